Source: an optimization exercise on an open RTL-to-GDS flow (aim: small area). Production flows keep margins and buffers that such runs may drop.
Only simulation tests tie the RTL to the original design; equivalence was not proved.
Runs are listed by start time; runs that overlapped did not see each other's results, and the first one shown may already differ from the original design.
Some runs may be left out. An edit can pass the tests and still lose a function that they never use.
Power is estimated from default activity; no workload was simulated.

[flow/constraint.sdc]
create_clock -name core_clock -period 20.0 [get_ports {clk}]
set_input_delay 4.0000 -clock core_clock [delete_from_list [all_inputs] [get_ports {clk}]]
set_output_delay 4.0000 -clock core_clock [all_outputs]
set_load 0.01 [all_outputs]
[flow/design.v]
module mbcore (
    input  wire        clk,
    input  wire        rst,             
    input  wire        host_valid,
    input  wire        host_write,
    input  wire [5:0]  host_addr,
    input  wire [31:0] host_wdata,
    output reg  [31:0] host_rdata,
    input  wire        tick,
    input  wire        link_mode,
    output reg         link_req,
    output reg  [1:0]  link_op,         
    output reg  [31:0] link_wdata,
    input  wire        link_ack,
    input  wire        link_err,
    input  wire [31:0] link_code,
    input  wire [31:0] link_rdata,
    output wire [31:0] pay_addr,
    input  wire [31:0] pay_rdata,
    input  wire [4:0]  img_addr,
    output reg  [31:0] img_data,
    output reg         ev_valid,
    output reg         ev_kind,
    output reg  [31:0] ev_data
);
    localparam [15:0] CKS_POLY_P2P = 16'hA517;
    localparam [15:0] CKS_ACC0_P2P = 16'hFFF8;
    localparam [15:0] CKS_POLY_SH  = 16'hC37B;
    localparam [15:0] CKS_ACC0_SH  = 16'hC387;
    localparam [31:0] KSC_MUL      = 32'h6F646573;
    localparam [31:0] LOAD_BASE    = 32'h02000000;
    localparam [31:0] PROBE        = 32'hFA57B007;
    localparam [31:0] P_KEY_P2P    = 32'h20796220;
    localparam [31:0] P_KEY_SH     = 32'h43202F2F;
    localparam [31:0] P_IMAGE_LEN  = 32'd128;
    localparam [31:0] P_ACK_WAIT_TICKS = 32'd3;
    localparam [5:0] A_CMD = 6'h00, A_OPA = 6'h01, A_OPB = 6'h02, A_RESULT = 6'h03,
                     A_CMDSTAT = 6'h04, A_CKS_ACC = 6'h05, A_CKS_POLY = 6'h06,
                     A_CKS_HH = 6'h07, A_CKS_HL = 6'h08, A_CKS_CTL = 6'h09,
                     A_KSC_SEED = 6'h0A, A_KSC_KEY = 6'h0B, A_KSC_CTL = 6'h0C,
                     A_SEQ_STAT = 6'h0D, A_SEQ_LEN = 6'h0E, A_SEQ_BASE = 6'h0F,
                     A_SEQ_ATT = 6'h10, A_SEQ_WCNT = 6'h11, A_SEQ_LASTW = 6'h12,
                     A_SEQ_TERR = 6'h13, A_SEQ_WAIT = 6'h14;
    localparam [3:0] E_OK = 4'd0, E_ILLEGAL_OP = 4'd1, E_RSVD_BITS = 4'd2,
                     E_NOT_INIT = 4'd3, E_SEQ_BUSY = 4'd4;
    localparam [2:0] S_IDLE = 3'd0, S_SEND = 3'd1, S_ACK = 3'd2, S_SIZE = 3'd3,
                     S_STREAM = 3'd4, S_DONE = 3'd5, S_FAILED = 3'd6;
    localparam [1:0] SUB_CHECK = 2'd0, SUB_BULK = 2'd1;
    localparam [1:0] SUB_PROBE_W = 2'd0, SUB_PROBE_R = 2'd1, SUB_WAIT = 2'd2;
    localparam [2:0] C_NONE = 3'd0, C_OK = 3'd1, C_PRECOND = 3'd2, C_TIMEOUT = 3'd3,
                     C_TRANSPORT = 3'd4;
    localparam [1:0] OP_SEND_BULK = 2'd0, OP_WRITE_WORD = 2'd1, OP_READ_WORD = 2'd2;
    reg [31:0] opa, opb, result;
    reg [3:0]  cmd_err, cmd_op;
    reg [15:0] cks_acc, cks_poly;
    reg [31:0] cks_hh, cks_hl;
    reg        cks_v, cks_mode;
    reg [31:0] ksc_seed, ksc_key;
    reg        ksc_v, ksc_mode;
    reg [2:0]  seq_state;
    reg [1:0]  seq_sub;
    reg [2:0]  seq_code;
    reg        seq_vmatch;
    reg [31:0] seq_len, seq_base;
    reg [4:0]  seq_att;
    reg [31:0] seq_wcnt, seq_lastw, seq_terr, seq_wait;
    wire seq_busy = (seq_state == S_SEND) || (seq_state == S_ACK) ||
                    (seq_state == S_SIZE) || (seq_state == S_STREAM);
    always @* begin
        case (host_addr)
            A_OPA:      host_rdata = opa;
            A_OPB:      host_rdata = opb;
            A_RESULT:   host_rdata = result;
            A_CMDSTAT:  host_rdata = {24'd0, cmd_op, cmd_err};
            A_CKS_ACC:  host_rdata = {16'd0, cks_acc};
            A_CKS_POLY: host_rdata = {16'd0, cks_poly};
            A_CKS_HH:   host_rdata = cks_hh;
            A_CKS_HL:   host_rdata = cks_hl;
            A_CKS_CTL:  host_rdata = {30'd0, cks_mode, cks_v};
            A_KSC_SEED: host_rdata = ksc_seed;
            A_KSC_KEY:  host_rdata = ksc_key;
            A_KSC_CTL:  host_rdata = {30'd0, ksc_mode, ksc_v};
            A_SEQ_STAT: host_rdata = {19'd0, seq_busy, seq_vmatch, seq_code, 3'd0, seq_sub, seq_state};
            A_SEQ_LEN:  host_rdata = seq_len;
            A_SEQ_BASE: host_rdata = seq_base;
            A_SEQ_ATT:  host_rdata = {27'd0, seq_att};
            A_SEQ_WCNT: host_rdata = seq_wcnt;
            A_SEQ_LASTW: host_rdata = seq_lastw;
            A_SEQ_TERR: host_rdata = seq_terr;
            A_SEQ_WAIT: host_rdata = seq_wait;
            default:    host_rdata = 32'd0;
        endcase
    end
    wire        cmd_wr   = host_valid && host_write && (host_addr == A_CMD);
    wire [3:0]  c_op     = host_wdata[3:0];
    wire        c_mode   = host_wdata[4];
    reg  [3:0]  c_err;
    always @* begin
        if (c_op == 4'd0 || c_op > 4'd6)
            c_err = E_ILLEGAL_OP;
        else if (host_wdata[31:5] != 27'd0)
            c_err = E_RSVD_BITS;
        else if (c_mode && c_op != 4'd1 && c_op != 4'd4)
            c_err = E_RSVD_BITS;
        else if ((c_op == 4'd2 || c_op == 4'd3) && !cks_v)
            c_err = E_NOT_INIT;
        else if (c_op == 4'd5 && !ksc_v)
            c_err = E_NOT_INIT;
        else if (c_op == 4'd6 && seq_busy)
            c_err = E_SEQ_BUSY;
        else
            c_err = E_OK;
    end
    wire do_cmd = cmd_wr && (c_err == E_OK);
    wire [31:0] crc_composed = ({16'hFFFF, 16'd0} | ({24'd0, cks_hl[7:0]} << 8)) + cks_hh;
    wire [31:0] crc_word = (c_op == 4'd3) ? crc_composed : opa;
    reg [15:0] fold_a;
    reg [31:0] fold_w;
    reg        fold_fb;
    integer    i;
    always @* begin
        fold_a = cks_acc;
        fold_w = crc_word;
        for (i = 0; i < 32; i = i + 1) begin
            fold_fb = fold_a[0] ^ fold_w[0];
            fold_a  = fold_a >> 1;
            fold_w  = fold_w >> 1;
            if (fold_fb)
                fold_a = fold_a ^ cks_poly;
        end
    end
    wire [31:0] ksc_next   = ksc_seed * KSC_MUL + 32'd1;
    wire [31:0] ksc_off    = ~(opb + LOAD_BASE) + 32'd1;
    wire [31:0] ksc_masked = ksc_next ^ opa ^ ksc_off ^ ksc_key;
    wire [33:0] seq_bytes_sent = {seq_wcnt, 2'b00};
    wire        seq_more       = seq_bytes_sent < {2'b00, seq_len};
    wire [31:0] seq_expected   = LOAD_BASE + seq_len - 32'd4;
    assign pay_addr = seq_base + {seq_wcnt[29:0], 2'b00};
    always @* begin
        link_req   = 1'b0;
        link_op    = OP_WRITE_WORD;
        link_wdata = 32'd0;
        case (seq_state)
            S_SEND: if (seq_sub == SUB_BULK) begin
                link_req   = 1'b1;
                link_op    = OP_SEND_BULK;
                link_wdata = P_IMAGE_LEN;
            end
            S_ACK: if (seq_sub == SUB_PROBE_W) begin
                link_req   = 1'b1;
                link_op    = OP_WRITE_WORD;
                link_wdata = PROBE;
            end else if (seq_sub == SUB_PROBE_R) begin
                link_req   = 1'b1;
                link_op    = OP_READ_WORD;
            end
            S_SIZE: begin
                link_req   = 1'b1;
                link_op    = OP_WRITE_WORD;
                link_wdata = {2'b00, seq_len[31:2]};
            end
            S_STREAM: if (seq_more) begin
                link_req   = 1'b1;
                link_op    = OP_WRITE_WORD;
                link_wdata = pay_rdata;
            end
            default: ;
        endcase
    end
    wire link_done = link_req && link_ack;
    always @(posedge clk) begin
        if (rst) begin
            opa <= 32'd0; opb <= 32'd0; result <= 32'd0;
            cmd_err <= 4'd0; cmd_op <= 4'd0;
            cks_acc <= 16'd0; cks_poly <= 16'd0; cks_hh <= 32'd0; cks_hl <= 32'd0;
            cks_v <= 1'b0; cks_mode <= 1'b0;
            ksc_seed <= 32'd0; ksc_key <= 32'd0; ksc_v <= 1'b0; ksc_mode <= 1'b0;
            seq_state <= S_IDLE; seq_sub <= 2'd0; seq_code <= C_NONE; seq_vmatch <= 1'b0;
            seq_len <= 32'd0; seq_base <= 32'd0; seq_att <= 5'd0;
            seq_wcnt <= 32'd0; seq_lastw <= 32'd0; seq_terr <= 32'd0; seq_wait <= 32'd0;
            ev_valid <= 1'b0; ev_kind <= 1'b0; ev_data <= 32'd0;
        end else begin
            ev_valid <= 1'b0;
            if (host_valid && host_write && host_addr == A_OPA) opa <= host_wdata;
            if (host_valid && host_write && host_addr == A_OPB) opb <= host_wdata;
            if (cmd_wr) begin
                cmd_err <= c_err;
                cmd_op  <= c_op;
            end
            if (do_cmd) begin
                case (c_op)
                    4'd1: begin  
                        cks_poly <= c_mode ? CKS_POLY_P2P : CKS_POLY_SH;
                        cks_acc  <= c_mode ? CKS_ACC0_P2P : CKS_ACC0_SH;
                        cks_hh   <= opa;
                        cks_hl   <= opb;
                        cks_mode <= c_mode;
                        cks_v    <= 1'b1;
                    end
                    4'd2, 4'd3: begin  
                        cks_acc <= fold_a;
                        result  <= {16'd0, fold_a};
                    end
                    4'd4: begin  
                        ksc_seed <= opa;
                        ksc_key  <= c_mode ? P_KEY_P2P : P_KEY_SH;
                        ksc_mode <= c_mode;
                        ksc_v    <= 1'b1;
                    end
                    4'd5: begin  
                        ksc_seed <= ksc_next;
                        result   <= ksc_masked;
                    end
                    4'd6: begin  
                        seq_len    <= opa;
                        seq_base   <= opb;
                        seq_att    <= 5'd0;
                        seq_wcnt   <= 32'd0;
                        seq_lastw  <= 32'd0;
                        seq_terr   <= 32'd0;
                        seq_wait   <= 32'd0;
                        seq_code   <= C_NONE;
                        seq_vmatch <= 1'b0;
                        seq_state  <= S_SEND;
                        seq_sub    <= SUB_CHECK;
                    end
                    default: ;
                endcase
            end
            case (seq_state)
                S_SEND: begin
                    if (seq_sub == SUB_CHECK) begin
                        if (link_mode) begin
                            seq_state <= S_FAILED;
                            seq_code  <= C_PRECOND;
                            seq_sub   <= 2'd0;
                        end else begin
                            seq_sub <= SUB_BULK;
                        end
                    end else if (link_done) begin
                        seq_state <= S_ACK;
                        seq_sub   <= SUB_PROBE_W;
                    end
                end
                S_ACK: begin
                    case (seq_sub)
                        SUB_PROBE_W: if (link_done) begin
                            if (link_err) begin
                                seq_terr  <= link_code;
                                seq_state <= S_FAILED;
                                seq_code  <= C_TRANSPORT;
                                seq_sub   <= 2'd0;
                            end else begin
                                seq_sub <= SUB_PROBE_R;
                            end
                        end
                        SUB_PROBE_R: if (link_done) begin
                            if (link_err) begin
                                seq_terr  <= link_code;
                                seq_state <= S_FAILED;
                                seq_code  <= C_TRANSPORT;
                                seq_sub   <= 2'd0;
                            end else begin
                                seq_att <= seq_att + 5'd1;
                                if (link_rdata == PROBE) begin
                                    seq_state <= S_SIZE;
                                    seq_sub   <= 2'd0;
                                end else begin
                                    seq_sub  <= SUB_WAIT;
                                    seq_wait <= P_ACK_WAIT_TICKS;
                                end
                            end
                        end
                        SUB_WAIT: begin
                            if (seq_wait == 32'd0) begin
                                if (seq_att < 5'd16) begin
                                    seq_sub <= SUB_PROBE_W;
                                end else begin
                                    seq_state <= S_FAILED;
                                    seq_code  <= C_TIMEOUT;
                                    seq_sub   <= 2'd0;
                                end
                            end else if (tick) begin
                                seq_wait <= seq_wait - 32'd1;
                            end
                        end
                        default: ;
                    endcase
                end
                S_SIZE: if (link_done) begin
                    if (link_err) begin
                        seq_terr  <= link_code;
                        seq_state <= S_FAILED;
                        seq_code  <= C_TRANSPORT;
                    end else begin
                        seq_state <= S_STREAM;
                    end
                end
                S_STREAM: begin
                    if (seq_more) begin
                        if (link_done) begin
                            if (link_err) begin
                                seq_terr  <= link_code;
                                seq_state <= S_FAILED;
                                seq_code  <= C_TRANSPORT;
                            end else begin
                                seq_lastw <= pay_rdata;
                                seq_wcnt  <= seq_wcnt + 32'd1;
                                ev_valid  <= 1'b1;
                                ev_kind   <= 1'b0;
                                ev_data   <= pay_rdata;
                            end
                        end
                    end else begin
                        if (seq_wcnt != 32'd0 && seq_lastw == seq_expected) begin
                            seq_vmatch <= 1'b1;
                            ev_valid   <= 1'b1;
                            ev_kind    <= 1'b1;
                            ev_data    <= seq_lastw;
                        end
                        seq_state <= S_DONE;
                        seq_code  <= C_OK;
                    end
                end
                default: ;
            endcase
        end
    end
    always @* begin
        case (img_addr)
            5'd0: img_data = 32'hDF21ACCD;
            5'd1: img_data = 32'h7AB381FF;
            5'd2: img_data = 32'h677F492C;
            5'd3: img_data = 32'h8D64B06C;
            5'd4: img_data = 32'h4E0CD47D;
            5'd5: img_data = 32'hFB85CCCB;
            5'd6: img_data = 32'hF9A3F02F;
            5'd7: img_data = 32'h4ADBCDCA;
            5'd8: img_data = 32'hDF6E6274;
            5'd9: img_data = 32'hC9AD9B24;
            5'd10: img_data = 32'hCE517C19;
            5'd11: img_data = 32'h35153EE0;
            5'd12: img_data = 32'hFA2C7A3A;
            5'd13: img_data = 32'hAA2562DF;
            5'd14: img_data = 32'hF7358AD1;
            5'd15: img_data = 32'h933063E4;
            5'd16: img_data = 32'h6CF363DF;
            5'd17: img_data = 32'h6C4B6EB4;
            5'd18: img_data = 32'h3ADA6B61;
            5'd19: img_data = 32'hCBE23B3C;
            5'd20: img_data = 32'hF81FACB4;
            5'd21: img_data = 32'hB41AB262;
            5'd22: img_data = 32'h4C4D9ED1;
            5'd23: img_data = 32'h870A7665;
            5'd24: img_data = 32'h1AC594A8;
            5'd25: img_data = 32'hC1D38B08;
            5'd26: img_data = 32'h90050224;
            5'd27: img_data = 32'h924478C2;
            5'd28: img_data = 32'hC241405D;
            5'd29: img_data = 32'h4BFF3D7D;
            5'd30: img_data = 32'h024B4379;
            5'd31: img_data = 32'h513D67A8;
        endcase
    end
endmodule
[flow/run.sh]
#!/bin/bash
# synth_recipe.tcl (not shown) runs the flow's synth.tcl, then flattens the netlist and writes it again
# the make line also repeats each setting of config.mk as NAME=value (left out here)
make -C /OpenROAD-flow-scripts/flow DESIGN_CONFIG=/design/flow/config.mk WORK_HOME=/design/flow/orfs CLKGATE_MAP_FILE= SYNTH_SCRIPT=/design/flow/synth_recipe.tcl finish
[flow/config.mk]
export PLATFORM = sky130hd
export DESIGN_NAME = mbcore
export DESIGN_NICKNAME = mbcore
export VERILOG_FILES = /design/flow/design.v
export SDC_FILE = /design/flow/constraint.sdc
export NUM_CORES = 4
export LEC_CHECK = 0
export CAP_MARGIN = 20
export CORE_MARGIN = 2
export CORE_UTILIZATION = 40
export PLACE_DENSITY = 0.6
export SLEW_MARGIN = 20
==> reports/results.ini, run 1 <==
[floorplanning]
ios=312
die_area_um2=116000
die_w_um=340
start_util_pct=40.2
rows=123
die-height_um=340
core-area_um2=112000

[hold_path]
hold_start=cks_hl[30]$_SDFFE_PP0P_
hold_depth=2
min_to=cks_hl[30]$_SDFFE_PP0P_
hold_class=reg -> reg

[timing]
period_share_pct=82.2
setup_viol=0
finClkSkew_ns=0.0184
rsz0062_at_grt=false
relSlewSlack_pct=19.4
tns_ns=0
hold_ws_ns=0.452
drv_slew=0
fin_crit_ns=16.44
worst_pin_slew_ns=1.20
hold_viol_final=0
fmax_ghz=0.0608

[layout]
final.fill_count=11200
nNetsFinal=6546
multi_input_area_um2=32800
seq_area_um2=9240
final_cells=7455
drive_gt1_share_pct=5.98
final_cell_mix=nand2_1, a21oi_1, dfxtp_1, inv_1, xnor2_1
final_common_cell=nand2_1
syn_to_final_growth_pct=13.9

[worst_setup_path]
reg2reg_depth=35
worstSetupStartpointType=input pin
cp.arrival_ns=16.98
critical_path_peak_fanout=15
cpPeakStageDelay_ns=0.85
regToRegSetupSlack_ns=7.03
worstPathRequired_ns=20.54
reg2reg_from=cks_poly[8]$_SDFFE_PP0P_
slowest_stage=and4bb_1
r2r-end=result[1]$_SDFFE_PP0P_
critPathKind=in -> reg
cp-end-kind=flop

[pwr]
switchingPower_uw=608
swShare_pct=26.8
peakVddDrop_v=0.0000619
internal_power_mw=1.66
power.leakage_nw=20.1
power_density_nw_per_um2=44.1
fin_total_pwr_mw=2.27
power.share.clock_pct=47.1
combinationalPowerShare_pct=11.6
pwr-share-seq_pct=41.3

[global_routing]
grt_pass1_wl_mm=278
grtUsageTotal_pct=31.6
overflow=0
antenna_found_initial=4
grt_pass1_vias=41900
grt_max_degree=186

[synthesis]
async_flop_share_pct=0
yosys-top-cells-area=dfxtp_1, fa_1, ha_1
seq_area_frac_synth_pct=20.4
synth_fp_nets=6469
yosysTopAreaCell=dfxtp_1
ys_warn_count=1
syn_area_um2=45100
synth_top_area_share_pct=20.4
synth_cell_types=112
synth-seq-cells=461
synth_flop_cell=dfxtp_1
synth_enable_flop_cells=0
synthCells=5834
syn_avg_cell_area_um2=7.74

[clock_network]
cts_buffers=54
post-cts-setup-buffers=0
clock_latency_ns=0.64
cts_max_level=2
clk_pin_slew_ns=0.06
cts.sinks=461
cts_resized=0
cts_tree=built
cts.path.max_buffers=3
cts_root_buf=clkbuf_16
ctsHoldBuffers=0

[placement]
gp_congestion=1.04
port_buffers=311
post-place-cells=7354
hpwlAfterDp_mm=144

[detailed_routing]
num_vias=44600
via_per_inst=5.99
drt.antenna.violating_nets=0
dr.pass1.iters=9
avgRoutedWirePerCell_um=25.2
detail_route.iter0.violations=5049
wirelength_mm=188
drc=0

[run]
drv_cap=0

[outcome]
status=no timing/DRC/antenna violations

==> how the worst max path moves through the flow <==
stage | from | end | cells after the start
2_1_floorplan | host_wdata[0] | result[4]$_SDFFE_PP0P_ | 39
3_3_place_gp | host_wdata[2] | cks_acc[2]$_SDFFE_PP0P_ | 36
3_5_place_dp | host_wdata[2] | result[1]$_SDFFE_PP0P_ | 36
4_1_cts | host_wdata[2] | cks_acc[2]$_SDFFE_PP0P_ | 36
5_1_grt | host_wdata[2] | result[1]$_SDFFE_PP0P_ | 36
6_report | host_wdata[2] | result[1]$_SDFFE_PP0P_ | 36
==> per-stage QoR <==
| step | area [um^2] | setup slack (ns) | utilization, % |
|---|---|---|---|
| floorplan | 45100 | 6.02 | - |
| global placement | 49500 | 3.41 | 44.1 |
| detailed placement | 49500 | 3.18 | 44.1 |
| CTS | 51400 | 3.79 | 45.8 |
| global route | 51400 | 2.72 | 45.8 |
| finish | 51400 | 3.56 | 45.8 |
==> cell type report <==
class / count / share of cell area (%)
Antenna cell: 1 / 0.00487
Clock buffer: 79 / 3.07
Clock inverter: 20 / 0.582
Inverter: 458 / 3.34
Multi-Input combinational cell: 4517 / 63.7
Sequential cell: 461 / 18.0
Tap cell: 1500 / 3.65
Timing Repair Buffer: 419 / 7.65
==> synthesized netlist by cell type, types with 54 or more instances <==
cell type / count
nand2_1: 895
a21oi_1: 568
dfxtp_1: 461
inv_1: 456
xnor2_1: 420
clkbuf_1: 336
nor2_1: 335
ha_1: 296
fa_1: 192
o21ai_0: 188
nand3_1: 184
xor2_1: 121
a22oi_1: 109
nor3_1: 98
or3_1: 60
a221oi_1: 59
mux2i_1: 58
o211ai_1: 54
==> routing by layer <==
layer	vias up	GRT usage [%]	routed length (um)
met4	0	16.2	12000
li1	20300	-	-
met5	-	0	0
met2	2169	50.4	84600
met1	21600	41.0	75300
met3	486	5.29	16100
==> critical path, delay by kind of cell <==
family | cells | cell delay (ns)
buf+inv | 1 | 0.71
compound gates | 18 | 4.84
simple gates | 5 | 2.19
xor+xnor | 12 | 5.19
==> logic make-up after synthesis <==
group	synth area share [%]
AND/OR/NAND/NOR	19.3
AO/OA/AOI/OAI	20.5
buffers and inverters	7.27
XOR/XNOR	13.6
adder cells (fa/ha/maj)	16.7
flip-flops	20.4
multiplexers	2.17
==> power groups by stage <==
stage	combinational (mW)	sequential, mW	clock [mW]
final	0.262	0.937	1.07
after CTS	0.257	0.936	1.07
after detailed placement	0.256	0.956	0
after floorplan	0.146	0.945	0
after global routing	0.277	0.936	1.11
after global placement	0.257	0.956	0
==> run 2, diff against run 1 <==
==> flow/design.v (replaced) <==
module mbcore (
    input  wire        clk,
    input  wire        rst,             
    input  wire        host_valid,
    input  wire        host_write,
    input  wire [5:0]  host_addr,
    input  wire [31:0] host_wdata,
    output reg  [31:0] host_rdata,
    input  wire        tick,
    input  wire        link_mode,
    output reg         link_req,
    output reg  [1:0]  link_op,         
    output reg  [31:0] link_wdata,
    input  wire        link_ack,
    input  wire        link_err,
    input  wire [31:0] link_code,
    input  wire [31:0] link_rdata,
    output wire [31:0] pay_addr,
    input  wire [31:0] pay_rdata,
    input  wire [4:0]  img_addr,
    output reg  [31:0] img_data,
    output wire        ev_valid,
    output wire        ev_kind,
    output wire [31:0] ev_data
);
    localparam [15:0] CKS_POLY_P2P = 16'hA517;
    localparam [15:0] CKS_ACC0_P2P = 16'hFFF8;
    localparam [15:0] CKS_POLY_SH  = 16'hC37B;
    localparam [15:0] CKS_ACC0_SH  = 16'hC387;
    localparam [31:0] PROBE        = 32'hFA57B007;
    localparam [31:0] P_KEY_P2P    = 32'h20796220;
    localparam [31:0] P_KEY_SH     = 32'h43202F2F;
    localparam [31:0] P_IMAGE_LEN  = 32'd128;
    localparam [2:0] S_IDLE = 3'd0, S_SEND = 3'd1, S_ACK = 3'd2, S_SIZE = 3'd3,
                     S_STREAM = 3'd4, S_DONE = 3'd5, S_FAILED = 3'd6;
    localparam [1:0] F_PRECOND = 2'd0, F_TIMEOUT = 2'd1, F_TRANSPORT = 2'd2;
    reg [31:0] opa, opb, result;
    reg [2:0]  cmd_err;
    reg [3:0]  cmd_op;
    reg [15:0] cks_acc;
    reg [31:0] cks_hh, cks_hl;
    reg        cks_v, cks_mode;
    reg [31:0] ksc_seed;
    reg        ksc_v, ksc_mode;
    reg [2:0]  st;
    reg [1:0]  sb;
    reg [31:0] seq_len, seq_base;
    reg [4:0]  seq_att;
    reg [30:0] seq_wcnt;
    reg [31:0] seq_lastw, seq_terr;
    reg [1:0]  seq_wait;
    reg        evv;
    wire busy      = (st == S_SEND) || (st == S_ACK) || (st == S_SIZE) || (st == S_STREAM);
    wire in_send   = (st == S_SEND);
    wire in_ack    = (st == S_ACK);
    wire st_done   = (st == S_DONE);
    wire st_failed = (st == S_FAILED);
    wire [15:0] cks_poly = cks_mode ? CKS_POLY_P2P : (cks_v ? CKS_POLY_SH : 16'd0);
    wire [31:0] ksc_key  = ksc_mode ? P_KEY_P2P : (ksc_v ? P_KEY_SH : 32'd0);
    wire [1:0] seq_sub  = (in_send || in_ack) ? sb : 2'd0;
    wire [2:0] seq_code = st_done ? 3'd1 : (st_failed ? ({1'b0, sb} + 3'd2) : 3'd0);
    wire       seq_vm   = st_done & sb[0];
    always @* begin
        case (host_addr)
            6'h01: host_rdata = opa;
            6'h02: host_rdata = opb;
            6'h03: host_rdata = result;
            6'h04: host_rdata = {24'd0, cmd_op, 1'b0, cmd_err};
            6'h05: host_rdata = {16'd0, cks_acc};
            6'h06: host_rdata = {16'd0, cks_poly};
            6'h07: host_rdata = cks_hh;
            6'h08: host_rdata = cks_hl;
            6'h09: host_rdata = {30'd0, cks_mode, cks_v};
            6'h0A: host_rdata = ksc_seed;
            6'h0B: host_rdata = ksc_key;
            6'h0C: host_rdata = {30'd0, ksc_mode, ksc_v};
            6'h0D: host_rdata = {19'd0, busy, seq_vm, seq_code, 3'd0, seq_sub, st};
            6'h0E: host_rdata = seq_len;
            6'h0F: host_rdata = seq_base;
            6'h10: host_rdata = {27'd0, seq_att};
            6'h11: host_rdata = {1'b0, seq_wcnt};
            6'h12: host_rdata = seq_lastw;
            6'h13: host_rdata = seq_terr;
            6'h14: host_rdata = {30'd0, seq_wait};
            default: host_rdata = 32'd0;
        endcase
    end
    wire        host_wr = host_valid && host_write;
    wire        cmd_wr  = host_wr && (host_addr == 6'h00);
    wire [3:0]  c_op    = host_wdata[3:0];
    wire        c_mode  = host_wdata[4];
    reg  [2:0]  c_err;
    always @* begin
        if (c_op == 4'd0 || c_op > 4'd6)
            c_err = 3'd1;
        else if (host_wdata[31:5] != 27'd0)
            c_err = 3'd2;
        else if (c_mode && c_op != 4'd1 && c_op != 4'd4)
            c_err = 3'd2;
        else if ((c_op == 4'd2 || c_op == 4'd3) && !cks_v)
            c_err = 3'd3;
        else if (c_op == 4'd5 && !ksc_v)
            c_err = 3'd3;
        else if (c_op == 4'd6 && busy)
            c_err = 3'd4;
        else
            c_err = 3'd0;
    end
    wire do_cmd    = cmd_wr && (c_err == 3'd0);
    wire do_cinit  = do_cmd && (c_op == 4'd1);
    wire do_cfold  = do_cmd && (c_op == 4'd2 || c_op == 4'd3);
    wire do_kinit  = do_cmd && (c_op == 4'd4);
    wire do_xform  = do_cmd && (c_op == 4'd5);
    wire do_start  = do_cmd && (c_op == 4'd6);
    wire [31:0] crc_fin;
    wire        fin_c16;
    assign crc_fin[7:0] = cks_hh[7:0];
    mb_add #(8)  u_fin_lo (.a(cks_hh[15:8]),  .b(cks_hl[7:0]), .ci(1'b0),    .s(crc_fin[15:8]),  .co(fin_c16));
    mb_add #(16) u_fin_hi (.a(cks_hh[31:16]), .b(16'hFFFF),    .ci(fin_c16), .s(crc_fin[31:16]), .co());
    wire [31:0] crc_word = c_op[0] ? crc_fin : opa;    
    wire [15:0] fold_a;
    mb_crc u_crc (.a(cks_acc), .w(crc_word), .m(cks_mode), .f(fold_a));
    wire [31:0] ksc_next;
    mb_mul u_mul (.x(ksc_seed), .r(ksc_next));
    wire [31:0] ksc_off;
    mb_add #(32) u_off (.a(~opb), .b(32'hFE000001), .ci(1'b0), .s(ksc_off), .co());
    wire [31:0] ksc_masked = ksc_next ^ opa ^ ksc_off ^ ksc_key;
    wire more_c;
    mb_add #(30) u_more (.a(seq_wcnt[29:0]), .b(~seq_len[31:2]), .ci(seq_len[1:0] == 2'd0),
                         .s(), .co(more_c));
    wire seq_more = !seq_wcnt[30] && !more_c;
    wire [31:0] seq_expected;    
    mb_add #(32) u_exp (.a(seq_len), .b(32'h01FFFFFC), .ci(1'b0), .s(seq_expected), .co());
    wire vmatch_now = (seq_wcnt != 31'd0) && (seq_lastw == seq_expected);
    assign pay_addr[1:0] = seq_base[1:0];
    mb_add #(30) u_pay (.a(seq_base[31:2]), .b(seq_wcnt[29:0]), .ci(1'b0), .s(pay_addr[31:2]), .co());
    wire [30:0] wcnt_inc;
    mb_add #(31) u_winc (.a(seq_wcnt), .b(31'd0), .ci(1'b1), .s(wcnt_inc), .co());
    wire [4:0] att_inc;
    mb_add #(5)  u_ainc (.a(seq_att), .b(5'd0), .ci(1'b1), .s(att_inc), .co());
    always @* begin
        link_req   = 1'b0;
        link_op    = 2'd1;
        link_wdata = 32'd0;
        case (st)
            S_SEND: if (sb[0]) begin
                link_req   = 1'b1;
                link_op    = 2'd0;
                link_wdata = P_IMAGE_LEN;
            end
            S_ACK: if (sb == 2'd0) begin
                link_req   = 1'b1;
                link_wdata = PROBE;
            end else if (sb == 2'd1) begin
                link_req   = 1'b1;
                link_op    = 2'd2;
            end
            S_SIZE: begin
                link_req   = 1'b1;
                link_wdata = {2'b00, seq_len[31:2]};
            end
            S_STREAM: if (seq_more) begin
                link_req   = 1'b1;
                link_wdata = pay_rdata;
            end
            default: ;
        endcase
    end
    wire link_done = link_req && link_ack;
    assign ev_valid = evv;
    assign ev_kind  = st_done;
    assign ev_data  = seq_lastw;
    always @(posedge clk) begin
        if (rst) begin
            opa <= 32'd0; opb <= 32'd0; result <= 32'd0;
            cmd_err <= 3'd0; cmd_op <= 4'd0;
            cks_acc <= 16'd0; cks_hh <= 32'd0; cks_hl <= 32'd0;
            cks_v <= 1'b0; cks_mode <= 1'b0;
            ksc_seed <= 32'd0; ksc_v <= 1'b0; ksc_mode <= 1'b0;
            st <= S_IDLE; sb <= 2'd0;
            seq_len <= 32'd0; seq_base <= 32'd0; seq_att <= 5'd0;
            seq_wcnt <= 31'd0; seq_lastw <= 32'd0; seq_terr <= 32'd0; seq_wait <= 2'd0;
            evv <= 1'b0;
        end else begin
            evv <= 1'b0;
            if (host_wr && host_addr == 6'h01) opa <= host_wdata;
            if (host_wr && host_addr == 6'h02) opb <= host_wdata;
            if (cmd_wr) begin
                cmd_err <= c_err;
                cmd_op  <= c_op;
            end
            if (do_cinit) begin
                cks_acc  <= c_mode ? CKS_ACC0_P2P : CKS_ACC0_SH;
                cks_hh   <= opa;
                cks_hl   <= opb;
                cks_mode <= c_mode;
                cks_v    <= 1'b1;
            end
            if (do_cfold) begin
                cks_acc <= fold_a;
                result  <= {16'd0, fold_a};
            end
            if (do_kinit) begin
                ksc_seed <= opa;
                ksc_mode <= c_mode;
                ksc_v    <= 1'b1;
            end
            if (do_xform) begin
                ksc_seed <= ksc_next;
                result   <= ksc_masked;
            end
            if (do_start) begin
                seq_len   <= opa;
                seq_base  <= opb;
                seq_att   <= 5'd0;
                seq_wcnt  <= 31'd0;
                seq_lastw <= 32'd0;
                seq_terr  <= 32'd0;
                seq_wait  <= 2'd0;
                st        <= S_SEND;
                sb        <= 2'd0;
            end
            case (st)
                S_SEND: begin
                    if (!sb[0]) begin
                        if (link_mode) begin
                            st <= S_FAILED;
                            sb <= F_PRECOND;
                        end else begin
                            sb <= 2'd1;
                        end
                    end else if (link_done) begin
                        st <= S_ACK;
                        sb <= 2'd0;
                    end
                end
                S_ACK: begin
                    case (sb)
                        2'd0: if (link_done) begin
                            if (link_err) begin
                                seq_terr <= link_code;
                                st       <= S_FAILED;
                                sb       <= F_TRANSPORT;
                            end else begin
                                sb <= 2'd1;
                            end
                        end
                        2'd1: if (link_done) begin
                            if (link_err) begin
                                seq_terr <= link_code;
                                st       <= S_FAILED;
                                sb       <= F_TRANSPORT;
                            end else begin
                                seq_att <= att_inc;
                                if (link_rdata == PROBE) begin
                                    st <= S_SIZE;
                                    sb <= 2'd0;
                                end else begin
                                    sb       <= 2'd2;
                                    seq_wait <= 2'd3;
                                end
                            end
                        end
                        2'd2: begin
                            if (seq_wait == 2'd0) begin
                                if (!seq_att[4]) begin
                                    sb <= 2'd0;
                                end else begin
                                    st <= S_FAILED;
                                    sb <= F_TIMEOUT;
                                end
                            end else if (tick) begin
                                seq_wait <= seq_wait - 2'd1;
                            end
                        end
                        default: ;
                    endcase
                end
                S_SIZE: if (link_done) begin
                    if (link_err) begin
                        seq_terr <= link_code;
                        st       <= S_FAILED;
                        sb       <= F_TRANSPORT;
                    end else begin
                        st <= S_STREAM;
                    end
                end
                S_STREAM: begin
                    if (seq_more) begin
                        if (link_done) begin
                            if (link_err) begin
                                seq_terr <= link_code;
                                st       <= S_FAILED;
                                sb       <= F_TRANSPORT;
                            end else begin
                                seq_lastw <= pay_rdata;
                                seq_wcnt  <= wcnt_inc;
                                evv       <= 1'b1;
                            end
                        end
                    end else begin
                        st <= S_DONE;
                        sb <= {1'b0, vmatch_now};
                        evv <= vmatch_now;
                    end
                end
                default: ;
            endcase
        end
    end
    always @* begin
        case (img_addr)
            5'd0: img_data = 32'hDF21ACCD;
            5'd1: img_data = 32'h7AB381FF;
            5'd2: img_data = 32'h677F492C;
            5'd3: img_data = 32'h8D64B06C;
            5'd4: img_data = 32'h4E0CD47D;
            5'd5: img_data = 32'hFB85CCCB;
            5'd6: img_data = 32'hF9A3F02F;
            5'd7: img_data = 32'h4ADBCDCA;
            5'd8: img_data = 32'hDF6E6274;
            5'd9: img_data = 32'hC9AD9B24;
            5'd10: img_data = 32'hCE517C19;
            5'd11: img_data = 32'h35153EE0;
            5'd12: img_data = 32'hFA2C7A3A;
            5'd13: img_data = 32'hAA2562DF;
            5'd14: img_data = 32'hF7358AD1;
            5'd15: img_data = 32'h933063E4;
            5'd16: img_data = 32'h6CF363DF;
            5'd17: img_data = 32'h6C4B6EB4;
            5'd18: img_data = 32'h3ADA6B61;
            5'd19: img_data = 32'hCBE23B3C;
            5'd20: img_data = 32'hF81FACB4;
            5'd21: img_data = 32'hB41AB262;
            5'd22: img_data = 32'h4C4D9ED1;
            5'd23: img_data = 32'h870A7665;
            5'd24: img_data = 32'h1AC594A8;
            5'd25: img_data = 32'hC1D38B08;
            5'd26: img_data = 32'h90050224;
            5'd27: img_data = 32'h924478C2;
            5'd28: img_data = 32'hC241405D;
            5'd29: img_data = 32'h4BFF3D7D;
            5'd30: img_data = 32'h024B4379;
            5'd31: img_data = 32'h513D67A8;
        endcase
    end
endmodule
module mb_add #(parameter N = 32) (
    input  wire [N-1:0] a,
    input  wire [N-1:0] b,
    input  wire         ci,
    output wire [N-1:0] s,
    output wire         co
);
    wire [N:0] c;
    assign c[0] = ci;
    genvar i;
    generate
        for (i = 0; i < N; i = i + 1) begin : g_bit
            assign s[i]   = a[i] ^ b[i] ^ c[i];
            assign c[i+1] = (a[i] & b[i]) | (a[i] & c[i]) | (b[i] & c[i]);
        end
    endgenerate
    assign co = c[N];
endmodule
module mb_mul (input wire [31:0] x, output wire [31:0] r);
    wire [31:0] y;
    assign y[0] = x[0];
    assign y[1] = x[1];
    wire s1 = x[2] ^ ~x[0] ^ 1'b1;
    wire c2 = (x[2] & ~x[0]) | (x[2] & 1'b1) | (~x[0] & 1'b1);
    assign y[2] = s1;
    wire s3 = x[3] ^ ~x[1] ^ c2;
    wire c4 = (x[3] & ~x[1]) | (x[3] & c2) | (~x[1] & c2);
    assign y[3] = s3;
    wire s5 = x[4] ^ ~x[2] ^ c4;
    wire c6 = (x[4] & ~x[2]) | (x[4] & c4) | (~x[2] & c4);
    assign y[4] = s5;
    wire s7 = x[5] ^ ~x[3] ^ ~x[0];
    wire c8 = (x[5] & ~x[3]) | (x[5] & ~x[0]) | (~x[3] & ~x[0]);
    wire s9 = 1'b1 ^ c6 ^ s7;
    wire c10 = (1'b1 & c6) | (1'b1 & s7) | (c6 & s7);
    assign y[5] = s9;
    wire s11 = x[6] ^ ~x[4] ^ ~x[1];
    wire c12 = (x[6] & ~x[4]) | (x[6] & ~x[1]) | (~x[4] & ~x[1]);
    wire s13 = c8 ^ c10 ^ s11;
    wire c14 = (c8 & c10) | (c8 & s11) | (c10 & s11);
    assign y[6] = s13;
    wire s15 = x[7] ^ ~x[5] ^ ~x[2];
    wire c16 = (x[7] & ~x[5]) | (x[7] & ~x[2]) | (~x[5] & ~x[2]);
    wire s17 = c12 ^ c14 ^ s15;
    wire c18 = (c12 & c14) | (c12 & s15) | (c14 & s15);
    assign y[7] = s17;
    wire s19 = x[8] ^ ~x[6] ^ ~x[3];
    wire c20 = (x[8] & ~x[6]) | (x[8] & ~x[3]) | (~x[6] & ~x[3]);
    wire s21 = c16 ^ c18 ^ s19;
    wire c22 = (c16 & c18) | (c16 & s19) | (c18 & s19);
    assign y[8] = s21;
    wire s23 = x[9] ^ ~x[7] ^ ~x[4];
    wire c24 = (x[9] & ~x[7]) | (x[9] & ~x[4]) | (~x[7] & ~x[4]);
    wire s25 = c20 ^ c22 ^ s23;
    wire c26 = (c20 & c22) | (c20 & s23) | (c22 & s23);
    assign y[9] = s25;
    wire s27 = x[10] ^ ~x[8] ^ ~x[5];
    wire c28 = (x[10] & ~x[8]) | (x[10] & ~x[5]) | (~x[8] & ~x[5]);
    wire s29 = c24 ^ c26 ^ s27;
    wire c30 = (c24 & c26) | (c24 & s27) | (c26 & s27);
    assign y[10] = s29;
    wire s31 = x[11] ^ ~x[9] ^ ~x[6];
    wire c32 = (x[11] & ~x[9]) | (x[11] & ~x[6]) | (~x[9] & ~x[6]);
    wire s33 = x[0] ^ c28 ^ c30;
    wire c34 = (x[0] & c28) | (x[0] & c30) | (c28 & c30);
    wire s35 = s31 ^ s33;
    wire c36 = s31 & s33;
    assign y[11] = s35;
    wire s37 = x[12] ^ ~x[10] ^ ~x[7];
    wire c38 = (x[12] & ~x[10]) | (x[12] & ~x[7]) | (~x[10] & ~x[7]);
    wire s39 = x[1] ^ c32 ^ c34;
    wire c40 = (x[1] & c32) | (x[1] & c34) | (c32 & c34);
    wire s41 = c36 ^ s37 ^ s39;
    wire c42 = (c36 & s37) | (c36 & s39) | (s37 & s39);
    assign y[12] = s41;
    wire s43 = x[13] ^ ~x[11] ^ ~x[8];
    wire c44 = (x[13] & ~x[11]) | (x[13] & ~x[8]) | (~x[11] & ~x[8]);
    wire s45 = x[2] ^ c38 ^ c40;
    wire c46 = (x[2] & c38) | (x[2] & c40) | (c38 & c40);
    wire s47 = c42 ^ s43 ^ s45;
    wire c48 = (c42 & s43) | (c42 & s45) | (s43 & s45);
    assign y[13] = s47;
    wire s49 = x[14] ^ ~x[12] ^ ~x[9];
    wire c50 = (x[14] & ~x[12]) | (x[14] & ~x[9]) | (~x[12] & ~x[9]);
    wire s51 = x[3] ^ c44 ^ c46;
    wire c52 = (x[3] & c44) | (x[3] & c46) | (c44 & c46);
    wire s53 = c48 ^ s49 ^ s51;
    wire c54 = (c48 & s49) | (c48 & s51) | (s49 & s51);
    assign y[14] = s53;
    wire s55 = x[15] ^ ~x[13] ^ ~x[10];
    wire c56 = (x[15] & ~x[13]) | (x[15] & ~x[10]) | (~x[13] & ~x[10]);
    wire s57 = x[4] ^ c50 ^ c52;
    wire c58 = (x[4] & c50) | (x[4] & c52) | (c50 & c52);
    wire s59 = c54 ^ s55 ^ s57;
    wire c60 = (c54 & s55) | (c54 & s57) | (s55 & s57);
    assign y[15] = s59;
    wire s61 = x[16] ^ ~x[14] ^ ~x[11];
    wire c62 = (x[16] & ~x[14]) | (x[16] & ~x[11]) | (~x[14] & ~x[11]);
    wire s63 = x[5] ^ c56 ^ c58;
    wire c64 = (x[5] & c56) | (x[5] & c58) | (c56 & c58);
    wire s65 = c60 ^ s61 ^ s63;
    wire c66 = (c60 & s61) | (c60 & s63) | (s61 & s63);
    assign y[16] = s65;
    wire s67 = x[17] ^ ~x[15] ^ ~x[12];
    wire c68 = (x[17] & ~x[15]) | (x[17] & ~x[12]) | (~x[15] & ~x[12]);
    wire s69 = x[6] ^ c62 ^ c64;
    wire c70 = (x[6] & c62) | (x[6] & c64) | (c62 & c64);
    wire s71 = c66 ^ s67 ^ s69;
    wire c72 = (c66 & s67) | (c66 & s69) | (s67 & s69);
    assign y[17] = s71;
    wire s73 = x[18] ^ ~x[16] ^ ~x[13];
    wire c74 = (x[18] & ~x[16]) | (x[18] & ~x[13]) | (~x[16] & ~x[13]);
    wire s75 = x[7] ^ c68 ^ c70;
    wire c76 = (x[7] & c68) | (x[7] & c70) | (c68 & c70);
    wire s77 = c72 ^ s73 ^ s75;
    wire c78 = (c72 & s73) | (c72 & s75) | (s73 & s75);
    assign y[18] = s77;
    wire s79 = x[19] ^ ~x[17] ^ ~x[14];
    wire c80 = (x[19] & ~x[17]) | (x[19] & ~x[14]) | (~x[17] & ~x[14]);
    wire s81 = x[8] ^ c74 ^ c76;
    wire c82 = (x[8] & c74) | (x[8] & c76) | (c74 & c76);
    wire s83 = c78 ^ s79 ^ s81;
    wire c84 = (c78 & s79) | (c78 & s81) | (s79 & s81);
    assign y[19] = s83;
    wire s85 = x[20] ^ ~x[18] ^ ~x[15];
    wire c86 = (x[20] & ~x[18]) | (x[20] & ~x[15]) | (~x[18] & ~x[15]);
    wire s87 = x[9] ^ c80 ^ c82;
    wire c88 = (x[9] & c80) | (x[9] & c82) | (c80 & c82);
    wire s89 = c84 ^ s85 ^ s87;
    wire c90 = (c84 & s85) | (c84 & s87) | (s85 & s87);
    assign y[20] = s89;
    wire s91 = x[21] ^ ~x[19] ^ ~x[16];
    wire c92 = (x[21] & ~x[19]) | (x[21] & ~x[16]) | (~x[19] & ~x[16]);
    wire s93 = x[10] ^ c86 ^ c88;
    wire c94 = (x[10] & c86) | (x[10] & c88) | (c86 & c88);
    wire s95 = c90 ^ s91 ^ s93;
    wire c96 = (c90 & s91) | (c90 & s93) | (s91 & s93);
    assign y[21] = s95;
    wire s97 = x[22] ^ ~x[20] ^ ~x[17];
    wire c98 = (x[22] & ~x[20]) | (x[22] & ~x[17]) | (~x[20] & ~x[17]);
    wire s99 = x[11] ^ c92 ^ c94;
    wire c100 = (x[11] & c92) | (x[11] & c94) | (c92 & c94);
    wire s101 = c96 ^ s97 ^ s99;
    wire c102 = (c96 & s97) | (c96 & s99) | (s97 & s99);
    assign y[22] = s101;
    wire s103 = x[23] ^ ~x[21] ^ ~x[18];
    wire c104 = (x[23] & ~x[21]) | (x[23] & ~x[18]) | (~x[21] & ~x[18]);
    wire s105 = x[12] ^ c98 ^ c100;
    wire c106 = (x[12] & c98) | (x[12] & c100) | (c98 & c100);
    wire s107 = c102 ^ s103 ^ s105;
    wire c108 = (c102 & s103) | (c102 & s105) | (s103 & s105);
    assign y[23] = s107;
    wire s109 = x[24] ^ ~x[22] ^ ~x[19];
    wire c110 = (x[24] & ~x[22]) | (x[24] & ~x[19]) | (~x[22] & ~x[19]);
    wire s111 = x[13] ^ c104 ^ c106;
    wire c112 = (x[13] & c104) | (x[13] & c106) | (c104 & c106);
    wire s113 = c108 ^ s109 ^ s111;
    wire c114 = (c108 & s109) | (c108 & s111) | (s109 & s111);
    assign y[24] = s113;
    wire s115 = x[25] ^ ~x[23] ^ ~x[20];
    wire c116 = (x[25] & ~x[23]) | (x[25] & ~x[20]) | (~x[23] & ~x[20]);
    wire s117 = x[14] ^ c110 ^ c112;
    wire c118 = (x[14] & c110) | (x[14] & c112) | (c110 & c112);
    wire s119 = c114 ^ s115 ^ s117;
    wire c120 = (c114 & s115) | (c114 & s117) | (s115 & s117);
    assign y[25] = s119;
    wire s121 = x[26] ^ ~x[24] ^ ~x[21];
    wire c122 = (x[26] & ~x[24]) | (x[26] & ~x[21]) | (~x[24] & ~x[21]);
    wire s123 = x[15] ^ c116 ^ c118;
    wire c124 = (x[15] & c116) | (x[15] & c118) | (c116 & c118);
    wire s125 = c120 ^ s121 ^ s123;
    wire c126 = (c120 & s121) | (c120 & s123) | (s121 & s123);
    assign y[26] = s125;
    wire s127 = x[27] ^ ~x[25] ^ ~x[22];
    wire c128 = (x[27] & ~x[25]) | (x[27] & ~x[22]) | (~x[25] & ~x[22]);
    wire s129 = x[16] ^ c122 ^ c124;
    wire c130 = (x[16] & c122) | (x[16] & c124) | (c122 & c124);
    wire s131 = c126 ^ s127 ^ s129;
    wire c132 = (c126 & s127) | (c126 & s129) | (s127 & s129);
    assign y[27] = s131;
    wire s133 = x[28] ^ ~x[26] ^ ~x[23];
    wire c134 = (x[28] & ~x[26]) | (x[28] & ~x[23]) | (~x[26] & ~x[23]);
    wire s135 = x[17] ^ c128 ^ c130;
    wire c136 = (x[17] & c128) | (x[17] & c130) | (c128 & c130);
    wire s137 = c132 ^ s133 ^ s135;
    wire c138 = (c132 & s133) | (c132 & s135) | (s133 & s135);
    assign y[28] = s137;
    wire s139 = x[29] ^ ~x[27] ^ ~x[24];
    wire c140 = (x[29] & ~x[27]) | (x[29] & ~x[24]) | (~x[27] & ~x[24]);
    wire s141 = x[18] ^ c134 ^ c136;
    wire c142 = (x[18] & c134) | (x[18] & c136) | (c134 & c136);
    wire s143 = c138 ^ s139 ^ s141;
    wire c144 = (c138 & s139) | (c138 & s141) | (s139 & s141);
    assign y[29] = s143;
    wire s145 = x[30] ^ ~x[28] ^ ~x[25];
    wire c146 = (x[30] & ~x[28]) | (x[30] & ~x[25]) | (~x[28] & ~x[25]);
    wire s147 = x[19] ^ c140 ^ c142;
    wire c148 = (x[19] & c140) | (x[19] & c142) | (c140 & c142);
    wire s149 = c144 ^ s145 ^ s147;
    wire c150 = (c144 & s145) | (c144 & s147) | (s145 & s147);
    assign y[30] = s149;
    assign y[31] = x[31] ^ ~x[29] ^ ~x[26] ^ x[20] ^ c146 ^ c148 ^ c150;
    wire [31:0] r0;
    assign r0[0] = ~x[0];
    wire s151 = ~x[1] ^ 1'b1;
    wire c152 = ~x[1] & 1'b1;
    assign r0[1] = s151;
    wire s153 = ~x[2] ^ y[0] ^ c152;
    wire c154 = (~x[2] & y[0]) | (~x[2] & c152) | (y[0] & c152);
    assign r0[2] = s153;
    wire s155 = ~x[3] ^ y[1] ^ c154;
    wire c156 = (~x[3] & y[1]) | (~x[3] & c154) | (y[1] & c154);
    assign r0[3] = s155;
    wire s157 = ~x[4] ^ y[2] ^ c156;
    wire c158 = (~x[4] & y[2]) | (~x[4] & c156) | (y[2] & c156);
    assign r0[4] = s157;
    wire s159 = ~x[5] ^ y[3] ^ c158;
    wire c160 = (~x[5] & y[3]) | (~x[5] & c158) | (y[3] & c158);
    assign r0[5] = s159;
    wire s161 = ~x[6] ^ y[4] ^ c160;
    wire c162 = (~x[6] & y[4]) | (~x[6] & c160) | (y[4] & c160);
    assign r0[6] = s161;
    wire s163 = ~x[7] ^ y[5] ^ c162;
    wire c164 = (~x[7] & y[5]) | (~x[7] & c162) | (y[5] & c162);
    assign r0[7] = s163;
    wire s165 = ~x[8] ^ y[6] ^ c164;
    wire c166 = (~x[8] & y[6]) | (~x[8] & c164) | (y[6] & c164);
    assign r0[8] = s165;
    wire s167 = ~x[9] ^ y[7] ^ ~y[0];
    wire c168 = (~x[9] & y[7]) | (~x[9] & ~y[0]) | (y[7] & ~y[0]);
    wire s169 = 1'b1 ^ c166 ^ s167;
    wire c170 = (1'b1 & c166) | (1'b1 & s167) | (c166 & s167);
    assign r0[9] = s169;
    wire s171 = ~x[10] ^ y[8] ^ ~y[1];
    wire c172 = (~x[10] & y[8]) | (~x[10] & ~y[1]) | (y[8] & ~y[1]);
    wire s173 = c168 ^ c170 ^ s171;
    wire c174 = (c168 & c170) | (c168 & s171) | (c170 & s171);
    assign r0[10] = s173;
    wire s175 = ~x[11] ^ y[9] ^ ~y[2];
    wire c176 = (~x[11] & y[9]) | (~x[11] & ~y[2]) | (y[9] & ~y[2]);
    wire s177 = c172 ^ c174 ^ s175;
    wire c178 = (c172 & c174) | (c172 & s175) | (c174 & s175);
    assign r0[11] = s177;
    wire s179 = ~x[12] ^ y[10] ^ ~y[3];
    wire c180 = (~x[12] & y[10]) | (~x[12] & ~y[3]) | (y[10] & ~y[3]);
    wire s181 = c176 ^ c178 ^ s179;
    wire c182 = (c176 & c178) | (c176 & s179) | (c178 & s179);
    assign r0[12] = s181;
    wire s183 = ~x[13] ^ y[11] ^ ~y[4];
    wire c184 = (~x[13] & y[11]) | (~x[13] & ~y[4]) | (y[11] & ~y[4]);
    wire s185 = c180 ^ c182 ^ s183;
    wire c186 = (c180 & c182) | (c180 & s183) | (c182 & s183);
    assign r0[13] = s185;
    wire s187 = ~x[14] ^ y[12] ^ ~y[5];
    wire c188 = (~x[14] & y[12]) | (~x[14] & ~y[5]) | (y[12] & ~y[5]);
    wire s189 = c184 ^ c186 ^ s187;
    wire c190 = (c184 & c186) | (c184 & s187) | (c186 & s187);
    assign r0[14] = s189;
    wire s191 = ~x[15] ^ y[13] ^ ~y[6];
    wire c192 = (~x[15] & y[13]) | (~x[15] & ~y[6]) | (y[13] & ~y[6]);
    wire s193 = c188 ^ c190 ^ s191;
    wire c194 = (c188 & c190) | (c188 & s191) | (c190 & s191);
    assign r0[15] = s193;
    wire s195 = ~x[16] ^ y[14] ^ ~y[7];
    wire c196 = (~x[16] & y[14]) | (~x[16] & ~y[7]) | (y[14] & ~y[7]);
    wire s197 = c192 ^ c194 ^ s195;
    wire c198 = (c192 & c194) | (c192 & s195) | (c194 & s195);
    assign r0[16] = s197;
    wire s199 = ~x[17] ^ y[15] ^ ~y[8];
    wire c200 = (~x[17] & y[15]) | (~x[17] & ~y[8]) | (y[15] & ~y[8]);
    wire s201 = c196 ^ c198 ^ s199;
    wire c202 = (c196 & c198) | (c196 & s199) | (c198 & s199);
    assign r0[17] = s201;
    wire s203 = ~x[18] ^ y[16] ^ ~y[9];
    wire c204 = (~x[18] & y[16]) | (~x[18] & ~y[9]) | (y[16] & ~y[9]);
    wire s205 = y[0] ^ c200 ^ c202;
    wire c206 = (y[0] & c200) | (y[0] & c202) | (c200 & c202);
    wire s207 = s203 ^ s205;
    wire c208 = s203 & s205;
    assign r0[18] = s207;
    wire s209 = ~x[19] ^ y[17] ^ ~y[10];
    wire c210 = (~x[19] & y[17]) | (~x[19] & ~y[10]) | (y[17] & ~y[10]);
    wire s211 = y[1] ^ c204 ^ c206;
    wire c212 = (y[1] & c204) | (y[1] & c206) | (c204 & c206);
    wire s213 = c208 ^ s209 ^ s211;
    wire c214 = (c208 & s209) | (c208 & s211) | (s209 & s211);
    assign r0[19] = s213;
    wire s215 = ~x[20] ^ y[18] ^ ~y[11];
    wire c216 = (~x[20] & y[18]) | (~x[20] & ~y[11]) | (y[18] & ~y[11]);
    wire s217 = y[2] ^ c210 ^ c212;
    wire c218 = (y[2] & c210) | (y[2] & c212) | (c210 & c212);
    wire s219 = c214 ^ s215 ^ s217;
    wire c220 = (c214 & s215) | (c214 & s217) | (s215 & s217);
    assign r0[20] = s219;
    wire s221 = ~x[21] ^ y[19] ^ ~y[12];
    wire c222 = (~x[21] & y[19]) | (~x[21] & ~y[12]) | (y[19] & ~y[12]);
    wire s223 = y[3] ^ c216 ^ c218;
    wire c224 = (y[3] & c216) | (y[3] & c218) | (c216 & c218);
    wire s225 = c220 ^ s221 ^ s223;
    wire c226 = (c220 & s221) | (c220 & s223) | (s221 & s223);
    assign r0[21] = s225;
    wire s227 = ~x[22] ^ y[20] ^ ~y[13];
    wire c228 = (~x[22] & y[20]) | (~x[22] & ~y[13]) | (y[20] & ~y[13]);
    wire s229 = y[4] ^ c222 ^ c224;
    wire c230 = (y[4] & c222) | (y[4] & c224) | (c222 & c224);
    wire s231 = c226 ^ s227 ^ s229;
    wire c232 = (c226 & s227) | (c226 & s229) | (s227 & s229);
    assign r0[22] = s231;
    wire s233 = ~x[23] ^ y[21] ^ ~y[14];
    wire c234 = (~x[23] & y[21]) | (~x[23] & ~y[14]) | (y[21] & ~y[14]);
    wire s235 = y[5] ^ c228 ^ c230;
    wire c236 = (y[5] & c228) | (y[5] & c230) | (c228 & c230);
    wire s237 = c232 ^ s233 ^ s235;
    wire c238 = (c232 & s233) | (c232 & s235) | (s233 & s235);
    assign r0[23] = s237;
    wire s239 = ~x[24] ^ y[22] ^ ~y[15];
    wire c240 = (~x[24] & y[22]) | (~x[24] & ~y[15]) | (y[22] & ~y[15]);
    wire s241 = y[6] ^ c234 ^ c236;
    wire c242 = (y[6] & c234) | (y[6] & c236) | (c234 & c236);
    wire s243 = c238 ^ s239 ^ s241;
    wire c244 = (c238 & s239) | (c238 & s241) | (s239 & s241);
    assign r0[24] = s243;
    wire s245 = ~x[25] ^ y[23] ^ ~y[16];
    wire c246 = (~x[25] & y[23]) | (~x[25] & ~y[16]) | (y[23] & ~y[16]);
    wire s247 = y[7] ^ c240 ^ c242;
    wire c248 = (y[7] & c240) | (y[7] & c242) | (c240 & c242);
    wire s249 = c244 ^ s245 ^ s247;
    wire c250 = (c244 & s245) | (c244 & s247) | (s245 & s247);
    assign r0[25] = s249;
    wire s251 = ~x[26] ^ y[24] ^ ~y[17];
    wire c252 = (~x[26] & y[24]) | (~x[26] & ~y[17]) | (y[24] & ~y[17]);
    wire s253 = y[8] ^ c246 ^ c248;
    wire c254 = (y[8] & c246) | (y[8] & c248) | (c246 & c248);
    wire s255 = c250 ^ s251 ^ s253;
    wire c256 = (c250 & s251) | (c250 & s253) | (s251 & s253);
    assign r0[26] = s255;
    wire s257 = ~x[27] ^ y[25] ^ ~y[18];
    wire c258 = (~x[27] & y[25]) | (~x[27] & ~y[18]) | (y[25] & ~y[18]);
    wire s259 = y[9] ^ c252 ^ c254;
    wire c260 = (y[9] & c252) | (y[9] & c254) | (c252 & c254);
    wire s261 = c256 ^ s257 ^ s259;
    wire c262 = (c256 & s257) | (c256 & s259) | (s257 & s259);
    assign r0[27] = s261;
    wire s263 = ~x[28] ^ y[26] ^ ~y[19];
    wire c264 = (~x[28] & y[26]) | (~x[28] & ~y[19]) | (y[26] & ~y[19]);
    wire s265 = y[10] ^ y[0] ^ c258;
    wire c266 = (y[10] & y[0]) | (y[10] & c258) | (y[0] & c258);
    wire s267 = c260 ^ c262 ^ s263;
    wire c268 = (c260 & c262) | (c260 & s263) | (c262 & s263);
    wire s269 = s265 ^ s267;
    wire c270 = s265 & s267;
    assign r0[28] = s269;
    wire s271 = ~x[29] ^ y[27] ^ ~y[20];
    wire c272 = (~x[29] & y[27]) | (~x[29] & ~y[20]) | (y[27] & ~y[20]);
    wire s273 = y[11] ^ y[1] ^ c264;
    wire c274 = (y[11] & y[1]) | (y[11] & c264) | (y[1] & c264);
    wire s275 = c266 ^ c268 ^ c270;
    wire c276 = (c266 & c268) | (c266 & c270) | (c268 & c270);
    wire s277 = s271 ^ s273 ^ s275;
    wire c278 = (s271 & s273) | (s271 & s275) | (s273 & s275);
    assign r0[29] = s277;
    wire s279 = ~x[30] ^ y[28] ^ ~y[21];
    wire c280 = (~x[30] & y[28]) | (~x[30] & ~y[21]) | (y[28] & ~y[21]);
    wire s281 = y[12] ^ y[2] ^ c272;
    wire c282 = (y[12] & y[2]) | (y[12] & c272) | (y[2] & c272);
    wire s283 = c274 ^ c276 ^ c278;
    wire c284 = (c274 & c276) | (c274 & c278) | (c276 & c278);
    wire s285 = s279 ^ s281 ^ s283;
    wire c286 = (s279 & s281) | (s279 & s283) | (s281 & s283);
    assign r0[30] = s285;
    assign r0[31] = ~x[31] ^ y[29] ^ ~y[22] ^ y[13] ^ y[3] ^ x[0] ^ c280 ^ c282 ^ c284 ^ c286;
    assign r = r0;
endmodule
module mb_crc (input wire [15:0] a, input wire [31:0] w, input wire m, output wire [15:0] f);
    wire [15:0] u = a ^ w[15:0];
    wire x32 = u[4] ^ w[25];
    wire x33 = u[2] ^ w[23];
    wire x34 = u[5] ^ w[26];
    wire x35 = u[6] ^ w[27];
    wire x36 = u[1] ^ u[15];
    wire x37 = u[3] ^ w[24];
    wire x38 = w[28] ^ w[31];
    wire x39 = u[0] ^ u[8];
    wire x40 = u[7] ^ u[13];
    wire x41 = u[1] ^ w[21];
    wire x42 = u[9] ^ w[30];
    wire x43 = u[11] ^ u[14];
    wire x44 = u[7] ^ x33;
    wire x45 = u[8] ^ u[10];
    wire x46 = u[11] ^ w[22];
    wire x47 = u[12] ^ w[29];
    wire x48 = u[14] ^ w[16];
    wire x49 = w[17] ^ x38;
    wire x50 = w[20] ^ w[30];
    wire x51 = u[0] ^ u[9];
    wire x52 = u[2] ^ u[12];
    wire x53 = u[3] ^ x32;
    wire x54 = u[10] ^ w[26];
    wire x55 = u[15] ^ w[20];
    wire x56 = u[15] ^ w[28];
    wire x57 = w[16] ^ x35;
    wire x58 = w[17] ^ x36;
    wire x59 = w[18] ^ w[22];
    wire x60 = w[19] ^ w[29];
    wire x61 = w[21] ^ w[22];
    wire x62 = x35 ^ x39;
    wire x63 = u[0] ^ w[31];
    wire x64 = u[1] ^ x42;
    wire x65 = u[2] ^ u[6];
    wire x66 = u[3] ^ w[29];
    wire x67 = u[4] ^ u[14];
    wire x68 = u[5] ^ w[19];
    wire x69 = u[9] ^ w[17];
    wire x70 = u[10] ^ w[28];
    wire x71 = u[12] ^ x33;
    wire x72 = u[13] ^ w[25];
    wire x73 = u[13] ^ x39;
    wire x74 = w[16] ^ w[27];
    wire x75 = w[17] ^ x34;
    wire x76 = w[18] ^ w[23];
    wire x77 = w[18] ^ x41;
    wire x78 = w[19] ^ x46;
    wire x79 = w[20] ^ x32;
    wire x80 = w[21] ^ x49;
    wire x81 = w[24] ^ w[27];
    wire x82 = w[24] ^ x43;
    wire x83 = w[25] ^ x55;
    wire x84 = w[26] ^ x48;
    wire x85 = w[29] ^ x34;
    wire x86 = w[30] ^ x53;
    wire x87 = w[31] ^ x61;
    wire x88 = x32 ^ x40;
    wire x89 = x34 ^ x36;
    wire x90 = x37 ^ x43;
    wire x91 = x37 ^ x45;
    wire x92 = x41 ^ x62;
    wire x93 = x44 ^ x60;
    assign f[0] = (u[13] ^ x32 ^ x36 ^ x52 ^ x87) ^ (m ? (x37 ^ x69 ^ x70) : (w[18] ^ x48 ^ x62 ^ x85));
    assign f[1] = (u[9] ^ x47 ^ x76 ^ x80) ^ (m ? (w[16] ^ x82 ^ x89) : (u[7] ^ w[19] ^ x39 ^ x86));
    assign f[2] = (w[19] ^ w[21] ^ x42 ^ x57) ^ (m ? (u[1] ^ u[4] ^ w[18] ^ x38 ^ x66) : (u[10] ^ u[14] ^ w[24] ^ x52 ^ x83));
    assign f[3] = (u[3] ^ w[21] ^ x40 ^ x83) ^ (m ? (w[24] ^ x47 ^ x64 ^ x68) : (w[16] ^ x46 ^ x49 ^ x54));
    assign f[4] = (x63 ^ x65 ^ x72) ^ (m ? (u[4] ^ x45 ^ x50 ^ x61 ^ x84) : (u[5] ^ u[11] ^ w[23] ^ x58));
    assign f[5] = (u[5] ^ x81 ^ x88) ^ (m ? (w[28] ^ x43 ^ x54 ^ x71) : (u[8] ^ u[15] ^ x66 ^ x87));
    assign f[6] = (u[13] ^ w[27] ^ x47 ^ x56) ^ (m ? (u[6] ^ u[8] ^ w[25] ^ x34 ^ x90) : (w[31] ^ x33 ^ x42 ^ x77));
    assign f[7] = (u[12] ^ w[26] ^ w[30] ^ x32 ^ x35 ^ x56) ^ (m ? (w[29] ^ x40 ^ x48 ^ x51) : (x68 ^ x77 ^ x91));
    assign f[8] = (x38 ^ x40 ^ x74 ^ x85) ^ (m ? (u[14] ^ w[30] ^ x45 ^ x58) : (x51 ^ x65 ^ x78 ^ x79));
    assign f[9] = (u[10] ^ u[13] ^ w[16] ^ x59 ^ x86) ^ (m ? (x47 ^ x82 ^ x92) : (x44 ^ x49 ^ x55));
    assign f[10] = (x58 ^ x71 ^ x72 ^ x78) ^ (m ? (u[7] ^ x34 ^ x38 ^ x42 ^ x67) : (x35 ^ x37));
    assign f[11] = (w[28] ^ x76 ^ x79 ^ x84) ^ (m ? (u[5] ^ w[22] ^ w[29] ^ x69 ^ x92) : (x37 ^ x40 ^ x52));
    assign f[12] = (u[15] ^ w[21] ^ x60 ^ x75 ^ x81) ^ (m ? (u[6] ^ x44 ^ x59 ^ x64 ^ x70) : (u[14] ^ x53 ^ x73));
    assign f[13] = (w[25] ^ w[28] ^ x50 ^ x57 ^ x59) ^ (m ? (u[11] ^ w[31] ^ x91 ^ x93) : (x51 ^ x67 ^ x89));
    assign f[14] = (x36 ^ x54 ^ x93) ^ (m ? (x46 ^ x50 ^ x73) : (u[5] ^ x57 ^ x80));
    assign f[15] = (u[12] ^ x41 ^ x50 ^ x63 ^ x90) ^ (m ? (u[8] ^ u[9] ^ x33 ^ x74) : (x56 ^ x75 ^ x88));
endmodule
==> reports/results.ini, run 2 <==
[worst_setup_path]
cp-end-kind=output pin
worstPathRequired_ns=16.00
critPathKind=reg -> out
reg2reg_depth=49
cp.arrival_ns=12.94
cpPeakStageDelay_ns=0.57
crit_family=adder cells
worstSetupStartpointType=flop
critPathBufInv=3
critical_path_peak_fanout=5
reg2reg_from=ksc_seed[0]$_SDFFE_PP0P_
regToRegSetupSlack_ns=3.19
r2r-end=result[31]$_SDFFE_PP0P_
slowest_stage=clkdlybuf4s50_1
path_common_cell=fa_1

[global_routing]
met1_usage_pct=45.9
grtUsageTotal_pct=33.9
busiest_layer=met2
grt_use_met2_pct=52.5
grt_max_degree=107
grt_pass1_wl_mm=194
grtUsageMet3_pct=6.51
overflow=0
grt_pass1_vias=27400
antenna_found_initial=2

[layout]
final_util_pct=47.6
nNetsFinal=4322
n_antenna_cell=0
final_cell_mix=nand2_1, dfxtp_1, a21oi_1, clkdlybuf4s50_1, xnor2_1
final_common_cell=nand2_1
final.fill_count=7332
syn_to_final_growth_pct=17.9
seq_area_um2=7830
multi_input_area_um2=20400
drive_gt1_share_pct=5.12

[clock_network]
cts_max_level=2
cts.path.max_buffers=3
clock_latency_ns=0.64
clk_pin_slew_ns=0.06
cts_root_buf=clkbuf_16
cts_tree=built
post-cts-setup-buffers=0
cts_buffers=47
cts.sinks=391
cts_resized=0
ctsHoldBuffers=0

[synthesis]
synth_cell_types=84
synthCells=3718
synth_top_area_share_pct=26.0
synth_fp_nets=4167
synth_flop_cell=dfxtp_1
synth-seq-cells=391
synth_enable_flop_cells=0
synth_commonest_cells=nand2_1, dfxtp_1, a21oi_1
syn_avg_cell_area_um2=8.10
async_flop_share_pct=0
syn_area_um2=30100
yosys-top-cells-area=dfxtp_1, fa_1, nand2_1
yosysTopAreaCell=dfxtp_1
ys_warn_count=1
yosysMostFrequentCell=nand2_1
seq_area_frac_synth_pct=26.0

[timing]
hold_viol_final=0
worst_pin_slew_ns=1.19
drv_slew=0
relSlewSlack_pct=18.9
tns_ns=0
period_share_pct=84.7
fmax_ghz=0.0590
finClkSkew_ns=0.0544
hold_ws_ns=0.454
fin_crit_ns=16.94
rsz0062_at_grt=false
setup_viol=0

[placement]
gp_congestion=1.02
port_buffers=311
hpwlAfterDp_mm=102

[run]
drv_cap=0

[hold_path]
hold_start=cks_hl[18]$_SDFFE_PP0P_
hold_depth=2
min_to=cks_hl[18]$_SDFFE_PP0P_
hold_class=reg -> reg

[floorplanning]
die_w_um=278
core-area_um2=74600
rows=100
ios=312
die-height_um=278
start_util_pct=40.4
die_area_um2=77500

[detailed_routing]
dr.pass1.iters=6
drt.antenna.violating_nets=0
detail_route.iter0.violations=4267
wirelength_mm=135
avgRoutedWirePerCell_um=27.6
via_per_inst=6.06
drc=0
num_vias=29500

[pwr]
power.leakage_nw=12.7
power_density_nw_per_um2=57.6
peakVddDrop_v=0.0000516

[outcome]
status=no timing/DRC/antenna violations

-- run 2: changes by cell type in the layout (fill, tap and decap cells not counted), moves of 156 or more --
cell and change:
xnor2_1 -156, ha_1 -159, a21oi_1 -178, nand2_1 -196
nor2_1 -197, inv_1 -206
-- run 2: layer usage --
layer  share of wire [%]  vias up  routed length, um
met3                  10      327              13900
li1                    -    13000                  -
met4                 5.4        2               7280
met5               0.010        -                 14
met2                  44     1823              59800
met1                  40    14300              53500
-- run 2: area by class of cell --
type,instances,area share (%)
Inverter,253,2.67
Timing Repair Buffer,375,10.1
Clock inverter,19,0.652
Clock buffer,66,3.79
Sequential cell,391,22.0
Multi-Input combinational cell,2805,57.3
Tap cell,969,3.41
-- run 2: worst min-delay path, cell delays in order (launching register included) --
cell and delay (ns):
dfxtp_1 0.31, nand2_1 0.05, a21oi_1 0.05
-- run 2: logic make-up (layout without fill, tap and decap cells) --
logic type	count (synthesis)	after routing	synth area share (%)
AND/OR/NAND/NOR	1168	1168	17.1
flip-flops	391	391	26.0
multiplexers	57	57	2.02
AO/OA/AOI/OAI	884	884	18.5
XOR/XNOR	393	393	12.9
buffers and inverters	522	713	6.80
adder cells (fa/ha/maj)	303	303	16.7
-- run 2: per-stage QoR --
step	setup slack, ns	instances	cell area [um^2]	total power [mW]
after detailed placement	3.14	4793	33900	1.15
after floorplan	4.27	3718	30100	1.01
after global placement	3.33	4793	33900	1.15
final	3.06	4878	35500	2.05
after CTS	2.99	4878	35500	2.04
after global routing	2.55	4878	35500	2.10
-- run 2: power breakdown --
part / total, mW / switching (mW) / internal, mW
Sequential: 0.792 / 0.00861 / 0.784
Clock: 0.903 / 0.391 / 0.512
Combinational: 0.351 / 0.206 / 0.145
Total: 2.05 / 0.605 / 1.44
-- run 2: how the worst max path moves through the flow --
| stage | start | slack [ns] | to | depth (start not counted) |
|---|---|---|---|---|
| finish | seq_wcnt[0]$_SDFF_PP0_ | 3.06 | pay_addr[31] | 34 |
| global route | ksc_seed[0]$_SDFFE_PP0P_ | 2.55 | result[31]$_SDFFE_PP0P_ | 49 |
| CTS | seq_wcnt[0]$_SDFF_PP0_ | 2.99 | pay_addr[31] | 34 |
| detailed placement | ksc_seed[0]$_SDFFE_PP0P_ | 3.14 | result[31]$_SDFFE_PP0P_ | 49 |
| global placement | ksc_seed[0]$_SDFFE_PP0P_ | 3.33 | result[31]$_SDFFE_PP0P_ | 49 |
| floorplan | ksc_seed[0]$_SDFFE_PP0P_ | 4.27 | result[31]$_SDFFE_PP0P_ | 49 |
==> run 3, diff against run 2 <==
--- a/flow/design.v
+++ b/flow/design.v
@@ -124,5 +124,5 @@
     mb_mul u_mul (.x(ksc_seed), .r(ksc_next));
-    wire [31:0] ksc_off;
-    mb_add #(32) u_off (.a(~opb), .b(32'hFE000001), .ci(1'b0), .s(ksc_off), .co());
-    wire [31:0] ksc_masked = ksc_next ^ opa ^ ksc_off ^ ksc_key;
+    wire [31:0] ksc_offn;
+    mb_add #(32) u_off (.a(opb), .b(32'h01FFFFFF), .ci(1'b0), .s(ksc_offn), .co());
+    wire [31:0] ksc_masked = ~(ksc_next ^ opa ^ ksc_offn ^ ksc_key);
     wire more_c;
@@ -366,355 +366,384 @@
 module mb_mul (input wire [31:0] x, output wire [31:0] r);
-    wire [31:0] y;
-    assign y[0] = x[0];
-    assign y[1] = x[1];
-    wire s1 = x[2] ^ ~x[0] ^ 1'b1;
-    wire c2 = (x[2] & ~x[0]) | (x[2] & 1'b1) | (~x[0] & 1'b1);
-    assign y[2] = s1;
-    wire s3 = x[3] ^ ~x[1] ^ c2;
-    wire c4 = (x[3] & ~x[1]) | (x[3] & c2) | (~x[1] & c2);
-    assign y[3] = s3;
-    wire s5 = x[4] ^ ~x[2] ^ c4;
-    wire c6 = (x[4] & ~x[2]) | (x[4] & c4) | (~x[2] & c4);
-    assign y[4] = s5;
-    wire s7 = x[5] ^ ~x[3] ^ ~x[0];
-    wire c8 = (x[5] & ~x[3]) | (x[5] & ~x[0]) | (~x[3] & ~x[0]);
-    wire s9 = 1'b1 ^ c6 ^ s7;
-    wire c10 = (1'b1 & c6) | (1'b1 & s7) | (c6 & s7);
-    assign y[5] = s9;
-    wire s11 = x[6] ^ ~x[4] ^ ~x[1];
-    wire c12 = (x[6] & ~x[4]) | (x[6] & ~x[1]) | (~x[4] & ~x[1]);
+    wire s1 = x[2] ^ x[0];
+    wire c2 = x[2] & x[0];
+    wire s3 = x[3] ^ x[1] ^ x[0];
+    wire c4 = (x[3] & x[1]) | (x[3] & x[0]) | (x[1] & x[0]);
+    wire s5 = c2 ^ s3;
+    wire c6 = c2 & s3;
+    wire s7 = x[4] ^ x[2] ^ x[1];
+    wire c8 = (x[4] & x[2]) | (x[4] & x[1]) | (x[2] & x[1]);
+    wire s9 = c4 ^ c6 ^ s7;
+    wire c10 = (c4 & c6) | (c4 & s7) | (c6 & s7);
+    wire s11 = x[5] ^ x[3] ^ x[2];
+    wire c12 = (x[5] & x[3]) | (x[5] & x[2]) | (x[3] & x[2]);
     wire s13 = c8 ^ c10 ^ s11;
     wire c14 = (c8 & c10) | (c8 & s11) | (c10 & s11);
-    assign y[6] = s13;
-    wire s15 = x[7] ^ ~x[5] ^ ~x[2];
-    wire c16 = (x[7] & ~x[5]) | (x[7] & ~x[2]) | (~x[5] & ~x[2]);
+    wire s15 = x[6] ^ x[4] ^ x[3];
+    wire c16 = (x[6] & x[4]) | (x[6] & x[3]) | (x[4] & x[3]);
     wire s17 = c12 ^ c14 ^ s15;
     wire c18 = (c12 & c14) | (c12 & s15) | (c14 & s15);
-    assign y[7] = s17;
-    wire s19 = x[8] ^ ~x[6] ^ ~x[3];
-    wire c20 = (x[8] & ~x[6]) | (x[8] & ~x[3]) | (~x[6] & ~x[3]);
-    wire s21 = c16 ^ c18 ^ s19;
-    wire c22 = (c16 & c18) | (c16 & s19) | (c18 & s19);
-    assign y[8] = s21;
-    wire s23 = x[9] ^ ~x[7] ^ ~x[4];
-    wire c24 = (x[9] & ~x[7]) | (x[9] & ~x[4]) | (~x[7] & ~x[4]);
-    wire s25 = c20 ^ c22 ^ s23;
-    wire c26 = (c20 & c22) | (c20 & s23) | (c22 & s23);
-    assign y[9] = s25;
-    wire s27 = x[10] ^ ~x[8] ^ ~x[5];
-    wire c28 = (x[10] & ~x[8]) | (x[10] & ~x[5]) | (~x[8] & ~x[5]);
-    wire s29 = c24 ^ c26 ^ s27;
-    wire c30 = (c24 & c26) | (c24 & s27) | (c26 & s27);
-    assign y[10] = s29;
-    wire s31 = x[11] ^ ~x[9] ^ ~x[6];
-    wire c32 = (x[11] & ~x[9]) | (x[11] & ~x[6]) | (~x[9] & ~x[6]);
-    wire s33 = x[0] ^ c28 ^ c30;
-    wire c34 = (x[0] & c28) | (x[0] & c30) | (c28 & c30);
-    wire s35 = s31 ^ s33;
-    wire c36 = s31 & s33;
-    assign y[11] = s35;
-    wire s37 = x[12] ^ ~x[10] ^ ~x[7];
-    wire c38 = (x[12] & ~x[10]) | (x[12] & ~x[7]) | (~x[10] & ~x[7]);
-    wire s39 = x[1] ^ c32 ^ c34;
-    wire c40 = (x[1] & c32) | (x[1] & c34) | (c32 & c34);
+    wire s19 = x[7] ^ x[5] ^ x[4];
+    wire c20 = (x[7] & x[5]) | (x[7] & x[4]) | (x[5] & x[4]);
+    wire s21 = x[0] ^ c16 ^ c18;
+    wire c22 = (x[0] & c16) | (x[0] & c18) | (c16 & c18);
+    wire s23 = s19 ^ s21;
+    wire c24 = s19 & s21;
+    wire s25 = x[8] ^ x[6] ^ x[5];
+    wire c26 = (x[8] & x[6]) | (x[8] & x[5]) | (x[6] & x[5]);
+    wire s27 = x[1] ^ c20 ^ c22;
+    wire c28 = (x[1] & c20) | (x[1] & c22) | (c20 & c22);
+    wire s29 = c24 ^ s25 ^ s27;
+    wire c30 = (c24 & s25) | (c24 & s27) | (s25 & s27);
+    wire s31 = x[9] ^ x[7] ^ x[6];
+    wire c32 = (x[9] & x[7]) | (x[9] & x[6]) | (x[7] & x[6]);
+    wire s33 = x[2] ^ c26 ^ c28;
+    wire c34 = (x[2] & c26) | (x[2] & c28) | (c26 & c28);
+    wire s35 = c30 ^ s31 ^ s33;
+    wire c36 = (c30 & s31) | (c30 & s33) | (s31 & s33);
+    wire s37 = x[10] ^ x[8] ^ x[7];
+    wire c38 = (x[10] & x[8]) | (x[10] & x[7]) | (x[8] & x[7]);
+    wire s39 = x[3] ^ c32 ^ c34;
+    wire c40 = (x[3] & c32) | (x[3] & c34) | (c32 & c34);
     wire s41 = c36 ^ s37 ^ s39;
     wire c42 = (c36 & s37) | (c36 & s39) | (s37 & s39);
-    assign y[12] = s41;
-    wire s43 = x[13] ^ ~x[11] ^ ~x[8];
-    wire c44 = (x[13] & ~x[11]) | (x[13] & ~x[8]) | (~x[11] & ~x[8]);
-    wire s45 = x[2] ^ c38 ^ c40;
-    wire c46 = (x[2] & c38) | (x[2] & c40) | (c38 & c40);
+    wire s43 = x[11] ^ x[9] ^ x[8];
+    wire c44 = (x[11] & x[9]) | (x[11] & x[8]) | (x[9] & x[8]);
+    wire s45 = x[4] ^ c38 ^ c40;
+    wire c46 = (x[4] & c38) | (x[4] & c40) | (c38 & c40);
     wire s47 = c42 ^ s43 ^ s45;
     wire c48 = (c42 & s43) | (c42 & s45) | (s43 & s45);
-    assign y[13] = s47;
-    wire s49 = x[14] ^ ~x[12] ^ ~x[9];
-    wire c50 = (x[14] & ~x[12]) | (x[14] & ~x[9]) | (~x[12] & ~x[9]);
-    wire s51 = x[3] ^ c44 ^ c46;
-    wire c52 = (x[3] & c44) | (x[3] & c46) | (c44 & c46);
+    wire s49 = x[12] ^ x[10] ^ x[9];
+    wire c50 = (x[12] & x[10]) | (x[12] & x[9]) | (x[10] & x[9]);
+    wire s51 = x[5] ^ c44 ^ c46;
+    wire c52 = (x[5] & c44) | (x[5] & c46) | (c44 & c46);
     wire s53 = c48 ^ s49 ^ s51;
     wire c54 = (c48 & s49) | (c48 & s51) | (s49 & s51);
-    assign y[14] = s53;
-    wire s55 = x[15] ^ ~x[13] ^ ~x[10];
-    wire c56 = (x[15] & ~x[13]) | (x[15] & ~x[10]) | (~x[13] & ~x[10]);
-    wire s57 = x[4] ^ c50 ^ c52;
-    wire c58 = (x[4] & c50) | (x[4] & c52) | (c50 & c52);
+    wire s55 = x[13] ^ x[11] ^ x[10];
+    wire c56 = (x[13] & x[11]) | (x[13] & x[10]) | (x[11] & x[10]);
+    wire s57 = x[6] ^ c50 ^ c52;
+    wire c58 = (x[6] & c50) | (x[6] & c52) | (c50 & c52);
     wire s59 = c54 ^ s55 ^ s57;
     wire c60 = (c54 & s55) | (c54 & s57) | (s55 & s57);
-    assign y[15] = s59;
-    wire s61 = x[16] ^ ~x[14] ^ ~x[11];
-    wire c62 = (x[16] & ~x[14]) | (x[16] & ~x[11]) | (~x[14] & ~x[11]);
-    wire s63 = x[5] ^ c56 ^ c58;
-    wire c64 = (x[5] & c56) | (x[5] & c58) | (c56 & c58);
+    wire s61 = x[14] ^ x[12] ^ x[11];
+    wire c62 = (x[14] & x[12]) | (x[14] & x[11]) | (x[12] & x[11]);
+    wire s63 = x[7] ^ c56 ^ c58;
+    wire c64 = (x[7] & c56) | (x[7] & c58) | (c56 & c58);
     wire s65 = c60 ^ s61 ^ s63;
     wire c66 = (c60 & s61) | (c60 & s63) | (s61 & s63);
-    assign y[16] = s65;
-    wire s67 = x[17] ^ ~x[15] ^ ~x[12];
-    wire c68 = (x[17] & ~x[15]) | (x[17] & ~x[12]) | (~x[15] & ~x[12]);
-    wire s69 = x[6] ^ c62 ^ c64;
-    wire c70 = (x[6] & c62) | (x[6] & c64) | (c62 & c64);
+    wire s67 = x[15] ^ x[13] ^ x[12];
+    wire c68 = (x[15] & x[13]) | (x[15] & x[12]) | (x[13] & x[12]);
+    wire s69 = x[8] ^ c62 ^ c64;
+    wire c70 = (x[8] & c62) | (x[8] & c64) | (c62 & c64);
     wire s71 = c66 ^ s67 ^ s69;
     wire c72 = (c66 & s67) | (c66 & s69) | (s67 & s69);
-    assign y[17] = s71;
-    wire s73 = x[18] ^ ~x[16] ^ ~x[13];
-    wire c74 = (x[18] & ~x[16]) | (x[18] & ~x[13]) | (~x[16] & ~x[13]);
-    wire s75 = x[7] ^ c68 ^ c70;
-    wire c76 = (x[7] & c68) | (x[7] & c70) | (c68 & c70);
+    wire s73 = x[16] ^ x[14] ^ x[13];
+    wire c74 = (x[16] & x[14]) | (x[16] & x[13]) | (x[14] & x[13]);
+    wire s75 = x[9] ^ c68 ^ c70;
+    wire c76 = (x[9] & c68) | (x[9] & c70) | (c68 & c70);
     wire s77 = c72 ^ s73 ^ s75;
     wire c78 = (c72 & s73) | (c72 & s75) | (s73 & s75);
-    assign y[18] = s77;
-    wire s79 = x[19] ^ ~x[17] ^ ~x[14];
-    wire c80 = (x[19] & ~x[17]) | (x[19] & ~x[14]) | (~x[17] & ~x[14]);
-    wire s81 = x[8] ^ c74 ^ c76;
-    wire c82 = (x[8] & c74) | (x[8] & c76) | (c74 & c76);
+    wire s79 = x[17] ^ x[15] ^ x[14];
+    wire c80 = (x[17] & x[15]) | (x[17] & x[14]) | (x[15] & x[14]);
+    wire s81 = x[10] ^ c74 ^ c76;
+    wire c82 = (x[10] & c74) | (x[10] & c76) | (c74 & c76);
     wire s83 = c78 ^ s79 ^ s81;
     wire c84 = (c78 & s79) | (c78 & s81) | (s79 & s81);
-    assign y[19] = s83;
-    wire s85 = x[20] ^ ~x[18] ^ ~x[15];
-    wire c86 = (x[20] & ~x[18]) | (x[20] & ~x[15]) | (~x[18] & ~x[15]);
-    wire s87 = x[9] ^ c80 ^ c82;
-    wire c88 = (x[9] & c80) | (x[9] & c82) | (c80 & c82);
+    wire s85 = x[18] ^ x[16] ^ x[15];
+    wire c86 = (x[18] & x[16]) | (x[18] & x[15]) | (x[16] & x[15]);
+    wire s87 = x[11] ^ c80 ^ c82;
+    wire c88 = (x[11] & c80) | (x[11] & c82) | (c80 & c82);
     wire s89 = c84 ^ s85 ^ s87;
     wire c90 = (c84 & s85) | (c84 & s87) | (s85 & s87);
-    assign y[20] = s89;
-    wire s91 = x[21] ^ ~x[19] ^ ~x[16];
-    wire c92 = (x[21] & ~x[19]) | (x[21] & ~x[16]) | (~x[19] & ~x[16]);
-    wire s93 = x[10] ^ c86 ^ c88;
-    wire c94 = (x[10] & c86) | (x[10] & c88) | (c86 & c88);
+    wire s91 = x[19] ^ x[17] ^ x[16];
+    wire c92 = (x[19] & x[17]) | (x[19] & x[16]) | (x[17] & x[16]);
+    wire s93 = x[12] ^ c86 ^ c88;
+    wire c94 = (x[12] & c86) | (x[12] & c88) | (c86 & c88);
     wire s95 = c90 ^ s91 ^ s93;
     wire c96 = (c90 & s91) | (c90 & s93) | (s91 & s93);
-    assign y[21] = s95;
-    wire s97 = x[22] ^ ~x[20] ^ ~x[17];
-    wire c98 = (x[22] & ~x[20]) | (x[22] & ~x[17]) | (~x[20] & ~x[17]);
-    wire s99 = x[11] ^ c92 ^ c94;
-    wire c100 = (x[11] & c92) | (x[11] & c94) | (c92 & c94);
+    wire s97 = x[20] ^ x[18] ^ x[17];
+    wire c98 = (x[20] & x[18]) | (x[20] & x[17]) | (x[18] & x[17]);
+    wire s99 = x[13] ^ c92 ^ c94;
+    wire c100 = (x[13] & c92) | (x[13] & c94) | (c92 & c94);
     wire s101 = c96 ^ s97 ^ s99;
     wire c102 = (c96 & s97) | (c96 & s99) | (s97 & s99);
-    assign y[22] = s101;
-    wire s103 = x[23] ^ ~x[21] ^ ~x[18];
-    wire c104 = (x[23] & ~x[21]) | (x[23] & ~x[18]) | (~x[21] & ~x[18]);
-    wire s105 = x[12] ^ c98 ^ c100;
-    wire c106 = (x[12] & c98) | (x[12] & c100) | (c98 & c100);
+    wire s103 = x[21] ^ x[19] ^ x[18];
+    wire c104 = (x[21] & x[19]) | (x[21] & x[18]) | (x[19] & x[18]);
+    wire s105 = x[14] ^ c98 ^ c100;
+    wire c106 = (x[14] & c98) | (x[14] & c100) | (c98 & c100);
     wire s107 = c102 ^ s103 ^ s105;
     wire c108 = (c102 & s103) | (c102 & s105) | (s103 & s105);
-    assign y[23] = s107;
-    wire s109 = x[24] ^ ~x[22] ^ ~x[19];
-    wire c110 = (x[24] & ~x[22]) | (x[24] & ~x[19]) | (~x[22] & ~x[19]);
-    wire s111 = x[13] ^ c104 ^ c106;
-    wire c112 = (x[13] & c104) | (x[13] & c106) | (c104 & c106);
+    wire s109 = x[22] ^ x[20] ^ x[19];
+    wire c110 = (x[22] & x[20]) | (x[22] & x[19]) | (x[20] & x[19]);
+    wire s111 = x[15] ^ c104 ^ c106;
+    wire c112 = (x[15] & c104) | (x[15] & c106) | (c104 & c106);
     wire s113 = c108 ^ s109 ^ s111;
     wire c114 = (c108 & s109) | (c108 & s111) | (s109 & s111);
-    assign y[24] = s113;
-    wire s115 = x[25] ^ ~x[23] ^ ~x[20];
-    wire c116 = (x[25] & ~x[23]) | (x[25] & ~x[20]) | (~x[23] & ~x[20]);
-    wire s117 = x[14] ^ c110 ^ c112;
-    wire c118 = (x[14] & c110) | (x[14] & c112) | (c110 & c112);
+    wire s115 = x[23] ^ x[21] ^ x[20];
+    wire c116 = (x[23] & x[21]) | (x[23] & x[20]) | (x[21] & x[20]);
+    wire s117 = x[16] ^ c110 ^ c112;
+    wire c118 = (x[16] & c110) | (x[16] & c112) | (c110 & c112);
     wire s119 = c114 ^ s115 ^ s117;
     wire c120 = (c114 & s115) | (c114 & s117) | (s115 & s117);
-    assign y[25] = s119;
-    wire s121 = x[26] ^ ~x[24] ^ ~x[21];
-    wire c122 = (x[26] & ~x[24]) | (x[26] & ~x[21]) | (~x[24] & ~x[21]);
-    wire s123 = x[15] ^ c116 ^ c118;
-    wire c124 = (x[15] & c116) | (x[15] & c118) | (c116 & c118);
+    wire s121 = x[24] ^ x[22] ^ x[21];
+    wire c122 = (x[24] & x[22]) | (x[24] & x[21]) | (x[22] & x[21]);
+    wire s123 = x[17] ^ c116 ^ c118;
+    wire c124 = (x[17] & c116) | (x[17] & c118) | (c116 & c118);
     wire s125 = c120 ^ s121 ^ s123;
     wire c126 = (c120 & s121) | (c120 & s123) | (s121 & s123);
-    assign y[26] = s125;
-    wire s127 = x[27] ^ ~x[25] ^ ~x[22];
-    wire c128 = (x[27] & ~x[25]) | (x[27] & ~x[22]) | (~x[25] & ~x[22]);
-    wire s129 = x[16] ^ c122 ^ c124;
-    wire c130 = (x[16] & c122) | (x[16] & c124) | (c122 & c124);
+    wire s127 = x[25] ^ x[23] ^ x[22];
+    wire c128 = (x[25] & x[23]) | (x[25] & x[22]) | (x[23] & x[22]);
+    wire s129 = x[18] ^ c122 ^ c124;
+    wire c130 = (x[18] & c122) | (x[18] & c124) | (c122 & c124);
     wire s131 = c126 ^ s127 ^ s129;
     wire c132 = (c126 & s127) | (c126 & s129) | (s127 & s129);
-    assign y[27] = s131;
-    wire s133 = x[28] ^ ~x[26] ^ ~x[23];
-    wire c134 = (x[28] & ~x[26]) | (x[28] & ~x[23]) | (~x[26] & ~x[23]);
-    wire s135 = x[17] ^ c128 ^ c130;
-    wire c136 = (x[17] & c128) | (x[17] & c130) | (c128 & c130);
+    wire s133 = x[26] ^ x[24] ^ x[23];
+    wire c134 = (x[26] & x[24]) | (x[26] & x[23]) | (x[24] & x[23]);
+    wire s135 = x[19] ^ c128 ^ c130;
+    wire c136 = (x[19] & c128) | (x[19] & c130) | (c128 & c130);
     wire s137 = c132 ^ s133 ^ s135;
     wire c138 = (c132 & s133) | (c132 & s135) | (s133 & s135);
-    assign y[28] = s137;
-    wire s139 = x[29] ^ ~x[27] ^ ~x[24];
-    wire c140 = (x[29] & ~x[27]) | (x[29] & ~x[24]) | (~x[27] & ~x[24]);
-    wire s141 = x[18] ^ c134 ^ c136;
-    wire c142 = (x[18] & c134) | (x[18] & c136) | (c134 & c136);
+    wire s139 = x[27] ^ x[25] ^ x[24];
+    wire c140 = (x[27] & x[25]) | (x[27] & x[24]) | (x[25] & x[24]);
+    wire s141 = x[20] ^ c134 ^ c136;
+    wire c142 = (x[20] & c134) | (x[20] & c136) | (c134 & c136);
     wire s143 = c138 ^ s139 ^ s141;
     wire c144 = (c138 & s139) | (c138 & s141) | (s139 & s141);
-    assign y[29] = s143;
-    wire s145 = x[30] ^ ~x[28] ^ ~x[25];
-    wire c146 = (x[30] & ~x[28]) | (x[30] & ~x[25]) | (~x[28] & ~x[25]);
-    wire s147 = x[19] ^ c140 ^ c142;
-    wire c148 = (x[19] & c140) | (x[19] & c142) | (c140 & c142);
+    wire s145 = x[28] ^ x[26] ^ x[25];
+    wire c146 = (x[28] & x[26]) | (x[28] & x[25]) | (x[26] & x[25]);
+    wire s147 = x[21] ^ c140 ^ c142;
+    wire c148 = (x[21] & c140) | (x[21] & c142) | (c140 & c142);
     wire s149 = c144 ^ s145 ^ s147;
     wire c150 = (c144 & s145) | (c144 & s147) | (s145 & s147);
-    assign y[30] = s149;
-    assign y[31] = x[31] ^ ~x[29] ^ ~x[26] ^ x[20] ^ c146 ^ c148 ^ c150;
+    wire s151 = x[29] ^ x[27] ^ x[26];
+    wire c152 = (x[29] & x[27]) | (x[29] & x[26]) | (x[27] & x[26]);
+    wire s153 = x[22] ^ c146 ^ c148;
+    wire c154 = (x[22] & c146) | (x[22] & c148) | (c146 & c148);
+    wire s155 = c150 ^ s151 ^ s153;
+    wire c156 = (c150 & s151) | (c150 & s153) | (s151 & s153);
+    wire s157 = x[30] ^ x[28] ^ x[27];
+    wire c158 = (x[30] & x[28]) | (x[30] & x[27]) | (x[28] & x[27]);
+    wire s159 = x[23] ^ c152 ^ c154;
+    wire c160 = (x[23] & c152) | (x[23] & c154) | (c152 & c154);
+    wire s161 = c156 ^ s157 ^ s159;
+    wire c162 = (c156 & s157) | (c156 & s159) | (s157 & s159);
+    wire [31:0] y0;
+    assign y0[0] = x[0];
+    assign y0[1] = x[1];
+    assign y0[2] = s1;
+    assign y0[3] = s5;
+    assign y0[4] = s9;
+    assign y0[5] = s13;
+    assign y0[6] = s17;
+    assign y0[7] = s23;
+    assign y0[8] = s29;
+    assign y0[9] = s35;
+    assign y0[10] = s41;
+    assign y0[11] = s47;
+    assign y0[12] = s53;
+    assign y0[13] = s59;
+    assign y0[14] = s65;
+    assign y0[15] = s71;
+    assign y0[16] = s77;
+    assign y0[17] = s83;
+    assign y0[18] = s89;
+    assign y0[19] = s95;
+    assign y0[20] = s101;
+    assign y0[21] = s107;
+    assign y0[22] = s113;
+    assign y0[23] = s119;
+    assign y0[24] = s125;
+    assign y0[25] = s131;
+    assign y0[26] = s137;
+    assign y0[27] = s143;
+    assign y0[28] = s149;
+    assign y0[29] = s155;
+    assign y0[30] = s161;
+    assign y0[31] = x[31] ^ x[29] ^ x[28] ^ x[24] ^ c158 ^ c160 ^ c162;
+    wire [31:0] y = {y0[31], y0[30], y0[29], y0[28], y0[27], y0[26], y0[25], y0[24], y0[23], y0[22], y0[21], y0[20], y0[19], y0[18], y0[17], y0[16], y0[15], y0[14], y0[13], y0[12], y0[11], y0[10], y0[9], y0[8], y0[7], y0[6], y0[5], y0[4], y0[3], y0[2], y0[1], y0[0]};
+    wire s163 = y[2] ^ y[1];
+    wire c164 = y[2] | y[1];
+    wire s165 = y[3] ^ c164;
+    wire c166 = y[3] | c164;
+    wire s167 = y[4] ^ c166;
+    wire c168 = y[4] | c166;
+    wire s169 = y[5] ^ c168;
+    wire c170 = y[5] | c168;
+    wire s171 = y[6] ^ c170;
+    wire c172 = y[6] | c170;
+    wire s173 = y[7] ^ c172;
+    wire c174 = y[7] | c172;
+    wire s175 = y[8] ^ c174;
+    wire c176 = y[8] | c174;
+    wire s177 = y[9] ^ x[0] ^ c176;
+    wire c178 = (y[9] & x[0]) | (y[9] & c176) | (x[0] & c176);
+    wire s179 = y[10] ^ x[1] ^ c178;
+    wire c180 = (y[10] & x[1]) | (y[10] & c178) | (x[1] & c178);
+    wire s181 = s177 ^ s179;
+    wire c182 = s177 | s179;
+    wire s183 = y[11] ^ x[2] ^ c180;
+    wire c184 = (y[11] & x[2]) | (y[11] & c180) | (x[2] & c180);
+    wire n185 = ~y[0];
+    wire s186 = c182 ^ s183 ^ n185;
+    wire c187 = (c182 & s183) | (c182 & n185) | (s183 & n185);
+    wire s188 = y[12] ^ x[3] ^ c184;
+    wire c189 = (y[12] & x[3]) | (y[12] & c184) | (x[3] & c184);
+    wire n190 = ~y[1];
+    wire s191 = c187 ^ s188 ^ n190;
+    wire c192 = (c187 & s188) | (c187 & n190) | (s188 & n190);
+    wire s193 = y[13] ^ x[4] ^ c189;
+    wire c194 = (y[13] & x[4]) | (y[13] & c189) | (x[4] & c189);
+    wire n195 = ~y[2];
+    wire s196 = c192 ^ s193 ^ n195;
+    wire c197 = (c192 & s193) | (c192 & n195) | (s193 & n195);
+    wire s198 = y[14] ^ x[5] ^ c194;
+    wire c199 = (y[14] & x[5]) | (y[14] & c194) | (x[5] & c194);
+    wire n200 = ~y[3];
+    wire s201 = c197 ^ s198 ^ n200;
+    wire c202 = (c197 & s198) | (c197 & n200) | (s198 & n200);
+    wire s203 = y[15] ^ x[6] ^ c199;
+    wire c204 = (y[15] & x[6]) | (y[15] & c199) | (x[6] & c199);
+    wire n205 = ~y[4];
+    wire s206 = c202 ^ s203 ^ n205;
+    wire c207 = (c202 & s203) | (c202 & n205) | (s203 & n205);
+    wire s208 = y[16] ^ x[7] ^ c204;
+    wire c209 = (y[16] & x[7]) | (y[16] & c204) | (x[7] & c204);
+    wire n210 = ~y[5];
+    wire s211 = c207 ^ s208 ^ n210;
+    wire c212 = (c207 & s208) | (c207 & n210) | (s208 & n210);
+    wire s213 = y[17] ^ x[8] ^ c209;
+    wire c214 = (y[17] & x[8]) | (y[17] & c209) | (x[8] & c209);
+    wire n215 = ~y[6];
+    wire s216 = c212 ^ s213 ^ n215;
+    wire c217 = (c212 & s213) | (c212 & n215) | (s213 & n215);
+    wire s218 = y[18] ^ x[9] ^ c214;
+    wire c219 = (y[18] & x[9]) | (y[18] & c214) | (x[9] & c214);
+    wire n220 = ~y[7];
+    wire s221 = c217 ^ s218 ^ n220;
+    wire c222 = (c217 & s218) | (c217 & n220) | (s218 & n220);
+    wire s223 = y[19] ^ x[10] ^ c219;
+    wire c224 = (y[19] & x[10]) | (y[19] & c219) | (x[10] & c219);
+    wire n225 = ~y[8];
+    wire s226 = c222 ^ s223 ^ n225;
+    wire c227 = (c222 & s223) | (c222 & n225) | (s223 & n225);
+    wire s228 = y[20] ^ x[11] ^ c224;
+    wire c229 = (y[20] & x[11]) | (y[20] & c224) | (x[11] & c224);
+    wire n230 = ~y[9];
+    wire s231 = c227 ^ s228 ^ n230;
+    wire c232 = (c227 & s228) | (c227 & n230) | (s228 & n230);
+    wire s233 = y[21] ^ x[12] ^ y[0];
+    wire c234 = (y[21] & x[12]) | (y[21] & y[0]) | (x[12] & y[0]);
+    wire s235 = c229 ^ c232 ^ s233;
+    wire c236 = (c229 & c232) | (c229 & s233) | (c232 & s233);
+    wire s237 = ~(y[10] ^ s235);
+    wire c238 = y[10] | ~s235;
+    wire s239 = y[22] ^ x[13] ^ y[1];
+    wire c240 = (y[22] & x[13]) | (y[22] & y[1]) | (x[13] & y[1]);
+    wire s241 = c234 ^ c236 ^ s239;
+    wire c242 = (c234 & c236) | (c234 & s239) | (c236 & s239);
+    wire n243 = ~s241;
+    wire s244 = n243 ^ y[11] ^ c238;
+    wire c245 = (n243 & y[11]) | (n243 & c238) | (y[11] & c238);
+    wire s246 = y[23] ^ x[14] ^ y[2];
+    wire c247 = (y[23] & x[14]) | (y[23] & y[2]) | (x[14] & y[2]);
+    wire s248 = c240 ^ c242 ^ s246;
+    wire c249 = (c240 & c242) | (c240 & s246) | (c242 & s246);
+    wire n250 = ~s248;
+    wire s251 = n250 ^ y[12] ^ c245;
+    wire c252 = (n250 & y[12]) | (n250 & c245) | (y[12] & c245);
+    wire s253 = y[24] ^ x[15] ^ y[3];
+    wire c254 = (y[24] & x[15]) | (y[24] & y[3]) | (x[15] & y[3]);
+    wire s255 = c247 ^ c249 ^ s253;
+    wire c256 = (c247 & c249) | (c247 & s253) | (c249 & s253);
+    wire s257 = y[13] ^ x[0] ^ c252;
+    wire c258 = (y[13] & x[0]) | (y[13] & c252) | (x[0] & c252);
+    wire s259 = s255 ^ s257;
+    wire c260 = ~s255 & s257;
+    wire s261 = y[25] ^ x[16] ^ y[4];
+    wire c262 = (y[25] & x[16]) | (y[25] & y[4]) | (x[16] & y[4]);
+    wire s263 = c254 ^ c256 ^ s261;
+    wire c264 = (c254 & c256) | (c254 & s261) | (c256 & s261);
+    wire s265 = y[14] ^ x[1] ^ c258;
+    wire c266 = (y[14] & x[1]) | (y[14] & c258) | (x[1] & c258);
+    wire n267 = ~s263;
+    wire s268 = n267 ^ c260 ^ s265;
+    wire c269 = (n267 & c260) | (n267 & s265) | (c260 & s265);
+    wire s270 = y[26] ^ x[17] ^ y[5];
+    wire c271 = (y[26] & x[17]) | (y[26] & y[5]) | (x[17] & y[5]);
+    wire s272 = c262 ^ c264 ^ s270;
+    wire c273 = (c262 & c264) | (c262 & s270) | (c264 & s270);
+    wire s274 = y[15] ^ x[2] ^ c266;
+    wire c275 = (y[15] & x[2]) | (y[15] & c266) | (x[2] & c266);
+    wire n276 = ~s272;
+    wire s277 = n276 ^ c269 ^ s274;
+    wire c278 = (n276 & c269) | (n276 & s274) | (c269 & s274);
+    wire s279 = y[27] ^ x[18] ^ y[6];
+    wire c280 = (y[27] & x[18]) | (y[27] & y[6]) | (x[18] & y[6]);
+    wire s281 = c271 ^ c273 ^ s279;
+    wire c282 = (c271 & c273) | (c271 & s279) | (c273 & s279);
+    wire s283 = y[16] ^ x[3] ^ c275;
+    wire c284 = (y[16] & x[3]) | (y[16] & c275) | (x[3] & c275);
+    wire n285 = ~s281;
+    wire s286 = n285 ^ c278 ^ s283;
+    wire c287 = (n285 & c278) | (n285 & s283) | (c278 & s283);
+    wire s288 = y[28] ^ x[19] ^ y[7];
+    wire c289 = (y[28] & x[19]) | (y[28] & y[7]) | (x[19] & y[7]);
+    wire s290 = c280 ^ c282 ^ s288;
+    wire c291 = (c280 & c282) | (c280 & s288) | (c282 & s288);
+    wire s292 = y[17] ^ x[4] ^ c284;
+    wire c293 = (y[17] & x[4]) | (y[17] & c284) | (x[4] & c284);
+    wire n294 = ~s290;
+    wire s295 = n294 ^ c287 ^ s292;
+    wire c296 = (n294 & c287) | (n294 & s292) | (c287 & s292);
+    wire s297 = y[29] ^ x[20] ^ y[8];
+    wire c298 = (y[29] & x[20]) | (y[29] & y[8]) | (x[20] & y[8]);
+    wire s299 = c289 ^ c291 ^ s297;
+    wire c300 = (c289 & c291) | (c289 & s297) | (c291 & s297);
+    wire s301 = y[18] ^ x[5] ^ c293;
+    wire c302 = (y[18] & x[5]) | (y[18] & c293) | (x[5] & c293);
+    wire n303 = ~s299;
+    wire s304 = n303 ^ c296 ^ s301;
+    wire c305 = (n303 & c296) | (n303 & s301) | (c296 & s301);
+    wire s306 = y[30] ^ x[21] ^ y[9];
+    wire c307 = (y[30] & x[21]) | (y[30] & y[9]) | (x[21] & y[9]);
+    wire s308 = c298 ^ c300 ^ s306;
+    wire c309 = (c298 & c300) | (c298 & s306) | (c300 & s306);
+    wire s310 = y[19] ^ x[6] ^ c302;
+    wire c311 = (y[19] & x[6]) | (y[19] & c302) | (x[6] & c302);
+    wire n312 = ~s308;
+    wire s313 = n312 ^ c305 ^ s310;
+    wire c314 = (n312 & c305) | (n312 & s310) | (c305 & s310);
     wire [31:0] r0;
-    assign r0[0] = ~x[0];
-    wire s151 = ~x[1] ^ 1'b1;
-    wire c152 = ~x[1] & 1'b1;
-    assign r0[1] = s151;
-    wire s153 = ~x[2] ^ y[0] ^ c152;
-    wire c154 = (~x[2] & y[0]) | (~x[2] & c152) | (y[0] & c152);
-    assign r0[2] = s153;
-    wire s155 = ~x[3] ^ y[1] ^ c154;
-    wire c156 = (~x[3] & y[1]) | (~x[3] & c154) | (y[1] & c154);
-    assign r0[3] = s155;
-    wire s157 = ~x[4] ^ y[2] ^ c156;
-    wire c158 = (~x[4] & y[2]) | (~x[4] & c156) | (y[2] & c156);
-    assign r0[4] = s157;
-    wire s159 = ~x[5] ^ y[3] ^ c158;
-    wire c160 = (~x[5] & y[3]) | (~x[5] & c158) | (y[3] & c158);
-    assign r0[5] = s159;
-    wire s161 = ~x[6] ^ y[4] ^ c160;
-    wire c162 = (~x[6] & y[4]) | (~x[6] & c160) | (y[4] & c160);
-    assign r0[6] = s161;
-    wire s163 = ~x[7] ^ y[5] ^ c162;
-    wire c164 = (~x[7] & y[5]) | (~x[7] & c162) | (y[5] & c162);
-    assign r0[7] = s163;
-    wire s165 = ~x[8] ^ y[6] ^ c164;
-    wire c166 = (~x[8] & y[6]) | (~x[8] & c164) | (y[6] & c164);
-    assign r0[8] = s165;
-    wire s167 = ~x[9] ^ y[7] ^ ~y[0];
-    wire c168 = (~x[9] & y[7]) | (~x[9] & ~y[0]) | (y[7] & ~y[0]);
-    wire s169 = 1'b1 ^ c166 ^ s167;
-    wire c170 = (1'b1 & c166) | (1'b1 & s167) | (c166 & s167);
-    assign r0[9] = s169;
-    wire s171 = ~x[10] ^ y[8] ^ ~y[1];
-    wire c172 = (~x[10] & y[8]) | (~x[10] & ~y[1]) | (y[8] & ~y[1]);
-    wire s173 = c168 ^ c170 ^ s171;
-    wire c174 = (c168 & c170) | (c168 & s171) | (c170 & s171);
-    assign r0[10] = s173;
-    wire s175 = ~x[11] ^ y[9] ^ ~y[2];
-    wire c176 = (~x[11] & y[9]) | (~x[11] & ~y[2]) | (y[9] & ~y[2]);
-    wire s177 = c172 ^ c174 ^ s175;
-    wire c178 = (c172 & c174) | (c172 & s175) | (c174 & s175);
-    assign r0[11] = s177;
-    wire s179 = ~x[12] ^ y[10] ^ ~y[3];
-    wire c180 = (~x[12] & y[10]) | (~x[12] & ~y[3]) | (y[10] & ~y[3]);
-    wire s181 = c176 ^ c178 ^ s179;
-    wire c182 = (c176 & c178) | (c176 & s179) | (c178 & s179);
-    assign r0[12] = s181;
-    wire s183 = ~x[13] ^ y[11] ^ ~y[4];
-    wire c184 = (~x[13] & y[11]) | (~x[13] & ~y[4]) | (y[11] & ~y[4]);
-    wire s185 = c180 ^ c182 ^ s183;
-    wire c186 = (c180 & c182) | (c180 & s183) | (c182 & s183);
-    assign r0[13] = s185;
-    wire s187 = ~x[14] ^ y[12] ^ ~y[5];
-    wire c188 = (~x[14] & y[12]) | (~x[14] & ~y[5]) | (y[12] & ~y[5]);
-    wire s189 = c184 ^ c186 ^ s187;
-    wire c190 = (c184 & c186) | (c184 & s187) | (c186 & s187);
-    assign r0[14] = s189;
-    wire s191 = ~x[15] ^ y[13] ^ ~y[6];
-    wire c192 = (~x[15] & y[13]) | (~x[15] & ~y[6]) | (y[13] & ~y[6]);
-    wire s193 = c188 ^ c190 ^ s191;
-    wire c194 = (c188 & c190) | (c188 & s191) | (c190 & s191);
-    assign r0[15] = s193;
-    wire s195 = ~x[16] ^ y[14] ^ ~y[7];
-    wire c196 = (~x[16] & y[14]) | (~x[16] & ~y[7]) | (y[14] & ~y[7]);
-    wire s197 = c192 ^ c194 ^ s195;
-    wire c198 = (c192 & c194) | (c192 & s195) | (c194 & s195);
-    assign r0[16] = s197;
-    wire s199 = ~x[17] ^ y[15] ^ ~y[8];
-    wire c200 = (~x[17] & y[15]) | (~x[17] & ~y[8]) | (y[15] & ~y[8]);
-    wire s201 = c196 ^ c198 ^ s199;
-    wire c202 = (c196 & c198) | (c196 & s199) | (c198 & s199);
-    assign r0[17] = s201;
-    wire s203 = ~x[18] ^ y[16] ^ ~y[9];
-    wire c204 = (~x[18] & y[16]) | (~x[18] & ~y[9]) | (y[16] & ~y[9]);
-    wire s205 = y[0] ^ c200 ^ c202;
-    wire c206 = (y[0] & c200) | (y[0] & c202) | (c200 & c202);
-    wire s207 = s203 ^ s205;
-    wire c208 = s203 & s205;
-    assign r0[18] = s207;
-    wire s209 = ~x[19] ^ y[17] ^ ~y[10];
-    wire c210 = (~x[19] & y[17]) | (~x[19] & ~y[10]) | (y[17] & ~y[10]);
-    wire s211 = y[1] ^ c204 ^ c206;
-    wire c212 = (y[1] & c204) | (y[1] & c206) | (c204 & c206);
-    wire s213 = c208 ^ s209 ^ s211;
-    wire c214 = (c208 & s209) | (c208 & s211) | (s209 & s211);
-    assign r0[19] = s213;
-    wire s215 = ~x[20] ^ y[18] ^ ~y[11];
-    wire c216 = (~x[20] & y[18]) | (~x[20] & ~y[11]) | (y[18] & ~y[11]);
-    wire s217 = y[2] ^ c210 ^ c212;
-    wire c218 = (y[2] & c210) | (y[2] & c212) | (c210 & c212);
-    wire s219 = c214 ^ s215 ^ s217;
-    wire c220 = (c214 & s215) | (c214 & s217) | (s215 & s217);
-    assign r0[20] = s219;
-    wire s221 = ~x[21] ^ y[19] ^ ~y[12];
-    wire c222 = (~x[21] & y[19]) | (~x[21] & ~y[12]) | (y[19] & ~y[12]);
-    wire s223 = y[3] ^ c216 ^ c218;
-    wire c224 = (y[3] & c216) | (y[3] & c218) | (c216 & c218);
-    wire s225 = c220 ^ s221 ^ s223;
-    wire c226 = (c220 & s221) | (c220 & s223) | (s221 & s223);
-    assign r0[21] = s225;
-    wire s227 = ~x[22] ^ y[20] ^ ~y[13];
-    wire c228 = (~x[22] & y[20]) | (~x[22] & ~y[13]) | (y[20] & ~y[13]);
-    wire s229 = y[4] ^ c222 ^ c224;
-    wire c230 = (y[4] & c222) | (y[4] & c224) | (c222 & c224);
-    wire s231 = c226 ^ s227 ^ s229;
-    wire c232 = (c226 & s227) | (c226 & s229) | (s227 & s229);
-    assign r0[22] = s231;
-    wire s233 = ~x[23] ^ y[21] ^ ~y[14];
-    wire c234 = (~x[23] & y[21]) | (~x[23] & ~y[14]) | (y[21] & ~y[14]);
-    wire s235 = y[5] ^ c228 ^ c230;
-    wire c236 = (y[5] & c228) | (y[5] & c230) | (c228 & c230);
-    wire s237 = c232 ^ s233 ^ s235;
-    wire c238 = (c232 & s233) | (c232 & s235) | (s233 & s235);
-    assign r0[23] = s237;
-    wire s239 = ~x[24] ^ y[22] ^ ~y[15];
-    wire c240 = (~x[24] & y[22]) | (~x[24] & ~y[15]) | (y[22] & ~y[15]);
-    wire s241 = y[6] ^ c234 ^ c236;
-    wire c242 = (y[6] & c234) | (y[6] & c236) | (c234 & c236);
-    wire s243 = c238 ^ s239 ^ s241;
-    wire c244 = (c238 & s239) | (c238 & s241) | (s239 & s241);
-    assign r0[24] = s243;
-    wire s245 = ~x[25] ^ y[23] ^ ~y[16];
-    wire c246 = (~x[25] & y[23]) | (~x[25] & ~y[16]) | (y[23] & ~y[16]);
-    wire s247 = y[7] ^ c240 ^ c242;
-    wire c248 = (y[7] & c240) | (y[7] & c242) | (c240 & c242);
-    wire s249 = c244 ^ s245 ^ s247;
-    wire c250 = (c244 & s245) | (c244 & s247) | (s245 & s247);
-    assign r0[25] = s249;
-    wire s251 = ~x[26] ^ y[24] ^ ~y[17];
-    wire c252 = (~x[26] & y[24]) | (~x[26] & ~y[17]) | (y[24] & ~y[17]);
-    wire s253 = y[8] ^ c246 ^ c248;
-    wire c254 = (y[8] & c246) | (y[8] & c248) | (c246 & c248);
-    wire s255 = c250 ^ s251 ^ s253;
-    wire c256 = (c250 & s251) | (c250 & s253) | (s251 & s253);
-    assign r0[26] = s255;
-    wire s257 = ~x[27] ^ y[25] ^ ~y[18];
-    wire c258 = (~x[27] & y[25]) | (~x[27] & ~y[18]) | (y[25] & ~y[18]);
-    wire s259 = y[9] ^ c252 ^ c254;
-    wire c260 = (y[9] & c252) | (y[9] & c254) | (c252 & c254);
-    wire s261 = c256 ^ s257 ^ s259;
-    wire c262 = (c256 & s257) | (c256 & s259) | (s257 & s259);
-    assign r0[27] = s261;
-    wire s263 = ~x[28] ^ y[26] ^ ~y[19];
-    wire c264 = (~x[28] & y[26]) | (~x[28] & ~y[19]) | (y[26] & ~y[19]);
-    wire s265 = y[10] ^ y[0] ^ c258;
-    wire c266 = (y[10] & y[0]) | (y[10] & c258) | (y[0] & c258);
-    wire s267 = c260 ^ c262 ^ s263;
-    wire c268 = (c260 & c262) | (c260 & s263) | (c262 & s263);
-    wire s269 = s265 ^ s267;
-    wire c270 = s265 & s267;
-    assign r0[28] = s269;
-    wire s271 = ~x[29] ^ y[27] ^ ~y[20];
-    wire c272 = (~x[29] & y[27]) | (~x[29] & ~y[20]) | (y[27] & ~y[20]);
-    wire s273 = y[11] ^ y[1] ^ c264;
-    wire c274 = (y[11] & y[1]) | (y[11] & c264) | (y[1] & c264);
-    wire s275 = c266 ^ c268 ^ c270;
-    wire c276 = (c266 & c268) | (c266 & c270) | (c268 & c270);
-    wire s277 = s271 ^ s273 ^ s275;
-    wire c278 = (s271 & s273) | (s271 & s275) | (s273 & s275);
-    assign r0[29] = s277;
-    wire s279 = ~x[30] ^ y[28] ^ ~y[21];
-    wire c280 = (~x[30] & y[28]) | (~x[30] & ~y[21]) | (y[28] & ~y[21]);
-    wire s281 = y[12] ^ y[2] ^ c272;
-    wire c282 = (y[12] & y[2]) | (y[12] & c272) | (y[2] & c272);
-    wire s283 = c274 ^ c276 ^ c278;
-    wire c284 = (c274 & c276) | (c274 & c278) | (c276 & c278);
-    wire s285 = s279 ^ s281 ^ s283;
-    wire c286 = (s279 & s281) | (s279 & s283) | (s281 & s283);
-    assign r0[30] = s285;
-    assign r0[31] = ~x[31] ^ y[29] ^ ~y[22] ^ y[13] ^ y[3] ^ x[0] ^ c280 ^ c282 ^ c284 ^ c286;
-    assign r = r0;
+    assign r0[0] = y[0];
+    assign r0[1] = y[1];
+    assign r0[2] = s163;
+    assign r0[3] = s165;
+    assign r0[4] = s167;
+    assign r0[5] = s169;
+    assign r0[6] = s171;
+    assign r0[7] = s173;
+    assign r0[8] = s175;
+    assign r0[9] = s177;
+    assign r0[10] = s181;
+    assign r0[11] = s186;
+    assign r0[12] = s191;
+    assign r0[13] = s196;
+    assign r0[14] = s201;
+    assign r0[15] = s206;
+    assign r0[16] = s211;
+    assign r0[17] = s216;
+    assign r0[18] = s221;
+    assign r0[19] = s226;
+    assign r0[20] = s231;
+    assign r0[21] = s237;
+    assign r0[22] = s244;
+    assign r0[23] = s251;
+    assign r0[24] = s259;
+    assign r0[25] = s268;
+    assign r0[26] = s277;
+    assign r0[27] = s286;
+    assign r0[28] = s295;
+    assign r0[29] = s304;
+    assign r0[30] = s313;
+    assign r0[31] = y[31] ^ x[22] ^ y[20] ^ y[10] ^ x[7] ^ x[0] ^ c307 ^ c309 ^ c311 ^ c314;
+    assign r = {~r0[31], r0[30], r0[29], r0[28], r0[27], r0[26], r0[25], ~r0[24], r0[23], r0[22], ~r0[21], ~r0[20], ~r0[19], ~r0[18], ~r0[17], ~r0[16], ~r0[15], ~r0[14], ~r0[13], ~r0[12], ~r0[11], r0[10], r0[9], r0[8], r0[7], r0[6], r0[5], r0[4], r0[3], r0[2], r0[1], ~r0[0]};
 endmodule
==> flow/flow/run.sh (new file) <==
#!/bin/bash
# Own layout flow: the standard flow (standard.sh) with these changes:
#  - synthesis runs ORFS's synthesis scripts with Yosys's early "abc -fast"
#    skipped (SYNTH_ARGS=-noabc), so the generated full-adder structure reaches
#    extract_fa unchanged, and with flow/abc.script as the ABC mapping script
#    (deeper area-oriented optimisation);
#  - the port buffers placed on every input and output are buf_1 cells;
#  - clock tree synthesis uses clkbuf_4/clkbuf_8 and no dummy loads.
# Each tool's output goes to a log file of its own in the work folder.
set -euo pipefail
WORK=$(pwd)
rm -rf "$WORK/scripts_abc"
cp -r "$FLOW_HOME/scripts" "$WORK/scripts_abc"
cp "$WORK/flow/abc.script" "$WORK/scripts_abc/abc_speed.script"
bash "$WORK/standard.sh" "SCRIPTS_DIR=$WORK/scripts_abc" "SYNTH_ARGS=-noabc" synth > "$WORK/synth.log" 2>&1
bash "$WORK/standard.sh" \
  "BUFFER_PORTS_ARGS=-buffer_cell sky130_fd_sc_hd__buf_1" \
  "CTS_ARGS=-sink_clustering_enable -repair_clock_nets -dont_use_dummy_load -buf_list {sky130_fd_sc_hd__clkbuf_4 sky130_fd_sc_hd__clkbuf_8}" \
  finish > "$WORK/layout.log" 2>&1
test -f "$WORK/out/final.def"
==> flow/flow/abc.script (new file) <==
strash
&get -n
&deepsyn -T 60
&put
&get -n
&st
&dch
&nf
&put
topo
==> flow/standard.sh (new file) <==
#!/bin/bash
# synth_recipe.tcl (not shown) runs the flow's synth.tcl, then flattens the netlist and writes it again
# the make line also repeats each setting of config.mk as NAME=value (left out here)
make -C /OpenROAD-flow-scripts/flow DESIGN_CONFIG=/design/flow/config.mk WORK_HOME=/design/flow/orfs CLKGATE_MAP_FILE= SYNTH_SCRIPT=/design/flow/synth_recipe.tcl "${@:-finish}"
--- a/flow/config.mk
+++ b/flow/config.mk
@@ -9,4 +9,4 @@
 export CORE_MARGIN = 2
-export CORE_UTILIZATION = 40
-export PLACE_DENSITY = 0.6
+export CORE_UTILIZATION = 50
+export PLACE_DENSITY = 0.65
 export SLEW_MARGIN = 20
removed: flow/run.sh
==> reports/results.ini, run 3 <==
[clock_network]
cts.path.max_buffers=3
cts_root_buf=clkbuf_8
cts_tree=built
clock_latency_ns=0.63
cts.sinks=391
cts_max_level=3
post-cts-setup-buffers=0
cts_buffers=66
clk_pin_slew_ns=0.06
ctsHoldBuffers=0
cts_resized=0

[global_routing]
grt_max_degree=64
overflow=0
grt_pass1_vias=24300
grt_pass1_wl_mm=163
antenna_found_initial=8
grtUsageTotal_pct=41.5

[placement]
hpwlAfterDp_mm=84.9
port_buffers=311
gp_congestion=1.03

[synthesis]
synth_top_area_share_pct=30.9
seq_area_frac_synth_pct=30.9
yosysMostFrequentCell=dfxtp_1
synth-seq-cells=391
syn_area_um2=25300
synthCells=2553
ys_warn_count=1
yosys-top-cells-area=dfxtp_1, fa_1, a22o_1
syn_avg_cell_area_um2=9.93
async_flop_share_pct=0
synth_fp_nets=2997
synth_enable_flop_cells=0
yosysTopAreaCell=dfxtp_1
synth_flop_cell=dfxtp_1
synth_cell_types=66
synth_commonest_cells=dfxtp_1, a22o_1, xnor2_1

[timing]
drv_slew=0
finClkSkew_ns=0.0461
period_share_pct=84.2
worst_pin_slew_ns=1.20
hold_viol_final=0
rsz0062_at_grt=false
setup_viol=0
tns_ns=0
fmax_ghz=0.0594
fin_crit_ns=16.84
relSlewSlack_pct=20.3

[detailed_routing]
wirelength_mm=112
drc=0
via_per_inst=6.87
dr.pass1.iters=8
num_vias=25200
drt.antenna.violating_nets=0
avgRoutedWirePerCell_um=30.4
detail_route.iter0.violations=4137

[worst_setup_path]
path_common_cell=fa_1
critPathKind=reg -> reg
r2r-end=ksc_seed[31]$_SDFFE_PP0P_
reg2reg_from=ksc_seed[3]$_SDFFE_PP0P_
regToRegSetupSlack_ns=3.16
startpoint=ksc_seed[3]$_SDFFE_PP0P_
worstSetupStartpointType=flop
reg2reg_depth=42
worstPathRequired_ns=20.52
cpPeakStageDelay_ns=0.68
cp-end-kind=flop
slowest_stage=dfxtp_1
cp.arrival_ns=17.36
critical_path_peak_fanout=8

[floorplanning]
die-height_um=229
start_util_pct=50.6
die_area_um2=52500
rows=82
ios=312
die_w_um=229
core-area_um2=50100

[layout]
drive_gt1_share_pct=5.66
final.fill_count=4612
final_util_pct=57.8
seq_area_um2=7830
final_common_cell=dfxtp_1
syn_to_final_growth_pct=14.2
nNetsFinal=3448
final_cell_mix=dfxtp_1, buf_1, a22o_1, xnor2_1, nand2_1
multi_input_area_um2=17000

[outcome]
status=no timing/DRC/antenna violations

[hold_path]
hold_depth=1
hold_start=cks_hl[16]$_SDFFE_PP0P_
hold_class=reg -> reg
min_to=cks_hl[16]$_SDFFE_PP0P_

[run]
drv_cap=0

[pwr]
peakVddDrop_v=0.0000542
power.leakage_nw=11.3
power_density_nw_per_um2=54.2

[run 3: cell count changes in the layout (fill, tap and decap cells not counted), moves of 59 or more]
cell             before  now
clkinv_1              3  159
a22o_1               34  223
a21oi_1             389   70
clkdlybuf4s50_1     307    0
nand3_1             120   48
buf_1                 0  309
a32o_1                1   60
a222oi_1             16  103
inv_1               249    0
nand2_1             696  192
[run 3: metrics by stage]
stage | total power, mW | hold slack [ns] | instance area [um^2] | setup slack (ns) | cells
after floorplan | 0.903 | 0.424 | 25300 | 3.75 | 2553
after global placement | 0.976 | 0.445 | 28000 | 3.29 | 3608
after detailed placement | 0.976 | 0.455 | 28000 | 3.08 | 3608
after CTS | 1.56 | 0.467 | 28900 | 3.07 | 3674
after global routing | 1.61 | 0.476 | 28900 | 2.45 | 3674
final | 1.57 | 0.467 | 28900 | 3.16 | 3675
[run 3: report_power, final]
group	internal [mW]	switching (mW)
clock network	0.292	0.312
logic	0.0642	0.121
registers	0.779	0.000799
total	1.14	0.433
[run 3: cell families (layout without fill, tap and decap cells)]
kind of cell	count (synthesis)	count (layout)	synth area share, %
mux	22	22	0.898
other cells	0	1	0
buf+inv	161	610	2.41
fa+ha+maj	297	297	19.7
simple gates	552	552	10.2
flops	391	391	30.9
xor+xnor	310	310	10.7
compound gates	820	820	25.2
[run 3: per-layer routing]
metal / GRT usage [%] / part of all wire, %
met5: 0 / 0.068
met4: 23.2 / 7.0
met3: 10.9 / 12
met2: 63.7 / 44
met1: 53.0 / 37
[run 3: final cells by class]
type	count	area share [%]
antenna	1	0.00865
clock buffer	66	3.14
inverter	159	2.06
multi-input combinational	2001	58.9
sequential	391	27.0
tap	672	2.91
timing repair buffer	385	5.96
[run 3: worst max path at each step]
stage	endpoint	slack, ns	cells past startpoint
final	ksc_seed[31]$_SDFFE_PP0P_	3.16	42
after global routing	ksc_seed[31]$_SDFFE_PP0P_	2.45	42
after CTS	ksc_seed[31]$_SDFFE_PP0P_	3.07	42
after detailed placement	ksc_seed[31]$_SDFFE_PP0P_	3.08	42
after global placement	ksc_seed[31]$_SDFFE_PP0P_	3.29	42
after floorplan	ksc_seed[31]$_SDFFE_PP0P_	3.75	42
[run 3: critical path: cells and delay by family, from the launching register on]
kind / cells / cell delay, ns
adder cells (fa/ha/maj): 34 / 14.81
XOR/XNOR: 4 / 0.71
flip-flops: 1 / 0.68
AO/OA/AOI/OAI: 1 / 0.26
buffers and inverters: 2 / 0.19
AND/OR/NAND/NOR: 1 / 0.07
==> run 4, diff against run 3 <==
--- a/flow/flow/run.sh
+++ b/flow/flow/run.sh
@@ -7,3 +7,4 @@
 #  - the port buffers placed on every input and output are buf_1 cells;
-#  - clock tree synthesis uses clkbuf_4/clkbuf_8 and no dummy loads.
+#  - clock tree synthesis uses clkbuf_4/clkbuf_8, larger sink clusters and no
+#    dummy loads.
 # Each tool's output goes to a log file of its own in the work folder.
@@ -17,3 +18,3 @@
   "BUFFER_PORTS_ARGS=-buffer_cell sky130_fd_sc_hd__buf_1" \
-  "CTS_ARGS=-sink_clustering_enable -repair_clock_nets -dont_use_dummy_load -buf_list {sky130_fd_sc_hd__clkbuf_4 sky130_fd_sc_hd__clkbuf_8}" \
+  "CTS_ARGS=-sink_clustering_enable -repair_clock_nets -dont_use_dummy_load -sink_clustering_size 12 -sink_clustering_max_diameter 50 -buf_list {sky130_fd_sc_hd__clkbuf_4 sky130_fd_sc_hd__clkbuf_8}" \
   finish > "$WORK/layout.log" 2>&1
==> reports/results.ini, run 4 <==
[outcome]
status=no timing/DRC/antenna violations

[timing]
hold_viol_final=0
setup_viol=0
drv_slew=0
fin_crit_ns=16.86
rsz0062_at_grt=false
finClkSkew_ns=0.0615
worst_pin_slew_ns=1.24
fmax_ghz=0.0593
period_share_pct=84.3
tns_ns=0
relSlewSlack_pct=17.2

[pwr]
internal_power_mw=1.04
fin_total_pwr_mw=1.45
switchingPower_uw=411
power_density_nw_per_um2=50.6
combinationalPowerShare_pct=12.8
peakVddDrop_v=0.0000626
power.leakage_nw=11.2
swShare_pct=28.4
power.share.clock_pct=33.5
pwr-share-seq_pct=53.8

[clock_network]
clock_latency_ns=0.63
ctsHoldBuffers=0
post-cts-setup-buffers=0
cts_max_level=2
cts_buffers=44
cts_root_buf=clkbuf_8
cts_tree=built
cts.sinks=391
clk_pin_slew_ns=0.09
cts.path.max_buffers=3
cts_resized=0

[worst_setup_path]
slowest_stage=dfxtp_1
reg2reg_depth=42
critPathBufInv=2
path_common_cell=fa_1
worstPathRequired_ns=20.52
cp-end-kind=flop
cpPeakStageDelay_ns=0.68
r2r-end=ksc_seed[31]$_SDFFE_PP0P_
cp.arrival_ns=17.38
crit_family=adder cells
critical_path_peak_fanout=8
reg2reg_from=ksc_seed[3]$_SDFFE_PP0P_
critPathKind=reg -> reg
regToRegSetupSlack_ns=3.14
worstSetupStartpointType=flop
startpoint=ksc_seed[3]$_SDFFE_PP0P_

[synthesis]
seq_area_frac_synth_pct=30.9
yosysTopAreaCell=dfxtp_1
syn_area_um2=25300
yosys-top-cells-area=dfxtp_1, fa_1, a22o_1
synth-seq-cells=391
synth_enable_flop_cells=0
muxShareOfSynthArea_pct=0.898
synthCells=2553
synth_fp_nets=2997
synth_flop_cell=dfxtp_1
synth_fa_ha_area_share_pct=19.7
synth_compound_area_share_pct=25.2
synth_cell_types=66
synth_comb_area_leader=compound AO/OA/AOI/OAI gates
synth_top_area_share_pct=30.9
syn_avg_cell_area_um2=9.93
synth_xor_area_share_pct=10.7
yosysMostFrequentCell=dfxtp_1
ys_warn_count=1
synth_commonest_cells=dfxtp_1, a22o_1, xnor2_1
async_flop_share_pct=0
yosys.area_share.simple_pct=10.2

[floorplanning]
rows=82
core-area_um2=50100
die_area_um2=52500
start_util_pct=50.6
ios=312
die_w_um=229
die-height_um=229

[layout]
nNetsFinal=3426
drive_gt1_share_pct=4.97
seq_area_um2=7830
syn_to_final_growth_pct=13.1
multi_input_area_um2=17000
final_common_cell=dfxtp_1
final.fill_count=4649
final_cell_mix=dfxtp_1, buf_1, a22o_1, xnor2_1, nand2_1

[detailed_routing]
avgRoutedWirePerCell_um=30.5
via_per_inst=6.88
num_vias=25200
drt.antenna.violating_nets=0
dr.pass1.iters=13
drc=0
detail_route.iter0.violations=4433
wirelength_mm=111

[hold_path]
min_to=cks_hl[16]$_SDFFE_PP0P_
hold_start=cks_hl[16]$_SDFFE_PP0P_
hold_class=reg -> reg
hold_depth=1

[global_routing]
grt_pass1_vias=24000
grt_max_degree=64
antenna_found_initial=11
overflow=0
grt_pass1_wl_mm=162
grtUsageTotal_pct=41.2

[run]
drv_cap=0

[placement]
hpwlAfterDp_mm=84.9
gp_congestion=1.03
port_buffers=311

[run 4: cell counts after synthesis]
Identical to the previous run, type by type.
[run 4: worst max path at each step]
stage	to	slack (ns)	depth (start not counted)
4_1_cts	ksc_seed[31]$_SDFFE_PP0P_	3.04	42
3_5_place_dp	ksc_seed[31]$_SDFFE_PP0P_	3.08	42
5_1_grt	ksc_seed[31]$_SDFFE_PP0P_	2.41	42
2_1_floorplan	ksc_seed[31]$_SDFFE_PP0P_	3.75	42
3_3_place_gp	ksc_seed[31]$_SDFFE_PP0P_	3.29	42
6_report	ksc_seed[31]$_SDFFE_PP0P_	3.14	42
[run 4: final cells by class]
cell class                 instances  area share (%)
antenna                            8          0.0699
clock buffer                      44            2.11
inverter                         159            2.08
multi-input combinational       2001            59.5
sequential                       391            27.3
tap                              672            2.93
timing repair buffer             385            6.02
[run 4: power by group through the flow]
stage	combinational (mW)	sequential, mW	clock (mW)
finish	0.185	0.779	0.485
global route	0.196	0.779	0.514
CTS	0.180	0.779	0.483
detailed placement	0.179	0.797	0
global placement	0.179	0.797	0
floorplan	0.107	0.797	0
[run 4: kinds of logic (layout without fill, tap and decap cells)]
family / Yosys count / in the layout
XOR/XNOR: 310 / 310
other: 0 / 8
multiplexers: 22 / 22
adder cells (fa/ha/maj): 297 / 297
AO/OA/AOI/OAI: 820 / 820
flip-flops: 391 / 391
AND/OR/NAND/NOR: 552 / 552
buffers and inverters: 161 / 588
[run 4: worst reg2reg max path: cells and delay by family (launching register included)]
family	cells	cell delay, ns
AOI/OAI and AO/OA	1	0.26
xor gates and xnor gates	4	0.71
adders and majority gates	34	14.85
buffers and inverters	2	0.19
DFF	1	0.68
and+or+nand+nor	1	0.07
[run 4: per-layer routing]
metal  track usage [%]  up-vias  share of wire [%]  routed length, um
li1                  -    10600                  -                  -
met4              22.4        8                6.7               7460
met1              52.6    12300                 38              42000
met2              63.7     1856                 44              48900
met5                 0        -              0.046                 51
met3              11.0      406                 12              13100
[run 4: through the flow]
stage / cells / worst slack [ns] / utilization [%] / cell area (um^2) / hold slack [ns]
after global routing: 3652 / 2.41 / 57.2 / 28600 / 0.485
after global placement: 3608 / 3.29 / 56.0 / 28000 / 0.445
after detailed placement: 3608 / 3.08 / 56.0 / 28000 / 0.455
after CTS: 3652 / 3.04 / 57.2 / 28600 / 0.471
after floorplan: 2553 / 3.75 / - / 25300 / 0.424
final: 3660 / 3.14 / 57.2 / 28700 / 0.471
==> run 5, diff against run 4 <==
--- a/flow/flow/run.sh
+++ b/flow/flow/run.sh
@@ -18,3 +18,3 @@
   "BUFFER_PORTS_ARGS=-buffer_cell sky130_fd_sc_hd__buf_1" \
-  "CTS_ARGS=-sink_clustering_enable -repair_clock_nets -dont_use_dummy_load -sink_clustering_size 12 -sink_clustering_max_diameter 50 -buf_list {sky130_fd_sc_hd__clkbuf_4 sky130_fd_sc_hd__clkbuf_8}" \
+  "CTS_ARGS=-sink_clustering_enable -repair_clock_nets -dont_use_dummy_load -sink_clustering_size 14 -sink_clustering_max_diameter 50 -buf_list {sky130_fd_sc_hd__clkbuf_4 sky130_fd_sc_hd__clkbuf_8}" \
   finish > "$WORK/layout.log" 2>&1
--- a/flow/config.mk
+++ b/flow/config.mk
@@ -9,3 +9,3 @@
 export CORE_MARGIN = 2
-export CORE_UTILIZATION = 50
+export CORE_UTILIZATION = 55
 export PLACE_DENSITY = 0.65
==> reports/results.ini, run 5 <==
[clock_network]
cts_tree=built
ctsHoldBuffers=0
cts_buffers=38
cts.path.max_buffers=3
cts_max_level=2
cts_root_buf=clkbuf_8
cts_resized=0
clk_pin_slew_ns=0.09
cts.sinks=391
post-cts-setup-buffers=0
clock_latency_ns=0.60

[floorplanning]
die-height_um=219
start_util_pct=55.7
core-area_um2=45500
die_area_um2=47800
ios=312
die_w_um=219
rows=78

[pwr]
power.share.clock_pct=31.7
pwr-share-seq_pct=55.3
internal_power_mw=1.01
swShare_pct=28.2
switchingPower_uw=397
power_density_nw_per_um2=49.5
peakVddDrop_v=0.0000531
combinationalPowerShare_pct=13.0
power.leakage_nw=11.1

[synthesis]
synth_cell_types=66
synth_enable_flop_cells=0
synth_top_area_share_pct=30.9
synth-seq-cells=391
syn_area_um2=25300
async_flop_share_pct=0
synthCells=2553
synth_commonest_cells=dfxtp_1, a22o_1, xnor2_1
synth_flop_cell=dfxtp_1
syn_avg_cell_area_um2=9.93
synth_fp_nets=2997
yosysMostFrequentCell=dfxtp_1
yosys-top-cells-area=dfxtp_1, fa_1, a22o_1
ys_warn_count=1
yosysTopAreaCell=dfxtp_1
seq_area_frac_synth_pct=30.9

[timing]
layout_setup_ws_ns=3.17
hold_ws_ns=0.474
relSlewSlack_pct=19.9
rsz0062_at_grt=false
fmax_ghz=0.0594
fin_crit_ns=16.83
worst_pin_slew_ns=1.19
hold_viol_final=0
period_share_pct=84.1
drv_slew=0
tns_ns=0
finClkSkew_ns=0.0519
setup_viol=0

[placement]
post-place-ws_ns=3.01
port_buffers=311
hpwlAfterDp_mm=81.2
gp_congestion=1.00
placed_area_um2=27900

[hold_path]
hold_class=reg -> reg

[worst_setup_path]
critPathKind=reg -> reg
critPathBufInv=2
cp.arrival_ns=17.31
cpPeakStageDelay_ns=0.68
cp-end-kind=flop
worstPathRequired_ns=20.48
worstSetupStartpointType=flop
crit_family=adder cells
regToRegSetupSlack_ns=3.17
path_common_cell=fa_1
slowest_stage=dfxtp_1
critical_path_peak_fanout=8

[detailed_routing]
wirelength_mm=108
num_vias=25300
via_per_inst=7.09
drt.antenna.violating_nets=0
dr.pass1.iters=10
drc=0
detail_route.iter0.violations=4499
avgRoutedWirePerCell_um=30.1

[layout]
final_cell_area_um2=28500
nNetsFinal=3418
final.fill_count=3971
final_cell_mix=dfxtp_1, buf_1, a22o_1, xnor2_1, nand2_1
final_util_pct=62.6
drive_gt1_share_pct=4.68
syn_to_final_growth_pct=12.3
final_common_cell=dfxtp_1

[global_routing]
grt_pass1_vias=24200
grt_max_degree=64
overflow=0
grt_pass1_wl_mm=159
grtUsageTotal_pct=44.7
antenna_found_initial=6

[outcome]
status=no timing/DRC/antenna violations

[run]
drv_cap=0

[run 5: path summary, 6_finish.rpt]
path                            start                         to  cells past startpoint
min reg2reg   cks_hl[16]$_SDFFE_PP0P_    cks_hl[16]$_SDFFE_PP0P_                      1
min           cks_hl[16]$_SDFFE_PP0P_    cks_hl[16]$_SDFFE_PP0P_                      1
max reg2reg  ksc_seed[3]$_SDFFE_PP0P_  ksc_seed[31]$_SDFFE_PP0P_                     42
max          ksc_seed[3]$_SDFFE_PP0P_  ksc_seed[31]$_SDFFE_PP0P_                     42
[run 5: area by class of cell]
| class | count | area [um^2] | share of cell area [%] |
|---|---|---|---|
| multi-input cells | 2001 | 17000 | 59.9 |
| flip-flops and latches | 391 | 7830 | 27.5 |
| repair buffers | 383 | 1710 | 6.01 |
| well taps | 600 | 751 | 2.64 |
| inverters | 159 | 597 | 2.10 |
| clock buffers | 38 | 523 | 1.84 |
| diodes | 4 | 10.0 | 0.0352 |
[run 5: layer usage]
layer	GRT usage [%]	part of all wire, %
met1	56.7	37
met2	69.7	44
met3	11.4	13
met4	24.2	6.9
met5	0	0.021
[run 5: logic make-up after synthesis]
| family | Yosys count | share of synthesized area (%) |
|---|---|---|
| xor gates and xnor gates | 310 | 10.7 |
| muxes | 22 | 0.898 |
| and+or+nand+nor | 552 | 10.2 |
| buffers and inverters | 161 | 2.41 |
| AOI/OAI and AO/OA | 820 | 25.2 |
| DFF | 391 | 30.9 |
| adders and majority gates | 297 | 19.7 |
[run 5: power by group through the flow]
stage               Clock [mW]  Sequential, mW  Combinational [mW]
floorplan                    0           0.797               0.107
global placement             0           0.797               0.177
detailed placement           0           0.797               0.178
CTS                      0.441           0.779               0.178
global route             0.469           0.779               0.195
finish                   0.447           0.779               0.183
[run 5: per-stage QoR]
stage / cells / power (mW)
2_1_floorplan: 2553 / 0.903
3_3_place_gp: 3534 / 0.974
3_5_place_dp: 3534 / 0.975
4_1_cts: 3572 / 1.40
5_1_grt: 3572 / 1.44
6_report: 3576 / 1.41
[run 5: worst register-to-register path, delay by kind of cell, from the launching register on]
kind / cells / cell delay (ns)
simple gates: 1 / 0.06
compound gates: 1 / 0.28
buf+inv: 2 / 0.18
fa+ha+maj: 34 / 14.86
xor+xnor: 4 / 0.71
flops: 1 / 0.68
==> run 6, diff against run 5 <==
--- a/flow/design.v
+++ b/flow/design.v
@@ -133,3 +133,3 @@
     mb_add #(32) u_exp (.a(seq_len), .b(32'h01FFFFFC), .ci(1'b0), .s(seq_expected), .co());
-    wire vmatch_now = (seq_wcnt != 31'd0) && (seq_lastw == seq_expected);
+    wire vmatch_now = (seq_lastw == seq_expected);
     assign pay_addr[1:0] = seq_base[1:0];
==> reports/results.ini, run 6 <==
[layout]
seq_area_um2=7830
nNetsFinal=3423
drive_gt1_share_pct=4.70
multi_input_area_um2=17000
final.fill_count=3985
final_common_cell=dfxtp_1
final_cell_mix=dfxtp_1, buf_1, a22o_1, nand2_1, xnor2_1
final_cells=3581
syn_to_final_growth_pct=12.3

[timing]
hold_ws_ns=0.467
fin_crit_ns=17.21
period_share_pct=86.1
relSlewSlack_pct=21.3
drv_slew=0
hold_viol_final=0
layout_setup_ws_ns=2.79
fmax_ghz=0.0581
rsz0062_at_grt=false
finClkSkew_ns=0.0653
worst_pin_slew_ns=1.17
setup_viol=0
tns_ns=0

[outcome]
status=no timing/DRC/antenna violations

[pwr]
power.leakage_nw=11.2
combinationalPowerShare_pct=12.5
swShare_pct=27.7
pwr-share-seq_pct=55.9
internal_power_mw=1.01
power.share.clock_pct=31.6
switchingPower_uw=385
power_density_nw_per_um2=49.0
fin_total_pwr_mw=1.39
peakVddDrop_v=0.0000453

[detailed_routing]
via_per_inst=7.05
num_vias=25300
avgRoutedWirePerCell_um=29.7
wirelength_mm=106
met2RoutedLength_mm=46.0
met3_length_mm=13.2
detail_route.iter0.violations=4263
drt.antenna.violating_nets=0
routed.top_layer=met4
drc=0
drt-met1-wl_mm=39.2
dr.pass1.iters=9

[synthesis]
synthCells=2559
yosys-top-cells-area=dfxtp_1, fa_1, a22o_1
seq_area_frac_synth_pct=30.9
synth_top_area_share_pct=30.9
synth_cell_types=62
syn_avg_cell_area_um2=9.89
synth_flop_cell=dfxtp_1
yosysTopAreaCell=dfxtp_1
yosysMostFrequentCell=dfxtp_1
synth_commonest_cells=dfxtp_1, a22o_1, nand2_1
syn_area_um2=25300
synth_fp_nets=3002
synth_enable_flop_cells=0
async_flop_share_pct=0
ys_warn_count=1
synth-seq-cells=391

[floorplanning]
ios=312
die_area_um2=47700
rows=78
die_w_um=218
die-height_um=218
start_util_pct=55.7
core-area_um2=45400

[global_routing]
grt_max_degree=65
grtUsageTotal_pct=43.9
antenna_found_initial=3
grt_pass1_wl_mm=156
overflow=0
grt_pass1_vias=24100

[placement]
post-place-ws_ns=2.72
gp_congestion=1.05
hpwlAfterDp_mm=79.7
port_buffers=311
post-place-cells=3540

[clock_network]
cts.sinks=391
cts_resized=0
ctsHoldBuffers=0
cts_buffers=38
cts_tree=built
cts.path.max_buffers=3
clk_pin_slew_ns=0.09
cts_root_buf=clkbuf_8
clock_latency_ns=0.62
post-cts-setup-buffers=0
cts_max_level=2

[worst_setup_path]
reg2reg_from=ksc_seed[0]$_SDFFE_PP0P_
critPathKind=reg -> reg
slowest_stage=dfxtp_1
cpPeakStageDelay_ns=0.87
cp.arrival_ns=17.71
worstPathRequired_ns=20.50
regToRegSetupSlack_ns=2.79
critical_path_peak_fanout=12
r2r-end=result[31]$_SDFFE_PP0P_
reg2reg_depth=44
cp-end-kind=flop
worstSetupStartpointType=flop
path_common_cell=fa_1

[run]
drv_cap=0

[hold_path]
min_to=result[18]$_SDFFE_PP0P_
hold_depth=2
hold_start=result[18]$_SDFFE_PP0P_
hold_class=reg -> reg

==> run 6: cell types whose count changed after synthesis, moves of 9 or more <==
cell      previous run  this run
a21o_1               3        14
a21oi_1             71        94
a222oi_1           103        85
a22oi_1             60        75
clkinv_1           159       148
nand2_1            192       214
nor2_1             134       125
xnor2_1            216       193
xor2_1              94       107
==> run 6: layout make-up <==
class,instances,area share [%]
sequential,391,27.5
timing repair buffer,383,6.01
antenna,3,0.0264
tap,600,2.64
inverter,148,1.95
multi-input combinational,2018,60.0
clock buffer,38,1.84
==> run 6: power by group through the flow <==
stage | clock network (mW) | logic, mW | registers (mW)
after global routing | 0.468 | 0.184 | 0.778
after global placement | 0 | 0.169 | 0.796
after floorplan | 0 | 0.0980 | 0.796
final | 0.440 | 0.175 | 0.778
after detailed placement | 0 | 0.169 | 0.796
after CTS | 0.436 | 0.170 | 0.778
==> run 6: worst max path at each step <==
| stage | start | end | slack (ns) | cells after the start |
|---|---|---|---|---|
| after floorplan | ksc_seed[0]$_SDFFE_PP0P_ | result[31]$_SDFFE_PP0P_ | 3.68 | 44 |
| after global placement | ksc_seed[0]$_SDFFE_PP0P_ | result[31]$_SDFFE_PP0P_ | 3.01 | 44 |
| after detailed placement | ksc_seed[0]$_SDFFE_PP0P_ | result[31]$_SDFFE_PP0P_ | 2.72 | 44 |
| after CTS | ksc_seed[0]$_SDFFE_PP0P_ | result[31]$_SDFFE_PP0P_ | 2.68 | 44 |
| after global routing | ksc_seed[0]$_SDFFE_PP0P_ | result[31]$_SDFFE_PP0P_ | 2.03 | 44 |
| final | ksc_seed[0]$_SDFFE_PP0P_ | result[31]$_SDFFE_PP0P_ | 2.79 | 44 |
==> run 6: cell families after synthesis <==
family | count (synthesis) | share of synthesized area [%]
flip-flops | 391 | 30.9
adder cells (fa/ha/maj) | 296 | 19.7
AND/OR/NAND/NOR | 549 | 9.99
multiplexers | 24 | 0.984
AO/OA/AOI/OAI | 849 | 25.8
buffers and inverters | 150 | 2.26
XOR/XNOR | 300 | 10.4
==> run 6: through the flow <==
stage                     util [%]  cell area, um^2
final                         62.6            28400
after global routing          62.6            28400
after CTS                     62.6            28400
after detailed placement      61.4            27900
after global placement        61.4            27900
after floorplan                  -            25300
==> run 6: critical path: cells and delay by family (launching register included) <==
kind                       cells  cell delay, ns
DFF                            1            0.87
AOI/OAI and AO/OA              2            0.18
and+or+nand+nor                1            0.07
xor gates and xnor gates       5            1.01
buffers and inverters          2            0.18
adders and majority gates     34           14.79
==> run 6: routing by layer <==
metal	vias to the layer above	global-route usage [%]
met4	0	25.8
met5	-	0
met3	453	10.1
met2	2018	66.8
li1	10600	-
met1	12200	57.2
==> run 7, diff against run 6 <==
--- a/flow/flow/run.sh
+++ b/flow/flow/run.sh
@@ -18,3 +18,3 @@
   "BUFFER_PORTS_ARGS=-buffer_cell sky130_fd_sc_hd__buf_1" \
-  "CTS_ARGS=-sink_clustering_enable -repair_clock_nets -dont_use_dummy_load -sink_clustering_size 14 -sink_clustering_max_diameter 50 -buf_list {sky130_fd_sc_hd__clkbuf_4 sky130_fd_sc_hd__clkbuf_8}" \
+  "CTS_ARGS=-sink_clustering_enable -repair_clock_nets -dont_use_dummy_load -sink_clustering_size 16 -sink_clustering_max_diameter 55 -buf_list {sky130_fd_sc_hd__clkbuf_4 sky130_fd_sc_hd__clkbuf_8}" \
   finish > "$WORK/layout.log" 2>&1
--- a/flow/config.mk
+++ b/flow/config.mk
@@ -7,3 +7,3 @@
 export LEC_CHECK = 0
-export CAP_MARGIN = 20
+export CAP_MARGIN = 10
 export CORE_MARGIN = 2
@@ -11,2 +11,2 @@
 export PLACE_DENSITY = 0.65
-export SLEW_MARGIN = 20
+export SLEW_MARGIN = 10
==> reports/results.ini, run 7 <==
[detailed_routing]
avgRoutedWirePerCell_um=29.6
drc=0
via_per_inst=7.05
wirelength_mm=106
num_vias=25200
dr.pass1.iters=9
detail_route.iter0.violations=4635
drt.antenna.violating_nets=0

[worst_setup_path]
reg2reg_from=ksc_seed[0]$_SDFFE_PP0P_
worstPathRequired_ns=20.49
slowest_stage=dfxtp_1
cp.arrival_ns=17.70
cp-end-kind=flop
critical_path_peak_fanout=12
critPathKind=reg -> reg
worstSetupStartpointType=flop
reg2reg_depth=44
startpoint=ksc_seed[0]$_SDFFE_PP0P_
r2r-end=result[31]$_SDFFE_PP0P_
path_common_cell=fa_1
regToRegSetupSlack_ns=2.80
cpPeakStageDelay_ns=0.88

[floorplanning]
die-height_um=218
core-area_um2=45400
ios=312
rows=78
start_util_pct=55.7
die_area_um2=47700
die_w_um=218

[placement]
gp_congestion=1.05
hpwlAfterDp_mm=79.7
post-place-cells=3539
post-place-ws_ns=2.73
port_buffers=311

[synthesis]
syn_avg_cell_area_um2=9.89
synth_top_area_share_pct=30.9
yosysTopAreaCell=dfxtp_1
synth_fp_nets=3002
yosys-top-cells-area=dfxtp_1, fa_1, a22o_1
synth_commonest_cells=dfxtp_1, a22o_1, nand2_1
synth_cell_types=62
async_flop_share_pct=0
synth-seq-cells=391
syn_area_um2=25300
synth_enable_flop_cells=0
ys_warn_count=1
synthCells=2559
seq_area_frac_synth_pct=30.9
synth_flop_cell=dfxtp_1
yosysMostFrequentCell=dfxtp_1

[global_routing]
overflow=0
grtUsageTotal_pct=43.7
grt_pass1_vias=24100
grt_max_degree=65
grt_pass1_wl_mm=156
antenna_found_initial=5

[clock_network]
cts_resized=0
clk_pin_slew_ns=0.10
cts_max_level=2
cts_tree=built
clock_latency_ns=0.61
cts.sinks=391
cts.path.max_buffers=3
cts_root_buf=clkbuf_8
cts_buffers=34
ctsHoldBuffers=0
post-cts-setup-buffers=0

[hold_path]
min_to=result[23]$_SDFFE_PP0P_
hold_class=reg -> reg
hold_start=result[23]$_SDFFE_PP0P_
hold_depth=2

[layout]
final_cells=3578
final_cell_mix=dfxtp_1, buf_1, a22o_1, nand2_1, xnor2_1
syn_to_final_growth_pct=12.1
drive_gt1_share_pct=4.54
nNetsFinal=3419
final.fill_count=3988
final_common_cell=dfxtp_1

[timing]
hold_viol_final=0
fmax_ghz=0.0581
setup_viol=0
period_share_pct=86.0
drv_slew=0
fin_crit_ns=17.20
rsz0062_at_grt=false
worst_pin_slew_ns=1.23
finClkSkew_ns=0.0590
tns_ns=0
relSlewSlack_pct=17.6
layout_setup_ws_ns=2.80

[run]
drv_cap=0

[pwr]
power_density_nw_per_um2=48.5
peakVddDrop_v=0.0000445
power.leakage_nw=11.2

[outcome]
status=no timing/DRC/antenna violations

==> run 7: critical path: cells and delay by family, from the launching register on <==
kind / cells / cell delay (ns)
adder cells (fa/ha/maj): 34 / 14.79
flip-flops: 1 / 0.88
AO/OA/AOI/OAI: 2 / 0.18
XOR/XNOR: 5 / 1.01
buffers and inverters: 2 / 0.18
AND/OR/NAND/NOR: 1 / 0.07
==> run 7: logic make-up (layout without fill, tap and decap cells) <==
kind of cell,Yosys count,count (layout),synth area share [%]
buffers and inverters,150,565,2.26
AND/OR/NAND/NOR,549,549,9.99
AO/OA/AOI/OAI,849,849,25.8
XOR/XNOR,300,300,10.4
adder cells (fa/ha/maj),296,296,19.7
multiplexers,24,24,0.984
other,0,4,0
flip-flops,391,391,30.9
==> run 7: per-stage QoR <==
stage | cell area [um^2] | utilization, % | power [mW] | hold slack, ns
after floorplan | 25300 | - | 0.894 | 0.417
after global placement | 27900 | 61.4 | 0.965 | 0.436
after detailed placement | 27900 | 61.4 | 0.965 | 0.449
after CTS | 28300 | 62.4 | 1.37 | 0.468
after global routing | 28400 | 62.5 | 1.41 | 0.484
final | 28400 | 62.5 | 1.38 | 0.469
==> run 7: where the power goes <==
group / switching [mW] / internal, mW / total, mW / leakage (nW)
Sequential: 0.000253 / 0.778 / 0.778 / 3.15
Combinational: 0.115 / 0.0593 / 0.175 / 7.80
Clock: 0.269 / 0.153 / 0.422 / 0.244
Total: 0.385 / 0.991 / 1.38 / 11.2
==> run 7: how the worst max path moves through the flow <==
stage / to / cells after the start
final: result[31]$_SDFFE_PP0P_ / 44
after global routing: result[31]$_SDFFE_PP0P_ / 46
after CTS: result[31]$_SDFFE_PP0P_ / 44
after detailed placement: result[31]$_SDFFE_PP0P_ / 44
after global placement: result[31]$_SDFFE_PP0P_ / 44
after floorplan: result[31]$_SDFFE_PP0P_ / 44
==> run 7: area by class of cell <==
cell class	instances	area, um^2	share of cell area [%]
Antenna cell	4	10.0	0.0353
Clock buffer	34	468	1.65
Inverter	148	556	1.96
Multi-Input combinational cell	2018	17000	60.0
Sequential cell	391	7830	27.6
Tap cell	600	751	2.65
Timing Repair Buffer	383	1720	6.07
==> run 7: layer usage <==
layer	wire, um	GRT usage, %
met1	39400	57.1
met2	46200	67.2
met3	12800	9.53
met4	7470	24.6
met5	12	0

re-timing with driven ports:
The flow's constraints put no driver on any port. The routed layouts listed below were extracted and timed again, unchanged, in two steps.
Step 1, drivers: a clkbuf_16 drives clk and a buf_2 each remaining input, both assumed.
Step 2 times the ports against the registers' clock, not the clock port: input delays grow and output delays shrink by t, the midpoint of the rising clock arrivals with the driver on.
Three values: no drivers, after step 1, after step 2; two values: the first two.
run	shift t [ns]	setup slack, ns	worst data-port slew with drivers (ns)
run 1	0.697	3.562 / 3.562 / 2.865	0.12
run 2	0.678	3.064 / 2.995 / 3.191	0.06
run 3	0.667	3.162 / 3.162 / 3.162	0.11
run 4	0.661	3.139 / 3.139 / 3.139	0.11
run 5	0.628	3.173 / 3.173 / 3.173	0.11
run 6	0.642	2.787 / 2.787 / 2.787	0.12
run 7	0.633	2.799 / 2.799 / 2.799	0.10
After both steps every run listed still meets setup and hold. For run 1, which loses most, drivers alone change the setup slack by 0.000 ns; drivers and shift together by -0.697 ns.
